This is an optimization exercise on Yosys and OpenROAD, whose aim is small area, a short achievable clock period and few clock cycles, not a production implementation.
RTL that was checked went through simulation tests only; none was proved equivalent to the original.
Runs are listed by start time; runs that overlapped did not see each other's results, and the first one shown may already differ from the original design.
The series may have gaps, and a smaller design here may also do less where the tests do not look.
The RTL of runs 1, 2, 4 to 9 and 13 was laid out without a check of its function.
No activity file was given, so power comes from the tool's default toggle rates.

**flow/config.mk**
```make
export PLATFORM = sky130hd
export DESIGN_NAME = cw_core
export DESIGN_NICKNAME = cw_core
export VERILOG_FILES = /design/flow/design.v
export SDC_FILE = /design/flow/constraint.sdc
export NUM_CORES = 4
export LEC_CHECK = 0
export CAP_MARGIN = 20
export CORE_MARGIN = 2
export CORE_UTILIZATION = 40
export SLEW_MARGIN = 20
```
**flow/constraint.sdc**
```tcl
create_clock -name core_clock -period 32.0 [get_ports {clk}]
set_input_delay 6.4000 -clock core_clock [delete_from_list [all_inputs] [get_ports {clk}]]
set_output_delay 6.4000 -clock core_clock [all_outputs]
set_load 0.01 [all_outputs]
```
**flow/design.v**
```verilog
module cw_core (
    input  wire        clk,
    input  wire        rst,
    input  wire        cfg_mode,
    input  wire [15:0] cfg_debounce,
    input  wire        cfg_wgp,
    input  wire        cfg_ot_en,
    input  wire        cfg_st_en,
    input  wire        op_valid,
    output wire        op_ready,
    input  wire [39:0] op_word,
    output reg         resp_valid,
    output reg  [8:0]  resp,
    output wire        key_out,
    output reg         tone_tx,
    output reg         sidetone
);
    localparam [7:0] EMPTY   = 8'h00;
    localparam [7:0] ERRCH   = 8'h23;
    localparam [7:0] SPACECH = 8'h20;
    localparam [7:0] FILL    = 8'h2A;
    localparam [2:0] PH_IDLE       = 3'b000;
    localparam [2:0] PH_ASSERT     = 3'b100;
    localparam [2:0] PH_GAP_SYMBOL = 3'b001;
    localparam [2:0] PH_GAP_LETTER = 3'b010;
    localparam [2:0] PH_WORD_GAP   = 3'b011;
    localparam [10:0] DOT_RESET  = 11'd92;
    localparam [11:0] DASH_RESET = 12'd276;
    localparam [13:0] WGAP_RESET = 14'd646;
    function automatic [7:0] lookup(input [6:0] idx);
        begin
            case (idx)
      7'd0: lookup = 8'h20;
      7'd1: lookup = 8'h45;
      7'd2: lookup = 8'h54;
      7'd3: lookup = 8'h49;
      7'd4: lookup = 8'h41;
      7'd5: lookup = 8'h4E;
      7'd6: lookup = 8'h4D;
      7'd7: lookup = 8'h53;
      7'd8: lookup = 8'h55;
      7'd9: lookup = 8'h52;
      7'd10: lookup = 8'h57;
      7'd11: lookup = 8'h44;
      7'd12: lookup = 8'h4B;
      7'd13: lookup = 8'h47;
      7'd14: lookup = 8'h4F;
      7'd15: lookup = 8'h48;
      7'd16: lookup = 8'h56;
      7'd17: lookup = 8'h46;
      7'd19: lookup = 8'h4C;
      7'd21: lookup = 8'h50;
      7'd22: lookup = 8'h4A;
      7'd23: lookup = 8'h42;
      7'd24: lookup = 8'h58;
      7'd25: lookup = 8'h43;
      7'd26: lookup = 8'h59;
      7'd27: lookup = 8'h5A;
      7'd28: lookup = 8'h51;
      7'd31: lookup = 8'h35;
      7'd32: lookup = 8'h34;
      7'd34: lookup = 8'h33;
      7'd38: lookup = 8'h32;
      7'd39: lookup = 8'h26;
      7'd41: lookup = 8'h2B;
      7'd46: lookup = 8'h31;
      7'd47: lookup = 8'h36;
      7'd48: lookup = 8'h3D;
      7'd49: lookup = 8'h2F;
      7'd53: lookup = 8'h28;
      7'd55: lookup = 8'h37;
      7'd59: lookup = 8'h38;
      7'd61: lookup = 8'h39;
      7'd62: lookup = 8'h30;
      7'd75: lookup = 8'h3F;
      7'd76: lookup = 8'h5F;
      7'd81: lookup = 8'h22;
      7'd84: lookup = 8'h2E;
      7'd89: lookup = 8'h40;
      7'd93: lookup = 8'h27;
      7'd96: lookup = 8'h2D;
      7'd105: lookup = 8'h3B;
      7'd106: lookup = 8'h21;
      7'd108: lookup = 8'h29;
      7'd114: lookup = 8'h2C;
      7'd119: lookup = 8'h3A;
                default: lookup = FILL;
            endcase
        end
    endfunction
    function automatic [7:0] find_index(input [7:0] c);
        begin
            case (c)
            8'h20: find_index = 8'd0;
            8'h21: find_index = 8'd106;
            8'h22: find_index = 8'd81;
            8'h26: find_index = 8'd39;
            8'h27: find_index = 8'd93;
            8'h28: find_index = 8'd53;
            8'h29: find_index = 8'd108;
            8'h2A: find_index = 8'd18;
            8'h2B: find_index = 8'd41;
            8'h2C: find_index = 8'd114;
            8'h2D: find_index = 8'd96;
            8'h2E: find_index = 8'd84;
            8'h2F: find_index = 8'd49;
            8'h30: find_index = 8'd62;
            8'h31: find_index = 8'd46;
            8'h32: find_index = 8'd38;
            8'h33: find_index = 8'd34;
            8'h34: find_index = 8'd32;
            8'h35: find_index = 8'd31;
            8'h36: find_index = 8'd47;
            8'h37: find_index = 8'd55;
            8'h38: find_index = 8'd59;
            8'h39: find_index = 8'd61;
            8'h3A: find_index = 8'd119;
            8'h3B: find_index = 8'd105;
            8'h3D: find_index = 8'd48;
            8'h3F: find_index = 8'd75;
            8'h40: find_index = 8'd89;
            8'h41: find_index = 8'd4;
            8'h42: find_index = 8'd23;
            8'h43: find_index = 8'd25;
            8'h44: find_index = 8'd11;
            8'h45: find_index = 8'd1;
            8'h46: find_index = 8'd17;
            8'h47: find_index = 8'd13;
            8'h48: find_index = 8'd15;
            8'h49: find_index = 8'd3;
            8'h4A: find_index = 8'd22;
            8'h4B: find_index = 8'd12;
            8'h4C: find_index = 8'd19;
            8'h4D: find_index = 8'd6;
            8'h4E: find_index = 8'd5;
            8'h4F: find_index = 8'd14;
            8'h50: find_index = 8'd21;
            8'h51: find_index = 8'd28;
            8'h52: find_index = 8'd9;
            8'h53: find_index = 8'd7;
            8'h54: find_index = 8'd2;
            8'h55: find_index = 8'd8;
            8'h56: find_index = 8'd16;
            8'h57: find_index = 8'd10;
            8'h58: find_index = 8'd24;
            8'h59: find_index = 8'd26;
            8'h5A: find_index = 8'd27;
            8'h5F: find_index = 8'd76;
            8'h61: find_index = 8'd4;
            8'h62: find_index = 8'd23;
            8'h63: find_index = 8'd25;
            8'h64: find_index = 8'd11;
            8'h65: find_index = 8'd1;
            8'h66: find_index = 8'd17;
            8'h67: find_index = 8'd13;
            8'h68: find_index = 8'd15;
            8'h69: find_index = 8'd3;
            8'h6A: find_index = 8'd22;
            8'h6B: find_index = 8'd12;
            8'h6C: find_index = 8'd19;
            8'h6D: find_index = 8'd6;
            8'h6E: find_index = 8'd5;
            8'h6F: find_index = 8'd14;
            8'h70: find_index = 8'd21;
            8'h71: find_index = 8'd28;
            8'h72: find_index = 8'd9;
            8'h73: find_index = 8'd7;
            8'h74: find_index = 8'd2;
            8'h75: find_index = 8'd8;
            8'h76: find_index = 8'd16;
            8'h77: find_index = 8'd10;
            8'h78: find_index = 8'd24;
            8'h79: find_index = 8'd26;
            8'h7A: find_index = 8'd27;
                default: find_index = 8'hFF;
            endcase
        end
    endfunction
    reg        rv;           
    reg [39:0] r;
    reg        rdy;
    reg        c_mode, c_wgp;
    reg [15:0] c_deb;
    assign op_ready = rdy;
    wire [3:0]  opc = r[39:36];
    wire        sig = r[32];
    wire [31:0] now = r[31:0];
    reg legal;
    always @* begin
        case (opc)
            4'd1, 4'd5: legal = (r[35:16] == 20'd0);
            4'd2:       legal = (r[35:33] == 3'd0);
            4'd6:       legal = (r[35:32] == 4'd0);
            4'd3, 4'd4, 4'd7:
                        legal = (r[35:0] == 36'd0);
            4'd8, 4'd10: legal = (r[35:8] == 28'd0);
            4'd9:       legal = (r[35:7] == 29'd0);
            default:    legal = 1'b0;
        endcase
    end
    reg [5:0]  dcnt;
    reg [10:0] rem;
    wire is_ss  = (opc == 4'd1) || (opc == 4'd5);
    wire ss_run = rv && is_ss && legal;
    wire ss_dec = ~opc[2];
    wire d_last = (dcnt == 6'd36);
    wire exec   = rv && (!ss_run || d_last);
    wire [10:0] w = ($signed(r[15:0]) < 16'sd1)    ? 11'd1 :
                    ($signed(r[15:0]) > 16'sd1200) ? 11'd1200 : r[10:0];
    reg nbit, rfirst;
    always @* begin
        if (dcnt < 6'd11) begin
            nbit   = 11'd1200 >> (6'd10 - dcnt);
            rfirst = (dcnt == 6'd0);
        end else if (dcnt < 6'd23) begin
            nbit   = 12'd3600 >> (6'd22 - dcnt);
            rfirst = (dcnt == 6'd11);
        end else begin
            nbit   = 14'd8400 >> (6'd36 - dcnt);
            rfirst = (dcnt == 6'd23);
        end
    end
    wire [11:0] dt  = {rfirst ? 11'd0 : rem, nbit};
    wire [12:0] dsb = {1'b0, dt} - {2'b00, w};
    wire        qb  = ~dsb[12];
    wire [10:0] rem_n = qb ? dsb[10:0] : dt[10:0];
    wire q_dot  = dcnt < 6'd11;
    wire q_dash = (dcnt >= 6'd11) && (dcnt < 6'd23);
    wire q_wgap = dcnt >= 6'd23;
    wire        ld    = op_valid && rdy;
    wire        keepr = rv && !exec;
    wire [3:0]  nopc  = ld ? op_word[39:36] : opc;
    wire        rdy_n = !((ld || keepr) && (nopc[1:0] == 2'b01) && !nopc[3] &&
                          !(keepr && dcnt == 6'd35));
    always @(posedge clk) begin
        c_mode <= cfg_mode;
        c_wgp  <= cfg_wgp;
        c_deb  <= cfg_debounce;
        if (rst) begin
            rv   <= 1'b0;
            rdy  <= 1'b1;
            dcnt <= 6'd0;
        end else begin
            rdy <= rdy_n;
            if (ld) begin
                rv <= 1'b1;
                r  <= op_word;
            end else if (exec) begin
                rv <= 1'b0;
            end
            dcnt <= (ss_run && !d_last) ? dcnt + 6'd1 : 6'd0;
        end
        if (ss_run) rem <= rem_n;
    end
    reg [10:0] dec_dot;
    reg [11:0] dec_dash;
    reg [13:0] dec_wgap;
    reg [6:0]  dec_tree;
    reg        dec_sig_state;
    reg        dec_last_raw;
    reg [31:0] dec_mark_start;
    reg [31:0] dec_space_start;
    reg [31:0] dec_last_trans;
    reg        dec_pending;
    reg        dec_ws_emitted;
    reg [7:0]  dec_out;
    wire [31:0] d_a   = now - dec_last_trans;
    wire [31:0] d_b   = now - dec_space_start;
    wire [31:0] d_dur = (dec_sig_state ? dec_last_trans : dec_space_start) - dec_mark_start;
    wire        chg   = sig ^ dec_last_raw;
    wire        ltsel = c_mode ? sig : chg;
    wire [31:0] lt_n  = ltsel ? now : dec_last_trans;
    wire deb_ok = chg ? (c_deb == 16'd0) : (d_a >= {16'd0, c_deb});
    wire aud_dn = {d_a, 1'b0} >= {22'd0, dec_dot};
    wire tr_up  = sig && !dec_sig_state && (c_mode || deb_ok);
    wire tr_dn  = !sig && dec_sig_state && (c_mode ? aud_dn : deb_ok);
    wire st_n   = tr_up || (dec_sig_state && !tr_dn);
    wire [31:0] sp = dec_sig_state ? (ltsel ? 32'd0 : d_a) : d_b;
    wire c2     = !dec_pending && ({sp, 2'b00} > {23'd0, dec_dot});
    wire err    = dec_tree >= 7'd63;
    wire isdot  = {d_dur, 1'b0} < {21'd0, dec_dash};
    wire isdash = {1'b0, d_dur} < ({21'd0, dec_dash} + {22'd0, dec_dot});
    wire [6:0] tree1 = !c2 ? dec_tree :
                       err ? 7'd0 :
                       isdot ? {dec_tree[5:0], 1'b0} + 7'd1 :
                       isdash ? {dec_tree[5:0], 1'b0} + 7'd2 : dec_tree;
    wire pend1  = dec_pending || (c2 && (err || isdot || isdash));
    wire c3     = ({1'b0, sp} >= {21'd0, dec_dot, 1'b0}) && (tree1 != 7'd0);
    wire over   = c_wgp ? (({2'b00, sp} + {1'b0, sp, 1'b0}) > {19'd0, dec_wgap, 1'b0})
                        : (sp > {18'd0, dec_wgap});
    wire c4     = over && !dec_ws_emitted && (tree1 == 7'd0) && !(c2 && err);
    reg [10:0] enc_dot;
    reg [11:0] enc_dash;
    reg [13:0] enc_wgap;
    reg        enc_pv;            
    reg [6:0]  enc_p;             
    reg [2:0]  enc_cursor;
    reg [2:0]  enc_phase;
    reg [31:0] enc_phase_start;
    reg [13:0] enc_phase_len;
    wire enc_idle = (enc_phase == PH_IDLE) && !enc_pv;
    wire [31:0] d_e = now - enc_phase_start;
    wire e_due = (d_e[31:14] == 18'd0) ? (d_e[13:0] >= enc_phase_len) : 1'b1;
    reg [2:0] a_n;
    always @* begin
        casez (enc_p)
            7'b1??????: a_n = 3'd6;
            7'b01?????: a_n = 3'd5;
            7'b001????: a_n = 3'd4;
            7'b0001???: a_n = 3'd3;
            7'b00001??: a_n = 3'd2;
            7'b000001?: a_n = 3'd1;
            default:    a_n = 3'd0;
        endcase
    end
    wire [2:0] a_cur  = a_n - 3'd1;
    wire       a_sym  = enc_p[a_cur];
    wire [2:0] g_cur  = enc_cursor - 3'd1;
    wire       g_sym  = enc_p[g_cur];
    reg [2:0]  et_phase;
    reg [2:0]  et_cursor;
    reg [13:0] et_len;
    reg        et_start;    
    reg        et_done;
    always @* begin
        et_phase  = enc_phase;
        et_cursor = enc_cursor;
        et_len    = enc_phase_len;
        et_start  = 1'b0;
        et_done   = 1'b0;
        if (enc_phase == PH_IDLE) begin
            if (enc_pv) begin
                et_start = 1'b1;
                if (a_n == 3'd0) begin
                    et_phase  = PH_WORD_GAP;
                    et_len    = enc_wgap - {2'b00, enc_dash};
                end else begin
                    et_phase  = PH_ASSERT;
                    et_cursor = a_cur;
                    et_len    = a_sym ? {2'b00, enc_dash} : {3'b000, enc_dot};
                end
            end
        end else if (e_due) begin
            et_start = 1'b1;
            case (enc_phase)
                PH_ASSERT: begin
                    et_phase = PH_GAP_SYMBOL;
                    et_len   = {3'b000, enc_dot};
                end
                PH_GAP_SYMBOL: begin
                    if (enc_cursor != 3'd0) begin
                        et_cursor = g_cur;
                        et_phase  = PH_ASSERT;
                        et_len    = g_sym ? {2'b00, enc_dash} : {3'b000, enc_dot};
                    end else begin
                        et_phase  = PH_GAP_LETTER;
                        et_len    = {2'b00, enc_dash} - {3'b000, enc_dot};
                    end
                end
                default: begin
                    et_phase = PH_IDLE;
                    et_start = 1'b0;
                    et_done  = 1'b1;
                end
            endcase
        end
    end
    wire [7:0] fnd      = find_index(r[7:0]);
    wire       write_ok = enc_idle && (r[7:0] != FILL) && (r[7:0] != EMPTY);
    wire [6:0] lk_idx   = (opc == 4'd2) ? tree1 : r[6:0];
    wire [7:0] lk       = lookup(lk_idx);
    wire       ex       = exec && legal;
    always @(posedge clk) begin
        if (rst) begin
            dec_dot         <= DOT_RESET;
            dec_dash        <= DASH_RESET;
            dec_wgap        <= WGAP_RESET;
            dec_tree        <= 7'd0;
            dec_sig_state   <= 1'b0;
            dec_last_raw    <= 1'b0;
            dec_mark_start  <= 32'd0;
            dec_space_start <= 32'd0;
            dec_last_trans  <= 32'd0;
            dec_pending     <= 1'b1;
            dec_ws_emitted  <= 1'b1;
            dec_out         <= EMPTY;
        end else begin
            if (ss_run && ss_dec) begin
                if (q_dot)  dec_dot  <= {dec_dot[9:0], qb};
                if (q_dash) dec_dash <= {dec_dash[10:0], qb};
                if (q_wgap) dec_wgap <= {dec_wgap[12:0], qb};
            end
            if (ex && opc == 4'd2) begin
                dec_sig_state <= st_n;
                dec_last_raw  <= sig;
                dec_last_trans <= lt_n;
                if (tr_up) dec_mark_start  <= lt_n;
                if (tr_dn) dec_space_start <= lt_n;
                if (st_n) begin
                    dec_pending    <= 1'b0;
                    dec_ws_emitted <= 1'b0;
                end else begin
                    dec_pending <= pend1;
                    if (c3) begin
                        dec_tree <= 7'd0;
                        dec_out  <= lk;
                    end else begin
                        dec_tree <= tree1;
                        if (c2 && err) dec_out <= ERRCH;
                        else if (c4)   dec_out <= SPACECH;
                    end
                    if (c4) dec_ws_emitted <= 1'b1;
                end
            end
            if (ex && opc == 4'd4) dec_out <= EMPTY;
        end
    end
    always @(posedge clk) begin
        if (rst) begin
            enc_dot         <= DOT_RESET;
            enc_dash        <= DASH_RESET;
            enc_wgap        <= WGAP_RESET;
            enc_pv          <= 1'b0;
            enc_p           <= 7'd0;
            enc_cursor      <= 3'd0;
            enc_phase       <= PH_IDLE;
            enc_phase_start <= 32'd0;
            enc_phase_len   <= 14'd0;
        end else begin
            if (ss_run && !ss_dec) begin
                if (q_dot)  enc_dot  <= {enc_dot[9:0], qb};
                if (q_dash) enc_dash <= {enc_dash[10:0], qb};
                if (q_wgap) enc_wgap <= {enc_wgap[12:0], qb};
            end
            if (ex && opc == 4'd6) begin
                enc_phase     <= et_phase;
                enc_cursor    <= et_cursor;
                enc_phase_len <= et_len;
                if (et_start) enc_phase_start <= now;
                if (et_done)  enc_pv <= 1'b0;
            end
            if (ex && opc == 4'd8 && write_ok) begin
                enc_pv <= 1'b1;
                enc_p  <= fnd[7] ? 7'd1 : fnd[6:0] + 7'd1;
            end
        end
    end
    reg [7:0] data;
    always @* begin
        case (opc)
            4'd3:    data = {7'd0, dec_out != EMPTY};
            4'd4:    data = dec_out;
            4'd7:    data = {7'd0, enc_idle};
            4'd8:    data = {7'd0, write_ok};
            4'd9:    data = lk;
            4'd10:   data = fnd;
            default: data = 8'h00;
        endcase
        if (!legal) data = 8'h00;
    end
    always @(posedge clk) begin
        if (rst) begin
            resp_valid <= 1'b0;
            resp       <= 9'd0;
            tone_tx    <= 1'b0;
            sidetone   <= 1'b0;
        end else begin
            resp_valid <= exec;
            if (exec) resp <= {!legal, data};
            tone_tx  <= cfg_ot_en && enc_phase[2];
            sidetone <= cfg_st_en && dec_sig_state;
        end
    end
    assign key_out = enc_phase[2];
endmodule
```
**flow/run.sh**
```bash
#!/bin/bash
# synth_recipe.tcl (not shown) runs the flow's synth.tcl, then flattens the netlist and writes it again
# the make line also repeats each setting of config.mk as NAME=value (left out here)
make -C /OpenROAD-flow-scripts/flow DESIGN_CONFIG=/design/flow/config.mk WORK_HOME=/design/flow/orfs CLKGATE_MAP_FILE= SYNTH_SCRIPT=/design/flow/synth_recipe.tcl finish
```
==> flow_summary.json, run 1 <==
{
  "fmax_ghz": 0.0988,
  "maxSlewViolCount": 0,
  "crit_fanout": 15,
  "cp_slowest_stage_delay_ns": 0.60,
  "grt_max_degree": 82,
  "vias_per_cell": 5.77,
  "drive_gt1_share_pct": 4.49,
  "yosysTopAreaCell": "dfxtp_1",
  "top_level_ports": 77,
  "totalWireLength_um": 99000,
  "die_h_um": 284,
  "crit_top_cell": "o21ai_0",
  "synth_ff_type": "dfxtp_1",
  "reg2regPathDepth": 37,
  "diodes": 0,
  "setup_viol": 0,
  "critical-path-slowest-cell": "ha_1",
  "drt_iter0_drc": 2403,
  "max_cap_viol_count": 0,
  "routedWlPerCell_um": 18.9,
  "cp-end-kind": "flop",
  "hp-start": "dec_wgap[8]",
  "min_path_type": "reg2reg",
  "grt_pass1_vias": 28100,
  "portBuffers": 76,
  "postCtsSetupBuffers": 0,
  "crit_type": "reg2reg",
  "cts-htree-levels": 2,
  "finalHoldViolCount": 0,
  "start_util_pct": 40.5,
  "grt_antenna_before_repair": 0,
  "insertion_delay_ns": 0.62,
  "synth_cells": 4184,
  "worst_slew_pin_slew_ns": 1.19,
  "cts_made_buffers": 45,
  "cts.sinks": 345,
  "die_area_um2": 80600,
  "layoutNonFillerInstCount": 5226,
  "coreArea_um2": 77500,
  "cts_hold_buf": 0,
  "min_path_cells": 2,
  "slew_headroom_pct": 19.9,
  "fin_crit_sh_pct": 31.6,
  "synthToLayoutAreaGrowth_pct": 10.5,
  "die_x_um": 284,
  "synth_area_leaders": "dfxtp_1, ha_1, a21oi_1",
  "cts_root_buffer": "clkbuf_16",
  "r2r_start": "r[0]",
  "peakVddDrop_uv": 36.3,
  "reg2reg_slack_ns": 21.87,
  "r2r_end": "resp[5]",
  "syn_nets": 4605,
  "synth-seq-cells": 345,
  "final_cell_mix": "nand2_1, nor2_1, a21oi_1",
  "rows": 102,
  "syn_area_per_cell_um2": 7.49,
  "period_needed_ns": 10.13,
  "critPathTopFamily": "compound AO/OA/AOI/OAI gates",
  "dp_hpwl_um": 75500,
  "yosys_warnings": 1,
  "required_ns": 32.51,
  "clk_pin_slew_ns": 0.07,
  "final_common_cell": "nand2_1",
  "ys_async_sr_fraction_pct": 0,
  "powerDensity_nw_per_um2": 36.6,
  "critPathLaunchType": "flop",
  "first_pass_iters": 6,
  "vias": 30200,
  "drcViolationCount": 0,
  "worstPathArrival_ns": 10.63,
  "clock_skew_ns": 0.0457,
  "grt_setup_unrepaired": "no",
  "synth.distinct_cells": 110,
  "status": "complete, no violations",
  "synth_seq_area_share_pct": 23.7,
  "power.leakage_nw": 14.0,
  "cts_resized": 0,
  "synth_top_area_share_pct": 18.8,
  "grt.overflow.total": 0,
  "netlist_area_um2": 31300,
  "grt_util_all_layers_pct": 23.8,
  "whs_endpoint": "dec_wgap[8]",
  "cp_num_buf_inv": 4,
  "dp_cells": 5143,
  "fin_nets": 4573,
  "gp_congestion": 0.925,
  "holdWs_ns": 0.451,
  "finalSetupTns_ns": 0,
  "grt_pass1_wl_um": 157000,
  "max-clock-path-buffers": 3,
  "synth_edf_count": 51,
  "cts_tree": "built",
  "ant_nets": 0
}
## Yosys cell counts, types with 18 or more instances
cell,number
nand2_1,457
nor2_1,416
a21oi_1,355
inv_1,353
ha_1,349
dfxtp_1,294
o21ai_0,261
clkbuf_1,162
nand3_1,110
a211oi_1,93
a21o_1,92
xnor2_1,88
nand2b_1,85
mux2i_1,84
nor3_1,70
edfxtp_1,51
nor2b_1,45
o21a_1,45
a31oi_1,40
xor2_1,39
and2_1,38
o22a_1,36
a211o_1,35
nand4_1,34
o211ai_1,33
nor4_1,31
a21boi_0,29
o22ai_1,28
and3_1,25
or3_1,24
buf_2,20
o21bai_1,20
a22oi_1,18
o221ai_1,18
## worst max path at each step
| stage | startpoint | end | slack [ns] | cells past startpoint |
|---|---|---|---|---|
| after floorplan | rst | flop | 22.59 | 10 |
| after global placement | op_valid | flop | 21.81 | 13 |
| after detailed placement | op_valid | flop | 21.82 | 13 |
| after CTS | r[0] | resp[5] | 21.99 | 37 |
| after global routing | r[0] | resp[5] | 21.00 | 37 |
| final | r[0] | resp[5] | 21.87 | 37 |
## layer usage
layer  GRT usage [%]  up-vias  share of wire, %
li1                -    15000                 -
met1            33.8    14200                48
met2            37.5      807                44
met3            2.76      129               5.6
met4            7.21        0               2.7
met5               0        -                 0
## power breakdown
group	internal (W)	switching, W
registers	0.000445	0.0000103
clock network	0.000340	0.000227
logic	0.0000978	0.000145
total	0.000883	0.000383
## cell families (layout without fill, tap and decap cells)
family,count (synthesis),count (layout),synth area share (%)
and+or+nand+nor,1416,1416,21.0
AOI/OAI and AO/OA,1300,1300,27.5
buffers and inverters,545,547,6.65
adders and majority gates,360,360,14.6
DFF,345,345,23.7
xor gates and xnor gates,130,130,3.73
muxes,88,88,2.86
## per-stage QoR
| stage | setup slack (ns) | utilization (%) | total power (W) | instance area (um^2) |
|---|---|---|---|---|
| global route | 21.00 | 44.7 | 0.00132 | 34600 |
| finish | 21.87 | 44.7 | 0.00127 | 34600 |
| CTS | 21.99 | 44.7 | 0.00128 | 34600 |
| detailed placement | 21.82 | 42.5 | 0.000705 | 33000 |
| floorplan | 22.59 | - | 0.000638 | 31300 |
| global placement | 21.81 | 42.5 | 0.000704 | 32900 |
## flip-flops by register name (all words and copies together) (netlist names), 12 cells and up, named ones only
signal           cells
enc_phase_start     32
dec_space_start     32
enc_dash            12
dec_last_trans      32
dec_dash            12
c_deb               16
dec_wgap            14
r                   40
enc_phase_len       14
enc_wgap            14
dec_mark_start      32
## worst min-delay path, delay by kind of cell, from the launching register on
kind | cells | cell delay, ns
flip-flops | 1 | 0.31
AND/OR/NAND/NOR | 1 | 0.05
AO/OA/AOI/OAI | 1 | 0.05
## area by class of cell
type	instances	area (um^2)
fill	7971	42800
clock inverter	28	422
sequential	345	7420
multi-input combinational	3294	21900
inverter	354	1330
tap	1040	1300
timing repair buffer	112	1040
clock buffer	53	1220
==> inputs of run 2 (changes only) <==
==> flow/design.v (replaced) <==
module cw_dlo #(parameter K = 16) (
    input  wire [31:0]  a,
    input  wire [31:0]  b,
    output wire [K-1:0] lo,
    output wire         big
);
    wire [K:0] s = {1'b0, a[K-1:0]} - {1'b0, b[K-1:0]};
    assign lo = s[K-1:0];
    wire [31-K:0] ah = a[31:K];
    wire [31-K:0] bh = b[31:K];
    wire [31-K:0] p  = ah ^ bh;
    wire [31-K:0] c;
    assign c[0] = 1'b1;
    genvar i;
    generate
        for (i = 1; i <= 31 - K; i = i + 1) begin : g_c
            assign c[i] = c[i-1] & bh[i-1];
        end
    endgenerate
    wire e0 = ~|p;             
    wire e1 = &(p ~^ c);       
    assign big = ~(s[K] ? e1 : e0);
endmodule
module cw_core (
    input  wire        clk,
    input  wire        rst,
    input  wire        cfg_mode,
    input  wire [15:0] cfg_debounce,
    input  wire        cfg_wgp,
    input  wire        cfg_ot_en,
    input  wire        cfg_st_en,
    input  wire        op_valid,
    output wire        op_ready,
    input  wire [39:0] op_word,
    output reg         resp_valid,
    output reg  [8:0]  resp,
    output wire        key_out,
    output reg         tone_tx,
    output reg         sidetone
);
    localparam [7:0] EMPTY   = 8'h00;
    localparam [7:0] ERRCH   = 8'h23;
    localparam [7:0] SPACECH = 8'h20;
    localparam [7:0] FILL    = 8'h2A;
    localparam [2:0] PH_IDLE       = 3'b000;
    localparam [2:0] PH_ASSERT     = 3'b100;
    localparam [2:0] PH_GAP_SYMBOL = 3'b001;
    localparam [2:0] PH_GAP_LETTER = 3'b010;
    localparam [2:0] PH_WORD_GAP   = 3'b011;
    localparam [10:0] DOT_RESET  = 11'd92;
    localparam [11:0] DASH_RESET = 12'd276;
    localparam [13:0] WGAP_RESET = 14'd646;
    localparam [13:0] W23_RESET  = 14'd430;    
    function automatic [7:0] lookup(input [6:0] idx);
        begin
            case (idx)
      7'd0: lookup = 8'h20;
      7'd1: lookup = 8'h45;
      7'd2: lookup = 8'h54;
      7'd3: lookup = 8'h49;
      7'd4: lookup = 8'h41;
      7'd5: lookup = 8'h4E;
      7'd6: lookup = 8'h4D;
      7'd7: lookup = 8'h53;
      7'd8: lookup = 8'h55;
      7'd9: lookup = 8'h52;
      7'd10: lookup = 8'h57;
      7'd11: lookup = 8'h44;
      7'd12: lookup = 8'h4B;
      7'd13: lookup = 8'h47;
      7'd14: lookup = 8'h4F;
      7'd15: lookup = 8'h48;
      7'd16: lookup = 8'h56;
      7'd17: lookup = 8'h46;
      7'd19: lookup = 8'h4C;
      7'd21: lookup = 8'h50;
      7'd22: lookup = 8'h4A;
      7'd23: lookup = 8'h42;
      7'd24: lookup = 8'h58;
      7'd25: lookup = 8'h43;
      7'd26: lookup = 8'h59;
      7'd27: lookup = 8'h5A;
      7'd28: lookup = 8'h51;
      7'd31: lookup = 8'h35;
      7'd32: lookup = 8'h34;
      7'd34: lookup = 8'h33;
      7'd38: lookup = 8'h32;
      7'd39: lookup = 8'h26;
      7'd41: lookup = 8'h2B;
      7'd46: lookup = 8'h31;
      7'd47: lookup = 8'h36;
      7'd48: lookup = 8'h3D;
      7'd49: lookup = 8'h2F;
      7'd53: lookup = 8'h28;
      7'd55: lookup = 8'h37;
      7'd59: lookup = 8'h38;
      7'd61: lookup = 8'h39;
      7'd62: lookup = 8'h30;
      7'd75: lookup = 8'h3F;
      7'd76: lookup = 8'h5F;
      7'd81: lookup = 8'h22;
      7'd84: lookup = 8'h2E;
      7'd89: lookup = 8'h40;
      7'd93: lookup = 8'h27;
      7'd96: lookup = 8'h2D;
      7'd105: lookup = 8'h3B;
      7'd106: lookup = 8'h21;
      7'd108: lookup = 8'h29;
      7'd114: lookup = 8'h2C;
      7'd119: lookup = 8'h3A;
                default: lookup = FILL;
            endcase
        end
    endfunction
    function automatic [7:0] find_index(input [7:0] c);
        begin
            case (c)
            8'h20: find_index = 0;
            8'h21: find_index = 106;
            8'h22: find_index = 81;
            8'h26: find_index = 39;
            8'h27: find_index = 93;
            8'h28: find_index = 53;
            8'h29: find_index = 108;
            8'h2A: find_index = 18;
            8'h2B: find_index = 41;
            8'h2C: find_index = 114;
            8'h2D: find_index = 96;
            8'h2E: find_index = 84;
            8'h2F: find_index = 49;
            8'h30: find_index = 62;
            8'h31: find_index = 46;
            8'h32: find_index = 38;
            8'h33: find_index = 34;
            8'h34: find_index = 32;
            8'h35: find_index = 31;
            8'h36: find_index = 47;
            8'h37: find_index = 55;
            8'h38: find_index = 59;
            8'h39: find_index = 61;
            8'h3A: find_index = 119;
            8'h3B: find_index = 105;
            8'h3D: find_index = 48;
            8'h3F: find_index = 75;
            8'h40: find_index = 89;
            8'h41: find_index = 4;
            8'h42: find_index = 23;
            8'h43: find_index = 25;
            8'h44: find_index = 11;
            8'h45: find_index = 1;
            8'h46: find_index = 17;
            8'h47: find_index = 13;
            8'h48: find_index = 15;
            8'h49: find_index = 3;
            8'h4A: find_index = 22;
            8'h4B: find_index = 12;
            8'h4C: find_index = 19;
            8'h4D: find_index = 6;
            8'h4E: find_index = 5;
            8'h4F: find_index = 14;
            8'h50: find_index = 21;
            8'h51: find_index = 28;
            8'h52: find_index = 9;
            8'h53: find_index = 7;
            8'h54: find_index = 2;
            8'h55: find_index = 8;
            8'h56: find_index = 16;
            8'h57: find_index = 10;
            8'h58: find_index = 24;
            8'h59: find_index = 26;
            8'h5A: find_index = 27;
            8'h5F: find_index = 76;
            8'h61: find_index = 4;
            8'h62: find_index = 23;
            8'h63: find_index = 25;
            8'h64: find_index = 11;
            8'h65: find_index = 1;
            8'h66: find_index = 17;
            8'h67: find_index = 13;
            8'h68: find_index = 15;
            8'h69: find_index = 3;
            8'h6A: find_index = 22;
            8'h6B: find_index = 12;
            8'h6C: find_index = 19;
            8'h6D: find_index = 6;
            8'h6E: find_index = 5;
            8'h6F: find_index = 14;
            8'h70: find_index = 21;
            8'h71: find_index = 28;
            8'h72: find_index = 9;
            8'h73: find_index = 7;
            8'h74: find_index = 2;
            8'h75: find_index = 8;
            8'h76: find_index = 16;
            8'h77: find_index = 10;
            8'h78: find_index = 24;
            8'h79: find_index = 26;
            8'h7A: find_index = 27;
                default: find_index = 8'hFF;
            endcase
        end
    endfunction
    function automatic [6:0] find_path(input [7:0] c);
        begin
            case (c)
            8'h21: find_path = 107;
            8'h22: find_path = 82;
            8'h26: find_path = 40;
            8'h27: find_path = 94;
            8'h28: find_path = 54;
            8'h29: find_path = 109;
            8'h2A: find_path = 19;
            8'h2B: find_path = 42;
            8'h2C: find_path = 115;
            8'h2D: find_path = 97;
            8'h2E: find_path = 85;
            8'h2F: find_path = 50;
            8'h30: find_path = 63;
            8'h31: find_path = 47;
            8'h32: find_path = 39;
            8'h33: find_path = 35;
            8'h34: find_path = 33;
            8'h35: find_path = 32;
            8'h36: find_path = 48;
            8'h37: find_path = 56;
            8'h38: find_path = 60;
            8'h39: find_path = 62;
            8'h3A: find_path = 120;
            8'h3B: find_path = 106;
            8'h3D: find_path = 49;
            8'h3F: find_path = 76;
            8'h40: find_path = 90;
            8'h41: find_path = 5;
            8'h42: find_path = 24;
            8'h43: find_path = 26;
            8'h44: find_path = 12;
            8'h45: find_path = 2;
            8'h46: find_path = 18;
            8'h47: find_path = 14;
            8'h48: find_path = 16;
            8'h49: find_path = 4;
            8'h4A: find_path = 23;
            8'h4B: find_path = 13;
            8'h4C: find_path = 20;
            8'h4D: find_path = 7;
            8'h4E: find_path = 6;
            8'h4F: find_path = 15;
            8'h50: find_path = 22;
            8'h51: find_path = 29;
            8'h52: find_path = 10;
            8'h53: find_path = 8;
            8'h54: find_path = 3;
            8'h55: find_path = 9;
            8'h56: find_path = 17;
            8'h57: find_path = 11;
            8'h58: find_path = 25;
            8'h59: find_path = 27;
            8'h5A: find_path = 28;
            8'h5F: find_path = 77;
            8'h61: find_path = 5;
            8'h62: find_path = 24;
            8'h63: find_path = 26;
            8'h64: find_path = 12;
            8'h65: find_path = 2;
            8'h66: find_path = 18;
            8'h67: find_path = 14;
            8'h68: find_path = 16;
            8'h69: find_path = 4;
            8'h6A: find_path = 23;
            8'h6B: find_path = 13;
            8'h6C: find_path = 20;
            8'h6D: find_path = 7;
            8'h6E: find_path = 6;
            8'h6F: find_path = 15;
            8'h70: find_path = 22;
            8'h71: find_path = 29;
            8'h72: find_path = 10;
            8'h73: find_path = 8;
            8'h74: find_path = 3;
            8'h75: find_path = 9;
            8'h76: find_path = 17;
            8'h77: find_path = 11;
            8'h78: find_path = 25;
            8'h79: find_path = 27;
            8'h7A: find_path = 28;
                default: find_path = 7'd1;
            endcase
        end
    endfunction
    reg        rv;
    reg [39:0] r;
    reg        rdy;
    reg        c_mode, c_wgp;
    reg [15:0] c_deb;
    assign op_ready = rdy;
    wire [3:0]  opc = r[39:36];
    wire        sig = r[32];
    wire [31:0] now = r[31:0];
    reg legal;
    always @* begin
        case (opc)
            4'd1, 4'd5:  legal = (r[35:16] == 20'd0);
            4'd2:        legal = (r[35:33] == 3'd0);
            4'd6:        legal = (r[35:32] == 4'd0);
            4'd3, 4'd4, 4'd7:
                         legal = (r[35:0] == 36'd0);
            4'd8, 4'd10: legal = (r[35:8] == 28'd0);
            4'd9:        legal = (r[35:7] == 29'd0);
            default:     legal = 1'b0;
        endcase
    end
    reg  fv;                  
    wire is_dt  = (opc == 4'd2);
    wire go     = rv && !(is_dt && !fv);
    wire ex     = go && legal;
    wire ex_ss  = ex && (opc == 4'd1 || opc == 4'd5);
    reg        dv_busy;
    reg        dv_dec;
    reg [5:0]  dv_cnt;
    reg [10:0] dv_w;
    reg [10:0] rem;
    reg [1:0]  r3;
    wire [10:0] w_op = r[15] ? 11'd1 :
                       (r[14:0] == 15'd0) ? 11'd1 :
                       (r[14:11] != 4'd0 || r[10:0] > 11'd1200) ? 11'd1200 : r[10:0];
    wire dv_ext  = dv_dec && c_wgp;                   
    wire dv_last = dv_ext ? (dv_cnt == 6'd37) : (dv_cnt == 6'd36);
    reg nbit, rfirst;
    always @* begin
        if (dv_cnt < 6'd11) begin
            nbit   = 11'd1200 >> (6'd10 - dv_cnt);
            rfirst = (dv_cnt == 6'd0);
        end else if (dv_cnt < 6'd23) begin
            nbit   = 12'd3600 >> (6'd22 - dv_cnt);
            rfirst = (dv_cnt == 6'd11);
        end else if (dv_cnt < 6'd37) begin
            nbit   = 14'd8400 >> (6'd36 - dv_cnt);
            rfirst = (dv_cnt == 6'd23);
        end else begin
            nbit   = 1'b0;
            rfirst = 1'b0;
        end
    end
    wire [11:0] dt    = {rfirst ? 11'd0 : rem, nbit};
    wire [12:0] dsb   = {1'b0, dt} - {2'b00, dv_w};
    wire        qb    = ~dsb[12];
    wire [10:0] rem_n = qb ? dsb[10:0] : dt[10:0];
    wire q_dot  = dv_cnt < 6'd11;
    wire q_dash = (dv_cnt >= 6'd11) && (dv_cnt < 6'd23);
    wire q_wgap = (dv_cnt >= 6'd23) && (dv_cnt < 6'd37);
    wire [2:0]  t3    = {(rfirst ? 2'd0 : r3), (dv_cnt < 6'd37) ? qb : 1'b0};
    wire        o3    = t3 >= 3'd3;
    wire [1:0]  r3_n  = o3 ? t3[1:0] - 2'd3 : t3[1:0];
    wire ld    = op_valid && rdy;
    wire ss_in = (op_word[38:36] == 3'b001 || op_word[38:36] == 3'b101) && !op_word[39];
    wire dt_in = (op_word[39:36] == 4'd2);
    wire dchg  = (go && is_dt) || (dv_busy && dv_dec);    
    wire rdy_n = !(ld && ss_in) && !ex_ss && !(ld && dt_in && dchg) &&
                 !(dv_busy && !dv_last && !((dv_ext ? 6'd36 : 6'd35) == dv_cnt));
    always @(posedge clk) begin
        c_mode <= cfg_mode;
        c_wgp  <= cfg_wgp;
        c_deb  <= cfg_debounce;
        if (ld) r <= op_word;
        if (rst) begin
            rv      <= 1'b0;
            rdy     <= 1'b1;
            dv_busy <= 1'b0;
            fv      <= 1'b0;
        end else begin
            rv  <= ld || (rv && !go);
            rdy <= rdy_n;
            fv  <= !dchg;
            if (ex_ss) begin
                dv_busy <= 1'b1;
                dv_dec  <= ~opc[2];
                dv_w    <= w_op;
                dv_cnt  <= 6'd0;
            end else if (dv_busy) begin
                dv_cnt <= dv_cnt + 6'd1;
                if (dv_last) dv_busy <= 1'b0;
            end
        end
        if (dv_busy) begin
            rem <= rem_n;
            r3  <= r3_n;
        end
    end
    reg [10:0] enc_dot;
    reg [11:0] enc_dash;
    reg [13:0] enc_wgap;
    reg        enc_pv;
    reg [6:0]  enc_p;
    reg [2:0]  enc_cursor;
    reg [2:0]  enc_phase;
    reg [31:0] enc_phase_start;
    reg [13:0] enc_phase_len;
    reg [10:0] dec_dot;
    reg [11:0] dec_dash;
    reg [13:0] dec_thr;           
    reg [6:0]  dec_tree;
    reg        dec_sig_state;
    reg        dec_last_raw;
    reg [31:0] dec_mark_start;
    reg [31:0] dec_space_start;
    reg [31:0] dec_last_trans;
    reg        dec_pending;
    reg        dec_ws_emitted;
    reg [7:0]  dec_out;           
    wire [15:0] a_lo;  wire a_big;
    wire [13:0] b_lo;  wire b_big;
    cw_dlo #(.K(16)) u_da (.a(now), .b(dec_last_trans), .lo(a_lo), .big(a_big));
    cw_dlo #(.K(14)) u_db (.a(now), .b(r[38] ? enc_phase_start : dec_space_start),
                           .lo(b_lo), .big(b_big));
    wire chg    = sig ^ dec_last_raw;
    wire ltsel  = c_mode ? sig : chg;
    wire deb_ok = chg ? (c_deb == 16'd0) : (a_big || a_lo >= c_deb);
    wire aud_dn = a_big || (a_lo[15:11] != 5'd0) || ({a_lo[10:0], 1'b0} >= {1'b0, dec_dot});
    wire tr_up  = sig && !dec_sig_state && (c_mode || deb_ok);
    wire tr_dn  = !sig && dec_sig_state && (c_mode ? aud_dn : deb_ok);
    wire st_n   = tr_up || (dec_sig_state && !tr_dn);
    wire        sp_zero = dec_sig_state && ltsel;
    wire [13:0] sp_lo   = dec_sig_state ? a_lo[13:0] : b_lo;
    wire        sp_big  = dec_sig_state ? (a_big || a_lo[15:14] != 2'd0) : b_big;
    wire gt_q   = !sp_zero && (sp_big || sp_lo[13:9] != 5'd0 || sp_lo[8:0] > dec_dot[10:2]);  
    wire ge_2d  = !sp_zero && (sp_big || sp_lo[13:12] != 2'd0 || sp_lo[11:0] >= {dec_dot, 1'b0});
    wire over   = !sp_zero && (sp_big || sp_lo > dec_thr);
    wire [12:0] d_lo;  wire d_big;
    cw_dlo #(.K(13)) u_dd (.a(dec_sig_state ? dec_last_trans : dec_space_start),
                           .b(dec_mark_start), .lo(d_lo), .big(d_big));
    wire [12:0] dd     = {2'b00, dec_dot} + {1'b0, dec_dash};
    reg         isdot, isdash;
    always @(posedge clk) begin
        isdot  <= !d_big && d_lo[12:11] == 2'd0 && {d_lo[10:0], 1'b0} < dec_dash;
        isdash <= !d_big && d_lo < dd;
    end
    wire c2     = !dec_pending && gt_q;
    wire err    = dec_tree >= 7'd63;
    wire [6:0] tree1 = !c2 ? dec_tree :
                       err ? 7'd0 :
                       isdot ? {dec_tree[5:0], 1'b0} + 7'd1 :
                       isdash ? {dec_tree[5:0], 1'b0} + 7'd2 : dec_tree;
    wire pend1  = dec_pending || (c2 && (err || isdot || isdash));
    wire c3     = ge_2d && (tree1 != 7'd0);
    wire c4     = over && !dec_ws_emitted && (tree1 == 7'd0) && !(c2 && err);
    wire enc_idle = (enc_phase == PH_IDLE) && !enc_pv;
    wire e_due = b_big || (b_lo >= enc_phase_len);
    reg [2:0] a_n;
    always @* begin
        casez (enc_p)
            7'b1??????: a_n = 3'd6;
            7'b01?????: a_n = 3'd5;
            7'b001????: a_n = 3'd4;
            7'b0001???: a_n = 3'd3;
            7'b00001??: a_n = 3'd2;
            7'b000001?: a_n = 3'd1;
            default:    a_n = 3'd0;
        endcase
    end
    wire [2:0] a_cur = a_n - 3'd1;
    wire       a_sym = enc_p[a_cur];
    wire [2:0] g_cur = enc_cursor - 3'd1;
    wire       g_sym = enc_p[g_cur];
    wire        idle_ph = (enc_phase == PH_IDLE);
    wire [13:0] gap_len = (idle_ph ? enc_wgap : {2'b00, enc_dash}) -
                          (idle_ph ? {2'b00, enc_dash} : {3'b000, enc_dot});
    reg [2:0]  et_phase;
    reg [2:0]  et_cursor;
    reg [13:0] et_len;
    reg        et_start;
    reg        et_done;
    always @* begin
        et_phase  = enc_phase;
        et_cursor = enc_cursor;
        et_len    = enc_phase_len;
        et_start  = 1'b0;
        et_done   = 1'b0;
        if (idle_ph) begin
            if (enc_pv) begin
                et_start = 1'b1;
                if (a_n == 3'd0) begin
                    et_phase = PH_WORD_GAP;
                    et_len   = gap_len;
                end else begin
                    et_phase  = PH_ASSERT;
                    et_cursor = a_cur;
                    et_len    = a_sym ? {2'b00, enc_dash} : {3'b000, enc_dot};
                end
            end
        end else if (e_due) begin
            et_start = 1'b1;
            case (enc_phase)
                PH_ASSERT: begin
                    et_phase = PH_GAP_SYMBOL;
                    et_len   = {3'b000, enc_dot};
                end
                PH_GAP_SYMBOL: begin
                    if (enc_cursor != 3'd0) begin
                        et_cursor = g_cur;
                        et_phase  = PH_ASSERT;
                        et_len    = g_sym ? {2'b00, enc_dash} : {3'b000, enc_dot};
                    end else begin
                        et_phase  = PH_GAP_LETTER;
                        et_len    = gap_len;
                    end
                end
                default: begin
                    et_phase = PH_IDLE;
                    et_start = 1'b0;
                    et_done  = 1'b1;
                end
            endcase
        end
    end
    wire write_ok = enc_idle && (r[7:0] != FILL) && (r[7:0] != EMPTY);
    wire dv_d = dv_busy && dv_dec;
    wire dv_e = dv_busy && !dv_dec;
    always @(posedge clk) begin
        if (rst) begin
            dec_dot         <= DOT_RESET;
            dec_dash        <= DASH_RESET;
            dec_thr         <= cfg_wgp ? W23_RESET : WGAP_RESET;
            dec_tree        <= 7'd0;
            dec_sig_state   <= 1'b0;
            dec_last_raw    <= 1'b0;
            dec_mark_start  <= 32'd0;
            dec_space_start <= 32'd0;
            dec_last_trans  <= 32'd0;
            dec_pending     <= 1'b1;
            dec_ws_emitted  <= 1'b1;
            dec_out         <= EMPTY;
        end else begin
            if (dv_d && q_dot)  dec_dot  <= {dec_dot[9:0], qb};
            if (dv_d && q_dash) dec_dash <= {dec_dash[10:0], qb};
            if (dv_d && (c_wgp ? dv_cnt >= 6'd23 : q_wgap))
                dec_thr <= {dec_thr[12:0], c_wgp ? o3 : qb};
            if (ex && opc == 4'd2) begin
                dec_sig_state  <= st_n;
                dec_last_raw   <= sig;
                if (ltsel) dec_last_trans <= now;
                if (tr_up) dec_mark_start  <= ltsel ? now : dec_last_trans;
                if (tr_dn) dec_space_start <= ltsel ? now : dec_last_trans;
                if (st_n) begin
                    dec_pending    <= 1'b0;
                    dec_ws_emitted <= 1'b0;
                end else begin
                    dec_pending <= pend1;
                    if (c3) begin
                        dec_tree <= 7'd0;
                        dec_out  <= {1'b1, tree1};
                    end else begin
                        dec_tree <= tree1;
                        if (c2 && err) dec_out <= ERRCH;
                        else if (c4)   dec_out <= SPACECH;
                    end
                    if (c4) dec_ws_emitted <= 1'b1;
                end
            end
            if (ex && opc == 4'd4) dec_out <= EMPTY;
        end
    end
    always @(posedge clk) begin
        if (rst) begin
            enc_dot         <= DOT_RESET;
            enc_dash        <= DASH_RESET;
            enc_wgap        <= WGAP_RESET;
            enc_pv          <= 1'b0;
            enc_p           <= 7'd0;
            enc_cursor      <= 3'd0;
            enc_phase       <= PH_IDLE;
            enc_phase_start <= 32'd0;
            enc_phase_len   <= 14'd0;
        end else begin
            if (dv_e && q_dot)  enc_dot  <= {enc_dot[9:0], qb};
            if (dv_e && q_dash) enc_dash <= {enc_dash[10:0], qb};
            if (dv_e && q_wgap) enc_wgap <= {enc_wgap[12:0], qb};
            if (ex && opc == 4'd6) begin
                enc_phase     <= et_phase;
                enc_cursor    <= et_cursor;
                enc_phase_len <= et_len;
                if (et_start) enc_phase_start <= now;
                if (et_done)  enc_pv <= 1'b0;
            end
            if (ex && opc == 4'd8 && write_ok) begin
                enc_pv <= 1'b1;
                enc_p  <= find_path(r[7:0]);
            end
        end
    end
    wire [7:0] lk = lookup((opc == 4'd9) ? r[6:0] : dec_out[6:0]);
    reg  [7:0] data;
    always @* begin
        case (opc)
            4'd3:    data = {7'd0, dec_out != EMPTY};
            4'd4:    data = dec_out[7] ? lk : dec_out;
            4'd7:    data = {7'd0, enc_idle};
            4'd8:    data = {7'd0, write_ok};
            4'd9:    data = lk;
            4'd10:   data = find_index(r[7:0]);
            default: data = 8'h00;
        endcase
        if (!legal) data = 8'h00;
    end
    always @(posedge clk) begin
        if (rst) begin
            resp_valid <= 1'b0;
            tone_tx    <= 1'b0;
            sidetone   <= 1'b0;
        end else begin
            resp_valid <= go;
            tone_tx    <= cfg_ot_en && enc_phase[2];
            sidetone   <= cfg_st_en && dec_sig_state;
        end
        resp <= {!legal, data};
    end
    assign key_out = enc_phase[2];
endmodule
==> run 2 against run 1 <==
Clock skew decreased by 0.012 ns. Sequential share of layout area grew 7.0 points. Wire length fell by 23%. Critical path depth decreased by 25. Hold slack gained 0.012 ns. Non-clock buffer count is 4 lower. Sequential power grew 9.9%. Die area shrank 16%. Maximum frequency up 7.5%.
==> flow_summary.json, run 2 <==
{
  "crit_type": "in2reg",
  "status": "complete, no violations",
  "final_common_cell": "nand2_1",
  "multi_input_area_um2": 16500,
  "yosysMostFrequentCell": "nand2_1",
  "cp_slowest_stage_delay_ns": 0.60,
  "period_needed_ns": 9.42,
  "synth_top_area_share_pct": 21.8,
  "netlist_area_um2": 26300,
  "die_area_um2": 67700,
  "syn_nets": 3489,
  "largest_reg_flops": 40,
  "ys_async_sr_fraction_pct": 0,
  "worst_slew_pin_slew_ns": 0.977,
  "grt_pass1_vias": 21200,
  "grt_util_all_layers_pct": 22.2,
  "layout_setup_ws_ns": 22.58,
  "portBuffers": 76,
  "top_level_ports": 77,
  "synthTopCellsByCount": "nand2_1, nor2_1, dfxtp_1, a21oi_1, ha_1",
  "cts_root_buffer": "clkbuf_16",
  "slew_headroom_pct": 34.0,
  "worstPathArrival_ns": 9.85,
  "clock_skew_ns": 0.0341,
  "reg2regPathDepth": 22,
  "vias": 23000,
  "hp-start": "rv",
  "yosys_warnings": 1,
  "power.leakage_nw": 10.9,
  "critical-path-slowest-cell": "nand2_1",
  "cts.sinks": 371,
  "top_register": "r",
  "finalHoldViolCount": 0,
  "die_x_um": 260,
  "cts_made_buffers": 45,
  "gp_congestion": 0.906,
  "combPwrFrac_pct": 11.8,
  "synth_ff_type": "dfxtp_1",
  "whs_endpoint": "rv",
  "critPathLaunchType": "primary input",
  "drcViolationCount": 0,
  "path_cells": "clkdlybuf4s50_1, nand2_1, inv_2, o21ai_1, inv_1, ha_1, nand2_1, o21ai_0, a211oi_1, nor3_1, nor3_1, a31oi_1",
  "nFillCells": 6428,
  "p_int_w": 0.000875,
  "fin_crit_sh_pct": 29.4,
  "place_ws_ns": 22.04,
  "start_util_pct": 40.6,
  "powerDensity_nw_per_um2": 41.1,
  "drive_gt1_share_pct": 7.25,
  "synth.distinct_cells": 101,
  "rows": 93,
  "drt_iter0_drc": 1957,
  "reg2reg_slack_ns": 25.30,
  "fmax_ghz": 0.106,
  "fin_nets": 3445,
  "crit_fanout": 14,
  "sw_frac_of_total_pct": 26.9,
  "yosysTopAreaCell": "dfxtp_1",
  "peakVddDrop_uv": 34.3,
  "cp-end-kind": "flop",
  "grt_pass1_wl_um": 121000,
  "totalWireLength_um": 76400,
  "synthToLayoutAreaGrowth_pct": 10.9,
  "cts_hold_buf": 0,
  "maxSlewViolCount": 0,
  "synth_area_leaders": "dfxtp_1, edfxtp_1, ha_1",
  "postCtsSetupBuffers": 0,
  "max_cap_viol_count": 0,
  "grt_max_degree": 84,
  "r2r_start": "r[38]",
  "cts-htree-levels": 2,
  "synth_cells": 3224,
  "grt_setup_unrepaired": "no",
  "cts_tree": "built",
  "max-clock-path-buffers": 3,
  "dp_hpwl_um": 54200,
  "pwr-share-clk_pct": 46.4,
  "setup_viol": 0,
  "holdWs_ns": 0.463,
  "min_path_type": "reg2reg",
  "synth_seq_area_share_pct": 31.5,
  "coreArea_um2": 64700,
  "die_h_um": 260,
  "seqPwrFrac_pct": 41.8,
  "seq_area_um2": 8280,
  "grt_antenna_before_repair": 1,
  "r2r_end": "enc_phase_len[13]",
  "final_cell_mix": "nand2_1, nor2_1, dfxtp_1",
  "insertion_delay_ns": 0.60,
  "fin_util_pct": 45.0,
  "grt.overflow.total": 0,
  "first_pass_iters": 6,
  "ant_nets": 0,
  "cts_resized": 0,
  "syn_area_per_cell_um2": 8.14,
  "finalSetupTns_ns": 0,
  "min_path_cells": 2,
  "required_ns": 32.44,
  "p_switching_w": 0.000321,
  "vias_per_cell": 5.64,
  "clk_pin_slew_ns": 0.06,
  "routedWlPerCell_um": 18.8,
  "synth_edf_count": 85,
  "synth-seq-cells": 371
}
## run 2: changes by cell type in the layout (fill, tap and decap cells not counted), sizes merged, moves of 34 or more
cell / delta
inv: -172
ha: -153
mux2i: +111
a21oi: -109
nand2: -95
o21ai: -93
nor2: -72
a21o: -60
nand3: -47
nand2b: -41
mux2: +36
edfxtp: +34
o22a: -34
## run 2: how the worst max path moves through the flow
stage                     cells after the start     start  endpoint  slack, ns
final                                        12  op_valid      flop      22.58
after global routing                         12  op_valid      flop      22.35
after CTS                                    12  op_valid      flop      22.66
after detailed placement                     12  op_valid      flop      22.04
after global placement                       12  op_valid      flop      22.01
after floorplan                              11  op_valid      flop      22.56
## run 2: kinds of logic (layout without fill, tap and decap cells)
logic type,Yosys count,after routing,share of synthesized area (%)
buffers and inverters,381,373,5.84
xor gates and xnor gates,119,119,3.97
and+or+nand+nor,1096,1096,19.4
muxes,236,236,9.29
other,0,3,0
AOI/OAI and AO/OA,819,819,20.2
adders and majority gates,202,202,9.80
DFF,371,371,31.5
## run 2: worst max-delay path: cells and delay by family
| kind | cells | cell delay (ns) |
|---|---|---|
| AOI/OAI and AO/OA | 4 | 1.02 |
| buffers and inverters | 3 | 0.96 |
| and+or+nand+nor | 4 | 0.96 |
| adders and majority gates | 1 | 0.49 |
## run 2: layout make-up
class	instances	area share, %
clock buffers	56	4.26
repair buffers	108	3.44
inverters	182	2.35
flip-flops and latches	371	28.4
clock inverters	27	1.19
multi-input cells	2472	56.6
diodes	3	0.0258
well taps	855	3.67
## run 2: stage by stage
step	total power [W]	instance area (um^2)	instances
final	0.00120	29100	4074
after global routing	0.00124	29100	4071
after CTS	0.00121	29100	4071
after detailed placement	0.000649	27500	3988
after global placement	0.000649	27500	3988
after floorplan	0.000601	26300	3224
## run 2: power groups by stage
stage	clock network (W)	registers [W]	logic, W
after CTS	0.000566	0.000500	0.000139
after global routing	0.000584	0.000501	0.000156
after floorplan	0	0.000501	0.000100
after global placement	0	0.000511	0.000138
after detailed placement	0	0.000510	0.000138
final	0.000554	0.000501	0.000141
## run 2: per-layer routing
layer	track usage, %	wire length [um]
met1	32.7	37400
met3	3.18	4760
met4	5.05	1430
met5	0	0
met2	34.2	32900
==> inputs of run 3 (changes only) <==
--- a/flow/design.v
+++ b/flow/design.v
@@ -202,89 +202,3 @@
     endfunction
-    function automatic [6:0] find_path(input [7:0] c);
-        begin
-            case (c)
-            8'h21: find_path = 107;
-            8'h22: find_path = 82;
-            8'h26: find_path = 40;
-            8'h27: find_path = 94;
-            8'h28: find_path = 54;
-            8'h29: find_path = 109;
-            8'h2A: find_path = 19;
-            8'h2B: find_path = 42;
-            8'h2C: find_path = 115;
-            8'h2D: find_path = 97;
-            8'h2E: find_path = 85;
-            8'h2F: find_path = 50;
-            8'h30: find_path = 63;
-            8'h31: find_path = 47;
-            8'h32: find_path = 39;
-            8'h33: find_path = 35;
-            8'h34: find_path = 33;
-            8'h35: find_path = 32;
-            8'h36: find_path = 48;
-            8'h37: find_path = 56;
-            8'h38: find_path = 60;
-            8'h39: find_path = 62;
-            8'h3A: find_path = 120;
-            8'h3B: find_path = 106;
-            8'h3D: find_path = 49;
-            8'h3F: find_path = 76;
-            8'h40: find_path = 90;
-            8'h41: find_path = 5;
-            8'h42: find_path = 24;
-            8'h43: find_path = 26;
-            8'h44: find_path = 12;
-            8'h45: find_path = 2;
-            8'h46: find_path = 18;
-            8'h47: find_path = 14;
-            8'h48: find_path = 16;
-            8'h49: find_path = 4;
-            8'h4A: find_path = 23;
-            8'h4B: find_path = 13;
-            8'h4C: find_path = 20;
-            8'h4D: find_path = 7;
-            8'h4E: find_path = 6;
-            8'h4F: find_path = 15;
-            8'h50: find_path = 22;
-            8'h51: find_path = 29;
-            8'h52: find_path = 10;
-            8'h53: find_path = 8;
-            8'h54: find_path = 3;
-            8'h55: find_path = 9;
-            8'h56: find_path = 17;
-            8'h57: find_path = 11;
-            8'h58: find_path = 25;
-            8'h59: find_path = 27;
-            8'h5A: find_path = 28;
-            8'h5F: find_path = 77;
-            8'h61: find_path = 5;
-            8'h62: find_path = 24;
-            8'h63: find_path = 26;
-            8'h64: find_path = 12;
-            8'h65: find_path = 2;
-            8'h66: find_path = 18;
-            8'h67: find_path = 14;
-            8'h68: find_path = 16;
-            8'h69: find_path = 4;
-            8'h6A: find_path = 23;
-            8'h6B: find_path = 13;
-            8'h6C: find_path = 20;
-            8'h6D: find_path = 7;
-            8'h6E: find_path = 6;
-            8'h6F: find_path = 15;
-            8'h70: find_path = 22;
-            8'h71: find_path = 29;
-            8'h72: find_path = 10;
-            8'h73: find_path = 8;
-            8'h74: find_path = 3;
-            8'h75: find_path = 9;
-            8'h76: find_path = 17;
-            8'h77: find_path = 11;
-            8'h78: find_path = 25;
-            8'h79: find_path = 27;
-            8'h7A: find_path = 28;
-                default: find_path = 7'd1;
-            endcase
-        end
-    endfunction
+    reg        rst_r;
     reg        rv;
@@ -312,7 +226,8 @@
     reg  fv;                  
+    reg  dv_busy;
     wire is_dt  = (opc == 4'd2);
-    wire go     = rv && !(is_dt && !fv);
+    wire hold   = rv && (dv_busy || (is_dt && !fv));    
+    wire go     = rv && !hold;
     wire ex     = go && legal;
     wire ex_ss  = ex && (opc == 4'd1 || opc == 4'd5);
-    reg        dv_busy;
     reg        dv_dec;
@@ -353,8 +268,8 @@
     wire [1:0]  r3_n  = o3 ? t3[1:0] - 2'd3 : t3[1:0];
-    wire ld    = op_valid && rdy;
-    wire ss_in = (op_word[38:36] == 3'b001 || op_word[38:36] == 3'b101) && !op_word[39];
-    wire dt_in = (op_word[39:36] == 4'd2);
-    wire dchg  = (go && is_dt) || (dv_busy && dv_dec);    
-    wire rdy_n = !(ld && ss_in) && !ex_ss && !(ld && dt_in && dchg) &&
-                 !(dv_busy && !dv_last && !((dv_ext ? 6'd36 : 6'd35) == dv_cnt));
+    wire ld        = op_valid && rdy;
+    wire dt_in     = (op_word[39:36] == 4'd2);
+    wire dchg      = (go && is_dt) || (dv_busy && dv_dec);    
+    wire dv_busy_n = ex_ss || (dv_busy && !dv_last);
+    wire rdy_n     = !((ld && (dv_busy_n || (dt_in && dchg))) ||
+                       (hold && (dv_busy_n || (is_dt && dchg))));
     always @(posedge clk) begin
@@ -363,6 +278,12 @@
         c_deb  <= cfg_debounce;
-        if (ld) r <= op_word;
+        rst_r  <= rst;
+        if (!hold) r <= op_word;
         if (rst) begin
-            rv      <= 1'b0;
-            rdy     <= 1'b1;
+            rv  <= 1'b0;
+            rdy <= 1'b0;
+        end else begin
+            rv  <= ld || hold;
+            rdy <= rst_r || rdy_n;
+        end
+        if (rst_r) begin
             dv_busy <= 1'b0;
@@ -370,4 +291,2 @@
         end else begin
-            rv  <= ld || (rv && !go);
-            rdy <= rdy_n;
             fv  <= !dchg;
@@ -514,2 +433,3 @@
     end
+    wire [7:0] fnd = find_index(r[7:0]);
     wire write_ok = enc_idle && (r[7:0] != FILL) && (r[7:0] != EMPTY);
@@ -518,6 +438,6 @@
     always @(posedge clk) begin
-        if (rst) begin
+        if (rst_r) begin
             dec_dot         <= DOT_RESET;
             dec_dash        <= DASH_RESET;
-            dec_thr         <= cfg_wgp ? W23_RESET : WGAP_RESET;
+            dec_thr         <= c_wgp ? W23_RESET : WGAP_RESET;
             dec_tree        <= 7'd0;
@@ -525,5 +445,2 @@
             dec_last_raw    <= 1'b0;
-            dec_mark_start  <= 32'd0;
-            dec_space_start <= 32'd0;
-            dec_last_trans  <= 32'd0;
             dec_pending     <= 1'b1;
@@ -539,5 +456,2 @@
                 dec_last_raw   <= sig;
-                if (ltsel) dec_last_trans <= now;
-                if (tr_up) dec_mark_start  <= ltsel ? now : dec_last_trans;
-                if (tr_dn) dec_space_start <= ltsel ? now : dec_last_trans;
                 if (st_n) begin
@@ -560,5 +474,10 @@
         end
+        if (ex && opc == 4'd2) begin
+            if (ltsel) dec_last_trans <= now;
+            if (tr_up) dec_mark_start  <= ltsel ? now : dec_last_trans;
+            if (tr_dn) dec_space_start <= ltsel ? now : dec_last_trans;
+        end
     end
     always @(posedge clk) begin
-        if (rst) begin
+        if (rst_r) begin
             enc_dot         <= DOT_RESET;
@@ -567,7 +486,3 @@
             enc_pv          <= 1'b0;
-            enc_p           <= 7'd0;
-            enc_cursor      <= 3'd0;
             enc_phase       <= PH_IDLE;
-            enc_phase_start <= 32'd0;
-            enc_phase_len   <= 14'd0;
         end else begin
@@ -578,12 +493,13 @@
                 enc_phase     <= et_phase;
-                enc_cursor    <= et_cursor;
-                enc_phase_len <= et_len;
-                if (et_start) enc_phase_start <= now;
                 if (et_done)  enc_pv <= 1'b0;
             end
-            if (ex && opc == 4'd8 && write_ok) begin
-                enc_pv <= 1'b1;
-                enc_p  <= find_path(r[7:0]);
-            end
+            if (ex && opc == 4'd8 && write_ok) enc_pv <= 1'b1;
+        end
+        if (ex && opc == 4'd6) begin
+            enc_cursor    <= et_cursor;
+            enc_phase_len <= et_len;
+            if (et_start) enc_phase_start <= now;
         end
+        if (ex && opc == 4'd8 && write_ok)
+            enc_p <= fnd[7] ? 7'd1 : fnd[6:0] + 7'd1;
     end
@@ -598,3 +514,3 @@
             4'd9:    data = lk;
-            4'd10:   data = find_index(r[7:0]);
+            4'd10:   data = fnd;
             default: data = 8'h00;
@@ -603,2 +519,3 @@
     end
+    reg key_r;
     always @(posedge clk) begin
@@ -606,12 +523,14 @@
             resp_valid <= 1'b0;
+            key_r      <= 1'b0;
             tone_tx    <= 1'b0;
-            sidetone   <= 1'b0;
         end else begin
             resp_valid <= go;
-            tone_tx    <= cfg_ot_en && enc_phase[2];
-            sidetone   <= cfg_st_en && dec_sig_state;
+            if (ex && opc == 4'd6) key_r <= et_phase[2];
+            tone_tx    <= cfg_ot_en && key_r;
         end
+        if (rst || rst_r) sidetone <= 1'b0;
+        else              sidetone <= cfg_st_en && dec_sig_state;
         resp <= {!legal, data};
     end
-    assign key_out = enc_phase[2];
+    assign key_out = key_r;
 endmodule
==> run 3 against run 2 <==
Flip-flop and latch count fell by 5. Die area fell by 3.5%. Worst setup slack improved by 0.93 ns. Hold slack improved by 0.0043 ns. Synthesized cell count fell by 16%. Global-route usage fell by 0.66 points. Maximum frequency rose by 11%. Sequential power rose by 4%. Non-clock buffer count rose by 3. Clock power fell by 6.9%. Largest cell class unchanged. Largest power group is now sequential cells.
==> flow_summary.json, run 3 <==
{
  "finalSetupTns_ns": 0,
  "cts_tree": "built",
  "postCtsSetupBuffers": 0,
  "synthTopCellsByCount": "nor2_1, edfxtp_1, nand2_1, ha_1, inv_1",
  "path_cells": "clkdlybuf4s50_1, mux2i_1, inv_1, ha_1, a21boi_0, a211oi_1, nor3_1, a21oi_1",
  "min_path_type": "reg2reg",
  "peakVddDrop_uv": 32.2,
  "totalWireLength_um": 72200,
  "synth-seq-cells": 366,
  "power.leakage_nw": 10.9,
  "top_register": "r",
  "fmax_ghz": 0.118,
  "required_ns": 32.47,
  "finalHoldViolCount": 0,
  "path_depth": 8,
  "cts_root_buffer": "clkbuf_16",
  "crit_type": "in2reg",
  "yosysMostFrequentCell": "nor2_1",
  "reg2regPathDepth": 24,
  "p_switching_w": 0.000302,
  "yosysTopAreaCell": "edfxtp_1",
  "die_x_um": 256,
  "top_level_ports": 77,
  "status": "complete, no violations",
  "fin_crit_sh_pct": 26.5,
  "worstPathArrival_ns": 8.96,
  "grt.overflow.total": 0,
  "netlist_area_um2": 25300,
  "slew_headroom_pct": 28.9,
  "maxSlewViolCount": 0,
  "worst_slew_pin_slew_ns": 1.05,
  "max-clock-path-buffers": 3,
  "sw_frac_of_total_pct": 26.0,
  "ys_async_sr_fraction_pct": 0,
  "vias_per_cell": 5.74,
  "grt_antenna_before_repair": 2,
  "yosys_warnings": 1,
  "cts.sinks": 366,
  "synth_area_leaders": "edfxtp_1, dfxtp_1, ha_1",
  "combPwrFrac_pct": 10.9,
  "grt_pass1_wl_um": 113000,
  "synth_cells": 2720,
  "synth.distinct_cells": 95,
  "final_common_cell": "nor2_1",
  "start_util_pct": 40.3,
  "vias": 21000,
  "crit_fanout": 8,
  "cts_resized": 0,
  "cp-end-kind": "flop",
  "reg2reg_slack_ns": 24.93,
  "cts_made_buffers": 45,
  "syn_area_per_cell_um2": 9.31,
  "fin_nets": 3031,
  "cts-htree-levels": 2,
  "synth_edf_count": 237,
  "grt_max_degree": 78,
  "first_pass_iters": 5,
  "drt_iter0_drc": 1896,
  "final_cell_mix": "nor2_1, edfxtp_1, nand2_1",
  "largest_reg_flops": 40,
  "critPathTopFamily": "buffers and inverters",
  "cts_hold_buf": 0,
  "powerDensity_nw_per_um2": 40.8,
  "die_area_um2": 65300,
  "synth_ff_type": "edfxtp_1",
  "gp_congestion": 0.882,
  "synth_top_area_share_pct": 28.1,
  "portBuffers": 76,
  "nFillCells": 6025,
  "period_needed_ns": 8.49,
  "ant_nets": 0,
  "holdWs_ns": 0.468,
  "max_cap_viol_count": 0,
  "cp_slowest_stage_delay_ns": 0.71,
  "insertion_delay_ns": 0.60,
  "grt_setup_unrepaired": "no",
  "die_h_um": 256,
  "pwr-share-clk_pct": 44.4,
  "critical-path-slowest-cell": "mux2i_1",
  "clk_pin_slew_ns": 0.06,
  "min_path_cells": 2,
  "clock_skew_ns": 0.0195,
  "seqPwrFrac_pct": 44.7,
  "synthToLayoutAreaGrowth_pct": 12.6,
  "rows": 92,
  "coreArea_um2": 62900,
  "grt_pass1_vias": 19900,
  "drive_gt1_share_pct": 7.92,
  "cp_num_buf_inv": 2,
  "dp_hpwl_um": 53000,
  "syn_nets": 2986,
  "p_int_w": 0.000860,
  "grt_util_all_layers_pct": 21.6,
  "setup_viol": 0,
  "critPathLaunchType": "primary input",
  "drcViolationCount": 0,
  "routedWlPerCell_um": 19.8,
  "synth_seq_area_share_pct": 38.3
}
run 3: layer usage:
| metal | part of all wire [%] | track usage (%) | wire (um) | up-vias |
|---|---|---|---|---|
| met5 | 0 | 0 | 0 | - |
| met2 | 45 | 34.2 | 32100 | 673 |
| met3 | 6.3 | 2.74 | 4540 | 116 |
| met1 | 47 | 30.9 | 33700 | 10100 |
| met4 | 2.5 | 5.91 | 1770 | 0 |
| li1 | - | - | - | 10100 |
run 3: stage by stage:
step | utilization [%] | setup slack [ns] | total power (W) | cells | instance area [um^2]
after floorplan | - | 23.82 | 0.000608 | 2720 | 25300
after global placement | 43.0 | 22.77 | 0.000651 | 3564 | 27000
after detailed placement | 43.0 | 22.81 | 0.000654 | 3564 | 27000
after CTS | 45.3 | 23.41 | 0.00117 | 3648 | 28500
after global routing | 45.3 | 23.27 | 0.00120 | 3648 | 28500
final | 45.4 | 23.51 | 0.00116 | 3650 | 28500
run 3: cells by family after synthesis:
logic type               share of synthesized area (%)
multiplexers                                      8.34
AO/OA/AOI/OAI                                     17.4
XOR/XNOR                                          4.22
flip-flops                                        38.3
buffers and inverters                             4.61
AND/OR/NAND/NOR                                   16.9
adder cells (fa/ha/maj)                           10.2
run 3: layout make-up:
type,instances,area (um^2),area share [%]
Antenna cell,2,5.00,0.0176
Clock buffer,61,1280,4.48
Clock inverter,23,209,0.733
Inverter,190,713,2.50
Multi-Input combinational cell,2051,14500,50.9
Sequential cell,366,9700,34.0
Tap cell,846,1060,3.71
Timing Repair Buffer,111,1020,3.59
run 3: path summary, 6_finish.rpt:
kind | startpoint | to
setup / recovery | op_word[1] | flop
hold / removal | key_r | tone_tx
setup reg to reg | r[38] | dec_out[5]
hold reg to reg | key_r | tone_tx
run 3: worst min-delay path, stage by stage (launching register included):
cell and delay, ns:
dfxtp_1 0.33, nand2_1 0.06, nor2_1 0.03
run 3: power groups by stage:
stage | Clock (W) | Sequential, W | Combinational [W]
3_5_place_dp | 0 | 0.000529 | 0.000125
6_report | 0.000516 | 0.000519 | 0.000127
2_1_floorplan | 0 | 0.000523 | 0.0000859
3_3_place_gp | 0 | 0.000529 | 0.000122
4_1_cts | 0.000527 | 0.000519 | 0.000126
5_1_grt | 0.000544 | 0.000520 | 0.000140
Testbench counts for the RTL of run 3, summed over its fixed seeds: cycles 249,352.
==> inputs of run 4 (changes only) <==
--- a/flow/design.v
+++ b/flow/design.v
@@ -23,2 +23,35 @@
 endmodule
+module cw_rsub #(parameter W = 12) (
+    input  wire [W-1:0] a,
+    input  wire [W-1:0] b,
+    output wire [W-1:0] d,
+    output wire         nb
+);
+    wire [W:0] c;
+    assign c[0] = 1'b1;
+    genvar i;
+    generate
+        for (i = 0; i < W; i = i + 1) begin : g
+            assign d[i]   = a[i] ^ ~b[i] ^ c[i];
+            assign c[i+1] = (a[i] & ~b[i]) | (c[i] & (a[i] ^ ~b[i]));
+        end
+    endgenerate
+    assign nb = c[W];
+endmodule
+module cw_radd #(parameter W = 12) (
+    input  wire [W-1:0] a,
+    input  wire [W-1:0] b,
+    output wire [W:0]   s
+);
+    wire [W:0] c;
+    assign c[0] = 1'b0;
+    genvar i;
+    generate
+        for (i = 0; i < W; i = i + 1) begin : g
+            assign s[i]   = a[i] ^ b[i] ^ c[i];
+            assign c[i+1] = (a[i] & b[i]) | (c[i] & (a[i] ^ b[i]));
+        end
+    endgenerate
+    assign s[W] = c[W];
+endmodule
 module cw_core (
@@ -202,2 +235,89 @@
     endfunction
+    function automatic [6:0] find_code(input [7:0] c);
+        begin
+            case (c)
+            8'h21: find_code = 117;
+            8'h22: find_code = 82;
+            8'h26: find_code = 34;
+            8'h27: find_code = 94;
+            8'h28: find_code = 45;
+            8'h29: find_code = 109;
+            8'h2A: find_code = 28;
+            8'h2B: find_code = 42;
+            8'h2C: find_code = 115;
+            8'h2D: find_code = 97;
+            8'h2E: find_code = 106;
+            8'h2F: find_code = 41;
+            8'h30: find_code = 63;
+            8'h31: find_code = 62;
+            8'h32: find_code = 60;
+            8'h33: find_code = 56;
+            8'h34: find_code = 48;
+            8'h35: find_code = 32;
+            8'h36: find_code = 33;
+            8'h37: find_code = 35;
+            8'h38: find_code = 39;
+            8'h39: find_code = 47;
+            8'h3A: find_code = 71;
+            8'h3B: find_code = 85;
+            8'h3D: find_code = 49;
+            8'h3F: find_code = 76;
+            8'h40: find_code = 86;
+            8'h41: find_code = 6;
+            8'h42: find_code = 17;
+            8'h43: find_code = 21;
+            8'h44: find_code = 9;
+            8'h45: find_code = 2;
+            8'h46: find_code = 20;
+            8'h47: find_code = 11;
+            8'h48: find_code = 16;
+            8'h49: find_code = 4;
+            8'h4A: find_code = 30;
+            8'h4B: find_code = 13;
+            8'h4C: find_code = 18;
+            8'h4D: find_code = 7;
+            8'h4E: find_code = 5;
+            8'h4F: find_code = 15;
+            8'h50: find_code = 22;
+            8'h51: find_code = 27;
+            8'h52: find_code = 10;
+            8'h53: find_code = 8;
+            8'h54: find_code = 3;
+            8'h55: find_code = 12;
+            8'h56: find_code = 24;
+            8'h57: find_code = 14;
+            8'h58: find_code = 25;
+            8'h59: find_code = 29;
+            8'h5A: find_code = 19;
+            8'h5F: find_code = 108;
+            8'h61: find_code = 6;
+            8'h62: find_code = 17;
+            8'h63: find_code = 21;
+            8'h64: find_code = 9;
+            8'h65: find_code = 2;
+            8'h66: find_code = 20;
+            8'h67: find_code = 11;
+            8'h68: find_code = 16;
+            8'h69: find_code = 4;
+            8'h6A: find_code = 30;
+            8'h6B: find_code = 13;
+            8'h6C: find_code = 18;
+            8'h6D: find_code = 7;
+            8'h6E: find_code = 5;
+            8'h6F: find_code = 15;
+            8'h70: find_code = 22;
+            8'h71: find_code = 27;
+            8'h72: find_code = 10;
+            8'h73: find_code = 8;
+            8'h74: find_code = 3;
+            8'h75: find_code = 12;
+            8'h76: find_code = 24;
+            8'h77: find_code = 14;
+            8'h78: find_code = 25;
+            8'h79: find_code = 29;
+            8'h7A: find_code = 19;
+                default: find_code = 7'd1;
+            endcase
+        end
+    endfunction
     reg        rst_r;
@@ -259,4 +379,5 @@
     wire [11:0] dt    = {rfirst ? 11'd0 : rem, nbit};
-    wire [12:0] dsb   = {1'b0, dt} - {2'b00, dv_w};
-    wire        qb    = ~dsb[12];
+    wire [11:0] dsb;
+    wire        qb;
+    cw_rsub #(.W(12)) u_dv (.a(dt), .b({1'b0, dv_w}), .d(dsb), .nb(qb));
     wire [10:0] rem_n = qb ? dsb[10:0] : dt[10:0];
@@ -311,4 +432,3 @@
     reg        enc_pv;
-    reg [6:0]  enc_p;
-    reg [2:0]  enc_cursor;
+    reg [6:0]  enc_s;             
     reg [2:0]  enc_phase;
@@ -349,3 +469,4 @@
                            .b(dec_mark_start), .lo(d_lo), .big(d_big));
-    wire [12:0] dd     = {2'b00, dec_dot} + {1'b0, dec_dash};
+    wire [12:0] dd;
+    cw_radd #(.W(12)) u_dd2 (.a({1'b0, dec_dot}), .b(dec_dash), .s(dd));
     reg         isdot, isdash;
@@ -366,18 +487,3 @@
     wire e_due = b_big || (b_lo >= enc_phase_len);
-    reg [2:0] a_n;
-    always @* begin
-        casez (enc_p)
-            7'b1??????: a_n = 3'd6;
-            7'b01?????: a_n = 3'd5;
-            7'b001????: a_n = 3'd4;
-            7'b0001???: a_n = 3'd3;
-            7'b00001??: a_n = 3'd2;
-            7'b000001?: a_n = 3'd1;
-            default:    a_n = 3'd0;
-        endcase
-    end
-    wire [2:0] a_cur = a_n - 3'd1;
-    wire       a_sym = enc_p[a_cur];
-    wire [2:0] g_cur = enc_cursor - 3'd1;
-    wire       g_sym = enc_p[g_cur];
+    wire       more = (enc_s[6:1] != 6'd1);    
     wire        idle_ph = (enc_phase == PH_IDLE);
@@ -386,3 +492,3 @@
     reg [2:0]  et_phase;
-    reg [2:0]  et_cursor;
+    reg        et_shift;
     reg [13:0] et_len;
@@ -392,3 +498,3 @@
         et_phase  = enc_phase;
-        et_cursor = enc_cursor;
+        et_shift  = 1'b0;
         et_len    = enc_phase_len;
@@ -399,3 +505,3 @@
                 et_start = 1'b1;
-                if (a_n == 3'd0) begin
+                if (enc_s == 7'd1) begin
                     et_phase = PH_WORD_GAP;
@@ -404,4 +510,3 @@
                     et_phase  = PH_ASSERT;
-                    et_cursor = a_cur;
-                    et_len    = a_sym ? {2'b00, enc_dash} : {3'b000, enc_dot};
+                    et_len    = enc_s[0] ? {2'b00, enc_dash} : {3'b000, enc_dot};
                 end
@@ -416,6 +521,6 @@
                 PH_GAP_SYMBOL: begin
-                    if (enc_cursor != 3'd0) begin
-                        et_cursor = g_cur;
+                    if (more) begin
+                        et_shift  = 1'b1;
                         et_phase  = PH_ASSERT;
-                        et_len    = g_sym ? {2'b00, enc_dash} : {3'b000, enc_dot};
+                        et_len    = enc_s[1] ? {2'b00, enc_dash} : {3'b000, enc_dot};
                     end else begin
@@ -498,3 +603,3 @@
         if (ex && opc == 4'd6) begin
-            enc_cursor    <= et_cursor;
+            if (et_shift) enc_s <= {1'b0, enc_s[6:1]};
             enc_phase_len <= et_len;
@@ -503,3 +608,3 @@
         if (ex && opc == 4'd8 && write_ok)
-            enc_p <= fnd[7] ? 7'd1 : fnd[6:0] + 7'd1;
+            enc_s <= find_code(r[7:0]);
     end
--- a/flow/config.mk
+++ b/flow/config.mk
@@ -9,3 +9,3 @@
 export CORE_MARGIN = 2
-export CORE_UTILIZATION = 40
+export CORE_UTILIZATION = 70
 export SLEW_MARGIN = 20
==> run 4 against run 3 <==
Sequential share of layout area rose by 1.1 points. Final cell count fell by 11%. Total power fell by 1.9%. Sequential power rose by 1%. Synthesized cell count fell by 0.15%. Largest cell class unchanged. Combinational power rose by 5%. Clock power fell by 6.4%. Area after synthesis fell by 0.44%. Hold slack improved by 0.020 ns.
==> flow_summary.json, run 4 <==
{
  "grt_max_degree": 72,
  "start_util_pct": 71.0,
  "required_ns": 32.47,
  "postCtsSetupBuffers": 0,
  "cts_root_buffer": "clkbuf_16",
  "synth-simple-area-share_pct": 16.7,
  "slew_headroom_pct": 34.8,
  "critPathLaunchType": "primary input",
  "seq_area_um2": 9750,
  "largest_reg_flops": 40,
  "final_common_cell": "nand2_1",
  "max_cap_viol_count": 0,
  "critical-path-slowest-cell": "nor2_1",
  "dp_cells": 3168,
  "synth.distinct_cells": 92,
  "syn_area_per_cell_um2": 9.28,
  "fmax_ghz": 0.117,
  "reg2reg_slack_ns": 24.33,
  "yosys_warnings": 1,
  "status": "complete, no violations",
  "gp_congestion": 0.955,
  "clk_pin_slew_ns": 0.06,
  "synth_comb_area_leader": "compound AO/OA/AOI/OAI gates",
  "grt_setup_unrepaired": "no",
  "grt_pass1_vias": 21500,
  "critPathTopFamily": "buffers and inverters",
  "syn_nets": 2977,
  "worst_slew_pin_slew_ns": 0.958,
  "synth_edf_count": 234,
  "cp_slowest_stage_delay_ns": 0.49,
  "routedWlPerCell_um": 22.5,
  "synth_ff_type": "edfxtp_1",
  "setup_viol": 0,
  "first_pass_iters": 9,
  "coreArea_um2": 35500,
  "crit_type": "in2reg",
  "crit_fanout": 11,
  "drcViolationCount": 0,
  "min_path_type": "reg2reg",
  "vias_per_cell": 6.84,
  "powerDensity_nw_per_um2": 41.1,
  "synthTopCellsByCount": "nand2_1, nor2_1, edfxtp_1, a21oi_1, ha_1",
  "cts_made_buffers": 40,
  "grt_util_all_layers_pct": 37.9,
  "synth-seq-cells": 370,
  "worstPathArrival_ns": 8.99,
  "synth-xor-area-share_pct": 3.93,
  "yosysMostFrequentCell": "nand2_1",
  "cts_resized": 0,
  "grt.overflow.total": 0,
  "crit_top_cell": "nor2_1",
  "path_cells": "clkdlybuf4s50_1, mux2i_1, buf_4, inv_1, ha_1, nor2_1, nor2_1, a311oi_1, o21ai_0, o311ai_0",
  "peakVddDrop_uv": 79.7,
  "layoutNonFillerInstCount": 3242,
  "synth_top_area_share_pct": 27.9,
  "period_needed_ns": 8.52,
  "totalWireLength_um": 73000,
  "max-clock-path-buffers": 3,
  "grt_pass1_wl_um": 115000,
  "insertion_delay_ns": 0.58,
  "portBuffers": 76,
  "holdWs_ns": 0.488,
  "netlist_area_um2": 25200,
  "synth-adder-area-share_pct": 10.5,
  "synthToLayoutAreaGrowth_pct": 10.0,
  "grt_antenna_before_repair": 2,
  "dp_hpwl_um": 52000,
  "drive_gt1_share_pct": 7.70,
  "cts_tree": "built",
  "ys_async_sr_fraction_pct": 0,
  "vias": 22200,
  "cp-end-kind": "flop",
  "power.leakage_nw": 10.5,
  "die_x_um": 194,
  "total_power_w": 0.00114,
  "finalSetupTns_ns": 0,
  "drt_iter0_drc": 2538,
  "cts.sinks": 370,
  "synth_area_leaders": "edfxtp_1, dfxtp_1, ha_1",
  "synthMuxAreaShare_pct": 8.43,
  "fin_nets": 3010,
  "diodes": 0,
  "cts_hold_buf": 0,
  "synth_compound_area_share_pct": 17.3,
  "rows": 69,
  "finalHoldViolCount": 0,
  "die_area_um2": 37500,
  "die_h_um": 194,
  "yosysTopAreaCell": "edfxtp_1",
  "cp_num_buf_inv": 3,
  "final_cell_mix": "nand2_1, nor2_1, edfxtp_1",
  "maxSlewViolCount": 0,
  "nFillCells": 2264,
  "top_register": "r",
  "fin_crit_sh_pct": 26.6,
  "top_level_ports": 77,
  "synth_cells": 2716,
  "synth_seq_area_share_pct": 38.7,
  "cts-htree-levels": 2,
  "ant_nets": 0,
  "multi_input_area_um2": 14400,
  "clock_skew_ns": 0.0239
}
[run 4: changes by cell type after synthesis, moves of 14 or more]
cell | previous run | this run
nor3_1 | 50 | 79
inv_1 | 188 | 161
clkbuf_1 | 88 | 102
a211o_1 | 25 | 4
ha_1 | 197 | 174
fa_1 | 6 | 24
nor2b_1 | 70 | 30
a21oi_1 | 157 | 186
nand2_1 | 223 | 268
[run 4: power by group]
group	leakage (nW)	internal, W	switching [W]	total [W]
sequential	3.30	0.000513	0.0000105	0.000524
clock	0.646	0.000281	0.000202	0.000483
combinational	6.61	0.0000527	0.0000805	0.000133
total	10.5	0.000847	0.000293	0.00114
[run 4: cell families after synthesis]
group	count (synthesis)
and+or+nand+nor	881
muxes	203
buffers and inverters	284
xor gates and xnor gates	113
adders and majority gates	198
AOI/OAI and AO/OA	667
DFF	370
[run 4: final cells by class]
| class | instances | area share, % |
|---|---|---|
| clock buffers | 53 | 4.05 |
| clock inverters | 21 | 0.812 |
| inverters | 162 | 2.19 |
| multi-input cells | 2062 | 52.0 |
| flip-flops and latches | 370 | 35.2 |
| well taps | 461 | 2.08 |
| repair buffers | 113 | 3.74 |
[run 4: metrics by stage]
step	cell area [um^2]	util, %	worst slack, ns
floorplan	25200	-	23.47
global placement	26400	74.4	22.92
detailed placement	26400	74.4	22.93
CTS	27700	78.2	23.51
global route	27700	78.2	23.32
finish	27700	78.2	23.48
[run 4: layer usage]
| layer | wire [um] | track usage, % | vias up |
|---|---|---|---|
| met5 | 13 | 0 | - |
| met4 | 3250 | 17.4 | 2 |
| met3 | 7530 | 6.92 | 236 |
| met2 | 33800 | 61.5 | 1362 |
| met1 | 28400 | 49.7 | 10500 |
| li1 | - | - | 10000 |
[run 4: tightest hold or removal path, delay by kind of cell, from the launching register on]
family	cells	cell delay, ns
DFF	1	0.34
and+or+nand+nor	2	0.11
[run 4: worst paths after layout]
check	startpoint	to	cells after the start
worst min-delay path	key_r	tone_tx	2
worst max-delay path	op_word[1]	flop	10
worst max register to register	dv_cnt[0]	dec_thr[0]	26
worst min register to register	key_r	tone_tx	2
==> inputs of run 5 (changes only) <==
--- a/flow/design.v
+++ b/flow/design.v
@@ -56,2 +56,18 @@
 endmodule
+module cw_cmp #(parameter W = 14) (
+    input  wire [W-1:0] a,
+    input  wire [W-1:0] b,
+    input  wire         cin,
+    output wire         ge
+);
+    wire [W:0] c;
+    assign c[0] = cin;
+    genvar i;
+    generate
+        for (i = 0; i < W; i = i + 1) begin : g
+            assign c[i+1] = (a[i] & ~b[i]) | ((a[i] | ~b[i]) & c[i]);
+        end
+    endgenerate
+    assign ge = c[W];
+endmodule
 module cw_core (
@@ -88,59 +104,58 @@
         begin
-            case (idx)
-      7'd0: lookup = 8'h20;
-      7'd1: lookup = 8'h45;
-      7'd2: lookup = 8'h54;
-      7'd3: lookup = 8'h49;
-      7'd4: lookup = 8'h41;
-      7'd5: lookup = 8'h4E;
-      7'd6: lookup = 8'h4D;
-      7'd7: lookup = 8'h53;
-      7'd8: lookup = 8'h55;
-      7'd9: lookup = 8'h52;
-      7'd10: lookup = 8'h57;
-      7'd11: lookup = 8'h44;
-      7'd12: lookup = 8'h4B;
-      7'd13: lookup = 8'h47;
-      7'd14: lookup = 8'h4F;
-      7'd15: lookup = 8'h48;
-      7'd16: lookup = 8'h56;
-      7'd17: lookup = 8'h46;
-      7'd19: lookup = 8'h4C;
-      7'd21: lookup = 8'h50;
-      7'd22: lookup = 8'h4A;
-      7'd23: lookup = 8'h42;
-      7'd24: lookup = 8'h58;
-      7'd25: lookup = 8'h43;
-      7'd26: lookup = 8'h59;
-      7'd27: lookup = 8'h5A;
-      7'd28: lookup = 8'h51;
-      7'd31: lookup = 8'h35;
-      7'd32: lookup = 8'h34;
-      7'd34: lookup = 8'h33;
-      7'd38: lookup = 8'h32;
-      7'd39: lookup = 8'h26;
-      7'd41: lookup = 8'h2B;
-      7'd46: lookup = 8'h31;
-      7'd47: lookup = 8'h36;
-      7'd48: lookup = 8'h3D;
-      7'd49: lookup = 8'h2F;
-      7'd53: lookup = 8'h28;
-      7'd55: lookup = 8'h37;
-      7'd59: lookup = 8'h38;
-      7'd61: lookup = 8'h39;
-      7'd62: lookup = 8'h30;
-      7'd75: lookup = 8'h3F;
-      7'd76: lookup = 8'h5F;
-      7'd81: lookup = 8'h22;
-      7'd84: lookup = 8'h2E;
-      7'd89: lookup = 8'h40;
-      7'd93: lookup = 8'h27;
-      7'd96: lookup = 8'h2D;
-      7'd105: lookup = 8'h3B;
-      7'd106: lookup = 8'h21;
-      7'd108: lookup = 8'h29;
-      7'd114: lookup = 8'h2C;
-      7'd119: lookup = 8'h3A;
-                default: lookup = FILL;
-            endcase
+            lookup =
+                (idx == 7'h00) ? 8'h20 :
+                (idx == 7'h01) ? 8'h45 :
+                (idx == 7'h02) ? 8'h54 :
+                (idx == 7'h03) ? 8'h49 :
+                (idx == 7'h04) ? 8'h41 :
+                (idx == 7'h05) ? 8'h4E :
+                (idx == 7'h06) ? 8'h4D :
+                (idx == 7'h07) ? 8'h53 :
+                (idx == 7'h08) ? 8'h55 :
+                (idx == 7'h09) ? 8'h52 :
+                (idx == 7'h0A) ? 8'h57 :
+                (idx == 7'h0B) ? 8'h44 :
+                (idx == 7'h0C) ? 8'h4B :
+                (idx == 7'h0D) ? 8'h47 :
+                (idx == 7'h0E) ? 8'h4F :
+                (idx == 7'h0F) ? 8'h48 :
+                (idx == 7'h10) ? 8'h56 :
+                (idx == 7'h11) ? 8'h46 :
+                (idx == 7'h13) ? 8'h4C :
+                (idx == 7'h15) ? 8'h50 :
+                (idx == 7'h16) ? 8'h4A :
+                (idx == 7'h17) ? 8'h42 :
+                (idx == 7'h18) ? 8'h58 :
+                (idx == 7'h19) ? 8'h43 :
+                (idx == 7'h1A) ? 8'h59 :
+                (idx == 7'h1B) ? 8'h5A :
+                (idx == 7'h1C) ? 8'h51 :
+                (idx == 7'h1F) ? 8'h35 :
+                (idx == 7'h20) ? 8'h34 :
+                (idx == 7'h22) ? 8'h33 :
+                (idx == 7'h26) ? 8'h32 :
+                (idx == 7'h27) ? 8'h26 :
+                (idx == 7'h29) ? 8'h2B :
+                (idx == 7'h2E) ? 8'h31 :
+                (idx == 7'h2F) ? 8'h36 :
+                (idx == 7'h30) ? 8'h3D :
+                (idx == 7'h31) ? 8'h2F :
+                (idx == 7'h35) ? 8'h28 :
+                (idx == 7'h37) ? 8'h37 :
+                (idx == 7'h3B) ? 8'h38 :
+                (idx == 7'h3D) ? 8'h39 :
+                (idx == 7'h3E) ? 8'h30 :
+                (idx == 7'h4B) ? 8'h3F :
+                (idx == 7'h4C) ? 8'h5F :
+                (idx == 7'h51) ? 8'h22 :
+                (idx == 7'h54) ? 8'h2E :
+                (idx == 7'h59) ? 8'h40 :
+                (idx == 7'h5D) ? 8'h27 :
+                (idx == 7'h60) ? 8'h2D :
+                (idx == 7'h69) ? 8'h3B :
+                (idx == 7'h6A) ? 8'h21 :
+                (idx == 7'h6C) ? 8'h29 :
+                (idx == 7'h72) ? 8'h2C :
+                (idx == 7'h77) ? 8'h3A :
+                FILL;
         end
@@ -149,86 +164,85 @@
         begin
-            case (c)
-            8'h20: find_index = 0;
-            8'h21: find_index = 106;
-            8'h22: find_index = 81;
-            8'h26: find_index = 39;
-            8'h27: find_index = 93;
-            8'h28: find_index = 53;
-            8'h29: find_index = 108;
-            8'h2A: find_index = 18;
-            8'h2B: find_index = 41;
-            8'h2C: find_index = 114;
-            8'h2D: find_index = 96;
-            8'h2E: find_index = 84;
-            8'h2F: find_index = 49;
-            8'h30: find_index = 62;
-            8'h31: find_index = 46;
-            8'h32: find_index = 38;
-            8'h33: find_index = 34;
-            8'h34: find_index = 32;
-            8'h35: find_index = 31;
-            8'h36: find_index = 47;
-            8'h37: find_index = 55;
-            8'h38: find_index = 59;
-            8'h39: find_index = 61;
-            8'h3A: find_index = 119;
-            8'h3B: find_index = 105;
-            8'h3D: find_index = 48;
-            8'h3F: find_index = 75;
-            8'h40: find_index = 89;
-            8'h41: find_index = 4;
-            8'h42: find_index = 23;
-            8'h43: find_index = 25;
-            8'h44: find_index = 11;
-            8'h45: find_index = 1;
-            8'h46: find_index = 17;
-            8'h47: find_index = 13;
-            8'h48: find_index = 15;
-            8'h49: find_index = 3;
-            8'h4A: find_index = 22;
-            8'h4B: find_index = 12;
-            8'h4C: find_index = 19;
-            8'h4D: find_index = 6;
-            8'h4E: find_index = 5;
-            8'h4F: find_index = 14;
-            8'h50: find_index = 21;
-            8'h51: find_index = 28;
-            8'h52: find_index = 9;
-            8'h53: find_index = 7;
-            8'h54: find_index = 2;
-            8'h55: find_index = 8;
-            8'h56: find_index = 16;
-            8'h57: find_index = 10;
-            8'h58: find_index = 24;
-            8'h59: find_index = 26;
-            8'h5A: find_index = 27;
-            8'h5F: find_index = 76;
-            8'h61: find_index = 4;
-            8'h62: find_index = 23;
-            8'h63: find_index = 25;
-            8'h64: find_index = 11;
-            8'h65: find_index = 1;
-            8'h66: find_index = 17;
-            8'h67: find_index = 13;
-            8'h68: find_index = 15;
-            8'h69: find_index = 3;
-            8'h6A: find_index = 22;
-            8'h6B: find_index = 12;
-            8'h6C: find_index = 19;
-            8'h6D: find_index = 6;
-            8'h6E: find_index = 5;
-            8'h6F: find_index = 14;
-            8'h70: find_index = 21;
-            8'h71: find_index = 28;
-            8'h72: find_index = 9;
-            8'h73: find_index = 7;
-            8'h74: find_index = 2;
-            8'h75: find_index = 8;
-            8'h76: find_index = 16;
-            8'h77: find_index = 10;
-            8'h78: find_index = 24;
-            8'h79: find_index = 26;
-            8'h7A: find_index = 27;
-                default: find_index = 8'hFF;
-            endcase
+            find_index =
+                (c == 8'h20) ? 8'h00 :
+                (c == 8'h21) ? 8'h6A :
+                (c == 8'h22) ? 8'h51 :
+                (c == 8'h26) ? 8'h27 :
+                (c == 8'h27) ? 8'h5D :
+                (c == 8'h28) ? 8'h35 :
+                (c == 8'h29) ? 8'h6C :
+                (c == 8'h2A) ? 8'h12 :
+                (c == 8'h2B) ? 8'h29 :
+                (c == 8'h2C) ? 8'h72 :
+                (c == 8'h2D) ? 8'h60 :
+                (c == 8'h2E) ? 8'h54 :
+                (c == 8'h2F) ? 8'h31 :
+                (c == 8'h30) ? 8'h3E :
+                (c == 8'h31) ? 8'h2E :
+                (c == 8'h32) ? 8'h26 :
+                (c == 8'h33) ? 8'h22 :
+                (c == 8'h34) ? 8'h20 :
+                (c == 8'h35) ? 8'h1F :
+                (c == 8'h36) ? 8'h2F :
+                (c == 8'h37) ? 8'h37 :
+                (c == 8'h38) ? 8'h3B :
+                (c == 8'h39) ? 8'h3D :
+                (c == 8'h3A) ? 8'h77 :
+                (c == 8'h3B) ? 8'h69 :
+                (c == 8'h3D) ? 8'h30 :
+                (c == 8'h3F) ? 8'h4B :
+                (c == 8'h40) ? 8'h59 :
+                (c == 8'h41) ? 8'h04 :
+                (c == 8'h42) ? 8'h17 :
+                (c == 8'h43) ? 8'h19 :
+                (c == 8'h44) ? 8'h0B :
+                (c == 8'h45) ? 8'h01 :
+                (c == 8'h46) ? 8'h11 :
+                (c == 8'h47) ? 8'h0D :
+                (c == 8'h48) ? 8'h0F :
+                (c == 8'h49) ? 8'h03 :
+                (c == 8'h4A) ? 8'h16 :
+                (c == 8'h4B) ? 8'h0C :
+                (c == 8'h4C) ? 8'h13 :
+                (c == 8'h4D) ? 8'h06 :
+                (c == 8'h4E) ? 8'h05 :
+                (c == 8'h4F) ? 8'h0E :
+                (c == 8'h50) ? 8'h15 :
+                (c == 8'h51) ? 8'h1C :
+                (c == 8'h52) ? 8'h09 :
+                (c == 8'h53) ? 8'h07 :
+                (c == 8'h54) ? 8'h02 :
+                (c == 8'h55) ? 8'h08 :
+                (c == 8'h56) ? 8'h10 :
+                (c == 8'h57) ? 8'h0A :
+                (c == 8'h58) ? 8'h18 :
+                (c == 8'h59) ? 8'h1A :
+                (c == 8'h5A) ? 8'h1B :
+                (c == 8'h5F) ? 8'h4C :
+                (c == 8'h61) ? 8'h04 :
+                (c == 8'h62) ? 8'h17 :
+                (c == 8'h63) ? 8'h19 :
+                (c == 8'h64) ? 8'h0B :
+                (c == 8'h65) ? 8'h01 :
+                (c == 8'h66) ? 8'h11 :
+                (c == 8'h67) ? 8'h0D :
+                (c == 8'h68) ? 8'h0F :
+                (c == 8'h69) ? 8'h03 :
+                (c == 8'h6A) ? 8'h16 :
+                (c == 8'h6B) ? 8'h0C :
+                (c == 8'h6C) ? 8'h13 :
+                (c == 8'h6D) ? 8'h06 :
+                (c == 8'h6E) ? 8'h05 :
+                (c == 8'h6F) ? 8'h0E :
+                (c == 8'h70) ? 8'h15 :
+                (c == 8'h71) ? 8'h1C :
+                (c == 8'h72) ? 8'h09 :
+                (c == 8'h73) ? 8'h07 :
+                (c == 8'h74) ? 8'h02 :
+                (c == 8'h75) ? 8'h08 :
+                (c == 8'h76) ? 8'h10 :
+                (c == 8'h77) ? 8'h0A :
+                (c == 8'h78) ? 8'h18 :
+                (c == 8'h79) ? 8'h1A :
+                (c == 8'h7A) ? 8'h1B :
+                8'hFF;
         end
@@ -237,85 +251,84 @@
         begin
-            case (c)
-            8'h21: find_code = 117;
-            8'h22: find_code = 82;
-            8'h26: find_code = 34;
-            8'h27: find_code = 94;
-            8'h28: find_code = 45;
-            8'h29: find_code = 109;
-            8'h2A: find_code = 28;
-            8'h2B: find_code = 42;
-            8'h2C: find_code = 115;
-            8'h2D: find_code = 97;
-            8'h2E: find_code = 106;
-            8'h2F: find_code = 41;
-            8'h30: find_code = 63;
-            8'h31: find_code = 62;
-            8'h32: find_code = 60;
-            8'h33: find_code = 56;
-            8'h34: find_code = 48;
-            8'h35: find_code = 32;
-            8'h36: find_code = 33;
-            8'h37: find_code = 35;
-            8'h38: find_code = 39;
-            8'h39: find_code = 47;
-            8'h3A: find_code = 71;
-            8'h3B: find_code = 85;
-            8'h3D: find_code = 49;
-            8'h3F: find_code = 76;
-            8'h40: find_code = 86;
-            8'h41: find_code = 6;
-            8'h42: find_code = 17;
-            8'h43: find_code = 21;
-            8'h44: find_code = 9;
-            8'h45: find_code = 2;
-            8'h46: find_code = 20;
-            8'h47: find_code = 11;
-            8'h48: find_code = 16;
-            8'h49: find_code = 4;
-            8'h4A: find_code = 30;
-            8'h4B: find_code = 13;
-            8'h4C: find_code = 18;
-            8'h4D: find_code = 7;
-            8'h4E: find_code = 5;
-            8'h4F: find_code = 15;
-            8'h50: find_code = 22;
-            8'h51: find_code = 27;
-            8'h52: find_code = 10;
-            8'h53: find_code = 8;
-            8'h54: find_code = 3;
-            8'h55: find_code = 12;
-            8'h56: find_code = 24;
-            8'h57: find_code = 14;
-            8'h58: find_code = 25;
-            8'h59: find_code = 29;
-            8'h5A: find_code = 19;
-            8'h5F: find_code = 108;
-            8'h61: find_code = 6;
-            8'h62: find_code = 17;
-            8'h63: find_code = 21;
-            8'h64: find_code = 9;
-            8'h65: find_code = 2;
-            8'h66: find_code = 20;
-            8'h67: find_code = 11;
-            8'h68: find_code = 16;
-            8'h69: find_code = 4;
-            8'h6A: find_code = 30;
-            8'h6B: find_code = 13;
-            8'h6C: find_code = 18;
-            8'h6D: find_code = 7;
-            8'h6E: find_code = 5;
-            8'h6F: find_code = 15;
-            8'h70: find_code = 22;
-            8'h71: find_code = 27;
-            8'h72: find_code = 10;
-            8'h73: find_code = 8;
-            8'h74: find_code = 3;
-            8'h75: find_code = 12;
-            8'h76: find_code = 24;
-            8'h77: find_code = 14;
-            8'h78: find_code = 25;
-            8'h79: find_code = 29;
-            8'h7A: find_code = 19;
-                default: find_code = 7'd1;
-            endcase
+            find_code =
+                (c == 8'h21) ? 7'h75 :
+                (c == 8'h22) ? 7'h52 :
+                (c == 8'h26) ? 7'h22 :
+                (c == 8'h27) ? 7'h5E :
+                (c == 8'h28) ? 7'h2D :
+                (c == 8'h29) ? 7'h6D :
+                (c == 8'h2A) ? 7'h1C :
+                (c == 8'h2B) ? 7'h2A :
+                (c == 8'h2C) ? 7'h73 :
+                (c == 8'h2D) ? 7'h61 :
+                (c == 8'h2E) ? 7'h6A :
+                (c == 8'h2F) ? 7'h29 :
+                (c == 8'h30) ? 7'h3F :
+                (c == 8'h31) ? 7'h3E :
+                (c == 8'h32) ? 7'h3C :
+                (c == 8'h33) ? 7'h38 :
+                (c == 8'h34) ? 7'h30 :
+                (c == 8'h35) ? 7'h20 :
+                (c == 8'h36) ? 7'h21 :
+                (c == 8'h37) ? 7'h23 :
+                (c == 8'h38) ? 7'h27 :
+                (c == 8'h39) ? 7'h2F :
+                (c == 8'h3A) ? 7'h47 :
+                (c == 8'h3B) ? 7'h55 :
+                (c == 8'h3D) ? 7'h31 :
+                (c == 8'h3F) ? 7'h4C :
+                (c == 8'h40) ? 7'h56 :
+                (c == 8'h41) ? 7'h06 :
+                (c == 8'h42) ? 7'h11 :
+                (c == 8'h43) ? 7'h15 :
+                (c == 8'h44) ? 7'h09 :
+                (c == 8'h45) ? 7'h02 :
+                (c == 8'h46) ? 7'h14 :
+                (c == 8'h47) ? 7'h0B :
+                (c == 8'h48) ? 7'h10 :
+                (c == 8'h49) ? 7'h04 :
+                (c == 8'h4A) ? 7'h1E :
+                (c == 8'h4B) ? 7'h0D :
+                (c == 8'h4C) ? 7'h12 :
+                (c == 8'h4D) ? 7'h07 :
+                (c == 8'h4E) ? 7'h05 :
+                (c == 8'h4F) ? 7'h0F :
+                (c == 8'h50) ? 7'h16 :
+                (c == 8'h51) ? 7'h1B :
+                (c == 8'h52) ? 7'h0A :
+                (c == 8'h53) ? 7'h08 :
+                (c == 8'h54) ? 7'h03 :
+                (c == 8'h55) ? 7'h0C :
+                (c == 8'h56) ? 7'h18 :
+                (c == 8'h57) ? 7'h0E :
+                (c == 8'h58) ? 7'h19 :
+                (c == 8'h59) ? 7'h1D :
+                (c == 8'h5A) ? 7'h13 :
+                (c == 8'h5F) ? 7'h6C :
+                (c == 8'h61) ? 7'h06 :
+                (c == 8'h62) ? 7'h11 :
+                (c == 8'h63) ? 7'h15 :
+                (c == 8'h64) ? 7'h09 :
+                (c == 8'h65) ? 7'h02 :
+                (c == 8'h66) ? 7'h14 :
+                (c == 8'h67) ? 7'h0B :
+                (c == 8'h68) ? 7'h10 :
+                (c == 8'h69) ? 7'h04 :
+                (c == 8'h6A) ? 7'h1E :
+                (c == 8'h6B) ? 7'h0D :
+                (c == 8'h6C) ? 7'h12 :
+                (c == 8'h6D) ? 7'h07 :
+                (c == 8'h6E) ? 7'h05 :
+                (c == 8'h6F) ? 7'h0F :
+                (c == 8'h70) ? 7'h16 :
+                (c == 8'h71) ? 7'h1B :
+                (c == 8'h72) ? 7'h0A :
+                (c == 8'h73) ? 7'h08 :
+                (c == 8'h74) ? 7'h03 :
+                (c == 8'h75) ? 7'h0C :
+                (c == 8'h76) ? 7'h18 :
+                (c == 8'h77) ? 7'h0E :
+                (c == 8'h78) ? 7'h19 :
+                (c == 8'h79) ? 7'h1D :
+                (c == 8'h7A) ? 7'h13 :
+                7'd1;
         end
@@ -327,3 +340,3 @@
     reg        c_mode, c_wgp;
-    reg [15:0] c_deb;
+    reg [16:0] c_thr;        
     assign op_ready = rdy;
@@ -398,3 +411,3 @@
         c_wgp  <= cfg_wgp;
-        c_deb  <= cfg_debounce;
+        c_thr  <= cfg_mode ? {6'd0, dec_dot} : {cfg_debounce, 1'b0};
         rst_r  <= rst;
@@ -455,4 +468,5 @@
     wire ltsel  = c_mode ? sig : chg;
-    wire deb_ok = chg ? (c_deb == 16'd0) : (a_big || a_lo >= c_deb);
-    wire aud_dn = a_big || (a_lo[15:11] != 5'd0) || ({a_lo[10:0], 1'b0} >= {1'b0, dec_dot});
+    wire fe_ge  = a_big || ({a_lo, 1'b0} >= c_thr);
+    wire deb_ok = chg ? (c_thr == 17'd0) : fe_ge;
+    wire aud_dn = fe_ge;
     wire tr_up  = sig && !dec_sig_state && (c_mode || deb_ok);
@@ -461,3 +475,3 @@
     wire        sp_zero = dec_sig_state && ltsel;
-    wire [13:0] sp_lo   = dec_sig_state ? a_lo[13:0] : b_lo;
+    wire [13:0] sp_lo   = (dec_sig_state && !r[38]) ? a_lo[13:0] : b_lo;
     wire        sp_big  = dec_sig_state ? (a_big || a_lo[15:14] != 2'd0) : b_big;
@@ -465,3 +479,6 @@
     wire ge_2d  = !sp_zero && (sp_big || sp_lo[13:12] != 2'd0 || sp_lo[11:0] >= {dec_dot, 1'b0});
-    wire over   = !sp_zero && (sp_big || sp_lo > dec_thr);
+    wire        cmp_ge;
+    cw_cmp #(.W(14)) u_cmp (.a(sp_lo), .b(r[38] ? enc_phase_len : dec_thr), .cin(r[38]),
+                            .ge(cmp_ge));
+    wire over   = !sp_zero && (sp_big || cmp_ge);
     wire [12:0] d_lo;  wire d_big;
@@ -486,7 +503,11 @@
     wire enc_idle = (enc_phase == PH_IDLE) && !enc_pv;
-    wire e_due = b_big || (b_lo >= enc_phase_len);
+    wire e_due = b_big || cmp_ge;
     wire       more = (enc_s[6:1] != 6'd1);    
     wire        idle_ph = (enc_phase == PH_IDLE);
-    wire [13:0] gap_len = (idle_ph ? enc_wgap : {2'b00, enc_dash}) -
-                          (idle_ph ? {2'b00, enc_dash} : {3'b000, enc_dot});
+    wire [11:0] gl_letter;
+    wire [13:0] gl_word;
+    wire        gl_nb0, gl_nb1;
+    cw_rsub #(.W(12)) u_gl (.a(enc_dash), .b({1'b0, enc_dot}), .d(gl_letter), .nb(gl_nb0));
+    cw_rsub #(.W(14)) u_gw (.a(enc_wgap), .b({2'b00, enc_dash}), .d(gl_word), .nb(gl_nb1));
+    wire [13:0] gap_len = idle_ph ? gl_word : {2'b00, gl_letter};
     reg [2:0]  et_phase;
==> flow/flow/run.sh (new file) <==
#!/bin/bash
# Own layout flow: the standard flow, except that the port buffers that
# global placement inserts (inputN / outputN) are made plain buffers
# (sky130_fd_sc_hd__buf_2) instead of delay buffers before clock-tree
# synthesis. Each tool's output goes to a log of its own in this folder.
set -euo pipefail
RES=orfs/results/${FLOW_PLATFORM}/cw_core/base
bash standard.sh synth          > log_1_synth.log 2>&1
bash standard.sh floorplan      > log_2_floorplan.log 2>&1
bash standard.sh place          > log_3_place.log 2>&1
cat > port_buffers.tcl <<EOT
read_db $RES/3_place.odb
set db [ord::get_db]
set buf [\$db findMaster sky130_fd_sc_hd__buf_2]
set n 0
foreach inst [[ord::get_db_block] getInsts] {
  if {[regexp {^(input|output)[0-9]+\$} [\$inst getName]] &&
      [string match {sky130_fd_sc_hd__clkdlybuf*} [[\$inst getMaster] getName]]} {
    \$inst swapMaster \$buf
    incr n
  }
}
puts "swapped \$n port buffers"
detailed_placement
check_placement -verbose
write_db $RES/3_place.odb
EOT
openroad -no_init -exit port_buffers.tcl > log_3_port_buffers.log 2>&1
bash standard.sh finish         > log_4_finish.log 2>&1
==> flow/standard.sh (new file) <==
#!/bin/bash
# synth_recipe.tcl (not shown) runs the flow's synth.tcl, then flattens the netlist and writes it again
# the make line also repeats each setting of config.mk as NAME=value (left out here)
make -C /OpenROAD-flow-scripts/flow DESIGN_CONFIG=/design/flow/config.mk WORK_HOME=/design/flow/orfs CLKGATE_MAP_FILE= SYNTH_SCRIPT=/design/flow/synth_recipe.tcl "${@:-finish}"
--- a/flow/config.mk
+++ b/flow/config.mk
@@ -9,3 +9,3 @@
 export CORE_MARGIN = 2
-export CORE_UTILIZATION = 70
+export CORE_UTILIZATION = 40
 export SLEW_MARGIN = 20
removed: flow/run.sh
==> run 5 against run 4 <==
Combinational power shrank 7%. Flip-flop and latch count fell by 14. Register-to-register slack better by 0.30 ns. Wire length increased by 13%. Critical path type is now reg2out.
==> flow_summary.json, run 5 <==
{
  "cts.sinks": 356,
  "worstPathArrival_ns": 1.13,
  "netlist_area_um2": 25300,
  "synth_seq_area_share_pct": 37.5,
  "top_register": "r",
  "synthToLayoutAreaGrowth_pct": 10.5,
  "synth-seq-cells": 356,
  "max_cap_viol_count": 0,
  "fmax_ghz": 0.133,
  "top_level_ports": 77,
  "cts_root_buffer": "clkbuf_16",
  "drt_iter0_drc": 2526,
  "synth_edf_count": 234,
  "largest_reg_flops": 40,
  "r2r_end": "dec_out[5]",
  "cts_tree": "built",
  "cp_num_buf_inv": 1,
  "hp-start": "dec_dot[4]",
  "dpl_cell_area_um2": 26800,
  "final_cell_mix": "nor2_1, nand2_1, edfxtp_1",
  "whs_endpoint": "dec_dot[5]",
  "drcViolationCount": 0,
  "first_pass_iters": 7,
  "synth.distinct_cells": 100,
  "cp-end-kind": "primary output",
  "insertion_delay_ns": 0.60,
  "stdcell_area_um2": 27900,
  "die_area_um2": 65200,
  "grt_pass1_vias": 21200,
  "grt_pass1_wl_um": 126000,
  "powerDensity_nw_per_um2": 41.1,
  "reg2regPathDepth": 18,
  "holdWs_ns": 0.480,
  "diodes": 0,
  "grt_antenna_before_repair": 0,
  "grt_setup_unrepaired": "no",
  "peakVddDrop_uv": 35.5,
  "synth_top_area_share_pct": 27.8,
  "cts_resized": 0,
  "max-clock-path-buffers": 3,
  "ant_nets": 0,
  "final_common_cell": "nor2_1",
  "min_path_cells": 2,
  "yosysTopAreaCell": "edfxtp_1",
  "drive_gt1_share_pct": 10.5,
  "clock_skew_ns": 0.0297,
  "vias": 22400,
  "cts_hold_buf": 0,
  "critPathTopFamily": "flip-flops",
  "rows": 92,
  "finalSetupTns_ns": 0,
  "status": "complete, no violations",
  "period_needed_ns": 7.53,
  "cp_slowest_stage_delay_ns": 0.39,
  "totalWireLength_um": 82400,
  "synth_area_leaders": "edfxtp_1, dfxtp_1, ha_1",
  "yosys_warnings": 1,
  "synthTopCellsByCount": "nor2_1, nand2_1, edfxtp_1, a21oi_1, o21ai_0",
  "reg2reg_slack_ns": 24.63,
  "grt_util_all_layers_pct": 24.4,
  "vias_per_cell": 6.09,
  "crit_fanout": 2,
  "fin_nets": 3020,
  "slew_headroom_pct": 13.0,
  "synth_cells": 2802,
  "die_x_um": 255,
  "worst_slew_pin_slew_ns": 1.28,
  "path_cells": "buf_2",
  "portBuffers": 76,
  "synth_ff_type": "edfxtp_1",
  "die_h_um": 255,
  "setup_viol": 0,
  "crit_type": "reg2out",
  "dp_hpwl_um": 59900,
  "ys_async_sr_fraction_pct": 0,
  "r2r_start": "r[0]",
  "cts_made_buffers": 42,
  "power.leakage_nw": 10.5,
  "grt.overflow.total": 0,
  "fin_crit_sh_pct": 23.5,
  "gp_congestion": 0.956,
  "finalHoldViolCount": 0,
  "start_util_pct": 40.3,
  "cts-htree-levels": 2,
  "required_ns": 25.60,
  "syn_area_per_cell_um2": 9.02,
  "min_path_type": "reg2reg",
  "clk_pin_slew_ns": 0.06,
  "critical-path-slowest-cell": "dfxtp_1",
  "critPathLaunchType": "flop",
  "fin_util_pct": 44.5,
  "coreArea_um2": 62700,
  "grt_max_degree": 69,
  "maxSlewViolCount": 0,
  "routedWlPerCell_um": 22.4,
  "yosysMostFrequentCell": "nor2_1",
  "syn_nets": 3022,
  "postCtsSetupBuffers": 0
}
## run 5: cell type report
type	instances	area (um^2)
clock buffers	53	1160
multi-input cells	2134	14700
clock inverters	25	357
fillers	5955	34800
repair buffers	113	658
flip-flops and latches	356	9470
well taps	846	1060
inverters	153	574
## run 5: worst register-to-register path, delay by kind of cell, from the launching register on
kind / cells / cell delay [ns]
buffers and inverters: 4 / 1.74
AOI/OAI and AO/OA: 6 / 2.62
DFF: 1 / 0.32
adders and majority gates: 3 / 1.20
xor gates and xnor gates: 1 / 0.28
and+or+nand+nor: 3 / 0.82
muxes: 1 / 0.29
## run 5: worst max-delay path by stage
stage / from / end / slack, ns / cells after the start
2_1_floorplan: r[0] / dec_mark_start[0] / 22.53 / 15
3_3_place_gp: op_word[36] / rdy / 23.73 / 5
3_5_place_dp: op_word[36] / rdy / 23.78 / 5
4_1_cts: rdy / op_ready / 24.45 / 1
5_1_grt: r[0] / dec_out[5] / 24.42 / 18
6_report: rdy / op_ready / 24.47 / 1
## run 5: kinds of logic after synthesis
kind of cell,count (synthesis),share of synthesized area (%)
multiplexers,179,7.41
adder cells (fa/ha/maj),162,9.27
AO/OA/AOI/OAI,762,19.7
flip-flops,356,37.5
buffers and inverters,312,4.78
XOR/XNOR,105,3.64
AND/OR/NAND/NOR,926,17.7
## run 5: per-layer routing
metal | track usage, % | vias to the layer above | part of all wire (%)
li1 | - | 10300 | -
met1 | 35.4 | 10900 | 46
met2 | 37.7 | 991 | 44
met3 | 3.50 | 149 | 7.8
met4 | 6.55 | 0 | 2.5
met5 | 0 | - | 0
## run 5: power breakdown
group,internal (W),leakage [nW],total [W],switching [W]
registers,0.000494,3.19,0.000502,0.00000801
clock network,0.000316,0.738,0.000524,0.000208
logic,0.0000435,6.58,0.000124,0.0000801
## run 5: per-stage QoR
step	worst slack, ns	cells	total power (W)
3_3_place_gp	23.73	3602	0.000633
3_5_place_dp	23.78	3602	0.000635
2_1_floorplan	22.53	2802	0.000591
6_report	24.47	3680	0.00115
4_1_cts	24.45	3680	0.00116
5_1_grt	24.42	3680	0.00119
==> inputs of run 6 (changes only) <==
--- a/flow/design.v
+++ b/flow/design.v
@@ -359,11 +359,9 @@
     reg  fv;                  
-    reg  dv_busy;
     wire is_dt  = (opc == 4'd2);
-    wire hold   = rv && (dv_busy || (is_dt && !fv));    
+    wire ss_r   = rv && legal && (opc == 4'd1 || opc == 4'd5);    
+    wire dv_last;
+    wire hold   = rv && ((ss_r && !dv_last) || (is_dt && !fv));    
     wire go     = rv && !hold;
     wire ex     = go && legal;
-    wire ex_ss  = ex && (opc == 4'd1 || opc == 4'd5);
-    reg        dv_dec;
     reg [5:0]  dv_cnt;
-    reg [10:0] dv_w;
     reg [10:0] rem;
@@ -373,4 +371,5 @@
                        (r[14:11] != 4'd0 || r[10:0] > 11'd1200) ? 11'd1200 : r[10:0];
+    wire dv_dec  = ~opc[2];
     wire dv_ext  = dv_dec && c_wgp;                   
-    wire dv_last = dv_ext ? (dv_cnt == 6'd37) : (dv_cnt == 6'd36);
+    assign dv_last = dv_ext ? (dv_cnt == 6'd37) : (dv_cnt == 6'd36);
     reg nbit, rfirst;
@@ -394,3 +393,3 @@
     wire        qb;
-    cw_rsub #(.W(12)) u_dv (.a(dt), .b({1'b0, dv_w}), .d(dsb), .nb(qb));
+    cw_rsub #(.W(12)) u_dv (.a(dt), .b({1'b0, w_op}), .d(dsb), .nb(qb));
     wire [10:0] rem_n = qb ? dsb[10:0] : dt[10:0];
@@ -404,6 +403,7 @@
     wire dt_in     = (op_word[39:36] == 4'd2);
-    wire dchg      = (go && is_dt) || (dv_busy && dv_dec);    
-    wire dv_busy_n = ex_ss || (dv_busy && !dv_last);
-    wire rdy_n     = !((ld && (dv_busy_n || (dt_in && dchg))) ||
-                       (hold && (dv_busy_n || (is_dt && dchg))));
+    wire ss_in     = (op_word[38:36] == 3'b001 || op_word[38:36] == 3'b101) && !op_word[39];
+    wire dchg      = (go && is_dt) || (ss_r && dv_dec);    
+    wire dv_more   = ss_r && (dv_cnt != (dv_ext ? 6'd36 : 6'd35));
+    wire rdy_n     = !((ld && (ss_in || (dt_in && dchg))) ||
+                       (hold && (dv_more || (is_dt && dchg))));
     always @(posedge clk) begin
@@ -422,17 +422,9 @@
         if (rst_r) begin
-            dv_busy <= 1'b0;
-            fv      <= 1'b0;
+            dv_cnt <= 6'd0;
+            fv     <= 1'b0;
         end else begin
-            fv  <= !dchg;
-            if (ex_ss) begin
-                dv_busy <= 1'b1;
-                dv_dec  <= ~opc[2];
-                dv_w    <= w_op;
-                dv_cnt  <= 6'd0;
-            end else if (dv_busy) begin
-                dv_cnt <= dv_cnt + 6'd1;
-                if (dv_last) dv_busy <= 1'b0;
-            end
+            fv     <= !dchg;
+            dv_cnt <= (ss_r && !dv_last) ? dv_cnt + 6'd1 : 6'd0;
         end
-        if (dv_busy) begin
+        if (ss_r) begin
             rem <= rem_n;
@@ -561,4 +553,4 @@
     wire write_ok = enc_idle && (r[7:0] != FILL) && (r[7:0] != EMPTY);
-    wire dv_d = dv_busy && dv_dec;
-    wire dv_e = dv_busy && !dv_dec;
+    wire dv_d = ss_r && dv_dec;
+    wire dv_e = ss_r && !dv_dec;
     always @(posedge clk) begin
==> run 6 against run 5 <==
Critical path depth grew 19. Wire length shrank 3.7%. Combinational power is essentially flat. Via count shrank 4.7%. Clock power shrank 3%. Final cell count shrank 4.1%. Critical path type is now reg2reg.
==> flow_summary.json, run 6 <==
{
  "status": "complete, no violations",
  "gp_congestion": 0.930,
  "cts_hold_buf": 0,
  "grt_max_degree": 57,
  "synthToLayoutAreaGrowth_pct": 10.6,
  "synth.distinct_cells": 97,
  "coreArea_um2": 60600,
  "crit_type": "reg2reg",
  "drt_iter0_drc": 2039,
  "dp_hpwl_um": 58100,
  "crit_top_cell": "fa_1",
  "critical-path-slowest-cell": "or4_1",
  "synth_top_area_share_pct": 26.4,
  "top_register": "r",
  "yosysTopAreaCell": "edfxtp_1",
  "synthTopCellsByCount": "nor2_1, edfxtp_1, nand2_1, a21oi_1, inv_1",
  "power.leakage_nw": 9.80,
  "synth_seq_area_share_pct": 36.7,
  "synth_ff_type": "edfxtp_1",
  "syn_nets": 2923,
  "die_area_um2": 63400,
  "postCtsSetupBuffers": 0,
  "layout_setup_ws_ns": 24.21,
  "grt_antenna_before_repair": 0,
  "die_h_um": 252,
  "maxSlewViolCount": 0,
  "period_needed_ns": 7.79,
  "totalWireLength_um": 79400,
  "finalSetupTns_ns": 0,
  "worst_slew_pin_slew_ns": 1.10,
  "yosysMostFrequentCell": "nor2_1",
  "min_path_type": "reg2reg",
  "drcViolationCount": 0,
  "first_pass_iters": 6,
  "rows": 90,
  "worstPathArrival_ns": 8.14,
  "cts_made_buffers": 43,
  "total_power_w": 0.00111,
  "vias": 21300,
  "grt.overflow.total": 0,
  "max_cap_viol_count": 0,
  "grt_util_all_layers_pct": 24.6,
  "cp-end-kind": "flop",
  "cts_resized": 0,
  "routedWlPerCell_um": 22.5,
  "grt_pass1_wl_um": 122000,
  "yosys_warnings": 1,
  "cts_root_buffer": "clkbuf_16",
  "insertion_delay_ns": 0.60,
  "critPathLaunchType": "flop",
  "place_ws_ns": 24.13,
  "slew_headroom_pct": 26.8,
  "synth_cells": 2703,
  "cts-htree-levels": 2,
  "largest_reg_flops": 40,
  "clock_skew_ns": 0.0233,
  "top_level_ports": 77,
  "netlist_area_um2": 24600,
  "die_x_um": 252,
  "holdWs_ns": 0.457,
  "grt_setup_unrepaired": "no",
  "vias_per_cell": 6.05,
  "clk_pin_slew_ns": 0.06,
  "setup_viol": 0,
  "synth_edf_count": 216,
  "cts.sinks": 343,
  "synth-seq-cells": 343,
  "powerDensity_nw_per_um2": 40.9,
  "syn_area_per_cell_um2": 9.09,
  "path_cells": "or4_1, nor4_1, a21oi_1, nor2b_1, and2_1, fa_1, fa_1, fa_1, fa_1, fa_1, fa_1, fa_1, fa_1, fa_1, inv_1, fa_1, a21o_1, nor2b_1, ha_1, a22o_1",
  "grt_pass1_vias": 20700,
  "max-clock-path-buffers": 3,
  "fin_nets": 2931,
  "fin_crit_sh_pct": 24.4,
  "drive_gt1_share_pct": 11.4,
  "portBuffers": 76,
  "fmax_ghz": 0.128,
  "required_ns": 32.35,
  "crit_fanout": 27,
  "cts_tree": "built",
  "cp_slowest_stage_delay_ns": 0.74,
  "fin_util_pct": 44.9,
  "ant_nets": 0,
  "finalHoldViolCount": 0,
  "peakVddDrop_uv": 39.1,
  "start_util_pct": 40.6,
  "final_common_cell": "nor2_1",
  "ys_async_sr_fraction_pct": 0,
  "synth_area_leaders": "edfxtp_1, dfxtp_1, ha_1",
  "final_cell_mix": "nor2_1, nand2_1, edfxtp_1"
}
[run 6: cell count changes in the layout (fill, tap and decap cells not counted), moves of 7 or more]
cell / delta
nand3_1: -7
a211o_1: +15
a21o_1: -12
edfxtp_1: -18
a21oi_1: -22
nand2_1: -47
mux2_2: +10
nor3_1: +8
a311oi_1: +7
o21ai_0: -27
[run 6: cells by family (layout without fill, tap and decap cells)]
group / count (synthesis) / after routing / share of synthesized area [%]
and+or+nand+nor: 890 / 890 / 17.6
AOI/OAI and AO/OA: 714 / 714 / 19.6
DFF: 343 / 343 / 36.7
buffers and inverters: 305 / 347 / 4.84
muxes: 187 / 187 / 8.08
adders and majority gates: 160 / 160 / 9.46
xor gates and xnor gates: 104 / 104 / 3.71
other: 0 / 1 / 0
[run 6: metal layers]
layer | global-route usage (%) | up-vias | share of wire, %
met1 | 33.4 | 10300 | 44
met4 | 10.1 | 0 | 4.1
li1 | - | 10000 | -
met2 | 39.8 | 815 | 46
met5 | 0 | - | 0
met3 | 3.01 | 176 | 5.9
[run 6: area by class of cell]
cell class | instances | area, um^2
fillers | 5911 | 33400
repair buffers | 117 | 692
diodes | 1 | 2.50
clock inverters | 25 | 303
well taps | 782 | 978
inverters | 151 | 567
multi-input cells | 2055 | 14400
clock buffers | 54 | 1180
flip-flops and latches | 343 | 9030
[run 6: through the flow]
step	cells	instance area, um^2
after global placement	3447	26000
after global routing	3527	27200
after detailed placement	3447	26000
final	3528	27200
after CTS	3526	27100
after floorplan	2703	24600
[run 6: power breakdown]
part	leakage [nW]	internal, W	switching, W	total (W)
clock network	0.716	0.000298	0.000208	0.000506
registers	3.03	0.000475	0.00000849	0.000483
logic	6.05	0.0000440	0.0000770	0.000121
total	9.80	0.000816	0.000294	0.00111
[run 6: critical path: cells and delay by family (launching register included)]
family,cells,cell delay [ns]
compound gates,3,1.11
flops,1,0.48
simple gates,5,1.87
buf+inv,1,0.07
fa+ha+maj,11,4.01
[run 6: path summary, 6_finish.rpt]
path               start           to  slack [ns]  cells after the start
min reg2reg  enc_wgap[7]  enc_wgap[8]        0.46                      2
max reg2reg        r[11]        r3[1]       24.21                     20
min          enc_wgap[7]  enc_wgap[8]        0.46                      2
max                r[11]        r3[1]       24.21                     20
==> inputs of run 7 (changes only) <==
--- a/flow/config.mk
+++ b/flow/config.mk
@@ -7,5 +7,5 @@
 export LEC_CHECK = 0
-export CAP_MARGIN = 20
+export CAP_MARGIN = 50
 export CORE_MARGIN = 2
 export CORE_UTILIZATION = 40
-export SLEW_MARGIN = 20
+export SLEW_MARGIN = 70
==> run 7 against run 6 <==
First-iteration DRC count grew 6.5%. Largest cell class unchanged. Hold slack better by 0.0025 ns. Register-to-register slack improved by 0.43 ns. Non-clock buffer count increased by 38. Critical path depth down 19. Combinational power rose by 8%. Critical path type is now reg2out.
==> flow_summary.json, run 7 <==
{
  "insertion_delay_ns": 0.60,
  "cts.sinks": 343,
  "first_pass_iters": 6,
  "coreArea_um2": 60600,
  "grt_antenna_before_repair": 1,
  "routedWlPerCell_um": 22.5,
  "synth.distinct_cells": 97,
  "ant_nets": 0,
  "critPathTopFamily": "flip-flops",
  "pwr-share-clk_pct": 45.5,
  "worst_slew_pin_slew_ns": 0.436,
  "use_met3_pct": 3.62,
  "fin_nets": 2969,
  "status": "complete, no violations",
  "gp_congestion": 0.930,
  "ys_async_sr_fraction_pct": 0,
  "start_util_pct": 40.6,
  "grt.met2_usage_pct": 40.9,
  "synth-seq-cells": 343,
  "syn_nets": 2923,
  "rows": 90,
  "seqPwrFrac_pct": 42.8,
  "final_cell_mix": "nor2_1, edfxtp_1, nand2_1",
  "path_cells": "buf_2",
  "cts_tree": "built",
  "r2r_start": "r[1]",
  "synth_area_leaders": "edfxtp_1, dfxtp_1, ha_1",
  "final_common_cell": "nor2_1",
  "fin_crit_sh_pct": 23.4,
  "finalHoldViolCount": 0,
  "period_needed_ns": 7.50,
  "dp_hpwl_um": 59100,
  "place_ws_ns": 24.24,
  "clock_skew_ns": 0.0167,
  "top_register": "r",
  "cts-htree-levels": 2,
  "yosys_warnings": 1,
  "nFillCells": 5850,
  "cts_resized": 0,
  "use_met1_pct": 33.1,
  "grt_max_degree": 57,
  "grt_util_all_layers_pct": 24.8,
  "synth_top_area_share_pct": 26.4,
  "postCtsSetupBuffers": 0,
  "die_h_um": 252,
  "cp-end-kind": "primary output",
  "reg2reg_slack_ns": 24.64,
  "grt_pass1_vias": 21000,
  "sw_frac_of_total_pct": 26.4,
  "vias": 21500,
  "grt.overflow.total": 0,
  "slew_headroom_pct": 70.7,
  "p_int_w": 0.000827,
  "reg2regPathDepth": 23,
  "setup_viol": 0,
  "hp-start": "enc_wgap[9]",
  "r2r_end": "r3[1]",
  "cp_num_buf_inv": 1,
  "die_area_um2": 63400,
  "maxSlewViolCount": 0,
  "power.leakage_nw": 10.1,
  "synth_edf_count": 216,
  "cp_slowest_stage_delay_ns": 0.35,
  "critPathLaunchType": "flop",
  "yosysTopAreaCell": "edfxtp_1",
  "cts_hold_buf": 0,
  "drive_gt1_share_pct": 15.9,
  "worstPathArrival_ns": 1.10,
  "crit_fanout": 3,
  "portBuffers": 76,
  "dpl_cell_area_um2": 26800,
  "totalWireLength_um": 80300,
  "required_ns": 25.60,
  "max-clock-path-buffers": 3,
  "whs_endpoint": "enc_wgap[10]",
  "netlist_area_um2": 24600,
  "syn_area_per_cell_um2": 9.09,
  "fin_util_pct": 46.4,
  "fmax_ghz": 0.133,
  "vias_per_cell": 6.03,
  "synth_ff_type": "edfxtp_1",
  "min_path_cells": 2,
  "synth_cells": 2703,
  "top_level_ports": 77,
  "grt.busiest_layer": "met2",
  "yosysMostFrequentCell": "nor2_1",
  "diodes": 0,
  "largest_reg_flops": 40,
  "synthToLayoutAreaGrowth_pct": 14.3,
  "cts_made_buffers": 43,
  "cts_root_buffer": "clkbuf_16",
  "stdcell_area_um2": 28100,
  "max_cap_viol_count": 0,
  "drcViolationCount": 0,
  "clk_pin_slew_ns": 0.06,
  "finalSetupTns_ns": 0,
  "layoutNonFillerInstCount": 3563,
  "grt_pass1_wl_um": 123000,
  "dp_cells": 3482,
  "drt_iter0_drc": 2171,
  "critical-path-slowest-cell": "dfxtp_1",
  "die_x_um": 252,
  "synth_seq_area_share_pct": 36.7,
  "p_switching_w": 0.000297,
  "crit_type": "reg2out",
  "peakVddDrop_uv": 35.5,
  "min_path_type": "reg2reg",
  "synthTopCellsByCount": "nor2_1, edfxtp_1, nand2_1, a21oi_1, inv_1",
  "combPwrFrac_pct": 11.6,
  "layout_setup_ws_ns": 24.50,
  "powerDensity_nw_per_um2": 40.0,
  "grt_setup_unrepaired": "no"
}
run 7: cell count changes in the layout (fill, tap and decap cells not counted), sizes merged:
| cell | delta |
|---|---|
| clkbuf | +4 |
| inv | -2 |
| clkdlybuf4s18 | +2 |
| clkinvlp | -1 |
| bufinv | +2 |
| clkdlybuf4s50 | +1 |
| clkdlybuf4s25 | +1 |
| buf | +27 |
| clkdlybuf4s15 | +2 |
| diode | -1 |
run 7: final cells by class:
cell class / instances / area, um^2 / share of cell area [%]
Tap cell: 782 / 978 / 3.48
Clock inverter: 24 / 345 / 1.23
Sequential cell: 343 / 9040 / 32.2
Inverter: 151 / 572 / 2.04
Timing Repair Buffer: 155 / 1060 / 3.77
Multi-Input combinational cell: 2055 / 15000 / 53.3
Clock buffer: 53 / 1130 / 4.04
run 7: kinds of logic (layout without fill, tap and decap cells):
kind of cell    Yosys count  count (layout)  share of synthesized area, %
simple gates            890             890                          17.6
compound gates          714             714                          19.6
xor+xnor                104             104                          3.71
fa+ha+maj               160             160                          9.46
mux                     187             187                          8.08
flops                   343             343                          36.7
buf+inv                 305             383                          4.84
run 7: per-stage QoR:
stage,hold WS (ns),power (W)
after global routing,0.486,0.00116
final,0.459,0.00112
after CTS,0.460,0.00113
after floorplan,0.424,0.000570
after global placement,0.446,0.000613
after detailed placement,0.451,0.000620
run 7: worst register-to-register path, stage by stage (launching register included):
cell and delay (ns):
edfxtp_1 0.36, buf_4 0.19, buf_16 0.18, or2_2 0.43, nor2_1 0.24, and3_1 0.29
a21oi_1 0.16, nor2b_1 0.21, and2_1 0.20, fa_1 0.41, fa_1 0.39, fa_1 0.39
fa_1 0.41, fa_1 0.42, fa_1 0.40, fa_1 0.41, fa_1 0.40, fa_1 0.37
inv_1 0.07, fa_1 0.18, a21o_4 0.28, nor2b_1 0.25, ha_1 0.26, a22o_1 0.21
run 7: metal layers:
layer	up-vias	share of wire (%)
li1	10100	-
met1	10400	43
met2	845	46
met3	164	6.4
met4	0	3.7
met5	-	0
run 7: how the worst max path moves through the flow:
stage	startpoint	endpoint	slack, ns	depth (start not counted)
floorplan	r[0]	dec_mark_start[0]	22.63	16
global placement	op_word[37]	rdy	24.16	8
detailed placement	op_word[37]	rdy	24.24	8
CTS	key_r	key_out	24.47	1
global route	r[1]	r3[0]	24.34	24
finish	key_r	key_out	24.50	1
run 7: power by group through the flow:
stage | registers (W) | clock network, W | logic [W]
final | 0.000481 | 0.000512 | 0.000131
after global routing | 0.000482 | 0.000539 | 0.000141
after CTS | 0.000481 | 0.000524 | 0.000126
after detailed placement | 0.000491 | 0 | 0.000129
after global placement | 0.000492 | 0 | 0.000120
after floorplan | 0.000488 | 0 | 0.0000819
==> inputs of run 8 (changes only) <==
--- a/flow/design.v
+++ b/flow/design.v
@@ -392,4 +392,6 @@
     wire [11:0] dsb;
+    wire        dsb_nb;
     wire        qb;
-    cw_rsub #(.W(12)) u_dv (.a(dt), .b({1'b0, w_op}), .d(dsb), .nb(qb));
+    cw_cmp  #(.W(12)) u_dq (.a(dt), .b({1'b0, w_op}), .cin(1'b1), .ge(qb));
+    cw_rsub #(.W(12)) u_dv (.a(dt), .b({1'b0, w_op}), .d(dsb), .nb(dsb_nb));
     wire [10:0] rem_n = qb ? dsb[10:0] : dt[10:0];
--- a/flow/config.mk
+++ b/flow/config.mk
@@ -7,2 +7,3 @@
 export LEC_CHECK = 0
+export ABC_AREA = 1
 export CAP_MARGIN = 50
@@ -10,2 +11,4 @@
 export CORE_UTILIZATION = 40
+export CTS_CLUSTER_DIAMETER = 110
+export CTS_CLUSTER_SIZE = 20
 export SLEW_MARGIN = 70
==> run 8 against run 7 <==
Utilization fell by 2.1 points. Still clean. Synthesized cell count up 18%. Via count is 1.7% higher. Largest power group is now sequential cells. Flip-flop and latch count unchanged. Total power down 20%. Largest cell class unchanged. Die area down 1.7%. Critical path depth did not move. Worst setup slack better by 0.016 ns. Highest routed layer unchanged.
==> flow_summary.json, run 8 <==
{
  "min_path_cells": 2,
  "cp-end-kind": "primary output",
  "clk_pin_slew_ns": 0.09,
  "critPathLaunchType": "flop",
  "routedWlPerCell_um": 18.5,
  "coreArea_um2": 60000,
  "setup_viol": 0,
  "die_x_um": 250,
  "clock_skew_ns": 0.0261,
  "postCtsSetupBuffers": 0,
  "drive_gt1_share_pct": 9.31,
  "totalWireLength_um": 74900,
  "fmax_ghz": 0.134,
  "p_switching_w": 0.000254,
  "synth_ff_type": "edfxtp_1",
  "largest_reg_flops": 40,
  "max_cap_viol_count": 0,
  "grt_max_degree": 59,
  "ys_async_sr_fraction_pct": 0,
  "synth_edf_count": 216,
  "gp_congestion": 0.956,
  "peakVddDrop_uv": 36.1,
  "grt.overflow.total": 0,
  "diodes": 0,
  "final_common_cell": "nand2_1",
  "powerDensity_nw_per_um2": 34.0,
  "critPathTopFamily": "flip-flops",
  "cts_tree": "built",
  "slew_headroom_pct": 69.3,
  "synth_top_area_share_pct": 26.9,
  "finalHoldViolCount": 0,
  "whs_endpoint": "tone_tx",
  "p_int_w": 0.000648,
  "pwr-share-clk_pct": 33.8,
  "min_path_type": "reg2reg",
  "status": "complete, no violations",
  "hp-start": "key_r",
  "finalSetupTns_ns": 0,
  "worst_slew_pin_slew_ns": 0.455,
  "top_level_ports": 77,
  "grt_setup_unrepaired": "no",
  "ant_nets": 0,
  "synth-seq-cells": 343,
  "portBuffers": 76,
  "combPwrFrac_pct": 12.8,
  "cts-htree-levels": 1,
  "path_cells": "buf_2",
  "cts_hold_buf": 0,
  "maxSlewViolCount": 0,
  "syn_area_per_cell_um2": 7.60,
  "start_util_pct": 40.2,
  "r2r_start": "r[3]",
  "final_cell_mix": "nand2_1, inv_1, nor2_1",
  "netlist_area_um2": 24100,
  "synth_cells": 3177,
  "fin_crit_sh_pct": 23.4,
  "seqPwrFrac_pct": 53.4,
  "drcViolationCount": 0,
  "die_h_um": 250,
  "period_needed_ns": 7.48,
  "critical-path-slowest-cell": "dfxtp_1",
  "rows": 90,
  "synth_seq_area_share_pct": 37.4,
  "reg2reg_slack_ns": 25.50,
  "syn_nets": 3414,
  "cp_num_buf_inv": 1,
  "top_register": "r",
  "crit_fanout": 3,
  "drt_iter0_drc": 1915,
  "max-clock-path-buffers": 3,
  "synth_area_leaders": "edfxtp_1, dfxtp_1, nand2_1",
  "yosys_warnings": 1,
  "nFillCells": 6143,
  "cp_slowest_stage_delay_ns": 0.36,
  "die_area_um2": 62400,
  "synthToLayoutAreaGrowth_pct": 10.1,
  "required_ns": 25.60,
  "sw_frac_of_total_pct": 28.2,
  "fin_nets": 3485,
  "grt_pass1_wl_um": 117000,
  "r2r_end": "rem[10]",
  "vias_per_cell": 5.40,
  "grt_pass1_vias": 20400,
  "cts_made_buffers": 22,
  "first_pass_iters": 5,
  "yosysMostFrequentCell": "nand2_1",
  "cts_resized": 0,
  "worstPathArrival_ns": 1.08,
  "crit_type": "reg2out",
  "grt_antenna_before_repair": 0,
  "dp_cells": 4005,
  "synthTopCellsByCount": "nand2_1, inv_1, nor2_1, o21ai_0, edfxtp_1",
  "cts.sinks": 343,
  "vias": 21900,
  "grt_util_all_layers_pct": 23.6,
  "synth.distinct_cells": 64,
  "layoutNonFillerInstCount": 4046,
  "dp_hpwl_um": 57700,
  "power.leakage_nw": 11.8,
  "cts_root_buffer": "clkbuf_16",
  "reg2regPathDepth": 21,
  "insertion_delay_ns": 0.58,
  "yosysTopAreaCell": "edfxtp_1"
}
run 8: cell types whose count changed in the layout (fill, tap and decap cells not counted), sizes merged, moves of 34 or more:
cell,change
inv,+357
mux2,-73
mux2i,-107
nand2,+386
nand2b,-35
nand3,+93
nand4,+34
nor2,+135
nor2b,-44
o21ai,+106
xnor2,-45
xor2,+34
run 8: how the worst max path moves through the flow:
| stage | start | end | slack [ns] | cells past startpoint |
|---|---|---|---|---|
| after floorplan | cfg_mode | c_thr[7] | 24.84 | 4 |
| after global placement | cfg_mode | c_thr[1] | 24.22 | 3 |
| after detailed placement | op_word[38] | rdy | 24.32 | 5 |
| after CTS | key_r | key_out | 24.49 | 1 |
| after global routing | key_r | key_out | 24.48 | 1 |
| final | key_r | key_out | 24.52 | 1 |
run 8: area by class of cell:
type | count | area, um^2 | area share [%]
Multi-Input combinational cell | 2245 | 13200 | 49.7
Inverter | 514 | 1930 | 7.28
Tap cell | 782 | 978 | 3.68
Clock buffer | 34 | 596 | 2.24
Timing Repair Buffer | 122 | 738 | 2.78
Clock inverter | 6 | 83.8 | 0.315
Sequential cell | 343 | 9030 | 34.0
run 8: per-layer routing:
| layer | track usage, % | routed length (um) | vias up |
|---|---|---|---|
| met3 | 2.48 | 4870 | 107 |
| met5 | 0 | 0 | - |
| met2 | 36.8 | 32600 | 731 |
| met1 | 35.0 | 35700 | 10200 |
| li1 | - | - | 10800 |
| met4 | 5.15 | 1740 | 0 |
run 8: through the flow:
| stage | cell area, um^2 | hold WS, ns | util [%] | setup slack [ns] | total power (W) |
|---|---|---|---|---|---|
| 6_report | 26600 | 0.451 | 44.3 | 24.52 | 0.000903 |
| 5_1_grt | 26600 | 0.480 | 44.3 | 24.48 | 0.000936 |
| 4_1_cts | 26500 | 0.454 | 44.2 | 24.49 | 0.000906 |
| 3_5_place_dp | 26200 | 0.436 | 43.7 | 24.32 | 0.000608 |
| 3_3_place_gp | 25700 | 0.440 | 42.9 | 24.22 | 0.000604 |
| 2_1_floorplan | 24100 | 0.426 | - | 24.84 | 0.000561 |
run 8: cell families after synthesis:
| family | count (synthesis) | synth area share (%) |
|---|---|---|
| adders and majority gates | 174 | 10.4 |
| muxes | 7 | 0.306 |
| xor gates and xnor gates | 93 | 3.40 |
| and+or+nand+nor | 1394 | 25.5 |
| AOI/OAI and AO/OA | 577 | 13.8 |
| DFF | 343 | 37.4 |
| buffers and inverters | 589 | 9.27 |
run 8: power groups by stage:
stage | registers (W) | logic [W] | clock network, W
after floorplan | 0.000489 | 0.0000727 | 0
after global placement | 0.000493 | 0.000111 | 0
after detailed placement | 0.000492 | 0.000116 | 0
after CTS | 0.000482 | 0.000113 | 0.000311
after global routing | 0.000482 | 0.000128 | 0.000325
final | 0.000482 | 0.000115 | 0.000305
==> inputs of run 9 (changes only) <==
--- a/flow/config.mk
+++ b/flow/config.mk
@@ -11,4 +11,4 @@
 export CORE_UTILIZATION = 40
-export CTS_CLUSTER_DIAMETER = 110
-export CTS_CLUSTER_SIZE = 20
+export CTS_CLUSTER_DIAMETER = 80
+export CTS_CLUSTER_SIZE = 25
 export SLEW_MARGIN = 70
==> run 9 against run 8 <==
Highest routed layer unchanged. Cell area increased by 1.5%. Area after synthesis stayed put. Clock-buffer cell count decreased by 4. Die area did not move. Wire length is 0.32% lower. Hold slack improved by 0.0026 ns. Still clean. Largest power group unchanged. Flip-flop and latch count is the same. Clock power rose by 32%.
==> flow_summary.json, run 9 <==
{
  "fin_util_pct": 44.9,
  "yosysTopAreaCell": "edfxtp_1",
  "ant_nets": 0,
  "gp_congestion": 0.956,
  "yosysMostFrequentCell": "nand2_1",
  "synth.distinct_cells": 64,
  "diodes": 0,
  "clock_skew_ns": 0.0460,
  "synth-seq-cells": 343,
  "synth_area_leaders": "edfxtp_1, dfxtp_1, nand2_1",
  "max_cap_viol_count": 0,
  "insertion_delay_ns": 0.61,
  "synth_top_area_share_pct": 26.9,
  "synth_ff_type": "edfxtp_1",
  "first_pass_iters": 6,
  "syn_area_per_cell_um2": 7.60,
  "postCtsSetupBuffers": 0,
  "yosys_warnings": 1,
  "critPathLaunchType": "flop",
  "synth_cells": 3177,
  "peakVddDrop_uv": 40.2,
  "cts_resized": 0,
  "finalHoldViolCount": 0,
  "grt_util_all_layers_pct": 23.5,
  "maxSlewViolCount": 0,
  "min_path_type": "reg2reg",
  "top_register": "r",
  "vias_per_cell": 5.40,
  "period_needed_ns": 7.49,
  "syn_nets": 3414,
  "grt_setup_unrepaired": "no",
  "dp_hpwl_um": 57700,
  "finalSetupTns_ns": 0,
  "final_cell_mix": "nand2_1, inv_1, nor2_1",
  "slew_headroom_pct": 68.5,
  "cp-end-kind": "primary output",
  "die_x_um": 250,
  "synthMuxAreaShare_pct": 0.306,
  "synth_edf_count": 216,
  "netlist_area_um2": 24100,
  "synth-adder-area-share_pct": 10.4,
  "crit_type": "reg2out",
  "ys_async_sr_fraction_pct": 0,
  "crit_fanout": 3,
  "routedWlPerCell_um": 18.4,
  "powerDensity_nw_per_um2": 37.1,
  "cts_tree": "built",
  "synth-simple-area-share_pct": 25.5,
  "setup_viol": 0,
  "synth_comb_area_leader": "simple AND/OR/NAND/NOR gates",
  "drcViolationCount": 0,
  "grt_pass1_vias": 20400,
  "grt_antenna_before_repair": 0,
  "totalWireLength_um": 74600,
  "cts_hold_buf": 0,
  "largest_reg_flops": 40,
  "worst_slew_pin_slew_ns": 0.468,
  "fmax_ghz": 0.133,
  "cts-htree-levels": 1,
  "synth_compound_area_share_pct": 13.8,
  "synthToLayoutAreaGrowth_pct": 11.7,
  "start_util_pct": 40.2,
  "drt_iter0_drc": 1899,
  "status": "complete, no violations",
  "fin_crit_sh_pct": 23.4,
  "path_cells": "buf_2",
  "fin_nets": 3490,
  "cts.sinks": 343,
  "grt_pass1_wl_um": 117000,
  "worstPathArrival_ns": 1.09,
  "portBuffers": 76,
  "grt_max_degree": 59,
  "clk_pin_slew_ns": 0.09,
  "cp_num_buf_inv": 1,
  "synthTopCellsByCount": "nand2_1, inv_1, nor2_1, o21ai_0, edfxtp_1",
  "critical-path-slowest-cell": "dfxtp_1",
  "cts_made_buffers": 28,
  "top_level_ports": 77,
  "drive_gt1_share_pct": 9.95,
  "max-clock-path-buffers": 3,
  "cp_slowest_stage_delay_ns": 0.36,
  "synth-xor-area-share_pct": 3.40,
  "vias": 21900,
  "cts_root_buffer": "clkbuf_16",
  "final_common_cell": "nand2_1",
  "power.leakage_nw": 12.0,
  "required_ns": 25.60,
  "grt.overflow.total": 0,
  "rows": 90,
  "critPathTopFamily": "flip-flops",
  "coreArea_um2": 60000,
  "die_area_um2": 62400,
  "die_h_um": 250,
  "synth_seq_area_share_pct": 37.4
}
## run 9: cell counts after synthesis
No cell type changed its count.
## run 9: logic make-up (layout without fill, tap and decap cells)
family	count (synthesis)	in the layout
muxes	7	7
DFF	343	343
xor gates and xnor gates	93	93
buffers and inverters	589	687
and+or+nand+nor	1394	1394
AOI/OAI and AO/OA	577	577
adders and majority gates	174	174
## run 9: final cells by class
type / instances / area [um^2]
Fill cell: 6106 / 33100
Multi-Input combinational cell: 2245 / 13200
Timing Repair Buffer: 121 / 733
Clock buffer: 30 / 729
Sequential cell: 343 / 9030
Clock inverter: 22 / 342
Inverter: 514 / 1930
Tap cell: 782 / 978
## run 9: tightest hold or removal path, stage by stage (launching register included)
cell and delay [ns]:
dfxtp_1 0.33, nand2_1 0.06, nor2_1 0.03
## run 9: final timing paths
check / depth (start not counted) / to / start / slack (ns)
max: 1 / key_out / key_r / 24.51
min: 2 / tone_tx / key_r / 0.45
max reg2reg: 21 / rem[10] / r[3] / 25.41
min reg2reg: 2 / tone_tx / key_r / 0.45
## run 9: where the power goes
group / internal, W / total (W) / switching [W]
registers: 0.000475 / 0.000482 / 0.00000700
logic: 0.0000364 / 0.000115 / 0.0000788
clock network: 0.000199 / 0.000403 / 0.000204
total: 0.000711 / 0.00100 / 0.000290
## run 9: stage by stage
stage | instance area (um^2) | total power [W] | setup slack (ns) | instances | hold slack, ns
after global routing | 27000 | 0.00104 | 24.47 | 4057 | 0.481
after global placement | 25700 | 0.000604 | 24.22 | 3976 | 0.440
after detailed placement | 26200 | 0.000608 | 24.32 | 4005 | 0.436
after CTS | 26900 | 0.00101 | 24.47 | 4057 | 0.455
after floorplan | 24100 | 0.000561 | 24.84 | 3177 | 0.426
final | 27000 | 0.00100 | 24.51 | 4057 | 0.453
## run 9: layer usage
| metal | routed length [um] | GRT usage (%) |
|---|---|---|
| met2 | 32700 | 36.7 |
| met4 | 1650 | 5.44 |
| met5 | 0 | 0 |
| met1 | 35600 | 34.9 |
| met3 | 4690 | 2.25 |
==> inputs of run 10 (changes only) <==
--- a/flow/design.v
+++ b/flow/design.v
@@ -23,2 +23,46 @@
 endmodule
+module cw_dlo_cs #(parameter K = 13, parameter L = 7) (
+    input  wire [31:0]  a,
+    input  wire [31:0]  b,
+    output wire [K-1:0] lo,
+    output wire         big
+);
+    localparam H = K - L;
+    wire [K-1:0] x = a[K-1:0];
+    wire [K-1:0] y = ~b[K-1:0];
+    wire [L:0] cl;
+    assign cl[0] = 1'b1;
+    wire [H:0] c0, c1;
+    assign c0[0] = 1'b0;
+    assign c1[0] = 1'b1;
+    wire [H-1:0] s0, s1;
+    genvar i;
+    generate
+        for (i = 0; i < L; i = i + 1) begin : g_l
+            assign lo[i]   = x[i] ^ y[i] ^ cl[i];
+            assign cl[i+1] = (x[i] & y[i]) | (cl[i] & (x[i] ^ y[i]));
+        end
+        for (i = 0; i < H; i = i + 1) begin : g_h
+            assign s0[i]   = x[L+i] ^ y[L+i] ^ c0[i];
+            assign c0[i+1] = (x[L+i] & y[L+i]) | (c0[i] & (x[L+i] ^ y[L+i]));
+            assign s1[i]   = x[L+i] ^ y[L+i] ^ c1[i];
+            assign c1[i+1] = (x[L+i] & y[L+i]) | (c1[i] & (x[L+i] ^ y[L+i]));
+        end
+    endgenerate
+    assign lo[K-1:L] = cl[L] ? s1 : s0;
+    wire nb = cl[L] ? c1[H] : c0[H];    
+    wire [31-K:0] ah = a[31:K];
+    wire [31-K:0] bh = b[31:K];
+    wire [31-K:0] p  = ah ^ bh;
+    wire [31-K:0] c;
+    assign c[0] = 1'b1;
+    generate
+        for (i = 1; i <= 31 - K; i = i + 1) begin : g_c
+            assign c[i] = c[i-1] & bh[i-1];
+        end
+    endgenerate
+    wire e0 = ~|p;
+    wire e1 = &(p ~^ c);
+    assign big = ~(nb ? e0 : e1);
+endmodule
 module cw_rsub #(parameter W = 12) (
@@ -104,231 +148,186 @@
         begin
-            lookup =
-                (idx == 7'h00) ? 8'h20 :
-                (idx == 7'h01) ? 8'h45 :
-                (idx == 7'h02) ? 8'h54 :
-                (idx == 7'h03) ? 8'h49 :
-                (idx == 7'h04) ? 8'h41 :
-                (idx == 7'h05) ? 8'h4E :
-                (idx == 7'h06) ? 8'h4D :
-                (idx == 7'h07) ? 8'h53 :
-                (idx == 7'h08) ? 8'h55 :
-                (idx == 7'h09) ? 8'h52 :
-                (idx == 7'h0A) ? 8'h57 :
-                (idx == 7'h0B) ? 8'h44 :
-                (idx == 7'h0C) ? 8'h4B :
-                (idx == 7'h0D) ? 8'h47 :
-                (idx == 7'h0E) ? 8'h4F :
-                (idx == 7'h0F) ? 8'h48 :
-                (idx == 7'h10) ? 8'h56 :
-                (idx == 7'h11) ? 8'h46 :
-                (idx == 7'h13) ? 8'h4C :
-                (idx == 7'h15) ? 8'h50 :
-                (idx == 7'h16) ? 8'h4A :
-                (idx == 7'h17) ? 8'h42 :
-                (idx == 7'h18) ? 8'h58 :
-                (idx == 7'h19) ? 8'h43 :
-                (idx == 7'h1A) ? 8'h59 :
-                (idx == 7'h1B) ? 8'h5A :
-                (idx == 7'h1C) ? 8'h51 :
-                (idx == 7'h1F) ? 8'h35 :
-                (idx == 7'h20) ? 8'h34 :
-                (idx == 7'h22) ? 8'h33 :
-                (idx == 7'h26) ? 8'h32 :
-                (idx == 7'h27) ? 8'h26 :
-                (idx == 7'h29) ? 8'h2B :
-                (idx == 7'h2E) ? 8'h31 :
-                (idx == 7'h2F) ? 8'h36 :
-                (idx == 7'h30) ? 8'h3D :
-                (idx == 7'h31) ? 8'h2F :
-                (idx == 7'h35) ? 8'h28 :
-                (idx == 7'h37) ? 8'h37 :
-                (idx == 7'h3B) ? 8'h38 :
-                (idx == 7'h3D) ? 8'h39 :
-                (idx == 7'h3E) ? 8'h30 :
-                (idx == 7'h4B) ? 8'h3F :
-                (idx == 7'h4C) ? 8'h5F :
-                (idx == 7'h51) ? 8'h22 :
-                (idx == 7'h54) ? 8'h2E :
-                (idx == 7'h59) ? 8'h40 :
-                (idx == 7'h5D) ? 8'h27 :
-                (idx == 7'h60) ? 8'h2D :
-                (idx == 7'h69) ? 8'h3B :
-                (idx == 7'h6A) ? 8'h21 :
-                (idx == 7'h6C) ? 8'h29 :
-                (idx == 7'h72) ? 8'h2C :
-                (idx == 7'h77) ? 8'h3A :
-                FILL;
+            case (idx)
+                7'd0: lookup = 8'h20;
+                7'd1: lookup = 8'h45;
+                7'd2: lookup = 8'h54;
+                7'd3: lookup = 8'h49;
+                7'd4: lookup = 8'h41;
+                7'd5: lookup = 8'h4E;
+                7'd6: lookup = 8'h4D;
+                7'd7: lookup = 8'h53;
+                7'd8: lookup = 8'h55;
+                7'd9: lookup = 8'h52;
+                7'd10: lookup = 8'h57;
+                7'd11: lookup = 8'h44;
+                7'd12: lookup = 8'h4B;
+                7'd13: lookup = 8'h47;
+                7'd14: lookup = 8'h4F;
+                7'd15: lookup = 8'h48;
+                7'd16: lookup = 8'h56;
+                7'd17: lookup = 8'h46;
+                7'd19: lookup = 8'h4C;
+                7'd21: lookup = 8'h50;
+                7'd22: lookup = 8'h4A;
+                7'd23: lookup = 8'h42;
+                7'd24: lookup = 8'h58;
+                7'd25: lookup = 8'h43;
+                7'd26: lookup = 8'h59;
+                7'd27: lookup = 8'h5A;
+                7'd28: lookup = 8'h51;
+                7'd31: lookup = 8'h35;
+                7'd32: lookup = 8'h34;
+                7'd34: lookup = 8'h33;
+                7'd38: lookup = 8'h32;
+                7'd39: lookup = 8'h26;
+                7'd41: lookup = 8'h2B;
+                7'd46: lookup = 8'h31;
+                7'd47: lookup = 8'h36;
+                7'd48: lookup = 8'h3D;
+                7'd49: lookup = 8'h2F;
+                7'd53: lookup = 8'h28;
+                7'd55: lookup = 8'h37;
+                7'd59: lookup = 8'h38;
+                7'd61: lookup = 8'h39;
+                7'd62: lookup = 8'h30;
+                7'd75: lookup = 8'h3F;
+                7'd76: lookup = 8'h5F;
+                7'd81: lookup = 8'h22;
+                7'd84: lookup = 8'h2E;
+                7'd89: lookup = 8'h40;
+                7'd93: lookup = 8'h27;
+                7'd96: lookup = 8'h2D;
+                7'd105: lookup = 8'h3B;
+                7'd106: lookup = 8'h21;
+                7'd108: lookup = 8'h29;
+                7'd114: lookup = 8'h2C;
+                7'd119: lookup = 8'h3A;
+                default: lookup = FILL;
+            endcase
         end
     endfunction
-    function automatic [7:0] find_index(input [7:0] c);
+    function automatic [7:0] find_index(input [7:0] u);
         begin
-            find_index =
-                (c == 8'h20) ? 8'h00 :
-                (c == 8'h21) ? 8'h6A :
-                (c == 8'h22) ? 8'h51 :
-                (c == 8'h26) ? 8'h27 :
-                (c == 8'h27) ? 8'h5D :
-                (c == 8'h28) ? 8'h35 :
-                (c == 8'h29) ? 8'h6C :
-                (c == 8'h2A) ? 8'h12 :
-                (c == 8'h2B) ? 8'h29 :
-                (c == 8'h2C) ? 8'h72 :
-                (c == 8'h2D) ? 8'h60 :
-                (c == 8'h2E) ? 8'h54 :
-                (c == 8'h2F) ? 8'h31 :
-                (c == 8'h30) ? 8'h3E :
-                (c == 8'h31) ? 8'h2E :
-                (c == 8'h32) ? 8'h26 :
-                (c == 8'h33) ? 8'h22 :
-                (c == 8'h34) ? 8'h20 :
-                (c == 8'h35) ? 8'h1F :
-                (c == 8'h36) ? 8'h2F :
-                (c == 8'h37) ? 8'h37 :
-                (c == 8'h38) ? 8'h3B :
-                (c == 8'h39) ? 8'h3D :
-                (c == 8'h3A) ? 8'h77 :
-                (c == 8'h3B) ? 8'h69 :
-                (c == 8'h3D) ? 8'h30 :
-                (c == 8'h3F) ? 8'h4B :
-                (c == 8'h40) ? 8'h59 :
-                (c == 8'h41) ? 8'h04 :
-                (c == 8'h42) ? 8'h17 :
-                (c == 8'h43) ? 8'h19 :
-                (c == 8'h44) ? 8'h0B :
-                (c == 8'h45) ? 8'h01 :
-                (c == 8'h46) ? 8'h11 :
-                (c == 8'h47) ? 8'h0D :
-                (c == 8'h48) ? 8'h0F :
-                (c == 8'h49) ? 8'h03 :
-                (c == 8'h4A) ? 8'h16 :
-                (c == 8'h4B) ? 8'h0C :
-                (c == 8'h4C) ? 8'h13 :
-                (c == 8'h4D) ? 8'h06 :
-                (c == 8'h4E) ? 8'h05 :
-                (c == 8'h4F) ? 8'h0E :
-                (c == 8'h50) ? 8'h15 :
-                (c == 8'h51) ? 8'h1C :
-                (c == 8'h52) ? 8'h09 :
-                (c == 8'h53) ? 8'h07 :
-                (c == 8'h54) ? 8'h02 :
-                (c == 8'h55) ? 8'h08 :
-                (c == 8'h56) ? 8'h10 :
-                (c == 8'h57) ? 8'h0A :
-                (c == 8'h58) ? 8'h18 :
-                (c == 8'h59) ? 8'h1A :
-                (c == 8'h5A) ? 8'h1B :
-                (c == 8'h5F) ? 8'h4C :
-                (c == 8'h61) ? 8'h04 :
-                (c == 8'h62) ? 8'h17 :
-                (c == 8'h63) ? 8'h19 :
-                (c == 8'h64) ? 8'h0B :
-                (c == 8'h65) ? 8'h01 :
-                (c == 8'h66) ? 8'h11 :
-                (c == 8'h67) ? 8'h0D :
-                (c == 8'h68) ? 8'h0F :
-                (c == 8'h69) ? 8'h03 :
-                (c == 8'h6A) ? 8'h16 :
-                (c == 8'h6B) ? 8'h0C :
-                (c == 8'h6C) ? 8'h13 :
-                (c == 8'h6D) ? 8'h06 :
-                (c == 8'h6E) ? 8'h05 :
-                (c == 8'h6F) ? 8'h0E :
-                (c == 8'h70) ? 8'h15 :
-                (c == 8'h71) ? 8'h1C :
-                (c == 8'h72) ? 8'h09 :
-                (c == 8'h73) ? 8'h07 :
-                (c == 8'h74) ? 8'h02 :
-                (c == 8'h75) ? 8'h08 :
-                (c == 8'h76) ? 8'h10 :
-                (c == 8'h77) ? 8'h0A :
-                (c == 8'h78) ? 8'h18 :
-                (c == 8'h79) ? 8'h1A :
-                (c == 8'h7A) ? 8'h1B :
-                8'hFF;
+            find_index = 8'hFF;
+            if (!u[7])
+                case (u[6:0])
+                    7'h20: find_index = 8'd0;
+                    7'h21: find_index = 8'd106;
+                    7'h22: find_index = 8'd81;
+                    7'h26: find_index = 8'd39;
+                    7'h27: find_index = 8'd93;
+                    7'h28: find_index = 8'd53;
+                    7'h29: find_index = 8'd108;
+                    7'h2A: find_index = 8'd18;
+                    7'h2B: find_index = 8'd41;
+                    7'h2C: find_index = 8'd114;
+                    7'h2D: find_index = 8'd96;
+                    7'h2E: find_index = 8'd84;
+                    7'h2F: find_index = 8'd49;
+                    7'h30: find_index = 8'd62;
+                    7'h31: find_index = 8'd46;
+                    7'h32: find_index = 8'd38;
+                    7'h33: find_index = 8'd34;
+                    7'h34: find_index = 8'd32;
+                    7'h35: find_index = 8'd31;
+                    7'h36: find_index = 8'd47;
+                    7'h37: find_index = 8'd55;
+                    7'h38: find_index = 8'd59;
+                    7'h39: find_index = 8'd61;
+                    7'h3A: find_index = 8'd119;
+                    7'h3B: find_index = 8'd105;
+                    7'h3D: find_index = 8'd48;
+                    7'h3F: find_index = 8'd75;
+                    7'h40: find_index = 8'd89;
+                    7'h41: find_index = 8'd4;
+                    7'h42: find_index = 8'd23;
+                    7'h43: find_index = 8'd25;
+                    7'h44: find_index = 8'd11;
+                    7'h45: find_index = 8'd1;
+                    7'h46: find_index = 8'd17;
+                    7'h47: find_index = 8'd13;
+                    7'h48: find_index = 8'd15;
+                    7'h49: find_index = 8'd3;
+                    7'h4A: find_index = 8'd22;
+                    7'h4B: find_index = 8'd12;
+                    7'h4C: find_index = 8'd19;
+                    7'h4D: find_index = 8'd6;
+                    7'h4E: find_index = 8'd5;
+                    7'h4F: find_index = 8'd14;
+                    7'h50: find_index = 8'd21;
+                    7'h51: find_index = 8'd28;
+                    7'h52: find_index = 8'd9;
+                    7'h53: find_index = 8'd7;
+                    7'h54: find_index = 8'd2;
+                    7'h55: find_index = 8'd8;
+                    7'h56: find_index = 8'd16;
+                    7'h57: find_index = 8'd10;
+                    7'h58: find_index = 8'd24;
+                    7'h59: find_index = 8'd26;
+                    7'h5A: find_index = 8'd27;
+                    7'h5F: find_index = 8'd76;
+                    default: find_index = 8'hFF;
+                endcase
         end
     endfunction
-    function automatic [6:0] find_code(input [7:0] c);
+    function automatic [6:0] find_code(input [7:0] u);
         begin
-            find_code =
-                (c == 8'h21) ? 7'h75 :
-                (c == 8'h22) ? 7'h52 :
-                (c == 8'h26) ? 7'h22 :
-                (c == 8'h27) ? 7'h5E :
-                (c == 8'h28) ? 7'h2D :
-                (c == 8'h29) ? 7'h6D :
-                (c == 8'h2A) ? 7'h1C :
-                (c == 8'h2B) ? 7'h2A :
-                (c == 8'h2C) ? 7'h73 :
-                (c == 8'h2D) ? 7'h61 :
-                (c == 8'h2E) ? 7'h6A :
-                (c == 8'h2F) ? 7'h29 :
-                (c == 8'h30) ? 7'h3F :
-                (c == 8'h31) ? 7'h3E :
-                (c == 8'h32) ? 7'h3C :
-                (c == 8'h33) ? 7'h38 :
-                (c == 8'h34) ? 7'h30 :
-                (c == 8'h35) ? 7'h20 :
-                (c == 8'h36) ? 7'h21 :
-                (c == 8'h37) ? 7'h23 :
-                (c == 8'h38) ? 7'h27 :
-                (c == 8'h39) ? 7'h2F :
-                (c == 8'h3A) ? 7'h47 :
-                (c == 8'h3B) ? 7'h55 :
-                (c == 8'h3D) ? 7'h31 :
-                (c == 8'h3F) ? 7'h4C :
-                (c == 8'h40) ? 7'h56 :
-                (c == 8'h41) ? 7'h06 :
-                (c == 8'h42) ? 7'h11 :
-                (c == 8'h43) ? 7'h15 :
-                (c == 8'h44) ? 7'h09 :
-                (c == 8'h45) ? 7'h02 :
-                (c == 8'h46) ? 7'h14 :
-                (c == 8'h47) ? 7'h0B :
-                (c == 8'h48) ? 7'h10 :
-                (c == 8'h49) ? 7'h04 :
-                (c == 8'h4A) ? 7'h1E :
-                (c == 8'h4B) ? 7'h0D :
-                (c == 8'h4C) ? 7'h12 :
-                (c == 8'h4D) ? 7'h07 :
-                (c == 8'h4E) ? 7'h05 :
-                (c == 8'h4F) ? 7'h0F :
-                (c == 8'h50) ? 7'h16 :
-                (c == 8'h51) ? 7'h1B :
-                (c == 8'h52) ? 7'h0A :
-                (c == 8'h53) ? 7'h08 :
-                (c == 8'h54) ? 7'h03 :
-                (c == 8'h55) ? 7'h0C :
-                (c == 8'h56) ? 7'h18 :
-                (c == 8'h57) ? 7'h0E :
-                (c == 8'h58) ? 7'h19 :
-                (c == 8'h59) ? 7'h1D :
-                (c == 8'h5A) ? 7'h13 :
-                (c == 8'h5F) ? 7'h6C :
-                (c == 8'h61) ? 7'h06 :
-                (c == 8'h62) ? 7'h11 :
-                (c == 8'h63) ? 7'h15 :
-                (c == 8'h64) ? 7'h09 :
-                (c == 8'h65) ? 7'h02 :
-                (c == 8'h66) ? 7'h14 :
-                (c == 8'h67) ? 7'h0B :
-                (c == 8'h68) ? 7'h10 :
-                (c == 8'h69) ? 7'h04 :
-                (c == 8'h6A) ? 7'h1E :
-                (c == 8'h6B) ? 7'h0D :
-                (c == 8'h6C) ? 7'h12 :
-                (c == 8'h6D) ? 7'h07 :
-                (c == 8'h6E) ? 7'h05 :
-                (c == 8'h6F) ? 7'h0F :
-                (c == 8'h70) ? 7'h16 :
-                (c == 8'h71) ? 7'h1B :
-                (c == 8'h72) ? 7'h0A :
-                (c == 8'h73) ? 7'h08 :
-                (c == 8'h74) ? 7'h03 :
-                (c == 8'h75) ? 7'h0C :
-                (c == 8'h76) ? 7'h18 :
-                (c == 8'h77) ? 7'h0E :
-                (c == 8'h78) ? 7'h19 :
-                (c == 8'h79) ? 7'h1D :
-                (c == 8'h7A) ? 7'h13 :
-                7'd1;
+            find_code = 7'd1;
+            if (!u[7])
+                case (u[6:0])
+                    7'h21: find_code = 7'd117;
+                    7'h22: find_code = 7'd82;
+                    7'h26: find_code = 7'd34;
+                    7'h27: find_code = 7'd94;
+                    7'h28: find_code = 7'd45;
+                    7'h29: find_code = 7'd109;
+                    7'h2A: find_code = 7'd28;
+                    7'h2B: find_code = 7'd42;
+                    7'h2C: find_code = 7'd115;
+                    7'h2D: find_code = 7'd97;
+                    7'h2E: find_code = 7'd106;
+                    7'h2F: find_code = 7'd41;
+                    7'h30: find_code = 7'd63;
+                    7'h31: find_code = 7'd62;
+                    7'h32: find_code = 7'd60;
+                    7'h33: find_code = 7'd56;
+                    7'h34: find_code = 7'd48;
+                    7'h35: find_code = 7'd32;
+                    7'h36: find_code = 7'd33;
+                    7'h37: find_code = 7'd35;
+                    7'h38: find_code = 7'd39;
+                    7'h39: find_code = 7'd47;
+                    7'h3A: find_code = 7'd71;
+                    7'h3B: find_code = 7'd85;
+                    7'h3D: find_code = 7'd49;
+                    7'h3F: find_code = 7'd76;
+                    7'h40: find_code = 7'd86;
+                    7'h41: find_code = 7'd6;
+                    7'h42: find_code = 7'd17;
+                    7'h43: find_code = 7'd21;
+                    7'h44: find_code = 7'd9;
+                    7'h45: find_code = 7'd2;
+                    7'h46: find_code = 7'd20;
+                    7'h47: find_code = 7'd11;
+                    7'h48: find_code = 7'd16;
+                    7'h49: find_code = 7'd4;
+                    7'h4A: find_code = 7'd30;
+                    7'h4B: find_code = 7'd13;
+                    7'h4C: find_code = 7'd18;
+                    7'h4D: find_code = 7'd7;
+                    7'h4E: find_code = 7'd5;
+                    7'h4F: find_code = 7'd15;
+                    7'h50: find_code = 7'd22;
+                    7'h51: find_code = 7'd27;
+                    7'h52: find_code = 7'd10;
+                    7'h53: find_code = 7'd8;
+                    7'h54: find_code = 7'd3;
+                    7'h55: find_code = 7'd12;
+                    7'h56: find_code = 7'd24;
+                    7'h57: find_code = 7'd14;
+                    7'h58: find_code = 7'd25;
+                    7'h59: find_code = 7'd29;
+                    7'h5A: find_code = 7'd19;
+                    7'h5F: find_code = 7'd108;
+                    default: find_code = 7'd1;
+                endcase
         end
@@ -478,3 +477,3 @@
     wire [12:0] d_lo;  wire d_big;
-    cw_dlo #(.K(13)) u_dd (.a(dec_sig_state ? dec_last_trans : dec_space_start),
+    cw_dlo_cs #(.K(13), .L(7)) u_dd (.a(dec_sig_state ? dec_last_trans : dec_space_start),
                            .b(dec_mark_start), .lo(d_lo), .big(d_big));
@@ -553,3 +552,5 @@
     end
-    wire [7:0] fnd = find_index(r[7:0]);
+    wire       lc_op = (r[7:5] == 3'b011) && (r[4:0] != 5'd0) && (r[4:0] <= 5'd26);
+    wire [7:0] u_op  = lc_op ? {3'b010, r[4:0]} : r[7:0];
+    wire [7:0] fnd   = find_index(u_op);
     wire write_ok = enc_idle && (r[7:0] != FILL) && (r[7:0] != EMPTY);
@@ -623,3 +624,3 @@
         if (ex && opc == 4'd8 && write_ok)
-            enc_s <= find_code(r[7:0]);
+            enc_s <= find_code(u_op);
     end
--- a/flow/config.mk
+++ b/flow/config.mk
@@ -11,4 +11,4 @@
 export CORE_UTILIZATION = 40
-export CTS_CLUSTER_DIAMETER = 80
-export CTS_CLUSTER_SIZE = 25
+export CTS_CLUSTER_DIAMETER = 110
+export CTS_CLUSTER_SIZE = 20
 export SLEW_MARGIN = 70
==> run 10 against run 9 <==
Still clean on timing, DRC and antenna. Synthesized cell count fell by 6.3%. Non-clock buffer count rose by 11. Global-route usage rose by 0.11 points. Total power fell by 8.6%. Wire length fell by 3.1%. Clock power fell by 24%. Flip-flop and latch count did not move. Sequential share of layout area rose by 1.2 points.
==> flow_summary.json, run 10 <==
{
  "status": "complete, no violations",
  "grt_util_all_layers_pct": 23.6,
  "synth_top_area_share_pct": 27.5,
  "critical-path-slowest-cell": "dfxtp_1",
  "vias_per_cell": 5.41,
  "final_cell_mix": "nand2_1, inv_1, o21ai_0",
  "fin_crit_sh_pct": 23.3,
  "cts_hold_buf": 0,
  "rows": 88,
  "min_path_type": "reg2reg",
  "die_h_um": 247,
  "sw_frac_of_total_pct": 28.1,
  "powerDensity_nw_per_um2": 35.1,
  "die_x_um": 247,
  "fmax_ghz": 0.134,
  "r2r_start": "r[1]",
  "cts_made_buffers": 22,
  "critPathLaunchType": "flop",
  "drive_gt1_share_pct": 10.2,
  "synthMuxAreaShare_pct": 0.509,
  "hp-start": "key_r",
  "crit_fanout": 3,
  "yosys_warnings": 1,
  "grt_pass1_wl_um": 112000,
  "max_cap_viol_count": 0,
  "synth_edf_count": 216,
  "startpoint": "key_r",
  "finalSetupTns_ns": 0,
  "cts_resized": 0,
  "clk_pin_slew_ns": 0.06,
  "drcViolationCount": 0,
  "yosysMostFrequentCell": "nand2_1",
  "p_int_w": 0.000658,
  "coreArea_um2": 58000,
  "required_ns": 25.60,
  "synthToLayoutAreaGrowth_pct": 10.4,
  "synth-simple-area-share_pct": 21.1,
  "routedWlPerCell_um": 18.9,
  "postCtsSetupBuffers": 0,
  "gp_congestion": 0.920,
  "finalHoldViolCount": 0,
  "fin_nets": 3292,
  "synth_comb_area_leader": "simple AND/OR/NAND/NOR gates",
  "maxSlewViolCount": 0,
  "cts-htree-levels": 1,
  "synth_seq_area_share_pct": 38.3,
  "top_level_ports": 77,
  "synth-xor-area-share_pct": 3.60,
  "seq_area_um2": 9030,
  "top_register": "r",
  "critPathTopFamily": "flip-flops",
  "synth_compound_area_share_pct": 15.8,
  "p_switching_w": 0.000257,
  "synth-adder-area-share_pct": 11.8,
  "syn_nets": 3230,
  "ys_async_sr_fraction_pct": 0,
  "setup_viol": 0,
  "slew_headroom_pct": 67.1,
  "cts_root_buffer": "clkbuf_16",
  "peakVddDrop_uv": 38.3,
  "synth-seq-cells": 343,
  "combPwrFrac_pct": 13.9,
  "final_common_cell": "nand2_1",
  "max-clock-path-buffers": 3,
  "grt_max_degree": 58,
  "min_path_cells": 2,
  "diodes": 0,
  "worstPathArrival_ns": 1.05,
  "grt_antenna_before_repair": 1,
  "seqPwrFrac_pct": 52.6,
  "largest_reg_flops": 40,
  "grt_pass1_vias": 20100,
  "path_cells": "buf_2",
  "syn_area_per_cell_um2": 7.92,
  "multi_input_area_um2": 12800,
  "drt_iter0_drc": 2001,
  "synth_area_leaders": "edfxtp_1, dfxtp_1, nand2_1",
  "cp_slowest_stage_delay_ns": 0.36,
  "clock_skew_ns": 0.0388,
  "pwr-share-clk_pct": 33.5,
  "whs_endpoint": "tone_tx",
  "totalWireLength_um": 72300,
  "insertion_delay_ns": 0.58,
  "grt_setup_unrepaired": "no",
  "yosysTopAreaCell": "edfxtp_1",
  "r2r_end": "rem[10]",
  "synthTopCellsByCount": "nand2_1, inv_1, o21ai_0, nor2_1, edfxtp_1",
  "cp_num_buf_inv": 1,
  "die_area_um2": 60900,
  "reg2reg_slack_ns": 25.44,
  "nFillCells": 5714,
  "synth_cells": 2977,
  "power.leakage_nw": 11.1,
  "portBuffers": 76,
  "dp_hpwl_um": 55100,
  "grt.overflow.total": 0,
  "cts_tree": "built",
  "synth.distinct_cells": 64,
  "vias": 20700,
  "first_pass_iters": 6,
  "cts.sinks": 343,
  "worst_slew_pin_slew_ns": 0.490,
  "crit_type": "reg2out",
  "period_needed_ns": 7.45,
  "synth_ff_type": "edfxtp_1",
  "netlist_area_um2": 23600,
  "reg2regPathDepth": 24,
  "ant_nets": 0,
  "start_util_pct": 40.6,
  "holdWs_ns": 0.469,
  "cp-end-kind": "primary output"
}
-- run 10: cell count changes in the layout (fill, tap and decap cells not counted), moves of 12 or more --
cell       before  now
o21ai_0       225  266
nor2_1        373  256
inv_1         496  433
a31oi_1        16   29
o2111ai_1      17    4
nand3_1       150  109
a21oi_1       165  192
nor3_1         62   35
nor4_1         43   23
o211ai_1       47   35
nand2_1       569  525
-- run 10: through the flow --
| stage | setup slack, ns | instances | utilization [%] | total power (W) | cell area (um^2) |
|---|---|---|---|---|---|
| after floorplan | 24.84 | 2977 | - | 0.000570 | 23600 |
| after global placement | 24.16 | 3750 | 43.4 | 0.000615 | 25200 |
| after detailed placement | 24.16 | 3775 | 44.0 | 0.000619 | 25500 |
| after CTS | 24.53 | 3814 | 44.6 | 0.000920 | 25900 |
| after global routing | 24.51 | 3819 | 44.8 | 0.000951 | 26000 |
| final | 24.55 | 3819 | 44.8 | 0.000914 | 26000 |
-- run 10: per-layer routing --
| metal | GRT usage, % | vias up | wire, um |
|---|---|---|---|
| met5 | 0 | - | 13 |
| met4 | 7.25 | 2 | 2090 |
| met3 | 2.97 | 101 | 4260 |
| met2 | 40.0 | 610 | 34200 |
| met1 | 31.3 | 9821 | 31800 |
| li1 | - | 10100 | - |
-- run 10: cell families (layout without fill, tap and decap cells) --
family	count (synthesis)	after routing
muxes	12	12
and+or+nand+nor	1125	1125
xor gates and xnor gates	96	96
AOI/OAI and AO/OA	659	659
DFF	343	343
buffers and inverters	552	629
adders and majority gates	190	190
-- run 10: power groups by stage --
| stage | registers, W | logic (W) | clock network [W] |
|---|---|---|---|
| global placement | 0.000492 | 0.000122 | 0 |
| detailed placement | 0.000492 | 0.000127 | 0 |
| global route | 0.000482 | 0.000142 | 0.000327 |
| CTS | 0.000482 | 0.000124 | 0.000315 |
| finish | 0.000481 | 0.000127 | 0.000306 |
| floorplan | 0.000489 | 0.0000807 | 0 |
-- run 10: worst register-to-register path: stages (launching register included) --
cell	delay, ns
edfxtp_1	0.37
buf_4	0.21
inv_1	0.37
ha_1	0.28
inv_1	0.05
nor2_1	0.13
inv_1	0.10
nor2_1	0.12
inv_1	0.09
nor3_2	0.31
nand2_1	0.11
nand2_1	0.13
nor3_1	0.09
fa_1	0.47
fa_1	0.42
fa_1	0.41
fa_1	0.40
fa_1	0.40
fa_1	0.40
fa_1	0.40
fa_1	0.40
fa_1	0.39
xnor2_1	0.14
nand2_1	0.06
o21ai_0	0.08
-- run 10: layout make-up --
class | count | share of cell area, %
Clock inverter | 4 | 0.240
Multi-Input combinational cell | 2082 | 49.2
Tap cell | 765 | 3.68
Sequential cell | 343 | 34.7
Clock buffer | 35 | 2.39
Inverter | 458 | 6.62
Timing Repair Buffer | 132 | 3.17
-- run 10: worst max path at each step --
| stage | depth (start not counted) | slack, ns | to |
|---|---|---|---|
| finish | 1 | 24.55 | key_out |
| global route | 1 | 24.51 | key_out |
| CTS | 1 | 24.53 | key_out |
| detailed placement | 6 | 24.16 | rdy |
| global placement | 7 | 24.16 | rdy |
| floorplan | 4 | 24.84 | c_thr[8] |
Testbench counts for the RTL of run 10, summed over its fixed seeds: cycles 249,101.
==> inputs of run 11 (changes only) <==
--- a/flow/config.mk
+++ b/flow/config.mk
@@ -8,3 +8,3 @@
 export ABC_AREA = 1
-export CAP_MARGIN = 50
+export CAP_MARGIN = 20
 export CORE_MARGIN = 2
@@ -13,2 +13,2 @@
 export CTS_CLUSTER_SIZE = 20
-export SLEW_MARGIN = 70
+export SLEW_MARGIN = 20
==> run 11 against run 10 <==
Register-to-register slack worse by 0.17 ns. Global-route usage decreased by 0.16 points. Sequential power barely moved. Utilization down 1.0 points. Synthesized cell count unchanged. Final cell count shrank 0.79%. Largest cell class unchanged. Critical endpoint unchanged. Maximum frequency fell by 0.12%. Flip-flop and latch count is the same. Still clean. Area after synthesis is the same.
==> flow_summary.json, run 11 <==
{
  "cp-end-kind": "primary output",
  "maxSlewViolCount": 0,
  "synthMuxAreaShare_pct": 0.509,
  "cts_root_buffer": "clkbuf_16",
  "finalSetupTns_ns": 0,
  "routedWlPerCell_um": 18.9,
  "totalWireLength_um": 71800,
  "yosys_warnings": 1,
  "grt_max_degree": 58,
  "die_h_um": 247,
  "nFillCells": 5748,
  "clock_skew_ns": 0.0271,
  "synth-seq-cells": 343,
  "drcViolationCount": 0,
  "p_int_w": 0.000642,
  "fin_util_pct": 43.8,
  "synth.distinct_cells": 64,
  "r2r_end": "rem[10]",
  "synth_edf_count": 216,
  "cts_resized": 0,
  "postCtsSetupBuffers": 0,
  "vias": 20500,
  "clk_pin_slew_ns": 0.09,
  "ys_async_sr_fraction_pct": 0,
  "grt_pass1_wl_um": 112000,
  "synthToLayoutAreaGrowth_pct": 7.90,
  "synth-adder-area-share_pct": 11.8,
  "coreArea_um2": 58000,
  "r2r_start": "r[0]",
  "die_area_um2": 60900,
  "cts-htree-levels": 1,
  "period_needed_ns": 7.46,
  "fmax_ghz": 0.134,
  "max-clock-path-buffers": 3,
  "synth_cells": 2977,
  "min_path_type": "reg2reg",
  "powerDensity_nw_per_um2": 35.0,
  "rows": 88,
  "combPwrFrac_pct": 13.7,
  "seqPwrFrac_pct": 54.1,
  "peakVddDrop_uv": 29.9,
  "die_x_um": 247,
  "syn_area_per_cell_um2": 7.92,
  "sw_frac_of_total_pct": 28.0,
  "drive_gt1_share_pct": 7.04,
  "vias_per_cell": 5.42,
  "grt.overflow.total": 0,
  "final_cell_mix": "nand2_1, inv_1, o21ai_0",
  "worstPathArrival_ns": 1.06,
  "cp-endpoint": "key_out",
  "setup_viol": 0,
  "holdWs_ns": 0.460,
  "synth_comb_area_leader": "simple AND/OR/NAND/NOR gates",
  "ant_nets": 0,
  "gp_congestion": 0.920,
  "yosysMostFrequentCell": "nand2_1",
  "synthTopCellsByCount": "nand2_1, inv_1, o21ai_0, nor2_1, edfxtp_1",
  "yosysTopAreaCell": "edfxtp_1",
  "synth_top_area_share_pct": 27.5,
  "cts_tree": "built",
  "power.leakage_nw": 10.9,
  "start_util_pct": 40.6,
  "fin_crit_sh_pct": 23.3,
  "portBuffers": 76,
  "crit_type": "reg2out",
  "netlist_area_um2": 23600,
  "grt_pass1_vias": 20000,
  "grt_antenna_before_repair": 0,
  "first_pass_iters": 6,
  "required_ns": 25.60,
  "diodes": 0,
  "synth_compound_area_share_pct": 15.8,
  "pwr-share-clk_pct": 32.2,
  "crit_fanout": 3,
  "max_cap_viol_count": 0,
  "cp_slowest_stage_delay_ns": 0.36,
  "top_register": "r",
  "syn_nets": 3230,
  "path_cells": "buf_2",
  "insertion_delay_ns": 0.56,
  "slew_headroom_pct": 28.5,
  "p_switching_w": 0.000249,
  "final_common_cell": "nand2_1",
  "grt_setup_unrepaired": "no",
  "worst_slew_pin_slew_ns": 1.07,
  "critPathTopFamily": "flip-flops",
  "grt_util_all_layers_pct": 23.4,
  "critical-path-slowest-cell": "dfxtp_1",
  "path_depth": 1,
  "drt_iter0_drc": 1706,
  "synth_ff_type": "edfxtp_1",
  "largest_reg_flops": 40,
  "fin_nets": 3263,
  "cts_made_buffers": 21,
  "cts_hold_buf": 0,
  "cts.sinks": 343,
  "reg2reg_slack_ns": 25.27,
  "synth-simple-area-share_pct": 21.1,
  "synth_seq_area_share_pct": 38.3,
  "reg2regPathDepth": 23,
  "critPathLaunchType": "flop",
  "dp_hpwl_um": 53900,
  "top_level_ports": 77,
  "cp_num_buf_inv": 1,
  "startpoint": "key_r",
  "synth-xor-area-share_pct": 3.60,
  "finalHoldViolCount": 0,
  "status": "complete, no violations",
  "synth_area_leaders": "edfxtp_1, dfxtp_1, nand2_1"
}
run 11: cell counts after synthesis:
No cell type changed its count.
run 11: worst min-delay path by stage:
stage | startpoint | to | slack (ns) | cells after the start
2_1_floorplan | dec_dot[3] | dec_dot[4] | 0.44 | 2
3_3_place_gp | key_r | tone_tx | 0.43 | 2
3_5_place_dp | key_r | tone_tx | 0.45 | 2
4_1_cts | key_r | tone_tx | 0.47 | 2
5_1_grt | key_r | tone_tx | 0.50 | 2
6_report | key_r | tone_tx | 0.46 | 2
run 11: power by group through the flow:
| stage | Clock, W | Sequential (W) | Combinational (W) |
|---|---|---|---|
| final | 0.000287 | 0.000482 | 0.000122 |
| after global routing | 0.000311 | 0.000483 | 0.000136 |
| after CTS | 0.000296 | 0.000482 | 0.000120 |
| after detailed placement | 0 | 0.000492 | 0.000123 |
| after global placement | 0 | 0.000492 | 0.000122 |
| after floorplan | 0 | 0.000489 | 0.0000807 |
run 11: cells by family (layout without fill, tap and decap cells):
kind of cell / Yosys count / in the layout
and+or+nand+nor: 1125 / 1125
AOI/OAI and AO/OA: 659 / 659
buffers and inverters: 552 / 599
DFF: 343 / 343
adders and majority gates: 190 / 190
xor gates and xnor gates: 96 / 96
muxes: 12 / 12
run 11: per-layer routing:
metal  share of wire, %  GRT usage, %  up-vias
met5                  0             0        -
met4                2.3          5.78        0
met3                5.3          2.68       97
met2                 48          40.4      573
met1                 45          31.3     9808
li1                   -             -    10100
run 11: area by class of cell:
cell class              count  area (um^2)  area share (%)
clock buffers              35          588            2.31
flip-flops and latches    343         9030            35.5
clock inverters             2         21.3          0.0836
well taps                 765          957            3.76
repair buffers            104          614            2.41
multi-input cells        2082        12500            49.2
inverters                 458         1720            6.76
run 11: per-stage QoR:
stage	area (um^2)	power, W	setup WS (ns)	instances
2_1_floorplan	23600	0.000570	24.84	2977
3_3_place_gp	25200	0.000615	24.16	3750
3_5_place_dp	25200	0.000616	24.13	3751
4_1_cts	25400	0.000899	24.51	3788
5_1_grt	25400	0.000930	24.47	3789
6_report	25400	0.000891	24.54	3789
==> inputs of run 12 (changes only) <==
==> flow/flow/run.sh (replaced) <==
#!/bin/bash
# Own layout flow: the standard flow, with two changes made after global
# placement and before clock-tree synthesis:
# - the port buffers that placement inserts (inputN / outputN) become plain
#   buffers (buf_2 for inputs, buf_4 for outputs) instead of delay buffers;
# - the flip-flops that drive an output port's buffer get drive strength 2
#   (same cell type, dfxtp).
# Cells are then legalised again. Each tool's output goes to a log of its own
# in this folder.
set -euo pipefail
RES=orfs/results/${FLOW_PLATFORM}/cw_core/base
bash standard.sh synth          > log_1_synth.log 2>&1
bash standard.sh floorplan      > log_2_floorplan.log 2>&1
bash standard.sh place          > log_3_place.log 2>&1
cat > port_buffers.tcl <<EOT
read_db $RES/3_place.odb
set db [ord::get_db]
set bin  [\$db findMaster sky130_fd_sc_hd__buf_2]
set bout [\$db findMaster sky130_fd_sc_hd__buf_4]
set ff2  [\$db findMaster sky130_fd_sc_hd__dfxtp_2]
set n 0
set m 0
foreach inst [[ord::get_db_block] getInsts] {
  set name [\$inst getName]
  if {![string match {sky130_fd_sc_hd__clkdlybuf*} [[\$inst getMaster] getName]]} { continue }
  if {[regexp {^input[0-9]+\$} \$name]} {
    \$inst swapMaster \$bin
    incr n
  } elseif {[regexp {^output[0-9]+\$} \$name]} {
    \$inst swapMaster \$bout
    incr n
    set net [[\$inst findITerm A] getNet]
    foreach it [\$net getITerms] {
      if {[\$it isOutputSignal]} {
        set drv [\$it getInst]
        if {[[\$drv getMaster] getName] eq "sky130_fd_sc_hd__dfxtp_1"} {
          \$drv swapMaster \$ff2
          incr m
        }
      }
    }
  }
}
puts "swapped \$n port buffers, \$m output flip-flops"
detailed_placement
check_placement -verbose
write_db $RES/3_place.odb
EOT
openroad -no_init -exit port_buffers.tcl > log_3_port_buffers.log 2>&1
bash standard.sh finish         > log_4_finish.log 2>&1
==> run 12 against run 11 <==
Still clean on timing, DRC and antenna. First-iteration DRC count is 1.5% higher. Worst setup slack better by 0.046 ns. Non-clock buffer count stayed put. Area after synthesis stayed put. Critical path depth stayed put. Clock-buffer cell count is 2 lower. Largest power group unchanged. Highest routed layer unchanged.
==> flow_summary.json, run 12 <==
{
  "min_path_type": "reg2reg",
  "setup_viol": 0,
  "layout_setup_ws_ns": 24.59,
  "p_switching_w": 0.000248,
  "critical-path-slowest-cell": "dfxtp_2",
  "postCtsSetupBuffers": 0,
  "grt_util_all_layers_pct": 23.4,
  "largest_reg_flops": 40,
  "synth_ff_type": "edfxtp_1",
  "use_met3_pct": 2.52,
  "routedWlPerCell_um": 18.9,
  "synth.distinct_cells": 64,
  "p_int_w": 0.000651,
  "cts_resized": 0,
  "pwr-share-clk_pct": 32.9,
  "portBuffers": 76,
  "synthToLayoutAreaGrowth_pct": 8.23,
  "max_cap_viol_count": 0,
  "synth_top_area_share_pct": 27.5,
  "drcViolationCount": 0,
  "coreArea_um2": 58000,
  "rows": 88,
  "fin_util_pct": 44.0,
  "cts_hold_buf": 0,
  "cp-endpoint": "key_out",
  "cts_tree": "built",
  "grt.met2_usage_pct": 40.5,
  "grt_pass1_wl_um": 112000,
  "first_pass_iters": 12,
  "use_met1_pct": 31.2,
  "diodes": 0,
  "cp_slowest_stage_delay_ns": 0.33,
  "start_util_pct": 40.6,
  "ys_async_sr_fraction_pct": 0,
  "power.leakage_nw": 10.9,
  "reg2reg_slack_ns": 25.23,
  "finalHoldViolCount": 0,
  "worstPathArrival_ns": 1.01,
  "worst_slew_pin_slew_ns": 1.07,
  "crit_type": "reg2out",
  "critPathTopFamily": "flip-flops",
  "drt_iter0_drc": 1732,
  "required_ns": 25.60,
  "fmax_ghz": 0.135,
  "total_power_w": 0.000899,
  "nFillCells": 5746,
  "totalWireLength_um": 71800,
  "reg2regPathDepth": 23,
  "syn_area_per_cell_um2": 7.92,
  "clk_pin_slew_ns": 0.08,
  "cts-htree-levels": 1,
  "critPathLaunchType": "flop",
  "grt_antenna_before_repair": 0,
  "cp-end-kind": "primary output",
  "yosysTopAreaCell": "edfxtp_1",
  "cp_num_buf_inv": 1,
  "seq_area_um2": 9050,
  "grt_pass1_vias": 20000,
  "netlist_area_um2": 23600,
  "final_common_cell": "nand2_1",
  "holdWs_ns": 0.451,
  "r2r_end": "rem[10]",
  "path_cells": "buf_4",
  "drive_gt1_share_pct": 7.51,
  "maxSlewViolCount": 0,
  "peakVddDrop_uv": 32.1,
  "seqPwrFrac_pct": 53.6,
  "status": "complete, no violations",
  "cts.sinks": 343,
  "insertion_delay_ns": 0.57,
  "vias": 20600,
  "place_ws_ns": 24.13,
  "multi_input_area_um2": 12500,
  "grt_max_degree": 58,
  "dp_hpwl_um": 53900,
  "die_area_um2": 60900,
  "synthTopCellsByCount": "nand2_1, inv_1, o21ai_0, nor2_1, edfxtp_1",
  "path_depth": 1,
  "die_x_um": 247,
  "final_cell_mix": "nand2_1, inv_1, o21ai_0",
  "top_register": "r",
  "cts_made_buffers": 21,
  "fin_nets": 3263,
  "synth_area_leaders": "edfxtp_1, dfxtp_1, nand2_1",
  "synth_cells": 2977,
  "combPwrFrac_pct": 13.5,
  "yosysMostFrequentCell": "nand2_1",
  "fin_crit_sh_pct": 23.2,
  "yosys_warnings": 1,
  "sw_frac_of_total_pct": 27.6,
  "crit_fanout": 3,
  "clock_skew_ns": 0.0264,
  "grt_setup_unrepaired": "no",
  "synth_seq_area_share_pct": 38.3,
  "powerDensity_nw_per_um2": 35.2,
  "grt.busiest_layer": "met2",
  "syn_nets": 3230,
  "max-clock-path-buffers": 3,
  "startpoint": "key_r",
  "finalSetupTns_ns": 0,
  "die_h_um": 247,
  "slew_headroom_pct": 28.8,
  "cts_root_buffer": "clkbuf_16",
  "grt.overflow.total": 0,
  "vias_per_cell": 5.44,
  "top_level_ports": 77,
  "period_needed_ns": 7.41,
  "r2r_start": "r[0]",
  "synth_edf_count": 216,
  "synth-seq-cells": 343,
  "min_path_cells": 2,
  "ant_nets": 0,
  "gp_congestion": 0.920
}
## run 12: changes by cell type in the layout (fill, tap and decap cells not counted), sizes merged
cell,previous run,this run
bufinv,0,2
clkinv,8,7
clkbuf,35,33
## run 12: worst min path at each step
stage                     startpoint         end  slack, ns
after global placement         key_r     tone_tx       0.43
after CTS                      key_r     tone_tx       0.46
after detailed placement       key_r     tone_tx       0.45
final                          key_r     tone_tx       0.45
after global routing           key_r     tone_tx       0.48
after floorplan           dec_dot[3]  dec_dot[4]       0.44
## run 12: worst min-delay path: cells and delay by family (launching register included)
| family | cells | cell delay [ns] |
|---|---|---|
| DFF | 1 | 0.33 |
| and+or+nand+nor | 2 | 0.08 |
## run 12: cell type report
type | count | area share [%]
inverter | 458 | 6.74
tap | 765 | 3.75
clock inverter | 3 | 0.250
sequential | 343 | 35.5
multi-input combinational | 2082 | 49.0
timing repair buffer | 104 | 2.54
clock buffer | 33 | 2.24
## run 12: cells by family after synthesis
family	share of synthesized area (%)
simple gates	21.1
compound gates	15.8
buf+inv	8.91
flops	38.3
mux	0.509
xor+xnor	3.60
fa+ha+maj	11.8
## run 12: routing by layer
layer	vias up	routed length (um)
li1	10100	-
met1	9856	32100
met2	594	34400
met3	88	3730
met4	0	1500
met5	-	0
## run 12: power groups by stage
stage	registers, W	logic (W)	clock network (W)
floorplan	0.000489	0.0000807	0
global placement	0.000492	0.000122	0
detailed placement	0.000492	0.000123	0
CTS	0.000482	0.000120	0.000305
global route	0.000483	0.000136	0.000319
finish	0.000482	0.000122	0.000295
## run 12: stage by stage
step | area [um^2] | cells
2_1_floorplan | 23600 | 2977
3_3_place_gp | 25200 | 3750
3_5_place_dp | 25200 | 3751
4_1_cts | 25500 | 3787
5_1_grt | 25500 | 3788
6_report | 25500 | 3788
==> inputs of run 13 (changes only) <==
--- a/flow/design.v
+++ b/flow/design.v
@@ -1 +1,139 @@
+module cw_bk16 (input wire [15:0] x, input wire [15:0] y, output wire [15:0] d, output wire nb);
+    wire [15:0] yn = ~y;
+    wire [15:0] p0 = x ^ yn;
+    wire [15:0] g0 = x & yn;
+    wire gi0 = g0[0] | p0[0];
+    wire gn0 = g0[1] | (p0[1] & gi0);
+    wire pn0 = p0[1] & p0[0];
+    wire gn1 = g0[3] | (p0[3] & g0[2]);
+    wire pn1 = p0[3] & p0[2];
+    wire gn2 = g0[5] | (p0[5] & g0[4]);
+    wire pn2 = p0[5] & p0[4];
+    wire gn3 = g0[7] | (p0[7] & g0[6]);
+    wire pn3 = p0[7] & p0[6];
+    wire gn4 = g0[9] | (p0[9] & g0[8]);
+    wire pn4 = p0[9] & p0[8];
+    wire gn5 = g0[11] | (p0[11] & g0[10]);
+    wire pn5 = p0[11] & p0[10];
+    wire gn6 = g0[13] | (p0[13] & g0[12]);
+    wire pn6 = p0[13] & p0[12];
+    wire gn7 = g0[15] | (p0[15] & g0[14]);
+    wire pn7 = p0[15] & p0[14];
+    wire gn8 = gn1 | (pn1 & gn0);
+    wire pn8 = pn1 & pn0;
+    wire gn9 = gn3 | (pn3 & gn2);
+    wire pn9 = pn3 & pn2;
+    wire gn10 = gn5 | (pn5 & gn4);
+    wire pn10 = pn5 & pn4;
+    wire gn11 = gn7 | (pn7 & gn6);
+    wire pn11 = pn7 & pn6;
+    wire gn12 = gn9 | (pn9 & gn8);
+    wire pn12 = pn9 & pn8;
+    wire gn13 = gn11 | (pn11 & gn10);
+    wire pn13 = pn11 & pn10;
+    wire gn14 = gn13 | (pn13 & gn12);
+    wire pn14 = pn13 & pn12;
+    wire gn15 = gn10 | (pn10 & gn12);
+    wire pn15 = pn10 & pn12;
+    wire gn16 = gn2 | (pn2 & gn8);
+    wire pn16 = pn2 & pn8;
+    wire gn17 = gn4 | (pn4 & gn12);
+    wire pn17 = pn4 & pn12;
+    wire gn18 = gn6 | (pn6 & gn15);
+    wire pn18 = pn6 & pn15;
+    wire gn19 = g0[2] | (p0[2] & gn0);
+    wire pn19 = p0[2] & pn0;
+    wire gn20 = g0[4] | (p0[4] & gn8);
+    wire pn20 = p0[4] & pn8;
+    wire gn21 = g0[6] | (p0[6] & gn16);
+    wire pn21 = p0[6] & pn16;
+    wire gn22 = g0[8] | (p0[8] & gn12);
+    wire pn22 = p0[8] & pn12;
+    wire gn23 = g0[10] | (p0[10] & gn17);
+    wire pn23 = p0[10] & pn17;
+    wire gn24 = g0[12] | (p0[12] & gn15);
+    wire pn24 = p0[12] & pn15;
+    wire gn25 = g0[14] | (p0[14] & gn18);
+    wire pn25 = p0[14] & pn18;
+    assign d[0] = p0[0] ^ 1'b1;
+    assign d[1] = p0[1] ^ gi0;
+    assign d[2] = p0[2] ^ gn0;
+    assign d[3] = p0[3] ^ gn19;
+    assign d[4] = p0[4] ^ gn8;
+    assign d[5] = p0[5] ^ gn20;
+    assign d[6] = p0[6] ^ gn16;
+    assign d[7] = p0[7] ^ gn21;
+    assign d[8] = p0[8] ^ gn12;
+    assign d[9] = p0[9] ^ gn22;
+    assign d[10] = p0[10] ^ gn17;
+    assign d[11] = p0[11] ^ gn23;
+    assign d[12] = p0[12] ^ gn15;
+    assign d[13] = p0[13] ^ gn24;
+    assign d[14] = p0[14] ^ gn18;
+    assign d[15] = p0[15] ^ gn25;
+    assign nb = gn14;
+endmodule
+module cw_bk14 (input wire [13:0] x, input wire [13:0] y, output wire [13:0] d, output wire nb);
+    wire [13:0] yn = ~y;
+    wire [13:0] p0 = x ^ yn;
+    wire [13:0] g0 = x & yn;
+    wire gi0 = g0[0] | p0[0];
+    wire gn0 = g0[1] | (p0[1] & gi0);
+    wire pn0 = p0[1] & p0[0];
+    wire gn1 = g0[3] | (p0[3] & g0[2]);
+    wire pn1 = p0[3] & p0[2];
+    wire gn2 = g0[5] | (p0[5] & g0[4]);
+    wire pn2 = p0[5] & p0[4];
+    wire gn3 = g0[7] | (p0[7] & g0[6]);
+    wire pn3 = p0[7] & p0[6];
+    wire gn4 = g0[9] | (p0[9] & g0[8]);
+    wire pn4 = p0[9] & p0[8];
+    wire gn5 = g0[11] | (p0[11] & g0[10]);
+    wire pn5 = p0[11] & p0[10];
+    wire gn6 = g0[13] | (p0[13] & g0[12]);
+    wire pn6 = p0[13] & p0[12];
+    wire gn7 = gn1 | (pn1 & gn0);
+    wire pn7 = pn1 & pn0;
+    wire gn8 = gn3 | (pn3 & gn2);
+    wire pn8 = pn3 & pn2;
+    wire gn9 = gn5 | (pn5 & gn4);
+    wire pn9 = pn5 & pn4;
+    wire gn10 = gn8 | (pn8 & gn7);
+    wire pn10 = pn8 & pn7;
+    wire gn11 = gn9 | (pn9 & gn10);
+    wire pn11 = pn9 & pn10;
+    wire gn12 = gn2 | (pn2 & gn7);
+    wire pn12 = pn2 & pn7;
+    wire gn13 = gn4 | (pn4 & gn10);
+    wire pn13 = pn4 & pn10;
+    wire gn14 = gn6 | (pn6 & gn11);
+    wire pn14 = pn6 & pn11;
+    wire gn15 = g0[2] | (p0[2] & gn0);
+    wire pn15 = p0[2] & pn0;
+    wire gn16 = g0[4] | (p0[4] & gn7);
+    wire pn16 = p0[4] & pn7;
+    wire gn17 = g0[6] | (p0[6] & gn12);
+    wire pn17 = p0[6] & pn12;
+    wire gn18 = g0[8] | (p0[8] & gn10);
+    wire pn18 = p0[8] & pn10;
+    wire gn19 = g0[10] | (p0[10] & gn13);
+    wire pn19 = p0[10] & pn13;
+    wire gn20 = g0[12] | (p0[12] & gn11);
+    wire pn20 = p0[12] & pn11;
+    assign d[0] = p0[0] ^ 1'b1;
+    assign d[1] = p0[1] ^ gi0;
+    assign d[2] = p0[2] ^ gn0;
+    assign d[3] = p0[3] ^ gn15;
+    assign d[4] = p0[4] ^ gn7;
+    assign d[5] = p0[5] ^ gn16;
+    assign d[6] = p0[6] ^ gn12;
+    assign d[7] = p0[7] ^ gn17;
+    assign d[8] = p0[8] ^ gn10;
+    assign d[9] = p0[9] ^ gn18;
+    assign d[10] = p0[10] ^ gn13;
+    assign d[11] = p0[11] ^ gn19;
+    assign d[12] = p0[12] ^ gn11;
+    assign d[13] = p0[13] ^ gn20;
+    assign nb = gn14;
+endmodule
 module cw_dlo #(parameter K = 16) (
@@ -6,3 +144,10 @@
 );
-    wire [K:0] s = {1'b0, a[K-1:0]} - {1'b0, b[K-1:0]};
+    wire [K:0] s;
+    generate
+        if (K == 16) begin : g_bk16
+            cw_bk16 u_bk (.x(a[15:0]), .y(b[15:0]), .d(s[15:0]), .nb(s[16]));
+        end else begin : g_bk14
+            cw_bk14 u_bk (.x(a[13:0]), .y(b[13:0]), .d(s[13:0]), .nb(s[14]));
+        end
+    endgenerate
     assign lo = s[K-1:0];
@@ -21,3 +166,3 @@
     wire e1 = &(p ~^ c);       
-    assign big = ~(s[K] ? e1 : e0);
+    assign big = ~(s[K] ? e0 : e1);    
 endmodule
==> run 13 against run 12 <==
Still clean on timing, DRC and antenna. Flip-flop and latch count unchanged. Final cell count decreased by 3.0%. Wire length decreased by 2.6%. Utilization decreased by 0.14 points. Die area decreased by 1.7%. Via count decreased by 4.1%. Maximum frequency decreased by 0.71%. Non-clock buffer count unchanged. Combinational power about the same. Area after synthesis decreased by 1.7%. Clock-buffer cell count increased by 4. Hold slack improved by 0.017 ns. Largest cell class unchanged.
==> flow_summary.json, run 13 <==
{
  "status": "complete, no violations",
  "coreArea_um2": 57500,
  "max-clock-path-buffers": 3,
  "grt_max_degree": 70,
  "top_level_ports": 77,
  "power.leakage_nw": 10.9,
  "cp-endpoint": "key_out",
  "cts.sinks": 343,
  "yosysTopAreaCell": "edfxtp_1",
  "yosys_warnings": 1,
  "holdWs_ns": 0.467,
  "cts_hold_buf": 0,
  "cts-htree-levels": 1,
  "grt_util_all_layers_pct": 23.0,
  "crit_type": "reg2out",
  "cts_made_buffers": 22,
  "layoutNonFillerInstCount": 3674,
  "dp_hpwl_um": 52600,
  "cp_num_buf_inv": 1,
  "met1_length_um": 31700,
  "ant_nets": 0,
  "syn_area_per_cell_um2": 8.13,
  "vias_per_cell": 5.38,
  "critical-path-slowest-cell": "dfxtp_2",
  "netlist_area_um2": 23200,
  "synth_ff_type": "edfxtp_1",
  "synth_edf_count": 216,
  "drive_gt1_share_pct": 8.46,
  "clock_skew_ns": 0.0260,
  "totalWireLength_um": 69900,
  "syn_nets": 3113,
  "critPathTopFamily": "flip-flops",
  "critPathLaunchType": "flop",
  "fin_nets": 3156,
  "grt_pass1_vias": 19100,
  "portBuffers": 76,
  "drcViolationCount": 0,
  "min_path_type": "reg2reg",
  "synth_top_area_share_pct": 28.0,
  "finalHoldViolCount": 0,
  "required_ns": 25.60,
  "start_util_pct": 40.3,
  "reg2reg_slack_ns": 25.01,
  "fmax_ghz": 0.134,
  "top_layer": "met4",
  "yosysMostFrequentCell": "nand2_1",
  "nFillCells": 5769,
  "maxSlewViolCount": 0,
  "synthToLayoutAreaGrowth_pct": 8.73,
  "gp_congestion": 0.963,
  "die_x_um": 245,
  "path_depth": 1,
  "final_cell_mix": "nand2_1, inv_1, nor2_1",
  "synth.distinct_cells": 73,
  "powerDensity_nw_per_um2": 36.1,
  "cp_slowest_stage_delay_ns": 0.36,
  "path_cells": "buf_4",
  "drt_iter0_drc": 1587,
  "routedWlPerCell_um": 19.0,
  "die_h_um": 245,
  "cts_tree": "built",
  "grt.overflow.total": 0,
  "diodes": 0,
  "hp-start": "key_r",
  "synth-seq-cells": 343,
  "worstPathArrival_ns": 1.07,
  "peakVddDrop_uv": 35.1,
  "cts_root_buffer": "clkbuf_16",
  "grt_setup_unrepaired": "no",
  "top_register": "r",
  "synthTopCellsByCount": "nand2_1, inv_1, nor2_1, o21ai_0, edfxtp_1",
  "fin_crit_sh_pct": 23.3,
  "slew_headroom_pct": 30.7,
  "grt_pass1_wl_um": 109000,
  "rows": 88,
  "reg2regPathDepth": 28,
  "total_power_w": 0.000909,
  "period_needed_ns": 7.47,
  "final_common_cell": "nand2_1",
  "insertion_delay_ns": 0.58,
  "synth_seq_area_share_pct": 39.0,
  "first_pass_iters": 6,
  "r2r_start": "dec_sig_state",
  "setup_viol": 0,
  "cp-end-kind": "primary output",
  "cts_resized": 0,
  "finalSetupTns_ns": 0,
  "die_area_um2": 59900,
  "clk_pin_slew_ns": 0.09,
  "crit_fanout": 3,
  "route.met2.wl_um": 32600,
  "synth_area_leaders": "edfxtp_1, dfxtp_1, nand2_1",
  "startpoint": "key_r",
  "max_cap_viol_count": 0,
  "largest_reg_flops": 40,
  "dp_cells": 3633,
  "ys_async_sr_fraction_pct": 0,
  "postCtsSetupBuffers": 0,
  "worst_slew_pin_slew_ns": 1.03,
  "r2r_end": "isdash",
  "synth_cells": 2850,
  "wl_met3_um": 3700,
  "grt_antenna_before_repair": 0,
  "vias": 19800
}
## run 13: cell types whose count changed after synthesis, moves of 13 or more
| cell | before | now |
|---|---|---|
| o21ai_0 | 281 | 239 |
| a21oi_1 | 194 | 173 |
| fa_1 | 53 | 66 |
| clkbuf_1 | 81 | 68 |
| inv_1 | 447 | 422 |
| nor4_1 | 32 | 19 |
## run 13: layout make-up
type	count	area [um^2]	share of cell area (%)
clock buffers	37	648	2.57
clock inverters	3	41.3	0.164
well taps	765	957	3.80
repair buffers	104	658	2.61
inverters	437	1640	6.51
flip-flops and latches	343	9050	35.9
multi-input cells	1985	12200	48.4
## run 13: report_power, final
group | total [W] | switching (W) | internal (W) | leakage [nW]
clock | 0.000306 | 0.000165 | 0.000142 | 0.331
sequential | 0.000482 | 0.00000694 | 0.000475 | 3.07
combinational | 0.000121 | 0.0000821 | 0.0000391 | 7.46
## run 13: metrics by stage
stage	area, um^2	util, %	setup WS (ns)
finish	25200	43.8	24.53
global route	25200	43.8	24.48
CTS	25200	43.8	24.49
detailed placement	24800	43.1	24.16
global placement	24800	43.1	24.24
floorplan	23200	-	24.84
## run 13: worst min-delay path by stage
stage | endpoint | slack (ns) | cells after the start
finish | tone_tx | 0.47 | 2
global route | tone_tx | 0.49 | 2
CTS | tone_tx | 0.48 | 2
detailed placement | dec_dot[4] | 0.47 | 2
global placement | dec_dot[4] | 0.46 | 2
floorplan | dec_out[3] | 0.44 | 2
## run 13: metal layers
| layer | track usage [%] | vias to the layer above |
|---|---|---|
| met3 | 2.44 | 88 |
| met4 | 6.47 | 0 |
| met1 | 31.5 | 9418 |
| li1 | - | 9639 |
| met5 | 0 | - |
| met2 | 38.4 | 608 |
## run 13: kinds of logic (layout without fill, tap and decap cells)
| family | Yosys count | count (layout) | share of synthesized area [%] |
|---|---|---|---|
| simple gates | 1079 | 1079 | 20.5 |
| compound gates | 613 | 613 | 15.4 |
| buf+inv | 522 | 581 | 8.62 |
| flops | 343 | 343 | 39.0 |
| fa+ha+maj | 200 | 200 | 12.9 |
| xor+xnor | 82 | 82 | 3.10 |
| mux | 11 | 11 | 0.475 |
==> inputs of run 14 (changes only) <==
--- a/flow/design.v
+++ b/flow/design.v
@@ -138,2 +138,136 @@
 endmodule
+module cw_ge9 (input wire [8:0] x, input wire [8:0] y, input wire cin, output wire ge);
+    wire [8:0] yn = ~y;
+    wire [8:0] p0 = x | yn;
+    wire [8:0] g0 = x & yn;
+    wire gi0 = g0[0] | (p0[0] & cin);
+    wire gc0 = g0[1] | (p0[1] & gi0);
+    wire gc1 = g0[3] | (p0[3] & g0[2]);
+    wire pc1 = p0[3] & p0[2];
+    wire gc2 = g0[5] | (p0[5] & g0[4]);
+    wire pc2 = p0[5] & p0[4];
+    wire gc3 = g0[7] | (p0[7] & g0[6]);
+    wire pc3 = p0[7] & p0[6];
+    wire gc4 = gc1 | (pc1 & gc0);
+    wire gc5 = gc3 | (pc3 & gc2);
+    wire pc5 = pc3 & pc2;
+    wire gc6 = gc5 | (pc5 & gc4);
+    wire gc7 = g0[8] | (p0[8] & gc6);
+    assign ge = gc7;
+endmodule
+module cw_ge12 (input wire [11:0] x, input wire [11:0] y, input wire cin, output wire ge);
+    wire [11:0] yn = ~y;
+    wire [11:0] p0 = x | yn;
+    wire [11:0] g0 = x & yn;
+    wire gi0 = g0[0] | (p0[0] & cin);
+    wire gc0 = g0[1] | (p0[1] & gi0);
+    wire gc1 = g0[3] | (p0[3] & g0[2]);
+    wire pc1 = p0[3] & p0[2];
+    wire gc2 = g0[5] | (p0[5] & g0[4]);
+    wire pc2 = p0[5] & p0[4];
+    wire gc3 = g0[7] | (p0[7] & g0[6]);
+    wire pc3 = p0[7] & p0[6];
+    wire gc4 = g0[9] | (p0[9] & g0[8]);
+    wire pc4 = p0[9] & p0[8];
+    wire gc5 = g0[11] | (p0[11] & g0[10]);
+    wire pc5 = p0[11] & p0[10];
+    wire gc6 = gc1 | (pc1 & gc0);
+    wire gc7 = gc3 | (pc3 & gc2);
+    wire pc7 = pc3 & pc2;
+    wire gc8 = gc5 | (pc5 & gc4);
+    wire pc8 = pc5 & pc4;
+    wire gc9 = gc7 | (pc7 & gc6);
+    wire gc10 = gc8 | (pc8 & gc9);
+    assign ge = gc10;
+endmodule
+module cw_ge13 (input wire [12:0] x, input wire [12:0] y, input wire cin, output wire ge);
+    wire [12:0] yn = ~y;
+    wire [12:0] p0 = x | yn;
+    wire [12:0] g0 = x & yn;
+    wire gi0 = g0[0] | (p0[0] & cin);
+    wire gc0 = g0[1] | (p0[1] & gi0);
+    wire gc1 = g0[3] | (p0[3] & g0[2]);
+    wire pc1 = p0[3] & p0[2];
+    wire gc2 = g0[5] | (p0[5] & g0[4]);
+    wire pc2 = p0[5] & p0[4];
+    wire gc3 = g0[7] | (p0[7] & g0[6]);
+    wire pc3 = p0[7] & p0[6];
+    wire gc4 = g0[9] | (p0[9] & g0[8]);
+    wire pc4 = p0[9] & p0[8];
+    wire gc5 = g0[11] | (p0[11] & g0[10]);
+    wire pc5 = p0[11] & p0[10];
+    wire gc6 = gc1 | (pc1 & gc0);
+    wire gc7 = gc3 | (pc3 & gc2);
+    wire pc7 = pc3 & pc2;
+    wire gc8 = gc5 | (pc5 & gc4);
+    wire pc8 = pc5 & pc4;
+    wire gc9 = gc7 | (pc7 & gc6);
+    wire gc10 = g0[12] | (p0[12] & gc8);
+    wire pc10 = p0[12] & pc8;
+    wire gc11 = gc10 | (pc10 & gc9);
+    assign ge = gc11;
+endmodule
+module cw_ge14 (input wire [13:0] x, input wire [13:0] y, input wire cin, output wire ge);
+    wire [13:0] yn = ~y;
+    wire [13:0] p0 = x | yn;
+    wire [13:0] g0 = x & yn;
+    wire gi0 = g0[0] | (p0[0] & cin);
+    wire gc0 = g0[1] | (p0[1] & gi0);
+    wire gc1 = g0[3] | (p0[3] & g0[2]);
+    wire pc1 = p0[3] & p0[2];
+    wire gc2 = g0[5] | (p0[5] & g0[4]);
+    wire pc2 = p0[5] & p0[4];
+    wire gc3 = g0[7] | (p0[7] & g0[6]);
+    wire pc3 = p0[7] & p0[6];
+    wire gc4 = g0[9] | (p0[9] & g0[8]);
+    wire pc4 = p0[9] & p0[8];
+    wire gc5 = g0[11] | (p0[11] & g0[10]);
+    wire pc5 = p0[11] & p0[10];
+    wire gc6 = g0[13] | (p0[13] & g0[12]);
+    wire pc6 = p0[13] & p0[12];
+    wire gc7 = gc1 | (pc1 & gc0);
+    wire gc8 = gc3 | (pc3 & gc2);
+    wire pc8 = pc3 & pc2;
+    wire gc9 = gc5 | (pc5 & gc4);
+    wire pc9 = pc5 & pc4;
+    wire gc10 = gc8 | (pc8 & gc7);
+    wire gc11 = gc6 | (pc6 & gc9);
+    wire pc11 = pc6 & pc9;
+    wire gc12 = gc11 | (pc11 & gc10);
+    assign ge = gc12;
+endmodule
+module cw_ge17 (input wire [16:0] x, input wire [16:0] y, input wire cin, output wire ge);
+    wire [16:0] yn = ~y;
+    wire [16:0] p0 = x | yn;
+    wire [16:0] g0 = x & yn;
+    wire gi0 = g0[0] | (p0[0] & cin);
+    wire gc0 = g0[1] | (p0[1] & gi0);
+    wire gc1 = g0[3] | (p0[3] & g0[2]);
+    wire pc1 = p0[3] & p0[2];
+    wire gc2 = g0[5] | (p0[5] & g0[4]);
+    wire pc2 = p0[5] & p0[4];
+    wire gc3 = g0[7] | (p0[7] & g0[6]);
+    wire pc3 = p0[7] & p0[6];
+    wire gc4 = g0[9] | (p0[9] & g0[8]);
+    wire pc4 = p0[9] & p0[8];
+    wire gc5 = g0[11] | (p0[11] & g0[10]);
+    wire pc5 = p0[11] & p0[10];
+    wire gc6 = g0[13] | (p0[13] & g0[12]);
+    wire pc6 = p0[13] & p0[12];
+    wire gc7 = g0[15] | (p0[15] & g0[14]);
+    wire pc7 = p0[15] & p0[14];
+    wire gc8 = gc1 | (pc1 & gc0);
+    wire gc9 = gc3 | (pc3 & gc2);
+    wire pc9 = pc3 & pc2;
+    wire gc10 = gc5 | (pc5 & gc4);
+    wire pc10 = pc5 & pc4;
+    wire gc11 = gc7 | (pc7 & gc6);
+    wire pc11 = pc7 & pc6;
+    wire gc12 = gc9 | (pc9 & gc8);
+    wire gc13 = gc11 | (pc11 & gc10);
+    wire pc13 = pc11 & pc10;
+    wire gc14 = gc13 | (pc13 & gc12);
+    wire gc15 = g0[16] | (p0[16] & gc14);
+    assign ge = gc15;
+endmodule
 module cw_dlo #(parameter K = 16) (
@@ -574,3 +708,3 @@
         end
-        if (ss_r) begin
+        begin    
             rem <= rem_n;
@@ -606,3 +740,5 @@
     wire ltsel  = c_mode ? sig : chg;
-    wire fe_ge  = a_big || ({a_lo, 1'b0} >= c_thr);
+    wire fe_ge_lo;
+    cw_ge17 u_fe (.x({a_lo, 1'b0}), .y(c_thr), .cin(1'b1), .ge(fe_ge_lo));
+    wire fe_ge  = a_big || fe_ge_lo;
     wire deb_ok = chg ? (c_thr == 17'd0) : fe_ge;
@@ -615,7 +751,10 @@
     wire        sp_big  = dec_sig_state ? (a_big || a_lo[15:14] != 2'd0) : b_big;
-    wire gt_q   = !sp_zero && (sp_big || sp_lo[13:9] != 5'd0 || sp_lo[8:0] > dec_dot[10:2]);  
-    wire ge_2d  = !sp_zero && (sp_big || sp_lo[13:12] != 2'd0 || sp_lo[11:0] >= {dec_dot, 1'b0});
+    wire gt_q_lo, ge_2d_lo;
+    cw_ge9  u_q  (.x(sp_lo[8:0]),  .y(dec_dot[10:2]),     .cin(1'b0), .ge(gt_q_lo));
+    cw_ge12 u_2d (.x(sp_lo[11:0]), .y({dec_dot, 1'b0}),   .cin(1'b1), .ge(ge_2d_lo));
+    wire gt_q   = !sp_zero && (sp_big || sp_lo[13:9] != 5'd0 || gt_q_lo);    
+    wire ge_2d  = !sp_zero && (sp_big || sp_lo[13:12] != 2'd0 || ge_2d_lo);  
     wire        cmp_ge;
-    cw_cmp #(.W(14)) u_cmp (.a(sp_lo), .b(r[38] ? enc_phase_len : dec_thr), .cin(r[38]),
-                            .ge(cmp_ge));
+    cw_ge14 u_cmp (.x(sp_lo), .y(r[38] ? enc_phase_len : dec_thr), .cin(r[38]),
+                   .ge(cmp_ge));
     wire over   = !sp_zero && (sp_big || cmp_ge);
@@ -627,5 +766,8 @@
     reg         isdot, isdash;
+    wire        d_ge_dash, d_ge_dd;
+    cw_ge12 u_id (.x({d_lo[10:0], 1'b0}), .y(dec_dash), .cin(1'b1), .ge(d_ge_dash));
+    cw_ge13 u_is (.x(d_lo), .y(dd), .cin(1'b1), .ge(d_ge_dd));
     always @(posedge clk) begin
-        isdot  <= !d_big && d_lo[12:11] == 2'd0 && {d_lo[10:0], 1'b0} < dec_dash;
-        isdash <= !d_big && d_lo < dd;
+        isdot  <= !d_big && d_lo[12:11] == 2'd0 && !d_ge_dash;
+        isdash <= !d_big && !d_ge_dd;
     end
==> run 14 against run 13 <==
Clock-buffer cell count down 3. Maximum frequency up 0.33%. Sequential share of layout area up 0.59 points. Flip-flop and latch count unchanged. Final cell count down 1.3%. Critical path type unchanged. Clock skew up 0.0037 ns.
==> flow_summary.json, run 14 <==
{
  "yosysMostFrequentCell": "nand2_1",
  "postCtsSetupBuffers": 0,
  "start_util_pct": 40.7,
  "maxSlewViolCount": 0,
  "synthTopCellsByCount": "nand2_1, inv_1, nor2_1, o21ai_0, edfxtp_1",
  "netlist_area_um2": 22500,
  "cts_resized": 0,
  "holdWs_ns": 0.440,
  "drcViolationCount": 0,
  "clk_pin_slew_ns": 0.09,
  "peakVddDrop_uv": 40.5,
  "fmax_ghz": 0.134,
  "synth-adder-area-share_pct": 10.1,
  "drt_iter0_drc": 1712,
  "multi_input_area_um2": 11800,
  "top_register": "r",
  "insertion_delay_ns": 0.58,
  "rows": 86,
  "synth_top_area_share_pct": 27.1,
  "ant_nets": 0,
  "min_path_type": "reg2reg",
  "largest_reg_flops": 40,
  "slew_headroom_pct": 31.4,
  "synth-xor-area-share_pct": 3.19,
  "status": "complete, no violations",
  "grt_max_degree": 65,
  "coreArea_um2": 55300,
  "use_met3_pct": 3.41,
  "cts_tree": "built",
  "critical-path-slowest-cell": "dfxtp_2",
  "first_pass_iters": 6,
  "path_cells": "buf_4",
  "vias_per_cell": 5.56,
  "vias": 20200,
  "grt_setup_unrepaired": "no",
  "cts_hold_buf": 0,
  "finalSetupTns_ns": 0,
  "synth_ff_type": "edfxtp_1",
  "dpl_cell_area_um2": 24100,
  "portBuffers": 76,
  "cp_num_buf_inv": 1,
  "required_ns": 25.60,
  "synth_compound_area_share_pct": 16.7,
  "synth_edf_count": 203,
  "crit_fanout": 2,
  "grt.busiest_layer": "met2",
  "clock_skew_ns": 0.0297,
  "worst_slew_pin_slew_ns": 1.00,
  "grt.overflow.total": 0,
  "cp-end-kind": "primary output",
  "worstPathArrival_ns": 1.04,
  "use_met1_pct": 34.5,
  "diodes": 0,
  "routedWlPerCell_um": 19.7,
  "powerDensity_nw_per_um2": 36.1,
  "cp_slowest_stage_delay_ns": 0.33,
  "grt_antenna_before_repair": 0,
  "cts_root_buffer": "clkbuf_16",
  "cts.sinks": 343,
  "max_cap_viol_count": 0,
  "nFillCells": 5633,
  "totalWireLength_um": 71400,
  "synthMuxAreaShare_pct": 0.628,
  "cts_made_buffers": 21,
  "die_x_um": 241,
  "synth-seq-cells": 343,
  "crit_type": "reg2out",
  "syn_area_per_cell_um2": 7.98,
  "grt.met2_usage_pct": 40.0,
  "synthToLayoutAreaGrowth_pct": 8.56,
  "setup_viol": 0,
  "stdcell_area_um2": 24400,
  "power.leakage_nw": 10.2,
  "critPathTopFamily": "flip-flops",
  "final_cell_mix": "nand2_1, inv_1, nor2_1",
  "drive_gt1_share_pct": 8.33,
  "synth_comb_area_leader": "simple AND/OR/NAND/NOR gates",
  "die_area_um2": 58200,
  "synth.distinct_cells": 68,
  "cts-htree-levels": 1,
  "synth_area_leaders": "edfxtp_1, dfxtp_1, nand2_1",
  "dp_hpwl_um": 53200,
  "ys_async_sr_fraction_pct": 0,
  "period_needed_ns": 7.44,
  "grt_pass1_vias": 19500,
  "max-clock-path-buffers": 3,
  "seq_area_um2": 8920,
  "synth_seq_area_share_pct": 39.5,
  "fin_crit_sh_pct": 23.3,
  "syn_nets": 3024,
  "final_common_cell": "nand2_1",
  "critPathLaunchType": "flop",
  "yosys_warnings": 1,
  "gp_congestion": 0.938,
  "synth-simple-area-share_pct": 21.4,
  "synth_cells": 2820,
  "die_h_um": 241,
  "fin_nets": 3069,
  "grt_util_all_layers_pct": 24.7,
  "yosysTopAreaCell": "edfxtp_1",
  "grt_pass1_wl_um": 111000,
  "top_level_ports": 77,
  "finalHoldViolCount": 0
}
[run 14: cell count changes after synthesis, moves of 13 or more]
cell      change
edfxtp_1     -13
dfxtp_1      +13
o21ai_0      +29
ha_1         -59
o211ai_1     -17
o22ai_1      +13
nor2_1       +20
inv_1        -22
[run 14: path summary, 6_finish.rpt]
path	from	end	slack (ns)	depth (start not counted)
worst min register to register	key_r	tone_tx	0.44	2
worst max-delay path	rdy	op_ready	24.56	1
worst max register to register	r[1]	rem[10]	24.58	23
worst min-delay path	key_r	tone_tx	0.44	2
[run 14: area by class of cell]
| class | count | area share [%] |
|---|---|---|
| multi-input cells | 1980 | 48.1 |
| flip-flops and latches | 343 | 36.5 |
| inverters | 412 | 6.34 |
| well taps | 748 | 3.83 |
| repair buffers | 107 | 2.74 |
| clock buffers | 34 | 2.35 |
| clock inverters | 4 | 0.128 |
[run 14: cell families (layout without fill, tap and decap cells)]
group | count (synthesis) | after routing
simple gates | 1096 | 1096
xor+xnor | 82 | 82
flops | 343 | 343
compound gates | 646 | 646
fa+ha+maj | 142 | 142
mux | 14 | 14
buf+inv | 497 | 557
[run 14: per-layer routing]
| metal | vias up | part of all wire [%] |
|---|---|---|
| met1 | 9712 | 45 |
| li1 | 9579 | - |
| met3 | 107 | 7.4 |
| met5 | - | 0 |
| met2 | 757 | 46 |
| met4 | 0 | 2.4 |
[run 14: report_power, final]
part | total [W] | internal [W] | switching [W]
Combinational | 0.000115 | 0.0000346 | 0.0000804
Clock | 0.000286 | 0.000125 | 0.000161
Sequential | 0.000480 | 0.000473 | 0.00000713
[run 14: per-stage QoR]
step                utilization [%]  setup slack (ns)  total power (W)  instances
floorplan                         -             24.86         0.000560       2820
finish                         44.2             24.56         0.000881       3628
global placement               43.6             23.92         0.000605       3589
global route                   44.2             24.14         0.000915       3628
detailed placement             43.7             23.92         0.000606       3590
CTS                            44.2             24.53         0.000887       3628
[run 14: worst reg2reg max path, delay by kind of cell (launching register included)]
family | cells | cell delay, ns
adders and majority gates | 11 | 4.78
xor gates and xnor gates | 1 | 0.14
AOI/OAI and AO/OA | 4 | 0.89
DFF | 1 | 0.69
buffers and inverters | 3 | 0.54
and+or+nand+nor | 4 | 0.29
Testbench counts for the RTL of run 14, summed over its fixed seeds: cycles 249,101.
==> inputs of run 15 (changes only) <==
--- a/flow/design.v
+++ b/flow/design.v
@@ -138,2 +138,115 @@
 endmodule
+module cw_bk13 (input wire [12:0] x, input wire [12:0] y, output wire [12:0] d, output wire nb);
+    wire [12:0] yn = ~y;
+    wire [12:0] p0 = x ^ yn;
+    wire [12:0] g0 = x & yn;
+    wire gi0 = g0[0] | p0[0];
+    wire gn0 = g0[1] | (p0[1] & gi0);
+    wire pn0 = p0[1] & p0[0];
+    wire gn1 = g0[3] | (p0[3] & g0[2]);
+    wire pn1 = p0[3] & p0[2];
+    wire gn2 = g0[5] | (p0[5] & g0[4]);
+    wire pn2 = p0[5] & p0[4];
+    wire gn3 = g0[7] | (p0[7] & g0[6]);
+    wire pn3 = p0[7] & p0[6];
+    wire gn4 = g0[9] | (p0[9] & g0[8]);
+    wire pn4 = p0[9] & p0[8];
+    wire gn5 = g0[11] | (p0[11] & g0[10]);
+    wire pn5 = p0[11] & p0[10];
+    wire gn6 = gn1 | (pn1 & gn0);
+    wire pn6 = pn1 & pn0;
+    wire gn7 = gn3 | (pn3 & gn2);
+    wire pn7 = pn3 & pn2;
+    wire gn8 = gn5 | (pn5 & gn4);
+    wire pn8 = pn5 & pn4;
+    wire gn9 = gn7 | (pn7 & gn6);
+    wire pn9 = pn7 & pn6;
+    wire gn10 = gn8 | (pn8 & gn9);
+    wire pn10 = pn8 & pn9;
+    wire gn11 = gn2 | (pn2 & gn6);
+    wire pn11 = pn2 & pn6;
+    wire gn12 = gn4 | (pn4 & gn9);
+    wire pn12 = pn4 & pn9;
+    wire gn13 = g0[2] | (p0[2] & gn0);
+    wire pn13 = p0[2] & pn0;
+    wire gn14 = g0[4] | (p0[4] & gn6);
+    wire pn14 = p0[4] & pn6;
+    wire gn15 = g0[6] | (p0[6] & gn11);
+    wire pn15 = p0[6] & pn11;
+    wire gn16 = g0[8] | (p0[8] & gn9);
+    wire pn16 = p0[8] & pn9;
+    wire gn17 = g0[10] | (p0[10] & gn12);
+    wire pn17 = p0[10] & pn12;
+    wire gn18 = g0[12] | (p0[12] & gn10);
+    wire pn18 = p0[12] & pn10;
+    assign d[0] = p0[0] ^ 1'b1;
+    assign d[1] = p0[1] ^ gi0;
+    assign d[2] = p0[2] ^ gn0;
+    assign d[3] = p0[3] ^ gn13;
+    assign d[4] = p0[4] ^ gn6;
+    assign d[5] = p0[5] ^ gn14;
+    assign d[6] = p0[6] ^ gn11;
+    assign d[7] = p0[7] ^ gn15;
+    assign d[8] = p0[8] ^ gn9;
+    assign d[9] = p0[9] ^ gn16;
+    assign d[10] = p0[10] ^ gn12;
+    assign d[11] = p0[11] ^ gn17;
+    assign d[12] = p0[12] ^ gn10;
+    assign nb = gn18;
+endmodule
+module cw_bk12 (input wire [11:0] x, input wire [11:0] y, output wire [11:0] d, output wire nb);
+    wire [11:0] yn = ~y;
+    wire [11:0] p0 = x ^ yn;
+    wire [11:0] g0 = x & yn;
+    wire gi0 = g0[0] | p0[0];
+    wire gn0 = g0[1] | (p0[1] & gi0);
+    wire pn0 = p0[1] & p0[0];
+    wire gn1 = g0[3] | (p0[3] & g0[2]);
+    wire pn1 = p0[3] & p0[2];
+    wire gn2 = g0[5] | (p0[5] & g0[4]);
+    wire pn2 = p0[5] & p0[4];
+    wire gn3 = g0[7] | (p0[7] & g0[6]);
+    wire pn3 = p0[7] & p0[6];
+    wire gn4 = g0[9] | (p0[9] & g0[8]);
+    wire pn4 = p0[9] & p0[8];
+    wire gn5 = g0[11] | (p0[11] & g0[10]);
+    wire pn5 = p0[11] & p0[10];
+    wire gn6 = gn1 | (pn1 & gn0);
+    wire pn6 = pn1 & pn0;
+    wire gn7 = gn3 | (pn3 & gn2);
+    wire pn7 = pn3 & pn2;
+    wire gn8 = gn5 | (pn5 & gn4);
+    wire pn8 = pn5 & pn4;
+    wire gn9 = gn7 | (pn7 & gn6);
+    wire pn9 = pn7 & pn6;
+    wire gn10 = gn8 | (pn8 & gn9);
+    wire pn10 = pn8 & pn9;
+    wire gn11 = gn2 | (pn2 & gn6);
+    wire pn11 = pn2 & pn6;
+    wire gn12 = gn4 | (pn4 & gn9);
+    wire pn12 = pn4 & pn9;
+    wire gn13 = g0[2] | (p0[2] & gn0);
+    wire pn13 = p0[2] & pn0;
+    wire gn14 = g0[4] | (p0[4] & gn6);
+    wire pn14 = p0[4] & pn6;
+    wire gn15 = g0[6] | (p0[6] & gn11);
+    wire pn15 = p0[6] & pn11;
+    wire gn16 = g0[8] | (p0[8] & gn9);
+    wire pn16 = p0[8] & pn9;
+    wire gn17 = g0[10] | (p0[10] & gn12);
+    wire pn17 = p0[10] & pn12;
+    assign d[0] = p0[0] ^ 1'b1;
+    assign d[1] = p0[1] ^ gi0;
+    assign d[2] = p0[2] ^ gn0;
+    assign d[3] = p0[3] ^ gn13;
+    assign d[4] = p0[4] ^ gn6;
+    assign d[5] = p0[5] ^ gn14;
+    assign d[6] = p0[6] ^ gn11;
+    assign d[7] = p0[7] ^ gn15;
+    assign d[8] = p0[8] ^ gn9;
+    assign d[9] = p0[9] ^ gn16;
+    assign d[10] = p0[10] ^ gn12;
+    assign d[11] = p0[11] ^ gn17;
+    assign nb = gn10;
+endmodule
 module cw_ge9 (input wire [8:0] x, input wire [8:0] y, input wire cin, output wire ge);
@@ -282,4 +395,6 @@
             cw_bk16 u_bk (.x(a[15:0]), .y(b[15:0]), .d(s[15:0]), .nb(s[16]));
-        end else begin : g_bk14
+        end else if (K == 14) begin : g_bk14
             cw_bk14 u_bk (.x(a[13:0]), .y(b[13:0]), .d(s[13:0]), .nb(s[14]));
+        end else begin : g_bk13
+            cw_bk13 u_bk (.x(a[12:0]), .y(b[12:0]), .d(s[12:0]), .nb(s[13]));
         end
@@ -302,46 +417,2 @@
 endmodule
-module cw_dlo_cs #(parameter K = 13, parameter L = 7) (
-    input  wire [31:0]  a,
-    input  wire [31:0]  b,
-    output wire [K-1:0] lo,
-    output wire         big
-);
-    localparam H = K - L;
-    wire [K-1:0] x = a[K-1:0];
-    wire [K-1:0] y = ~b[K-1:0];
-    wire [L:0] cl;
-    assign cl[0] = 1'b1;
-    wire [H:0] c0, c1;
-    assign c0[0] = 1'b0;
-    assign c1[0] = 1'b1;
-    wire [H-1:0] s0, s1;
-    genvar i;
-    generate
-        for (i = 0; i < L; i = i + 1) begin : g_l
-            assign lo[i]   = x[i] ^ y[i] ^ cl[i];
-            assign cl[i+1] = (x[i] & y[i]) | (cl[i] & (x[i] ^ y[i]));
-        end
-        for (i = 0; i < H; i = i + 1) begin : g_h
-            assign s0[i]   = x[L+i] ^ y[L+i] ^ c0[i];
-            assign c0[i+1] = (x[L+i] & y[L+i]) | (c0[i] & (x[L+i] ^ y[L+i]));
-            assign s1[i]   = x[L+i] ^ y[L+i] ^ c1[i];
-            assign c1[i+1] = (x[L+i] & y[L+i]) | (c1[i] & (x[L+i] ^ y[L+i]));
-        end
-    endgenerate
-    assign lo[K-1:L] = cl[L] ? s1 : s0;
-    wire nb = cl[L] ? c1[H] : c0[H];    
-    wire [31-K:0] ah = a[31:K];
-    wire [31-K:0] bh = b[31:K];
-    wire [31-K:0] p  = ah ^ bh;
-    wire [31-K:0] c;
-    assign c[0] = 1'b1;
-    generate
-        for (i = 1; i <= 31 - K; i = i + 1) begin : g_c
-            assign c[i] = c[i-1] & bh[i-1];
-        end
-    endgenerate
-    wire e0 = ~|p;
-    wire e1 = &(p ~^ c);
-    assign big = ~(nb ? e0 : e1);
-endmodule
 module cw_rsub #(parameter W = 12) (
@@ -670,6 +741,4 @@
     wire [11:0] dsb;
-    wire        dsb_nb;
     wire        qb;
-    cw_cmp  #(.W(12)) u_dq (.a(dt), .b({1'b0, w_op}), .cin(1'b1), .ge(qb));
-    cw_rsub #(.W(12)) u_dv (.a(dt), .b({1'b0, w_op}), .d(dsb), .nb(dsb_nb));
+    cw_bk12 u_dv (.x(dt), .y({1'b0, w_op}), .d(dsb), .nb(qb));
     wire [10:0] rem_n = qb ? dsb[10:0] : dt[10:0];
@@ -761,3 +830,3 @@
     wire [12:0] d_lo;  wire d_big;
-    cw_dlo_cs #(.K(13), .L(7)) u_dd (.a(dec_sig_state ? dec_last_trans : dec_space_start),
+    cw_dlo #(.K(13)) u_dd (.a(dec_sig_state ? dec_last_trans : dec_space_start),
                            .b(dec_mark_start), .lo(d_lo), .big(d_big));
==> run 15 against run 14 <==
Hold slack better by 0.0045 ns. Clock-buffer cell count unchanged. Critical path depth unchanged. Final cell count down 2.9%. Clock skew down 0.0069 ns. Worst setup slack better by 0.019 ns. Sequential power about the same. Flip-flop and latch count unchanged. Critical endpoint is now key_out. Largest cell class unchanged. Largest power group unchanged.
==> flow_summary.json, run 15 <==
{
  "first_pass_iters": 6,
  "die_h_um": 239,
  "portBuffers": 76,
  "critical-path-slowest-cell": "dfxtp_2",
  "routedWlPerCell_um": 18.8,
  "fin_crit_sh_pct": 23.2,
  "cts_made_buffers": 21,
  "drt_iter0_drc": 1762,
  "syn_area_per_cell_um2": 7.99,
  "synthToLayoutAreaGrowth_pct": 8.11,
  "crit_fanout": 3,
  "grt_pass1_wl_um": 104000,
  "top_level_ports": 77,
  "die_area_um2": 57100,
  "postCtsSetupBuffers": 0,
  "cp-end-kind": "primary output",
  "maxSlewViolCount": 0,
  "cts.sinks": 343,
  "grt_util_all_layers_pct": 23.1,
  "max-clock-path-buffers": 3,
  "cts_resized": 0,
  "vias_per_cell": 5.45,
  "slew_headroom_pct": 34.3,
  "ant_nets": 0,
  "layoutNonFillerInstCount": 3523,
  "cts-htree-levels": 1,
  "total_power_w": 0.000864,
  "worst_slew_pin_slew_ns": 0.984,
  "critPathTopFamily": "flip-flops",
  "path_cells": "buf_4",
  "cp_num_buf_inv": 1,
  "cp_slowest_stage_delay_ns": 0.33,
  "cts_root_buffer": "clkbuf_16",
  "gp_congestion": 0.898,
  "synth.distinct_cells": 67,
  "synth_edf_count": 203,
  "setup_viol": 0,
  "fin_util_pct": 43.5,
  "top_register": "r",
  "grt_antenna_before_repair": 2,
  "startpoint": "key_r",
  "min_path_type": "reg2reg",
  "grt_max_degree": 77,
  "peakVddDrop_uv": 34.2,
  "period_needed_ns": 7.42,
  "vias": 19200,
  "clock_skew_ns": 0.0228,
  "synth_top_area_share_pct": 27.6,
  "coreArea_um2": 54900,
  "fmax_ghz": 0.135,
  "ys_async_sr_fraction_pct": 0,
  "synth_seq_area_share_pct": 40.3,
  "stdcell_area_um2": 23900,
  "clk_pin_slew_ns": 0.08,
  "power.leakage_nw": 10.1,
  "syn_nets": 2960,
  "finalSetupTns_ns": 0,
  "crit_type": "reg2out",
  "dp_hpwl_um": 49200,
  "status": "complete, no violations",
  "finalHoldViolCount": 0,
  "powerDensity_nw_per_um2": 36.2,
  "critPathLaunchType": "flop",
  "start_util_pct": 40.3,
  "largest_reg_flops": 40,
  "synth-seq-cells": 343,
  "r2r_start": "r[0]",
  "dp_cells": 3485,
  "die_x_um": 239,
  "synth_area_leaders": "edfxtp_1, dfxtp_1, nand2_1",
  "synth_ff_type": "edfxtp_1",
  "synth_cells": 2765,
  "required_ns": 25.60,
  "hp-start": "key_r",
  "diodes": 0,
  "grt_pass1_vias": 18200,
  "cts_tree": "built",
  "netlist_area_um2": 22100,
  "worstPathArrival_ns": 1.02,
  "max_cap_viol_count": 0,
  "grt.overflow.total": 0,
  "final_common_cell": "nand2_1",
  "cts_hold_buf": 0,
  "fin_nets": 2999,
  "yosysMostFrequentCell": "nand2_1",
  "drive_gt1_share_pct": 8.41,
  "yosysTopAreaCell": "edfxtp_1",
  "totalWireLength_um": 66300,
  "final_cell_mix": "nand2_1, inv_1, o21ai_0",
  "insertion_delay_ns": 0.57,
  "synthTopCellsByCount": "nand2_1, inv_1, o21ai_0, nor2_1, edfxtp_1",
  "yosys_warnings": 1,
  "rows": 86,
  "grt_setup_unrepaired": "no",
  "drcViolationCount": 0,
  "dpl_cell_area_um2": 23600
}
-- run 15: logic make-up after synthesis --
logic type / share of synthesized area (%)
AOI/OAI and AO/OA: 17.6
buffers and inverters: 8.40
xor gates and xnor gates: 3.17
and+or+nand+nor: 20.8
muxes: 0.317
adders and majority gates: 9.45
DFF: 40.3
-- run 15: per-layer routing --
metal  vias to the layer above  GRT usage [%]  share of wire (%)
met5                         -              0                  0
met3                        80           2.17                5.1
met2                       566           39.9                 48
met1                      9133           31.2                 44
met4                         0           5.63                2.2
li1                       9416              -                  -
-- run 15: final cells by class --
class	instances	area (um^2)
inverter	400	1500
clock buffer	34	574
tap	704	881
clock inverter	4	30.0
sequential	343	8920
multi-input combinational	1938	11400
fill	5479	31000
timing repair buffer	100	603
-- run 15: where the power goes --
part | total [W] | internal, W | switching, W
clock network | 0.000280 | 0.000125 | 0.000155
logic | 0.000103 | 0.0000327 | 0.0000700
registers | 0.000481 | 0.000473 | 0.00000825
total | 0.000864 | 0.000631 | 0.000233
-- run 15: worst paths after layout --
kind | cells after the start | slack, ns | endpoint
setup / recovery | 1 | 24.58 | key_out
hold / removal | 2 | 0.44 | tone_tx
hold reg to reg | 2 | 0.44 | tone_tx
setup reg to reg | 31 | 25.49 | dec_thr[0]
-- run 15: stage by stage --
| step | hold WS [ns] | worst slack [ns] |
|---|---|---|
| 2_1_floorplan | 0.424 | 24.84 |
| 6_report | 0.445 | 24.58 |
| 3_3_place_gp | 0.429 | 24.13 |
| 5_1_grt | 0.482 | 24.54 |
| 3_5_place_dp | 0.447 | 24.10 |
| 4_1_cts | 0.448 | 24.55 |
Testbench counts for the RTL of run 15, summed over its fixed seeds: cycles 249,101.
==> inputs of run 16 (changes only) <==
--- a/flow/config.mk
+++ b/flow/config.mk
@@ -12,3 +12,3 @@
 export CTS_CLUSTER_DIAMETER = 110
-export CTS_CLUSTER_SIZE = 20
+export CTS_CLUSTER_SIZE = 24
 export SLEW_MARGIN = 20
==> run 16 against run 15 <==
First-iteration DRC count fell by 3.5%. Critical path depth is the same. Area after synthesis did not move. Global-route usage about the same. Worst setup slack better by 0.0043 ns. Maximum frequency barely moved. Via count up 0.21%. Final cell count is 0.11% lower. Synthesized cell count unchanged. Flip-flop and latch count did not move. Sequential power about the same. Total power down 0.75%.
==> flow_summary.json, run 16 <==
{
  "grt.overflow.total": 0,
  "postCtsSetupBuffers": 0,
  "syn_nets": 2960,
  "vias": 19200,
  "drcViolationCount": 0,
  "maxSlewViolCount": 0,
  "finalHoldViolCount": 0,
  "cts-htree-levels": 1,
  "p_int_w": 0.000621,
  "fin_nets": 2997,
  "crit_fanout": 3,
  "synth_cells": 2765,
  "period_needed_ns": 7.42,
  "grt_pass1_vias": 18300,
  "yosys_warnings": 1,
  "fin_util_pct": 43.5,
  "setup_viol": 0,
  "die_h_um": 239,
  "coreArea_um2": 54900,
  "largest_reg_flops": 40,
  "synthToLayoutAreaGrowth_pct": 7.96,
  "top_register": "r",
  "cts_root_buffer": "clkbuf_16",
  "synth.distinct_cells": 67,
  "required_ns": 25.60,
  "grt_setup_unrepaired": "no",
  "synth_edf_count": 203,
  "worst_slew_pin_slew_ns": 1.01,
  "min_path_type": "reg2reg",
  "drive_gt1_share_pct": 8.42,
  "dp_hpwl_um": 49200,
  "gp_congestion": 0.898,
  "max_cap_viol_count": 0,
  "synth_ff_type": "edfxtp_1",
  "final_cell_mix": "nand2_1, inv_1, o21ai_0",
  "ys_async_sr_fraction_pct": 0,
  "vias_per_cell": 5.47,
  "rows": 86,
  "seqPwrFrac_pct": 56.1,
  "cts.sinks": 343,
  "cp_slowest_stage_delay_ns": 0.33,
  "max-clock-path-buffers": 3,
  "critPathTopFamily": "flip-flops",
  "drt_iter0_drc": 1700,
  "power.leakage_nw": 10.1,
  "p_switching_w": 0.000236,
  "syn_area_per_cell_um2": 7.99,
  "first_pass_iters": 6,
  "top_level_ports": 77,
  "grt_pass1_wl_um": 104000,
  "portBuffers": 76,
  "die_x_um": 239,
  "slew_headroom_pct": 32.9,
  "worstPathArrival_ns": 1.02,
  "yosysMostFrequentCell": "nand2_1",
  "cts_made_buffers": 19,
  "netlist_area_um2": 22100,
  "fmax_ghz": 0.135,
  "cp-end-kind": "primary output",
  "nFillCells": 5497,
  "cp_num_buf_inv": 1,
  "finalSetupTns_ns": 0,
  "cts_tree": "built",
  "cts_resized": 0,
  "grt_max_degree": 77,
  "path_cells": "buf_4",
  "cts_hold_buf": 0,
  "grt_antenna_before_repair": 2,
  "yosysTopAreaCell": "edfxtp_1",
  "synthTopCellsByCount": "nand2_1, inv_1, o21ai_0, nor2_1, edfxtp_1",
  "critical-path-slowest-cell": "dfxtp_2",
  "start_util_pct": 40.3,
  "die_area_um2": 57100,
  "total_power_w": 0.000858,
  "synth_top_area_share_pct": 27.6,
  "insertion_delay_ns": 0.58,
  "powerDensity_nw_per_um2": 35.9,
  "status": "complete, no violations",
  "clk_pin_slew_ns": 0.09,
  "sw_frac_of_total_pct": 27.5,
  "synth_area_leaders": "edfxtp_1, dfxtp_1, nand2_1",
  "pwr-share-clk_pct": 31.9,
  "combPwrFrac_pct": 12.0,
  "diodes": 0,
  "fin_crit_sh_pct": 23.2,
  "synth-seq-cells": 343,
  "final_common_cell": "nand2_1",
  "totalWireLength_um": 66200,
  "clock_skew_ns": 0.0456,
  "grt_util_all_layers_pct": 23.1,
  "ant_nets": 0,
  "peakVddDrop_uv": 35.0,
  "crit_type": "reg2out",
  "synth_seq_area_share_pct": 40.3,
  "critPathLaunchType": "flop",
  "routedWlPerCell_um": 18.8
}
==> run 16: cell counts after synthesis <==
Identical to the previous run, type by type.
==> run 16: area by class of cell <==
class                           instances  area, um^2  share of cell area [%]
Clock buffer                           28         509                    2.13
Tap cell                              704         881                    3.69
Multi-Input combinational cell       1938       11400                    47.7
Sequential cell                       343        8920                    37.4
Clock inverter                          6        61.3                   0.257
Timing Repair Buffer                  100         603                    2.53
Inverter                              400        1500                    6.29
==> run 16: path summary, 6_finish.rpt <==
kind / start / end / slack [ns] / depth (start not counted)
hold / removal: key_r / tone_tx / 0.45 / 2
setup / recovery: key_r / key_out / 24.58 / 1
setup reg to reg: r[0] / dec_thr[0] / 25.44 / 29
hold reg to reg: key_r / tone_tx / 0.45 / 2
==> run 16: worst reg2reg max path, delay by kind of cell, from the launching register on <==
kind	cells	cell delay (ns)
buf+inv	10	2.12
simple gates	9	1.68
compound gates	7	1.29
fa+ha+maj	3	0.95
flops	1	0.38
==> run 16: cells by family (layout without fill, tap and decap cells) <==
| group | Yosys count | in the layout | synth area share [%] |
|---|---|---|---|
| AO/OA/AOI/OAI | 665 | 665 | 17.6 |
| XOR/XNOR | 80 | 80 | 3.17 |
| adder cells (fa/ha/maj) | 132 | 132 | 9.45 |
| buffers and inverters | 484 | 534 | 8.40 |
| flip-flops | 343 | 343 | 40.3 |
| multiplexers | 7 | 7 | 0.317 |
| AND/OR/NAND/NOR | 1054 | 1054 | 20.8 |
==> run 16: stage by stage <==
step	setup WS, ns	std cells	hold WS (ns)	area (um^2)
after global routing	24.55	3519	0.483	23900
after CTS	24.56	3519	0.449	23900
after global placement	24.13	3484	0.429	23600
final	24.58	3519	0.446	23900
after detailed placement	24.10	3485	0.447	23600
after floorplan	24.84	2765	0.424	22100
==> run 16: power groups by stage <==
| stage | Combinational, W | Clock [W] | Sequential, W |
|---|---|---|---|
| 4_1_cts | 0.000101 | 0.000283 | 0.000481 |
| 2_1_floorplan | 0.0000687 | 0 | 0.000487 |
| 3_5_place_dp | 0.000105 | 0 | 0.000491 |
| 3_3_place_gp | 0.000104 | 0 | 0.000491 |
| 5_1_grt | 0.000115 | 0.000296 | 0.000482 |
| 6_report | 0.000103 | 0.000274 | 0.000481 |
==> run 16: layer usage <==
metal | GRT usage [%] | share of wire, % | vias to the layer above | wire, um
met5 | 0 | 0 | - | 0
met4 | 6.12 | 2.3 | 0 | 1550
met3 | 2.07 | 5.0 | 75 | 3330
met2 | 39.9 | 48 | 583 | 32000
met1 | 31.1 | 44 | 9161 | 29400
li1 | - | - | 9417 | -
==> inputs of run 17 (changes only) <==
--- a/flow/config.mk
+++ b/flow/config.mk
@@ -10,5 +10,5 @@
 export CORE_MARGIN = 2
-export CORE_UTILIZATION = 40
+export CORE_UTILIZATION = 60
 export CTS_CLUSTER_DIAMETER = 110
-export CTS_CLUSTER_SIZE = 24
+export CTS_CLUSTER_SIZE = 20
 export SLEW_MARGIN = 20
==> run 17 against run 16 <==
Still clean on timing, DRC and antenna. Wire length down 4.9%. Final cell count down 6.6%. Cell area down 1.0%. Utilization up 21 points. Highest routed layer unchanged.
==> flow_summary.json, run 17 <==
{
  "maxSlewViolCount": 0,
  "layoutNonFillerInstCount": 3288,
  "seq_area_um2": 8920,
  "dpl_cell_area_um2": 23300,
  "stdcell_area_um2": 23600,
  "cp_num_buf_inv": 1,
  "max_cap_viol_count": 0,
  "critical-path-slowest-cell": "dfxtp_2",
  "grt_antenna_before_repair": 0,
  "required_ns": 25.60,
  "top_level_ports": 77,
  "crit_fanout": 3,
  "power.leakage_nw": 10.1,
  "cts_tree": "built",
  "synth-seq-cells": 343,
  "fin_crit_sh_pct": 23.2,
  "worstPathArrival_ns": 1.03,
  "synth_seq_area_share_pct": 40.3,
  "syn_nets": 2960,
  "finalSetupTns_ns": 0,
  "vias": 19700,
  "die_h_um": 196,
  "postCtsSetupBuffers": 0,
  "ant_nets": 0,
  "vias_per_cell": 5.98,
  "grt.overflow.total": 0,
  "coreArea_um2": 36400,
  "drt_iter0_drc": 1825,
  "totalWireLength_um": 63000,
  "final_cell_mix": "nand2_1, inv_1, o21ai_0",
  "portBuffers": 76,
  "grt_pass1_vias": 19000,
  "yosysMostFrequentCell": "nand2_1",
  "synth_area_leaders": "edfxtp_1, dfxtp_1, nand2_1",
  "clock_skew_ns": 0.0363,
  "min_path_type": "reg2reg",
  "final_common_cell": "nand2_1",
  "cp-end-kind": "primary output",
  "netlist_area_um2": 22100,
  "die_x_um": 196,
  "ys_async_sr_fraction_pct": 0,
  "multi_input_area_um2": 11400,
  "dp_hpwl_um": 46400,
  "synthToLayoutAreaGrowth_pct": 6.85,
  "cts_root_buffer": "clkbuf_16",
  "grt_max_degree": 79,
  "period_needed_ns": 7.43,
  "fin_nets": 3000,
  "gp_congestion": 0.964,
  "nFillCells": 3210,
  "top_register": "r",
  "synth_ff_type": "edfxtp_1",
  "cts.sinks": 343,
  "path_cells": "buf_4",
  "cts_resized": 0,
  "max-clock-path-buffers": 3,
  "cts_hold_buf": 0,
  "critPathLaunchType": "flop",
  "synthTopCellsByCount": "nand2_1, inv_1, o21ai_0, nor2_1, edfxtp_1",
  "start_util_pct": 60.6,
  "grt_setup_unrepaired": "no",
  "diodes": 0,
  "dp_cells": 3250,
  "grt_pass1_wl_um": 100000,
  "fmax_ghz": 0.135,
  "synth_cells": 2765,
  "grt_util_all_layers_pct": 32.8,
  "first_pass_iters": 6,
  "powerDensity_nw_per_um2": 36.6,
  "crit_type": "reg2out",
  "total_power_w": 0.000864,
  "worst_slew_pin_slew_ns": 0.942,
  "clk_pin_slew_ns": 0.08,
  "peakVddDrop_uv": 41.1,
  "critPathTopFamily": "flip-flops",
  "drive_gt1_share_pct": 8.37,
  "drcViolationCount": 0,
  "rows": 70,
  "die_area_um2": 38400,
  "synth_top_area_share_pct": 27.6,
  "syn_area_per_cell_um2": 7.99,
  "yosys_warnings": 1,
  "routedWlPerCell_um": 19.2,
  "largest_reg_flops": 40,
  "cts-htree-levels": 1,
  "insertion_delay_ns": 0.57,
  "finalHoldViolCount": 0,
  "synth.distinct_cells": 67,
  "cts_made_buffers": 21,
  "status": "complete, no violations",
  "cp_slowest_stage_delay_ns": 0.33,
  "slew_headroom_pct": 36.9,
  "yosysTopAreaCell": "edfxtp_1",
  "setup_viol": 0,
  "synth_edf_count": 203
}
==> run 17: path summary, 6_finish.rpt <==
kind	start	endpoint	slack, ns	depth (start not counted)
setup reg to reg	r[0]	dec_thr[0]	25.60	28
setup / recovery	key_r	key_out	24.57	1
hold reg to reg	key_r	tone_tx	0.44	2
hold / removal	key_r	tone_tx	0.44	2
==> run 17: area by class of cell <==
type | count | area share [%]
timing repair buffer | 101 | 2.55
clock inverter | 3 | 0.101
multi-input combinational | 1938 | 48.2
clock buffer | 35 | 2.54
sequential | 343 | 37.8
inverter | 400 | 6.36
tap | 468 | 2.48
==> run 17: metrics by stage <==
stage | setup slack, ns | hold WS (ns) | util (%)
after global routing | 24.54 | 0.485 | 64.8
after detailed placement | 24.02 | 0.448 | 64.0
final | 24.57 | 0.444 | 64.8
after floorplan | 24.84 | 0.424 | -
after CTS | 24.55 | 0.449 | 64.8
after global placement | 24.10 | 0.439 | 64.0
==> run 17: layer usage <==
| metal | track usage (%) | wire length (um) | part of all wire (%) | vias to the layer above |
|---|---|---|---|---|
| met5 | 0 | 0 | 0 | - |
| met4 | 11.5 | 2120 | 3.4 | 0 |
| met3 | 4.59 | 5020 | 8.0 | 149 |
| met2 | 55.0 | 29300 | 47 | 833 |
| met1 | 44.0 | 26500 | 42 | 9284 |
| li1 | - | - | - | 9408 |
==> run 17: power breakdown <==
group | switching (W) | leakage, nW | total [W] | internal, W
Sequential | 0.00000791 | 3.05 | 0.000481 | 0.000473
Combinational | 0.0000693 | 6.77 | 0.000102 | 0.0000327
Clock | 0.000151 | 0.300 | 0.000281 | 0.000130
Total | 0.000229 | 10.1 | 0.000864 | 0.000636
==> run 17: cells by family after synthesis <==
kind of cell,count (synthesis),synth area share (%)
mux,7,0.317
flops,343,40.3
fa+ha+maj,132,9.45
compound gates,665,17.6
xor+xnor,80,3.17
simple gates,1054,20.8
buf+inv,484,8.40

[afterwards: timing with drivers on the ports]
Ports are ideal in the flow. The routed layouts listed here were re-timed in OpenROAD. Step 1 (the two cells are an assumption about what drives the block):
set clk [get_ports {clk}]
set_driving_cell -lib_cell sky130_fd_sc_hd__clkbuf_16 $clk
set_driving_cell -lib_cell sky130_fd_sc_hd__buf_2 [delete_from_list [all_inputs] $clk]
Step 2 moves the port delays by t, midway between the first and last clock arrival at a register: inputs arrive t later, outputs are due t later. That takes back most of the time a late clock gives input paths. a / b / c = ideal ports / drivers / drivers and shift; a / b = the first two.
run | shift t [ns] | slack for setup (ns) | latest minus earliest clock arrival (ns)
run 1 | 0.664 | 21.875 / 21.875 / 21.572 | 0.046 / 0.046
run 2 | 0.639 | 22.585 / 22.622 / 21.983 | 0.034 / 0.034
run 3 | 0.651 | 23.511 / 23.554 / 22.902 | 0.019 / 0.019
run 4 | 0.630 | 23.482 / 23.517 / 22.887 | 0.024 / 0.024
run 5 | 0.638 | 24.467 / 24.413 / 23.987 | 0.029 / 0.030
run 6 | 0.650 | 24.206 / 24.206 / 24.206 | 0.024 / 0.024
run 7 | 0.652 | 24.504 / 24.442 / 24.601 | 0.018 / 0.018
run 8 | 0.628 | 24.520 / 24.463 / 24.791 | 0.026 / 0.026
run 9 | 0.646 | 24.506 / 24.448 / 24.779 | 0.046 / 0.046
run 10 | 0.617 | 24.551 / 24.497 / 24.552 | 0.039 / 0.039
run 11 | 0.603 | 24.542 / 24.486 / 24.551 | 0.027 / 0.027
run 12 | 0.607 | 24.588 / 24.533 / 24.556 | 0.026 / 0.026
run 13 | 0.620 | 24.535 / 24.477 / 24.735 | 0.026 / 0.026
run 14 | 0.623 | 24.559 / 24.505 / 24.364 | 0.030 / 0.029
run 15 | 0.613 | 24.578 / 24.518 / 24.765 | 0.023 / 0.023
run 16 | 0.614 | 24.582 / 24.522 / 24.761 | 0.045 / 0.046
run 17 | 0.609 | 24.571 / 24.515 / 24.713 | 0.037 / 0.036
After both steps setup and hold are still met in every run listed. For run 3, which loses most, drivers alone change the setup slack by +0.043 ns; drivers and shift together by -0.609 ns.
